This is an optimization exercise on Yosys and OpenROAD, whose aim is small area, a short achievable clock period and few clock cycles, not a production implementation. Where RTL was checked, it was by simulation tests only, not by an equivalence proof against the original. Runs are listed by start time; runs that overlapped did not see each other's results, and the first one shown may already differ from the original design. Not every run is shown, and edits may drop behaviour that the tests do not exercise. For runs 10 to 12, only the layout was checked, not whether the RTL still works. Power figures rest on the tool's default switching activity, not on a simulated workload.

**flow/run.sh**
```bash
#!/bin/bash
# synth_recipe.tcl (not shown) runs the flow's synth.tcl, then flattens the netlist and writes it again
# the make line also repeats each setting of config.mk as NAME=value (left out here)
make -C /OpenROAD-flow-scripts/flow DESIGN_CONFIG=/design/flow/config.mk WORK_HOME=/design/flow/orfs CLKGATE_MAP_FILE= SYNTH_SCRIPT=/design/flow/synth_recipe.tcl finish
```
**flow/config.mk**
```make
export PLATFORM = sky130hd
export DESIGN_NAME = bp_unpack
export DESIGN_NICKNAME = bp_unpack
export VERILOG_FILES = /design/flow/design.v
export SDC_FILE = /design/flow/constraint.sdc
export NUM_CORES = 4
export LEC_CHECK = 0
export CAP_MARGIN = 20
export CORE_MARGIN = 2
export CORE_UTILIZATION = 30
export SLEW_MARGIN = 20
```
**flow/constraint.sdc**
```tcl
create_clock -name core_clock -period 7.0 [get_ports {clk}]
set_input_delay 1.4000 -clock core_clock [delete_from_list [all_inputs] [get_ports {clk}]]
set_output_delay 1.4000 -clock core_clock [all_outputs]
set_load 0.01 [all_outputs]
```
**flow/design.v**
```verilog
module bp_unpack (
    input  wire         clk,
    input  wire         rst,
    input  wire         blk_valid,
    output wire         blk_ready,
    input  wire [5:0]   blk_width,
    input  wire         blk_first,
    input  wire         in_valid,
    output wire         in_ready,
    input  wire [127:0] in_data,
    output reg          out_valid,
    input  wire         out_ready,
    output reg  [127:0] out_data
);
    reg        busy;       
    reg [5:0]  width;      
    reg [4:0]  grp;        
    reg [5:0]  nbits;      
    reg [63:0] acc [0:3];  
    reg [31:0] off [0:3];  
    wire slot = !out_valid || out_ready;      
    wire need = (nbits < width);              
    wire step = busy && slot && (!need || in_valid);
    assign blk_ready = !busy;
    assign in_ready  = busy && slot && need;
    wire [63:0] mask = (64'd1 << width) - 64'd1;
    wire [63:0]  merged [0:3];
    wire [31:0]  value  [0:3];
    genvar j;
    generate
        for (j = 0; j < 4; j = j + 1) begin : lane
            wire [63:0] word = {32'd0, in_data[32*j +: 32]};
            assign merged[j] = acc[j] | (need ? (word << nbits) : 64'd0);
            assign value[j]  = (merged[j][31:0] & mask[31:0]) + off[j];
            always @(posedge clk) begin
                if (rst) begin
                    off[j] <= 32'd0;
                end else if (blk_valid && blk_ready) begin
                    acc[j] <= 64'd0;
                    if (blk_first)
                        off[j] <= 32'd0;
                end else if (step) begin
                    acc[j] <= merged[j] >> width;
                    off[j] <= value[j];
                end
            end
        end
    endgenerate
    always @(posedge clk) begin
        if (rst) begin
            busy      <= 1'b0;
            width     <= 6'd0;
            grp       <= 5'd0;
            nbits     <= 6'd0;
            out_valid <= 1'b0;
        end else begin
            if (blk_valid && blk_ready) begin
                busy  <= 1'b1;
                width <= blk_width;
                grp   <= 5'd0;
                nbits <= 6'd0;
            end else if (step) begin
                nbits <= nbits + (need ? 6'd32 : 6'd0) - width;
                grp   <= grp + 5'd1;
                if (grp == 5'd31)
                    busy <= 1'b0;
            end
            if (step) begin
                out_valid <= 1'b1;
                out_data  <= {value[3], value[2], value[1], value[0]};
            end else if (out_ready) begin
                out_valid <= 1'b0;
            end
        end
    end
endmodule
```
==> results.py, run 1 <==
metrics = {
    "critical_path": {
        "timing.critical_path.from_type": "flip-flop",
        "timing.critical_path.fanout_max": 29,
        "timing.critical_path.to_type": "flip-flop",
        "criticalPathCategory": "reg -> reg",
        "arrival_time_reported_for_the_critical_path_endpoint_ns": 7.22,
        "r2r_cell_count": 20,
        "endpoint": "out_data[95]$_DFFE_PP_",
        "worst_setup_path_startpoint": "nbits[1]$_SDFFE_PP0P_",
        "reg2reg_end": "out_data[95]$_DFFE_PP_",
        "cpLargestDelayFamily": "simple AND/OR/NAND/NOR gates",
        "r2r_start": "nbits[1]$_SDFFE_PP0P_",
        "crit_slowest_cell": "nor3_1",
        "critical_path_required_ns": 7.41,
        "reg2reg_setup_slack_ns": 0.19,
        "cp_num_buf_inv": 2,
        "critical_path.max_stage_delay_ns": 1.19,
        "path_depth": 20,
        "timing.critical_path.cells": "ha_1, nor2b_4, o21ai_4, nand4_1, nor3_1, a211oi_1, buf_4, nor2_1, ha_1, and4_1, nand2_1, a211oi_1, o31a_1, o21a_1, o41ai_1, o21ai_0, o41ai_1, buf_4, xnor2_1, xnor2_1",
    },
    "job": {
        "max_cap_violations": 0,
    },
    "yosys": {
        "synth.lib_cells_used.distinct": 96,
        "most_used_dff_post_synth": "edfxtp_1",
        "synthesis.area_per_instance_um2": 8.75,
        "post_synth_edffs": 384,
        "synthesis.instances": 6120,
        "synthesis.yosys.warnings": 3,
        "postSynth.asyncResetShare_pct": 0,
        "synth.ff_latch_count": 531,
        "mappedNetlistArea_um2": 53500,
        "yosysSeqAreaShare_pct": 27.0,
        "synthesis.nets": 6404,
    },
    "drt": {
        "overall_via_count_from_detail_route": 59700,
        "drt_wl_total_um": 346000,
        "detail-route-antenna-nets": 0,
        "detailedRoute.firstPassIterationCount": 6,
        "final_routed_drc_violation_total": 0,
        "wl_per_cell_um": 39.2,
        "viasPerCell": 6.77,
        "drt_iter0_drc": 9505,
    },
    "timing": {
        "setup_violations": 0,
        "grt_setup_unrepaired": "no",
        "hold_viol": 0,
        "max_slew.worst_pin.slew_ns": 1.33,
        "maxSlewHeadroom_pct": 10.5,
        "post-route-period-util_pct": 97.3,
        "skew_ns": 0.0461,
        "timing.final.max_slew_violations": 0,
        "achievable-frequency_mhz": 147,
        "clock_period_minus_worst_slack_ns": 6.81,
    },
    "cells_and_area": {
        "finish.utilization_pct": 35.5,
        "fin_nets": 6677,
        "area_growth_syn_to_layout_pct": 18.1,
        "n_fill_cell": 18200,
        "layout-drive-gt1-share_pct": 17.2,
    },
    "clocking": {
        "cts_buffers": 69,
        "tritoncts": "built",
        "cts.sinks": 531,
        "postCtsSetupRepairBufs": 0,
        "clk_root_buffer_cell": "clkbuf_16",
        "clk_latency_ns": 0.71,
        "cts_repair_resize_count": 0,
        "path_clk_slew_ns": 0.07,
        "cts-root-to-sink-buffers": 3,
        "ctsHtreeMaxLevel": 3,
        "postCtsHoldBufs": 0,
    },
    "hold_path": {
        "hp-class": "reg -> reg",
    },
    "status": {
        "status": "finished clean",
    },
    "die": {
        "standard_cell_core_area_um2": 178000,
        "io_pins": 271,
        "start_util_pct": 30.1,
        "chipHeight_um": 426,
        "die_w_um": 426,
        "die_area_um2": 182000,
        "floorplan.rows": 155,
    },
    "pwr": {
        "overall_power_mw": 16.9,
        "vdd_drop_max_v": 0.000203,
        "p_per_area_nw_per_um2": 267,
        "power.leakage_nw": 24.6,
    },
    "global_routing": {
        "grt_start_max_net_pins": 146,
        "grtUsageTotal_pct": 36.6,
        "grt-ovfl-total": 0,
        "grt_first_pass_wirelength_um": 466000,
        "number_of_global_route_vias_before_repair": 55700,
        "number_of_antenna_violations_at_the_first_check_in_global_routing": 29,
    },
    "placed_design": {
        "buffer_ports.inserted": 270,
        "weighted_congestion_reported_at_the_end_of_routability_driven_placement": 1.06,
        "post-dp-hpwl_um": 263000,
    },
}
-- cell families after synthesis --
logic type / count (synthesis) / synth area share, %
xor gates and xnor gates: 123 / 2.01
adders and majority gates: 144 / 3.45
and+or+nand+nor: 1801 / 14.7
AOI/OAI and AO/OA: 1990 / 25.3
buffers and inverters: 603 / 4.78
muxes: 928 / 22.7
DFF: 531 / 27.0
-- power by group --
part	switching, mW	total, mW	internal, mW
Combinational	6.28	9.12	2.84
Sequential	0.180	4.04	3.86
Clock	1.64	3.72	2.08
Total	8.10	16.9	8.78
-- sequential cells by signal, summed over array words and instances, names as in the netlist --
name and count:
off 128, width 6, busy 1, out_data 128
out_valid 1, acc 256, grp 5, nbits 6
-- layer usage --
metal / GRT usage [%] / routed length, um / vias up
met5: 0 / 85 / -
met4: 26.5 / 31000 / 14
met3: 9.62 / 38500 / 1223
met2: 55.6 / 149000 / 4800
met1: 44.8 / 127000 / 29500
li1: - / - / 24200
-- worst register-to-register path, stage by stage (launching register included) --
cell and delay (ns):
dfxtp_4 0.72, ha_1 0.37, nor2b_4 0.15, o21ai_4 0.29, nand4_1 0.45, nor3_1 1.19, a211oi_1 0.17, buf_4 0.23
nor2_1 0.24, ha_1 0.35, and4_1 0.22, nand2_1 0.13, a211oi_1 0.11, o31a_1 0.36, o21a_1 0.20, o41ai_1 0.40
o21ai_0 0.21, o41ai_1 0.29, buf_4 0.17, xnor2_1 0.17, xnor2_1 0.11
-- cell usage in the layout, fill, tap and decap left out, drive strengths merged, types with 80 or more instances in the layout --
cell type and n:
nor2 753, nand2 543, a21oi 508, mux2i 505, buf 429, edfxtp 384
o21ai 325, clkdlybuf4s50 269, mux2 217, mux4 206, dfxtp 147, ha 138
a22o 115, o22ai 111, inv 107, a22oi 104, a211oi 103, nor3 103
nand3 95, xnor2 93, clkbuf 88, a221oi 80
-- Yosys cell counts, types with 17 or more instances --
cell type / n / area [um^2]
o211ai_1: 69 / 518
inv_1: 96 / 360
nor2b_1: 56 / 350
o22ai_1: 111 / 694
nand2b_1: 38 / 238
buf_2: 65 / 325
a31oi_1: 56 / 350
ha_1: 138 / 1730
o2bb2ai_1: 22 / 193
buf_4: 25 / 188
nand2_1: 543 / 2040
o21ai_0: 307 / 1540
or2_2: 17 / 106
buf_1: 90 / 338
a21o_1: 76 / 571
xnor2_1: 93 / 815
a21oi_1: 506 / 2530
and3_1: 31 / 194
nor2_1: 753 / 2830
mux2_2: 215 / 2420
a22oi_1: 104 / 781
mux2i_1: 502 / 5020
nand4_1: 24 / 150
nand3_1: 94 / 470
a22o_1: 115 / 1010
a221o_1: 33 / 330
nor4_1: 23 / 144
clkbuf_1: 304 / 1140
or3_1: 30 / 188
o221a_2: 17 / 191
nor3_1: 103 / 515
mux4_2: 206 / 4640
edfxtp_1: 384 / 11500
dfxtp_1: 147 / 2940
a211o_1: 32 / 280
o21bai_1: 29 / 218
a221oi_1: 76 / 666
xor2_1: 30 / 263
and2_1: 58 / 363
o21ai_1: 18 / 90.1
o22a_1: 24 / 210
a211oi_1: 102 / 766
o221ai_1: 71 / 622
o21a_1: 40 / 300
-- cell type report --
| class | instances | area, um^2 | share of cell area [%] |
|---|---|---|---|
| Multi-Input combinational cell | 4986 | 36900 | 58.3 |
| Sequential cell | 531 | 14500 | 23.0 |
| Timing Repair Buffer | 699 | 6180 | 9.78 |
| Tap cell | 2355 | 2950 | 4.66 |
| Clock buffer | 87 | 1900 | 3.00 |
| Inverter | 106 | 438 | 0.693 |
| Clock inverter | 38 | 338 | 0.534 |
| Antenna cell | 20 | 50.0 | 0.0792 |
-- stage by stage --
step	hold WS, ns	setup slack [ns]	std cells	setup TNS, ns	instance area [um^2]
after floorplan	0.441	-0.169	6120	-43.16	53800
after global routing	0.491	0.0512	8803	0	63200
final	0.472	0.192	8822	0	63200
after CTS	0.474	0.539	8800	0	63100
after global placement	0.449	0.0935	8674	0	60900
after detailed placement	0.464	0.0460	8675	0	60900
-- worst min-delay path by stage --
stage	start	end	cells after the start
after CTS	grp[4]$_SDFFE_PP0P_	grp[4]$_SDFFE_PP0P_	2
final	grp[4]$_SDFFE_PP0P_	grp[4]$_SDFFE_PP0P_	2
after global routing	off[2][26]$_SDFFE_PP0P_	off[2][26]$_SDFFE_PP0P_	1
after global placement	grp[4]$_SDFFE_PP0P_	grp[4]$_SDFFE_PP0P_	2
after floorplan	grp[4]$_SDFFE_PP0P_	grp[4]$_SDFFE_PP0P_	2
after detailed placement	off[0][28]$_SDFFE_PP0P_	off[0][28]$_SDFFE_PP0P_	1
Testbench counts, summed over its fixed seeds: cycles 16,904.
==> inputs of run 2 (changes only) <==
==> flow/design.v (replaced) <==
module bp_unpack (
    input  wire         clk,
    input  wire         rst,
    input  wire         blk_valid,
    output wire         blk_ready,
    input  wire [5:0]   blk_width,
    input  wire         blk_first,
    input  wire         in_valid,
    output wire         in_ready,
    input  wire [127:0] in_data,
    output reg          out_valid,
    input  wire         out_ready,
    output reg  [127:0] out_data
);
    reg        busy;       
    reg [5:0]  width;      
    reg [4:0]  grp;        
    reg [5:0]  s;          
    reg        needw;      
    reg        zf;         
    reg [31:0] R [0:3];    
    wire slot = !out_valid || out_ready;
    wire step = busy && slot && (!needw || in_valid);
    wire last = step && (grp == 5'd31);
    wire take = blk_valid && blk_ready;
    assign blk_ready = !busy || last;
    assign in_ready  = busy && slot && needw;
    wire [6:0] t     = {1'b0, s} + {1'b0, width};
    wire       tgt   = (t > 7'd32);
    wire [5:0] s_nx  = tgt ? (t[5:0] - 6'd32) : t[5:0];
    wire [6:0] t_nx  = {1'b0, s_nx} + {1'b0, width};
    wire [31:0] mask = (width[5] ? 32'hFFFFFFFF : ((32'd1 << width[4:0]) - 32'd1));
    wire [31:0] value [0:3];
    genvar j;
    generate
        for (j = 0; j < 4; j = j + 1) begin : lane
            wire [31:0] w   = in_data[32*j +: 32];
            wire [31:0] lo  = s[5] ? w : R[j];
            wire [62:0] win = {w[30:0], lo};
            wire [31:0] fld = win >> s[4:0];
            wire [31:0] off = zf ? 32'd0 : out_data[32*j +: 32];
            assign value[j] = (fld & mask) + off;
            always @(posedge clk) begin
                if (step && needw)
                    R[j] <= w;
            end
        end
    endgenerate
    always @(posedge clk) begin
        if (rst) begin
            busy      <= 1'b0;
            width     <= 6'd0;
            grp       <= 5'd0;
            s         <= 6'd32;
            needw     <= 1'b0;
            zf        <= 1'b0;
            out_valid <= 1'b0;
        end else begin
            if (take) begin
                busy  <= 1'b1;
                width <= blk_width;
                grp   <= 5'd0;
                s     <= 6'd32;
                needw <= (blk_width != 6'd0);
                zf    <= blk_first;
            end else if (step) begin
                grp   <= grp + 5'd1;
                s     <= s_nx;
                needw <= (t_nx > 7'd32);
                zf    <= 1'b0;
                if (last)
                    busy <= 1'b0;
            end
            if (step)
                out_valid <= 1'b1;
            else if (out_ready)
                out_valid <= 1'b0;
        end
    end
    always @(posedge clk) begin
        if (step)
            out_data <= {value[3], value[2], value[1], value[0]};
    end
endmodule
==> results.py, run 2 <==
metrics = {
    "yosys": {
        "post-synth-top-count-cell": "nand2_1",
        "synth.ff_latch_count": 277,
        "yosys.area.top_type": "edfxtp_1",
        "synthesis.instances": 3322,
        "yosysSeqAreaShare_pct": 27.1,
        "synthesis.yosys.warnings": 2,
        "mappedNetlistArea_um2": 29900,
        "most_used_dff_post_synth": "edfxtp_1",
        "synthesis.nets": 3607,
        "synth.top_cells.by_area": "edfxtp_1, mux4_2, mux2i_1",
        "synthesis.area_per_instance_um2": 9.01,
        "postSynth.asyncResetShare_pct": 0,
        "netlist.area_leader.share_pct": 25.7,
        "synth_commonest_cells": "nand2_1, nor2_1, mux2i_1",
        "post_synth_edffs": 256,
        "synth.lib_cells_used.distinct": 80,
    },
    "cells_and_area": {
        "n_fill_cell": 9994,
        "layout_commonest_cell": "nand2_1",
        "layout.area.seq_um2": 8130,
        "mostFrequentLayoutCells": "nand2_1, nor2_1, mux2i_1, clkdlybuf4s50_1, edfxtp_1",
        "layout-drive-gt1-share_pct": 12.2,
        "fin_nets": 3775,
        "finish.utilization_pct": 35.8,
        "regs_by_ff_count": "R x128, out_data x128",
        "area_growth_syn_to_layout_pct": 17.8,
        "multiInputGateArea_um2": 20500,
    },
    "placed_design": {
        "post-dp-hpwl_um": 96400,
        "buffer_ports.inserted": 270,
        "weighted_congestion_reported_at_the_end_of_routability_driven_placement": 1.00,
    },
    "job": {
        "max_cap_violations": 0,
    },
    "die": {
        "die_w_um": 320,
        "chipHeight_um": 320,
        "floorplan.rows": 115,
        "io_pins": 271,
        "standard_cell_core_area_um2": 98600,
        "start_util_pct": 30.4,
        "die_area_um2": 102000,
    },
    "drt": {
        "detailedRoute.firstPassIterationCount": 6,
        "wl_per_cell_um": 25.2,
        "overall_via_count_from_detail_route": 27100,
        "final_routed_drc_violation_total": 0,
        "detail-route-antenna-nets": 0,
        "drt_wl_total_um": 122000,
        "viasPerCell": 5.63,
        "drt_iter0_drc": 2817,
    },
    "hold_path": {
        "worst_hold_startpoint": "grp[4]$_SDFFE_PP0P_",
        "worstHoldEndpoint": "grp[4]$_SDFFE_PP0P_",
        "number_of_cells_on_the_worst_hold_path": 2,
        "hp-class": "reg -> reg",
    },
    "global_routing": {
        "grt-ovfl-total": 0,
        "grt_first_pass_wirelength_um": 178000,
        "number_of_global_route_vias_before_repair": 26200,
        "grtUsageTotal_pct": 23.2,
        "number_of_antenna_violations_at_the_first_check_in_global_routing": 9,
        "grt_start_max_net_pins": 141,
    },
    "timing": {
        "setup_violations": 0,
        "tns_ns": 0,
        "timing.final.max_slew_violations": 0,
        "maxSlewHeadroom_pct": 18.9,
        "skew_ns": 0.0261,
        "clock_period_minus_worst_slack_ns": 5.93,
        "hold_viol": 0,
        "post-route-period-util_pct": 84.8,
        "grt_setup_unrepaired": "no",
        "achievable-frequency_mhz": 169,
        "max_slew.worst_pin.slew_ns": 1.22,
    },
    "clocking": {
        "cts_repair_resize_count": 0,
        "tritoncts": "built",
        "clk_root_buffer_cell": "clkbuf_16",
        "ctsHtreeMaxLevel": 2,
        "path_clk_slew_ns": 0.06,
        "postCtsSetupRepairBufs": 0,
        "cts-root-to-sink-buffers": 3,
        "postCtsHoldBufs": 0,
        "clk_latency_ns": 0.59,
        "cts_buffers": 38,
        "cts.sinks": 277,
    },
    "critical_path": {
        "critical_path.most_common_cell": "nor2_1",
        "path_depth": 22,
        "r2r_start": "width[2]$_SDFFE_PP0P_",
        "arrival_time_reported_for_the_critical_path_endpoint_ns": 6.25,
        "timing.critical_path.fanout_max": 14,
        "r2r_cell_count": 22,
        "critical_path_required_ns": 7.32,
        "critical_path.max_stage_delay_ns": 0.71,
        "timing.critical_path.to_type": "flip-flop",
        "timing.critical_path.from_type": "flip-flop",
        "cp_num_buf_inv": 3,
        "criticalPathCategory": "reg -> reg",
        "timing.critical_path.cells": "nor2_1, inv_1, nor2_1, nand2_1, ha_1, nor2_1, nand2_1, nor2_1, a21oi_1, nor2_1, a211oi_1, buf_4, a211oi_1, ha_1, nand4_1, inv_1, a2111oi_2, a211oi_1, a2111oi_2, o31ai_1, a21oi_1, xnor2_1",
        "reg2reg_end": "out_data[127]$_DFFE_PP_",
        "cpLargestDelayFamily": "compound AO/OA/AOI/OAI gates",
        "crit_slowest_cell": "a211oi_1",
        "reg2reg_setup_slack_ns": 1.07,
    },
    "pwr": {
        "vdd_drop_max_v": 0.000162,
        "p_per_area_nw_per_um2": 227,
        "power.leakage_nw": 14.2,
    },
    "status": {
        "status": "finished clean",
    },
}
run 2: cell count changes in the layout (fill, tap and decap cells not counted), sizes merged, moves of 112 or more:
cell,previous run,this run
a21oi,508,244
a22o,115,3
buf,429,89
dfxtp,147,21
edfxtp,384,256
mux2,217,70
mux2i,505,290
nor2,753,358
o21ai,325,169
run 2: worst max path at each step:
stage	from	endpoint	slack [ns]
2_1_floorplan	out_ready	s[0]$_SDFFE_PP0P_	0.96
3_3_place_gp	in_data[40]	out_data[60]$_DFFE_PP_	0.75
3_5_place_dp	in_data[56]	out_data[61]$_DFFE_PP_	0.73
4_1_cts	width[2]$_SDFFE_PP0P_	out_data[127]$_DFFE_PP_	1.11
5_1_grt	width[2]$_SDFFE_PP0P_	out_data[127]$_DFFE_PP_	0.64
6_report	width[2]$_SDFFE_PP0P_	out_data[127]$_DFFE_PP_	1.07
run 2: area by class of cell:
class	instances	share of cell area, %
repair buffers	359	9.84
inverters	66	0.749
clock buffers	45	2.83
flip-flops and latches	277	23.1
multi-input cells	2748	58.0
diodes	9	0.0639
clock inverters	24	0.852
well taps	1287	4.57
run 2: stage by stage:
| step | std cells | cell area (um^2) | hold slack [ns] | total power, mW | worst slack (ns) |
|---|---|---|---|---|---|
| 2_1_floorplan | 3322 | 29900 | 0.441 | 4.53 | 0.961 |
| 3_3_place_gp | 4735 | 33900 | 0.447 | 5.89 | 0.755 |
| 3_5_place_dp | 4737 | 33900 | 0.457 | 5.90 | 0.731 |
| 4_1_cts | 4806 | 35200 | 0.465 | 8.03 | 1.11 |
| 5_1_grt | 4815 | 35300 | 0.492 | 8.43 | 0.642 |
| 6_report | 4815 | 35300 | 0.459 | 8.01 | 1.07 |
run 2: tightest hold or removal path: stages, from the launching register on:
cell	delay [ns]
dfxtp_1	0.31
nand2_1	0.05
a21oi_1	0.05
run 2: kinds of logic (layout without fill, tap and decap cells):
logic type,after synthesis,after routing,share of synthesized area [%]
other cells,0,9,0
buf+inv,297,494,4.59
flops,277,277,27.1
mux,531,531,25.2
compound gates,753,753,15.8
xor+xnor,114,114,3.34
fa+ha+maj,145,145,6.22
simple gates,1205,1205,17.7
run 2: power by group:
| part | switching, mW | internal (mW) |
|---|---|---|
| clock network | 0.849 | 1.25 |
| logic | 2.12 | 1.50 |
| registers | 0.175 | 2.11 |
| total | 3.14 | 4.87 |
run 2: per-layer routing:
metal,track usage [%],routed length (um),vias to the layer above
met4,14.2,8180,0
met2,38.7,57900,1070
li1,-,-,12700
met1,28.6,48100,13100
met5,0,0,-
met3,3.06,7420,248
Testbench counts for the RTL of run 2, summed over its fixed seeds: cycles 16,400.
==> inputs of run 3 (changes only) <==
--- a/flow/design.v
+++ b/flow/design.v
@@ -20,16 +20,26 @@
     reg        zf;         
     reg [31:0] R [0:3];    
-    wire slot = !out_valid || out_ready;
-    wire step = busy && slot && (!needw || in_valid);
+    reg         dv;        
+    reg         dz;        
+    reg [127:0] D;         
+    wire adv  = !out_valid || out_ready;
+    wire step = busy && adv && (!needw || in_valid);
     wire last = step && (grp == 5'd31);
     wire take = blk_valid && blk_ready;
     assign blk_ready = !busy || last;
-    assign in_ready  = busy && slot && needw;
+    assign in_ready  = busy && adv && needw;
     wire [6:0] t     = {1'b0, s} + {1'b0, width};
     wire       tgt   = (t > 7'd32);
     wire [5:0] s_nx  = tgt ? (t[5:0] - 6'd32) : t[5:0];
     wire [6:0] t_nx  = {1'b0, s_nx} + {1'b0, width};
-    wire [31:0] mask = (width[5] ? 32'hFFFFFFFF : ((32'd1 << width[4:0]) - 32'd1));
-    wire [31:0] value [0:3];
+    wire [31:0] mask;
+    genvar k;
+    generate
+        for (k = 0; k < 32; k = k + 1) begin : mk
+            assign mask[k] = (width > k);
+        end
+    endgenerate
+    wire [127:0] fld;
+    wire [127:0] value;
     genvar j;
     generate
@@ -38,7 +48,7 @@
             wire [31:0] lo  = s[5] ? w : R[j];
             wire [62:0] win = {w[30:0], lo};
-            wire [31:0] fld = win >> s[4:0];
-            wire [31:0] off = zf ? 32'd0 : out_data[32*j +: 32];
-            assign value[j] = (fld & mask) + off;
+            assign fld[32*j +: 32] = (win >> s[4:0]) & mask;
+            wire [31:0] off = dz ? 32'd0 : out_data[32*j +: 32];
+            assign value[32*j +: 32] = D[32*j +: 32] + off;
             always @(posedge clk) begin
                 if (step && needw)
@@ -55,4 +65,5 @@
             needw     <= 1'b0;
             zf        <= 1'b0;
+            dv        <= 1'b0;
             out_valid <= 1'b0;
         end else begin
@@ -72,13 +83,17 @@
                     busy <= 1'b0;
             end
-            if (step)
-                out_valid <= 1'b1;
-            else if (out_ready)
-                out_valid <= 1'b0;
+            if (adv) begin
+                dv        <= step;
+                out_valid <= dv;
+            end
         end
     end
     always @(posedge clk) begin
-        if (step)
-            out_data <= {value[3], value[2], value[1], value[0]};
+        if (step) begin
+            D     <= fld;
+            dz    <= zf;
+        end
+        if (adv && dv)
+            out_data <= value;
     end
 endmodule
==> results.py, run 3 <==
metrics = {
    "status": {
        "status": "finished clean",
    },
    "timing": {
        "grt_setup_unrepaired": "no",
        "timing.final.ws_setup_ns": 2.60,
        "hold_viol": 0,
        "clock_period_minus_worst_slack_ns": 4.40,
        "max_slew.worst_pin.slew_ns": 1.03,
        "setup_violations": 0,
        "post-route-period-util_pct": 62.9,
        "achievable-frequency_mhz": 227,
        "tns_ns": 0,
        "timing.final.max_slew_violations": 0,
        "maxSlewHeadroom_pct": 30.6,
        "skew_ns": 0.0189,
    },
    "yosys": {
        "mappedNetlistArea_um2": 33400,
        "synth.lib_cells_used.distinct": 81,
        "synthesis.area_per_instance_um2": 9.74,
        "most_used_dff_post_synth": "edfxtp_1",
        "synthesis.instances": 3431,
        "synth.ff_latch_count": 407,
        "postSynth.asyncResetShare_pct": 0,
        "yosys.area.top_type": "edfxtp_1",
        "yosysSeqAreaShare_pct": 35.9,
        "synth.top_cells.by_area": "edfxtp_1, mux4_2, nand2_1",
        "synth_commonest_cells": "nand2_1, edfxtp_1, nor2_1",
        "post_synth_edffs": 385,
        "post-synth-top-count-cell": "nand2_1",
        "synthesis.yosys.warnings": 2,
        "synthesis.nets": 3715,
        "netlist.area_leader.share_pct": 34.6,
    },
    "pwr": {
        "seq_power_share_pct": 37.3,
        "vdd_drop_max_v": 0.000226,
        "share_comb_of_total_power_pct": 28.9,
        "p_int_mw": 5.42,
        "switching_power_total_mw": 2.65,
        "power.leakage_nw": 14.7,
        "overall_power_mw": 8.07,
        "sw_frac_of_total_pct": 32.8,
        "clock_power_share_pct": 33.8,
        "p_per_area_nw_per_um2": 206,
    },
    "drt": {
        "final_routed_drc_violation_total": 0,
        "drt_iter0_drc": 3364,
        "wl_per_cell_um": 23.3,
        "viasPerCell": 5.52,
        "drt_wl_total_um": 119000,
        "overall_via_count_from_detail_route": 28100,
        "detailedRoute.firstPassIterationCount": 6,
        "detail-route-antenna-nets": 0,
    },
    "die": {
        "start_util_pct": 30.2,
        "chipHeight_um": 338,
        "standard_cell_core_area_um2": 111000,
        "die_w_um": 338,
        "io_pins": 271,
        "floorplan.rows": 122,
        "die_area_um2": 114000,
    },
    "global_routing": {
        "grtUsageTotal_pct": 20.2,
        "grt_first_pass_wirelength_um": 174000,
        "grt-ovfl-total": 0,
        "grt_start_max_net_pins": 152,
        "number_of_antenna_violations_at_the_first_check_in_global_routing": 13,
        "number_of_global_route_vias_before_repair": 25800,
    },
    "cells_and_area": {
        "finish.utilization_pct": 35.3,
        "mostFrequentLayoutCells": "nand2_1, edfxtp_1, nor2_1, clkdlybuf4s50_1, a21oi_1",
        "fin_nets": 3835,
        "area_growth_syn_to_layout_pct": 16.9,
        "layout-drive-gt1-share_pct": 10.8,
        "layout_commonest_cell": "nand2_1",
        "regs_by_ff_count": "D x128, R x128, out_data x128",
    },
    "clocking": {
        "clk_root_buffer_cell": "clkbuf_16",
        "cts-root-to-sink-buffers": 3,
        "cts_repair_resize_count": 0,
        "path_clk_slew_ns": 0.06,
        "ctsHtreeMaxLevel": 2,
        "postCtsHoldBufs": 0,
        "tritoncts": "built",
        "cts_buffers": 51,
        "postCtsSetupRepairBufs": 0,
        "clk_latency_ns": 0.64,
        "cts.sinks": 407,
    },
    "critical_path": {
        "reg2reg_end": "out_data[94]$_DFFE_PP_",
        "reg2reg_setup_slack_ns": 2.83,
        "timing.critical_path.to_type": "primary output",
        "critical_path_required_ns": 5.60,
        "r2r_cell_count": 14,
        "r2r_start": "dz$_DFFE_PP_",
        "timing.critical_path.fanout_max": 9,
        "timing.critical_path.from_type": "primary input",
        "arrival_time_reported_for_the_critical_path_endpoint_ns": 3.00,
        "criticalPathCategory": "in -> out",
    },
    "hold_path": {
        "worst_hold_startpoint": "zf$_SDFFE_PP0P_",
        "number_of_cells_on_the_worst_hold_path": 0,
        "worstHoldEndpoint": "dz$_DFFE_PP_",
        "hp-class": "reg -> reg",
    },
    "placed_design": {
        "post-dp-hpwl_um": 91500,
        "buffer_ports.inserted": 270,
        "place_ws_ns": 2.60,
        "weighted_congestion_reported_at_the_end_of_routability_driven_placement": 0.958,
    },
    "job": {
        "max_cap_violations": 0,
    },
}
## run 3: cell count changes in the layout (fill, tap and decap cells not counted), moves of 13 or more
cell	previous run	this run
mux2_2	70	33
clkbuf_16	39	52
edfxtp_1	256	385
nand2_1	485	573
and2_1	9	28
nor2_1	358	320
a211oi_1	110	148
mux4_2	171	202
mux2i_1	289	176
buf_4	80	27
## run 3: logic make-up after synthesis
logic type                 Yosys count  synth area share [%]
AOI/OAI and AO/OA                  783                  15.0
xor gates and xnor gates           115                  3.01
adders and majority gates          144                  5.52
buffers and inverters              293                  3.68
DFF                                407                  35.9
muxes                              411                  20.0
and+or+nand+nor                   1278                  16.9
## run 3: through the flow
step                      std cells  cell area (um^2)  hold slack (ns)
after floorplan                3431             33400            0.408
after global placement         4986             37400            0.445
after detailed placement       4986             37400            0.449
after CTS                      5081             39100            0.463
after global routing           5085             39100            0.483
final                          5087             39100            0.461
## run 3: how the worst max path moves through the flow
stage / to / cells after the start / startpoint
2_1_floorplan: s[0]$_SDFFE_PP0P_ / 5 / out_ready
3_3_place_gp: blk_ready / 5 / out_ready
3_5_place_dp: blk_ready / 5 / out_ready
4_1_cts: blk_ready / 5 / out_ready
5_1_grt: blk_ready / 5 / out_ready
6_report: blk_ready / 5 / out_ready
## run 3: final cells by class
| class | count | area [um^2] |
|---|---|---|
| fillers | 11100 | 71600 |
| multi-input cells | 2731 | 20200 |
| flip-flops and latches | 407 | 12000 |
| repair buffers | 304 | 3050 |
| well taps | 1488 | 1860 |
| clock buffers | 57 | 1320 |
| clock inverters | 38 | 397 |
| inverters | 56 | 224 |
| diodes | 6 | 15.0 |
## run 3: power by group through the flow
stage | sequential [mW] | clock (mW) | combinational [mW]
5_1_grt | 3.02 | 2.88 | 2.52
2_1_floorplan | 3.01 | 0 | 1.53
6_report | 3.01 | 2.73 | 2.33
3_3_place_gp | 3.06 | 0 | 2.26
4_1_cts | 3.01 | 2.81 | 2.29
3_5_place_dp | 3.06 | 0 | 2.28
## run 3: critical path, cell delays in order
cell and delay [ns]:
clkdlybuf4s50_1 0.44, nand2b_1 0.20, nand3_1 0.13, nand2_1 0.23
clkdlybuf4s50_1 0.59
## run 3: routing by layer
metal,global-route usage (%),routed length (um)
met5,0,43
met4,6.43,3650
met3,4.50,10900
met2,28.8,49800
met1,30.2,54200
Testbench counts for the RTL of run 3, summed over its fixed seeds: cycles 16,408.
==> inputs of run 4 (changes only) <==
==> flow/design.v (replaced) <==
module bp_unpack (
    input  wire         clk,
    input  wire         rst,
    input  wire         blk_valid,
    output wire         blk_ready,
    input  wire [5:0]   blk_width,
    input  wire         blk_first,
    input  wire         in_valid,
    output wire         in_ready,
    input  wire [127:0] in_data,
    output reg          out_valid,
    input  wire         out_ready,
    output reg  [127:0] out_data
);
    reg        pv;         
    reg [5:0]  pw;
    reg        pf;
    reg        busy;       
    reg [5:0]  width;      
    reg        wz;         
    reg [4:0]  grp;        
    reg [4:0]  s;          
    reg        strad;      
    reg        cons;       
    reg        zf;         
    reg        rv;         
    reg [127:0] R;         
    reg         dv;        
    reg         dz;        
    reg [127:0] D;         
    wire adv  = !out_valid || out_ready;
    wire step = busy && adv && (wz || (rv && (!strad || in_valid)));
    wire last = step && (grp == 5'd31);
    wire take = pv && (!busy || last);
    assign blk_ready = !pv;
    assign in_ready  = !rv || (busy && adv && cons);
    wire [4:0] s_nx = s + width[4:0];
    wire [6:0] t_nx = {2'b0, s_nx} + {1'b0, width};
    wire [31:0] mask;
    genvar k;
    generate
        for (k = 0; k < 32; k = k + 1) begin : mk
            assign mask[k] = (width > k);
        end
    endgenerate
    wire [127:0] fld;
    wire [127:0] value;
    genvar j;
    generate
        for (j = 0; j < 4; j = j + 1) begin : lane
            wire [62:0] win = {in_data[32*j +: 31], R[32*j +: 32]};
            reg  [38:0] l1;
            reg  [32:0] l2;
            reg  [31:0] l3;
            integer i;
            always @* begin
                for (i = 0; i < 39; i = i + 1)
                    case (s[4:3])
                        2'd0: l1[i] = win[i];
                        2'd1: l1[i] = win[i + 8];
                        2'd2: l1[i] = win[i + 16];
                        default: l1[i] = win[i + 24];
                    endcase
                for (i = 0; i < 33; i = i + 1)
                    case (s[2:1])
                        2'd0: l2[i] = l1[i];
                        2'd1: l2[i] = l1[i + 2];
                        2'd2: l2[i] = l1[i + 4];
                        default: l2[i] = l1[i + 6];
                    endcase
                for (i = 0; i < 32; i = i + 1)
                    l3[i] = s[0] ? l2[i + 1] : l2[i];
            end
            assign fld[32*j +: 32] = l3 & mask;
            wire [31:0] off = dz ? 32'd0 : out_data[32*j +: 32];
            assign value[32*j +: 32] = D[32*j +: 32] + off;
        end
    endgenerate
    always @(posedge clk) begin
        if (in_valid && in_ready)
            R <= in_data;
    end
    always @(posedge clk) begin
        if (rst) begin
            busy      <= 1'b0;
            width     <= 6'd0;
            wz        <= 1'b1;
            grp       <= 5'd0;
            s         <= 5'd0;
            strad     <= 1'b0;
            cons      <= 1'b0;
            zf        <= 1'b0;
            rv        <= 1'b0;
            pv        <= 1'b0;
            dv        <= 1'b0;
            out_valid <= 1'b0;
        end else begin
            if (in_valid && in_ready)
                rv <= 1'b1;
            else if (step && cons)
                rv <= 1'b0;
            if (blk_valid && blk_ready) begin
                pv <= 1'b1;
                pw <= blk_width;
                pf <= blk_first;
            end else if (take) begin
                pv <= 1'b0;
            end
            if (take) begin
                busy  <= 1'b1;
                width <= pw;
                wz    <= (pw == 6'd0);
                grp   <= 5'd0;
                s     <= 5'd0;
                strad <= 1'b0;
                cons  <= (pw == 6'd32);
                zf    <= pf;
            end else if (step) begin
                grp   <= grp + 5'd1;
                s     <= s_nx;
                strad <= (t_nx > 7'd32);
                cons  <= (t_nx >= 7'd32) && !wz;
                zf    <= 1'b0;
                if (last)
                    busy <= 1'b0;
            end
            if (adv) begin
                dv        <= step;
                out_valid <= dv;
            end
        end
    end
    always @(posedge clk) begin
        if (step) begin
            D  <= fld;
            dz <= zf;
        end
        if (adv && dv)
            out_data <= value;
    end
endmodule
==> results.py, run 4 <==
metrics = {
    "timing": {
        "maxSlewHeadroom_pct": 29.2,
        "max_slew.worst_pin.slew_ns": 1.06,
        "tns_ns": 0,
        "timing.final.ws_setup_ns": 2.75,
        "post-route-period-util_pct": 60.7,
        "timing.final.max_slew_violations": 0,
        "achievable-frequency_mhz": 235,
        "grt_setup_unrepaired": "no",
        "clock_period_minus_worst_slack_ns": 4.25,
        "holdWs_ns": 0.431,
        "skew_ns": 0.0274,
        "hold_viol": 0,
        "setup_violations": 0,
    },
    "yosys": {
        "postSynth.asyncResetShare_pct": 0,
        "synth.top_cells.by_area": "edfxtp_1, mux4_2, nor2_1",
        "synth_commonest_cells": "nor2_1, nand2_1, edfxtp_1",
        "yosys.area.top_type": "edfxtp_1",
        "synth.lib_cells_used.distinct": 76,
        "yosysSeqAreaShare_pct": 40.8,
        "mappedNetlistArea_um2": 30100,
        "netlist.area_leader.share_pct": 39.1,
        "synthesis.instances": 3031,
        "post_synth_edffs": 392,
        "most_used_dff_post_synth": "edfxtp_1",
        "post-synth-top-count-cell": "nor2_1",
        "synthesis.nets": 3312,
        "synth.ff_latch_count": 417,
        "synthesis.area_per_instance_um2": 9.92,
        "synthesis.yosys.warnings": 1,
    },
    "job": {
        "max_cap_violations": 0,
    },
    "critical_path": {
        "timing.critical_path.to_type": "primary output",
        "timing.critical_path.from_type": "primary input",
        "reg2reg_end": "out_data[28]$_DFFE_PP_",
        "criticalPathCategory": "in -> out",
        "timing.critical_path.cells": "clkdlybuf4s50_1, nand2b_1, nand3_1, nand2_1, clkdlybuf4s50_1",
        "reg2reg_setup_slack_ns": 3.16,
        "arrival_time_reported_for_the_critical_path_endpoint_ns": 2.85,
        "r2r_cell_count": 12,
        "critical_path.max_stage_delay_ns": 0.54,
        "r2r_start": "dz$_DFFE_PP_",
        "timing.critical_path.fanout_max": 5,
        "critical_path.most_common_cell": "clkdlybuf4s50_1",
        "crit_slowest_cell": "clkdlybuf4s50_1",
        "critical_path_required_ns": 5.60,
    },
    "pwr": {
        "p_per_area_nw_per_um2": 210,
        "vdd_drop_max_v": 0.000162,
        "power.leakage_nw": 13.9,
    },
    "drt": {
        "viasPerCell": 5.15,
        "overall_via_count_from_detail_route": 23400,
        "drt_wl_total_um": 91600,
        "wl_per_cell_um": 20.1,
        "detailedRoute.firstPassIterationCount": 6,
        "final_routed_drc_violation_total": 0,
        "drt_iter0_drc": 2293,
        "detail-route-antenna-nets": 0,
    },
    "cells_and_area": {
        "finalInstanceArea_um2": 35500,
        "regs_by_ff_count": "D x128, R x128, out_data x128",
        "mostFrequentLayoutCells": "nor2_1, nand2_1, edfxtp_1, clkdlybuf4s50_1, a21oi_1",
        "fin_nets": 3480,
        "layout_commonest_cell": "nor2_1",
        "area_growth_syn_to_layout_pct": 18.1,
        "layout-drive-gt1-share_pct": 9.63,
    },
    "global_routing": {
        "grt_first_pass_wirelength_um": 138000,
        "grt-ovfl-total": 0,
        "grtUsageTotal_pct": 17.4,
        "number_of_global_route_vias_before_repair": 22000,
        "number_of_antenna_violations_at_the_first_check_in_global_routing": 13,
        "grt_start_max_net_pins": 177,
    },
    "clocking": {
        "tritoncts": "built",
        "postCtsHoldBufs": 0,
        "cts_repair_resize_count": 0,
        "postCtsSetupRepairBufs": 0,
        "cts.sinks": 417,
        "ctsHtreeMaxLevel": 2,
        "path_clk_slew_ns": 0.06,
        "cts-root-to-sink-buffers": 3,
        "clk_root_buffer_cell": "clkbuf_16",
        "clk_latency_ns": 0.62,
        "cts_buffers": 50,
    },
    "die": {
        "floorplan.rows": 116,
        "die_w_um": 321,
        "die_area_um2": 103000,
        "start_util_pct": 30.2,
        "standard_cell_core_area_um2": 99700,
        "chipHeight_um": 321,
        "io_pins": 271,
    },
    "status": {
        "status": "finished clean",
    },
    "hold_path": {
        "worst_hold_startpoint": "zf$_SDFFE_PP0P_",
        "worstHoldEndpoint": "dz$_DFFE_PP_",
        "hp-class": "reg -> reg",
        "number_of_cells_on_the_worst_hold_path": 0,
    },
    "placed_design": {
        "weighted_congestion_reported_at_the_end_of_routability_driven_placement": 0.897,
        "post-dp-hpwl_um": 70500,
        "place_ws_ns": 2.76,
        "buffer_ports.inserted": 270,
        "dpl-instance-area_um2": 33900,
    },
}
-- run 4: changes by cell type after synthesis, sizes merged, moves of 13 or more --
cell    delta
nor2     +205
o21ai     -55
mux4      -66
and2      -25
nand3     -16
nand2    -144
a21oi     -63
nor3      -42
and3      -13
clkbuf    -14
a211oi   -124
mux2      +20
buf       -54
-- run 4: area by class of cell --
class / count / area, um^2
Sequential cell: 417 / 12300
Antenna cell: 6 / 15.0
Clock buffer: 64 / 1380
Inverter: 44 / 174
Fill cell: 9959 / 64200
Timing Repair Buffer: 285 / 2880
Multi-Input combinational cell: 2401 / 17000
Tap cell: 1298 / 1620
Clock inverter: 29 / 199
-- run 4: critical path, delay by kind of cell --
family | cells | cell delay (ns)
AND/OR/NAND/NOR | 3 | 0.45
buffers and inverters | 2 | 0.99
-- run 4: routing by layer --
metal	GRT usage [%]	up-vias	share of wire, %
met1	25.4	11200	48
li1	-	11400	-
met3	4.09	140	7.3
met4	5.12	16	2.8
met2	25.4	685	42
met5	0	-	0.11
-- run 4: cell families (layout without fill, tap and decap cells) --
group | Yosys count | count (layout) | share of synthesized area [%]
AOI/OAI and AO/OA | 539 | 539 | 11.3
and+or+nand+nor | 1251 | 1251 | 18.0
other | 0 | 6 | 0
muxes | 354 | 354 | 17.7
DFF | 417 | 417 | 40.8
adders and majority gates | 141 | 141 | 6.02
buffers and inverters | 213 | 422 | 2.85
xor gates and xnor gates | 116 | 116 | 3.38
-- run 4: worst max-delay path by stage --
stage | endpoint | slack [ns] | start | cells past startpoint
6_report | in_ready | 2.75 | out_ready | 5
5_1_grt | in_ready | 2.67 | out_ready | 5
4_1_cts | in_ready | 2.75 | out_ready | 5
3_5_place_dp | in_ready | 2.76 | out_ready | 5
3_3_place_gp | in_ready | 2.75 | out_ready | 5
2_1_floorplan | strad$_SDFFE_PP0P_ | 0.30 | out_ready | 6
-- run 4: power by group --
part | switching (mW) | internal, mW | total (mW)
clock | 1.11 | 1.43 | 2.54
combinational | 1.08 | 0.746 | 1.82
sequential | 0.119 | 2.96 | 3.08
total | 2.31 | 5.14 | 7.45
-- run 4: stage by stage --
stage | power [mW] | instances | utilization (%)
2_1_floorplan | 4.34 | 3031 | -
3_3_place_gp | 4.92 | 4445 | 34.0
3_5_place_dp | 4.94 | 4445 | 34.0
4_1_cts | 7.51 | 4538 | 35.6
5_1_grt | 7.81 | 4542 | 35.6
6_report | 7.45 | 4544 | 35.6
Testbench counts for the RTL of run 4, summed over its fixed seeds: cycles 16,416.
==> inputs of run 5 (changes only) <==
--- a/flow/design.v
+++ b/flow/design.v
@@ -46,4 +46,26 @@
     wire [127:0] fld;
     wire [127:0] value;
+    function [31:0] add32;
+        input [31:0] a, b;
+        reg [31:0] g, p;
+        integer i, l;
+        begin
+            g = a & b;
+            p = a ^ b;
+            for (l = 0; l < 5; l = l + 1)
+                for (i = 0; i < 32; i = i + 1)
+                    if ((i % (2 << l)) == (2 << l) - 1) begin
+                        g[i] = g[i] | (p[i] & g[i - (1 << l)]);
+                        p[i] = p[i] & p[i - (1 << l)];
+                    end
+            for (l = 3; l >= 0; l = l - 1)
+                for (i = 0; i < 32; i = i + 1)
+                    if (i >= (3 << l) - 1 && (i % (2 << l)) == (1 << l) - 1) begin
+                        g[i] = g[i] | (p[i] & g[i - (1 << l)]);
+                        p[i] = p[i] & p[i - (1 << l)];
+                    end
+            add32 = a ^ b ^ {g[30:0], 1'b0};
+        end
+    endfunction
     genvar j;
     generate
@@ -74,5 +96,5 @@
             assign fld[32*j +: 32] = l3 & mask;
             wire [31:0] off = dz ? 32'd0 : out_data[32*j +: 32];
-            assign value[32*j +: 32] = D[32*j +: 32] + off;
+            assign value[32*j +: 32] = add32(D[32*j +: 32], off);
         end
     endgenerate
==> results.py, run 5 <==
metrics = {
    "status": {
        "status": "finished clean",
    },
    "yosys": {
        "synthesis.area_per_instance_um2": 10.9,
        "netlist.area_leader.share_pct": 41.6,
        "most_used_dff_post_synth": "edfxtp_1",
        "synthesis.yosys.warnings": 1,
        "synth.top_cells.by_area": "edfxtp_1, mux4_2, nor2_1",
        "synthesis.instances": 2607,
        "postSynth.asyncResetShare_pct": 0,
        "post-synth-top-count-cell": "nor2_1",
        "synthesis.nets": 2940,
        "mappedNetlistArea_um2": 28300,
        "synth.ff_latch_count": 417,
        "yosys.area.top_type": "edfxtp_1",
        "post_synth_edffs": 392,
        "synth.lib_cells_used.distinct": 54,
        "synth_commonest_cells": "nor2_1, edfxtp_1, nand2_1",
        "yosysSeqAreaShare_pct": 43.4,
    },
    "die": {
        "chipHeight_um": 311,
        "floorplan.rows": 112,
        "die_w_um": 311,
        "standard_cell_core_area_um2": 93300,
        "start_util_pct": 30.3,
        "die_area_um2": 96800,
        "io_pins": 271,
    },
    "critical_path": {
        "worst_setup_path_startpoint": "dz$_DFFE_PP_",
        "r2r_cell_count": 14,
        "cp_num_buf_inv": 1,
        "cpLargestDelayFamily": "compound AO/OA/AOI/OAI gates",
        "critical_path_required_ns": 7.36,
        "path_depth": 14,
        "timing.critical_path.fanout_max": 69,
        "timing.critical_path.to_type": "flip-flop",
        "reg2reg_end": "out_data[127]$_DFFE_PP_",
        "r2r_start": "dz$_DFFE_PP_",
        "endpoint": "out_data[127]$_DFFE_PP_",
        "critical_path.max_stage_delay_ns": 0.66,
        "criticalPathCategory": "reg -> reg",
        "timing.critical_path.from_type": "flip-flop",
        "crit_slowest_cell": "buf_4",
        "reg2reg_setup_slack_ns": 2.58,
        "arrival_time_reported_for_the_critical_path_endpoint_ns": 4.78,
        "timing.critical_path.cells": "buf_4, nor2b_1, ha_1, fa_1, a211oi_1, o211ai_1, nand3_1, a21oi_1, o21ai_0, a31oi_1, a31o_2, fa_1, xnor2_1, xnor2_1",
    },
    "timing": {
        "post-route-period-util_pct": 63.2,
        "tns_ns": 0,
        "setup_violations": 0,
        "hold_viol": 0,
        "grt_setup_unrepaired": "no",
        "achievable-frequency_mhz": 226,
        "timing.final.max_slew_violations": 0,
        "skew_ns": 0.0177,
        "holdWs_ns": 0.486,
        "maxSlewHeadroom_pct": 31.4,
        "clock_period_minus_worst_slack_ns": 4.42,
        "max_slew.worst_pin.slew_ns": 1.03,
    },
    "drt": {
        "wl_per_cell_um": 19.8,
        "overall_via_count_from_detail_route": 19900,
        "detailedRoute.firstPassIterationCount": 6,
        "final_routed_drc_violation_total": 0,
        "drt_wl_total_um": 81500,
        "detail-route-antenna-nets": 0,
        "viasPerCell": 4.84,
        "drt_iter0_drc": 1815,
    },
    "pwr": {
        "power.leakage_nw": 13.5,
        "vdd_drop_max_v": 0.000183,
        "sw_frac_of_total_pct": 28.2,
        "switching_power_total_mw": 2.06,
        "p_int_mw": 5.27,
        "seq_power_share_pct": 41.9,
        "share_comb_of_total_power_pct": 20.3,
        "p_per_area_nw_per_um2": 217,
        "clock_power_share_pct": 37.9,
    },
    "global_routing": {
        "grt_use_met3_pct": 5.04,
        "grtUsageMet1_pct": 23.3,
        "grtUsageTotal_pct": 16.6,
        "grt_most_used_layer": "met2",
        "grt_start_max_net_pins": 177,
        "grt_first_pass_wirelength_um": 123000,
        "grt-ovfl-total": 0,
        "number_of_antenna_violations_at_the_first_check_in_global_routing": 24,
        "number_of_global_route_vias_before_repair": 19200,
        "grt_use_met2_pct": 24.4,
    },
    "cells_and_area": {
        "layout.area.seq_um2": 12300,
        "multiInputGateArea_um2": 14900,
        "finalInstanceArea_um2": 33900,
        "mostFrequentLayoutCells": "nor2_1, edfxtp_1, nand2_1, clkdlybuf4s50_1, mux2i_1",
        "fin_nets": 3141,
        "regs_by_ff_count": "D x128, R x128, out_data x128",
        "layout-drive-gt1-share_pct": 11.0,
        "n_fill_cell": 9250,
        "area_growth_syn_to_layout_pct": 19.7,
        "layout_commonest_cell": "nor2_1",
    },
    "clocking": {
        "tritoncts": "built",
        "path_clk_slew_ns": 0.06,
        "clk_latency_ns": 0.60,
        "cts-root-to-sink-buffers": 3,
        "cts_buffers": 48,
        "cts_repair_resize_count": 0,
        "ctsHtreeMaxLevel": 2,
        "postCtsHoldBufs": 0,
        "cts.sinks": 417,
        "postCtsSetupRepairBufs": 0,
        "clk_root_buffer_cell": "clkbuf_16",
    },
    "hold_path": {
        "number_of_cells_on_the_worst_hold_path": 2,
        "hp-class": "reg -> reg",
    },
    "placed_design": {
        "buffer_ports.inserted": 270,
        "dpl-instance-area_um2": 32100,
        "post-dp-hpwl_um": 63500,
        "weighted_congestion_reported_at_the_end_of_routability_driven_placement": 0.856,
    },
    "job": {
        "max_cap_violations": 0,
    },
}
-- run 5: changes by cell type in the layout (fill, tap and decap cells not counted), moves of 54 or more --
cell     before  now
inv_1        41  110
nand2_1     429  375
o21ai_0     107   48
a21oi_1     187  126
fa_1          6   66
nor2_1      523  455
-- run 5: area by class of cell --
class	instances	share of cell area, %
repair buffers	290	8.61
clock inverters	34	1.41
flip-flops and latches	417	36.3
multi-input cells	1938	44.0
clock buffers	56	3.73
inverters	113	1.28
diodes	6	0.0443
well taps	1254	4.63
-- run 5: per-layer routing --
layer | wire length (um) | vias to the layer above
met5 | 218 | -
met4 | 2690 | 36
met2 | 34600 | 550
met3 | 6270 | 135
met1 | 37700 | 9517
li1 | - | 9650
-- run 5: cell families (layout without fill, tap and decap cells) --
| kind of cell | count (synthesis) | after routing | share of synthesized area [%] |
|---|---|---|---|
| XOR/XNOR | 74 | 74 | 2.29 |
| multiplexers | 345 | 345 | 18.5 |
| AND/OR/NAND/NOR | 1036 | 1036 | 15.5 |
| flip-flops | 417 | 417 | 43.4 |
| other | 0 | 6 | 0 |
| adder cells (fa/ha/maj) | 193 | 193 | 10.3 |
| AO/OA/AOI/OAI | 290 | 290 | 6.07 |
| buffers and inverters | 252 | 493 | 4.02 |
-- run 5: power groups by stage --
stage / Clock, mW / Sequential (mW) / Combinational (mW)
5_1_grt: 2.94 / 3.09 / 1.65
2_1_floorplan: 0 / 3.10 / 0.961
6_report: 2.78 / 3.07 / 1.49
4_1_cts: 2.85 / 3.07 / 1.49
3_5_place_dp: 0 / 3.12 / 1.48
3_3_place_gp: 0 / 3.12 / 1.46
-- run 5: per-stage QoR --
stage               util (%)  std cells  setup WS (ns)  total power, mW
finish                  36.3       4108           2.58             7.33
global route            36.3       4107           2.19             7.68
CTS                     36.3       4102           2.60             7.40
detailed placement      34.4       4012           2.61             4.60
global placement        34.4       4012           2.67             4.58
floorplan                  -       2607           1.60             4.06
-- run 5: how the worst min path moves through the flow --
| stage | startpoint | endpoint | slack (ns) |
|---|---|---|---|
| 6_report | strad$_SDFFE_PP0P_ | strad$_SDFFE_PP0P_ | 0.49 |
| 5_1_grt | strad$_SDFFE_PP0P_ | strad$_SDFFE_PP0P_ | 0.51 |
| 4_1_cts | dv$_SDFFE_PP0N_ | dv$_SDFFE_PP0N_ | 0.50 |
| 3_5_place_dp | dv$_SDFFE_PP0N_ | dv$_SDFFE_PP0N_ | 0.48 |
| 3_3_place_gp | dv$_SDFFE_PP0N_ | dv$_SDFFE_PP0N_ | 0.47 |
| 2_1_floorplan | zf$_SDFFE_PP0P_ | dz$_DFFE_PP_ | 0.40 |
-- run 5: worst reg2reg max path, cell delays in order, from the launching register on --
cell and delay, ns:
edfxtp_1 0.61, buf_4 0.66, nor2b_1 0.16, ha_1 0.22
fa_1 0.42, a211oi_1 0.32, o211ai_1 0.14, nand3_1 0.12
a21oi_1 0.11, o21ai_0 0.28, a31oi_1 0.20, a31o_2 0.29
fa_1 0.37, xnor2_1 0.19, xnor2_1 0.09
Testbench counts for the RTL of run 5, summed over its fixed seeds: cycles 16,416.
==> inputs of run 6 (changes only) <==
--- a/flow/design.v
+++ b/flow/design.v
@@ -46,26 +46,4 @@
     wire [127:0] fld;
     wire [127:0] value;
-    function [31:0] add32;
-        input [31:0] a, b;
-        reg [31:0] g, p;
-        integer i, l;
-        begin
-            g = a & b;
-            p = a ^ b;
-            for (l = 0; l < 5; l = l + 1)
-                for (i = 0; i < 32; i = i + 1)
-                    if ((i % (2 << l)) == (2 << l) - 1) begin
-                        g[i] = g[i] | (p[i] & g[i - (1 << l)]);
-                        p[i] = p[i] & p[i - (1 << l)];
-                    end
-            for (l = 3; l >= 0; l = l - 1)
-                for (i = 0; i < 32; i = i + 1)
-                    if (i >= (3 << l) - 1 && (i % (2 << l)) == (1 << l) - 1) begin
-                        g[i] = g[i] | (p[i] & g[i - (1 << l)]);
-                        p[i] = p[i] & p[i - (1 << l)];
-                    end
-            add32 = a ^ b ^ {g[30:0], 1'b0};
-        end
-    endfunction
     genvar j;
     generate
@@ -96,5 +74,5 @@
             assign fld[32*j +: 32] = l3 & mask;
             wire [31:0] off = dz ? 32'd0 : out_data[32*j +: 32];
-            assign value[32*j +: 32] = add32(D[32*j +: 32], off);
+            assign value[32*j +: 32] = D[32*j +: 32] + off;
         end
     endgenerate
--- a/flow/config.mk
+++ b/flow/config.mk
@@ -9,3 +9,4 @@
 export CORE_MARGIN = 2
 export CORE_UTILIZATION = 30
+export SETUP_SLACK_MARGIN = 3.3
 export SLEW_MARGIN = 20
==> results.py, run 6 <==
metrics = {
    "clocking": {
        "cts_buffers": 50,
        "cts-root-to-sink-buffers": 3,
        "ctsHtreeMaxLevel": 2,
        "tritoncts": "built",
        "cts.sinks": 417,
        "clk_latency_ns": 0.62,
        "clk_root_buffer_cell": "clkbuf_16",
        "path_clk_slew_ns": 0.06,
    },
    "die": {
        "die_w_um": 321,
        "chipHeight_um": 321,
        "die_area_um2": 103000,
        "standard_cell_core_area_um2": 99700,
        "floorplan.rows": 116,
        "io_pins": 271,
        "start_util_pct": 30.2,
    },
    "critical_path": {
        "cp_num_buf_inv": 2,
        "crit_slowest_cell": "clkdlybuf4s50_1",
        "reg2reg_end": "out_data[27]$_DFFE_PP_",
        "r2r_cell_count": 11,
        "criticalPathCategory": "in -> out",
        "arrival_time_reported_for_the_critical_path_endpoint_ns": 2.36,
        "timing.critical_path.to_type": "primary output",
        "critical_path_required_ns": 5.60,
        "r2r_start": "dz$_DFFE_PP_",
        "timing.critical_path.from_type": "primary input",
        "worst_setup_path_startpoint": "out_ready",
        "endpoint": "in_ready",
        "cpLargestDelayFamily": "buffers and inverters",
        "path_depth": 5,
        "timing.critical_path.fanout_max": 5,
        "reg2reg_setup_slack_ns": 3.49,
        "timing.critical_path.cells": "clkdlybuf4s50_1, nand2b_4, nand3_1, nand2_1, clkbuf_2",
        "critical_path.max_stage_delay_ns": 0.45,
    },
    "yosys": {
        "yosys.area.top_type": "edfxtp_1",
        "postSynth.asyncResetShare_pct": 0,
        "synth.top_cells.by_area": "edfxtp_1, mux4_2, nor2_1",
        "post-synth-top-count-cell": "nor2_1",
        "yosysSeqAreaShare_pct": 40.8,
        "synthesis.nets": 3312,
        "synth_commonest_cells": "nor2_1, nand2_1, edfxtp_1",
        "synth.ff_latch_count": 417,
        "synthesis.yosys.warnings": 1,
        "synthesis.instances": 3031,
        "synth.lib_cells_used.distinct": 76,
        "netlist.area_leader.share_pct": 39.1,
        "most_used_dff_post_synth": "edfxtp_1",
        "mappedNetlistArea_um2": 30100,
        "synthesis.area_per_instance_um2": 9.92,
        "post_synth_edffs": 392,
    },
    "timing": {
        "skew_ns": 0.0251,
        "setup_violations": 0,
        "max_slew.worst_pin.slew_ns": 0.998,
        "timing.final.max_slew_violations": 0,
        "post-route-period-util_pct": 53.7,
        "hold_viol": 0,
        "tns_ns": 0,
        "achievable-frequency_mhz": 266,
        "clock_period_minus_worst_slack_ns": 3.76,
        "grt_setup_unrepaired": "yes",
        "maxSlewHeadroom_pct": 33.4,
        "holdWs_ns": 0.469,
    },
    "pwr": {
        "power.leakage_nw": 14.0,
        "p_per_area_nw_per_um2": 213,
        "vdd_drop_max_v": 0.000160,
    },
    "global_routing": {
        "grt_start_max_net_pins": 132,
        "grtUsageTotal_pct": 17.3,
        "number_of_global_route_vias_before_repair": 22000,
        "number_of_antenna_violations_at_the_first_check_in_global_routing": 18,
        "grt-ovfl-total": 0,
        "grt_first_pass_wirelength_um": 136000,
    },
    "drt": {
        "wl_per_cell_um": 20.1,
        "drt_iter0_drc": 2353,
        "routed_metal_1_wirelength_um": 43700,
        "detailedRoute.firstPassIterationCount": 5,
        "overall_via_count_from_detail_route": 23500,
        "detailroute.wirelength.met3_um": 6830,
        "detailed_routed_wire_length_on_met2_um": 38300,
        "highest-signal-layer": "met5",
        "detail-route-antenna-nets": 0,
        "viasPerCell": 5.16,
        "final_routed_drc_violation_total": 0,
        "drt_wl_total_um": 91600,
    },
    "cells_and_area": {
        "finalInstanceArea_um2": 35700,
        "layout-drive-gt1-share_pct": 10.1,
        "layout_commonest_cell": "nor2_1",
        "n_fill_cell": 9939,
        "area_growth_syn_to_layout_pct": 18.7,
        "regs_by_ff_count": "D x128, R x128, out_data x128",
        "fin_nets": 3487,
        "finish.utilization_pct": 35.8,
        "mostFrequentLayoutCells": "nor2_1, nand2_1, edfxtp_1, clkdlybuf4s50_1, a21oi_1",
    },
    "placed_design": {
        "post-dp-hpwl_um": 71400,
        "weighted_congestion_reported_at_the_end_of_routability_driven_placement": 0.908,
        "buffer_ports.inserted": 270,
        "dpl-instance-area_um2": 33900,
    },
    "job": {
        "max_cap_violations": 0,
    },
    "status": {
        "status": "finished clean",
    },
    "hold_path": {
        "hp-class": "reg -> reg",
    },
}
==> run 6: report_power, final <==
part	internal [mW]	switching (mW)	total (mW)
clock	1.60	1.11	2.71
sequential	2.96	0.128	3.09
combinational	0.748	1.07	1.82
total	5.32	2.31	7.62
==> run 6: cells by family after synthesis <==
family | after synthesis | synth area share [%]
AND/OR/NAND/NOR | 1251 | 18.0
AO/OA/AOI/OAI | 539 | 11.3
flip-flops | 417 | 40.8
multiplexers | 354 | 17.7
buffers and inverters | 213 | 2.85
adder cells (fa/ha/maj) | 141 | 6.02
XOR/XNOR | 116 | 3.38
==> run 6: layer usage <==
| metal | up-vias | global-route usage [%] |
|---|---|---|
| li1 | 11400 | - |
| met1 | 11200 | 25.7 |
| met2 | 770 | 25.1 |
| met3 | 148 | 3.81 |
| met4 | 26 | 5.06 |
| met5 | - | 0 |
==> run 6: through the flow <==
stage / power [mW] / cells / setup WS, ns
CTS: 7.67 / 4546 / 3.11
global route: 7.98 / 4548 / 3.17
detailed placement: 4.94 / 4450 / 2.84
global placement: 4.92 / 4450 / 2.83
finish: 7.62 / 4552 / 3.24
floorplan: 4.32 / 3031 / 3.12
==> run 6: timing repair <==
action | 4_1_cts | 5_1_grt
gates cloned | 0 | 0
setup buffers | 2 | 0
hold buffers | 0 | 0
setup endpoints to repair | 9 | 6
resized for setup | 2 | 5
==> run 6: cell type report <==
cell class	count	area, um^2	share of cell area, %
multi-input cells	2401	17000	47.6
diodes	6	15.0	0.0421
inverters	44	180	0.505
flip-flops and latches	417	12300	34.4
well taps	1298	1620	4.55
clock inverters	32	353	0.988
repair buffers	292	2900	8.14
clock buffers	62	1360	3.80
==> run 6: worst min path at each step <==
| stage | from | to | slack, ns | depth (start not counted) |
|---|---|---|---|---|
| 2_1_floorplan | zf$_SDFFE_PP0P_ | dz$_DFFE_PP_ | 0.40 | 0 |
| 3_3_place_gp | zf$_SDFFE_PP0P_ | dz$_DFFE_PP_ | 0.45 | 0 |
| 3_5_place_dp | zf$_SDFFE_PP0P_ | dz$_DFFE_PP_ | 0.46 | 0 |
| 4_1_cts | zf$_SDFFE_PP0P_ | dz$_DFFE_PP_ | 0.47 | 0 |
| 5_1_grt | zf$_SDFFE_PP0P_ | dz$_DFFE_PP_ | 0.48 | 0 |
| 6_report | zf$_SDFFE_PP0P_ | dz$_DFFE_PP_ | 0.47 | 0 |
==> run 6: worst reg2reg max path, cell delays in order (launching register included) <==
cell,delay [ns]
edfxtp_1,0.43
buf_4,0.34
buf_4,0.36
nor2b_1,0.11
ha_1,0.38
a21o_1,0.24
a31o_1,0.20
a211oi_2,0.28
a21boi_2,0.15
a211o_1,0.37
a211oi_1,0.31
xnor2_1,0.11
Testbench counts for the RTL of run 6, summed over its fixed seeds: cycles 16,416.
==> inputs of run 7 (changes only) <==
--- a/flow/design.v
+++ b/flow/design.v
@@ -46,4 +46,26 @@
     wire [127:0] fld;
     wire [127:0] value;
+    function [31:0] add32;
+        input [31:0] a, b;
+        reg [31:0] g, p;
+        integer i, l;
+        begin
+            g = a & b;
+            p = a ^ b;
+            for (l = 0; l < 5; l = l + 1)
+                for (i = 0; i < 32; i = i + 1)
+                    if ((i % (2 << l)) == (2 << l) - 1) begin
+                        g[i] = g[i] | (p[i] & g[i - (1 << l)]);
+                        p[i] = p[i] & p[i - (1 << l)];
+                    end
+            for (l = 3; l >= 0; l = l - 1)
+                for (i = 0; i < 32; i = i + 1)
+                    if (i >= (3 << l) - 1 && (i % (2 << l)) == (1 << l) - 1) begin
+                        g[i] = g[i] | (p[i] & g[i - (1 << l)]);
+                        p[i] = p[i] & p[i - (1 << l)];
+                    end
+            add32 = a ^ b ^ {g[30:0], 1'b0};
+        end
+    endfunction
     genvar j;
     generate
@@ -74,5 +96,5 @@
             assign fld[32*j +: 32] = l3 & mask;
             wire [31:0] off = dz ? 32'd0 : out_data[32*j +: 32];
-            assign value[32*j +: 32] = D[32*j +: 32] + off;
+            assign value[32*j +: 32] = add32(D[32*j +: 32], off);
         end
     endgenerate
==> results.py, run 7 <==
metrics = {
    "pwr": {
        "seq_power_share_pct": 43.2,
        "clock_power_share_pct": 35.0,
        "vdd_drop_max_v": 0.000162,
        "sw_frac_of_total_pct": 28.9,
        "p_int_mw": 5.04,
        "power.leakage_nw": 13.6,
        "share_comb_of_total_power_pct": 21.8,
        "p_per_area_nw_per_um2": 208,
        "switching_power_total_mw": 2.05,
    },
    "clocking": {
        "ctsHtreeMaxLevel": 2,
        "cts_buffers": 47,
        "cts-root-to-sink-buffers": 3,
        "clk_root_buffer_cell": "clkbuf_16",
        "clk_latency_ns": 0.59,
        "path_clk_slew_ns": 0.05,
        "cts.sinks": 417,
        "tritoncts": "built",
    },
    "cells_and_area": {
        "mostFrequentLayoutCells": "nor2_1, edfxtp_1, nand2_1, clkdlybuf4s50_1, mux2i_1",
        "layout-drive-gt1-share_pct": 12.9,
        "n_fill_cell": 9264,
        "layout_commonest_cell": "nor2_1",
        "regs_by_ff_count": "D x128, R x128, out_data x128",
        "finish.utilization_pct": 36.6,
        "area_growth_syn_to_layout_pct": 20.6,
        "finalInstanceArea_um2": 34100,
        "fin_nets": 3157,
    },
    "drt": {
        "detail-route-antenna-nets": 0,
        "final_routed_drc_violation_total": 0,
        "drt_wl_total_um": 83400,
        "viasPerCell": 4.89,
        "overall_via_count_from_detail_route": 20200,
        "wl_per_cell_um": 20.3,
        "detailedRoute.firstPassIterationCount": 8,
        "drt_iter0_drc": 1752,
    },
    "yosys": {
        "postSynth.asyncResetShare_pct": 0,
        "post_synth_edffs": 392,
        "synth_simple_gate_area_share_pct": 15.5,
        "synth.top_cells.by_area": "edfxtp_1, mux4_2, nor2_1",
        "post-synth-top-count-cell": "nor2_1",
        "yosysSeqAreaShare_pct": 43.4,
        "synth_commonest_cells": "nor2_1, edfxtp_1, nand2_1",
        "post_synth_fa_ha_maj_area_fraction_pct": 10.3,
        "most_used_dff_post_synth": "edfxtp_1",
        "synth.lib_cells_used.distinct": 54,
        "synth_compound_area_share_pct": 6.07,
        "synthesis.nets": 2940,
        "synthesis.yosys.warnings": 1,
        "mappedNetlistArea_um2": 28300,
        "synth.ff_latch_count": 417,
        "main_combinational_cell_family_by_area_after_synthesis": "multiplexers",
        "muxShareOfSynthArea_pct": 18.5,
        "netlist.area_leader.share_pct": 41.6,
        "synthesis.instances": 2607,
        "synthesis.area_per_instance_um2": 10.9,
        "synth_xor_area_share_pct": 2.29,
        "yosys.area.top_type": "edfxtp_1",
    },
    "critical_path": {
        "cpLargestDelayFamily": "buffers and inverters",
        "crit_slowest_cell": "clkdlybuf4s50_1",
        "timing.critical_path.from_type": "primary input",
        "critical_path_required_ns": 5.60,
        "timing.critical_path.to_type": "primary output",
        "timing.critical_path.cells": "clkdlybuf4s50_1, nand2b_4, nand3_2, nand2_2, buf_6",
        "timing.critical_path.fanout_max": 2,
        "critical_path.max_stage_delay_ns": 0.45,
        "reg2reg_setup_slack_ns": 3.41,
        "cp_num_buf_inv": 2,
        "criticalPathCategory": "in -> out",
        "arrival_time_reported_for_the_critical_path_endpoint_ns": 2.25,
    },
    "placed_design": {
        "dpl-instance-area_um2": 32100,
        "buffer_ports.inserted": 270,
        "post-dp-hpwl_um": 63300,
        "place_ws_ns": 2.67,
        "weighted_congestion_reported_at_the_end_of_routability_driven_placement": 0.868,
    },
    "timing": {
        "maxSlewHeadroom_pct": 20.2,
        "post-route-period-util_pct": 52.1,
        "timing.final.max_slew_violations": 0,
        "holdWs_ns": 0.489,
        "clock_period_minus_worst_slack_ns": 3.65,
        "grt_setup_unrepaired": "yes",
        "tns_ns": 0,
        "achievable-frequency_mhz": 274,
        "skew_ns": 0.0226,
        "max_slew.worst_pin.slew_ns": 1.20,
        "setup_violations": 0,
        "timing.final.ws_setup_ns": 3.35,
        "hold_viol": 0,
    },
    "die": {
        "floorplan.rows": 112,
        "chipHeight_um": 311,
        "standard_cell_core_area_um2": 93300,
        "die_w_um": 311,
        "start_util_pct": 30.3,
        "io_pins": 271,
        "die_area_um2": 96800,
    },
    "global_routing": {
        "grt_first_pass_wirelength_um": 124000,
        "number_of_global_route_vias_before_repair": 19300,
        "grtUsageTotal_pct": 16.8,
        "grt-ovfl-total": 0,
        "grt_start_max_net_pins": 179,
        "number_of_antenna_violations_at_the_first_check_in_global_routing": 16,
    },
    "job": {
        "max_cap_violations": 0,
    },
    "status": {
        "status": "finished clean",
    },
    "hold_path": {
        "hp-class": "reg -> reg",
    },
}
==> run 7: cell types whose count changed in the layout (fill, tap and decap cells not counted), sizes merged, moves of 17 or more <==
cell,change
a21o,-33
xnor2,-33
inv,+69
nor2,-68
a21oi,-62
fa,+60
nand3,-17
nor2b,-32
o21ai,-49
nand2,-54
==> run 7: worst paths after layout <==
| path | startpoint | end | depth (start not counted) |
|---|---|---|---|
| setup reg to reg | dz$_DFFE_PP_ | out_data[63]$_DFFE_PP_ | 14 |
| hold / removal | strad$_SDFFE_PP0P_ | strad$_SDFFE_PP0P_ | 2 |
| hold reg to reg | strad$_SDFFE_PP0P_ | strad$_SDFFE_PP0P_ | 2 |
| setup / recovery | out_ready | in_ready | 5 |
==> run 7: kinds of logic (layout without fill, tap and decap cells) <==
group                      Yosys count  in the layout
AOI/OAI and AO/OA                  290            290
xor gates and xnor gates            74             74
other                                0              3
adders and majority gates          193            193
and+or+nand+nor                   1036           1036
muxes                              345            345
buffers and inverters              252            506
DFF                                417            417
==> run 7: routing by layer <==
metal  track usage [%]  vias to the layer above  part of all wire [%]
li1                  -                     9689                     -
met2              25.1                      568                    43
met5                 0                        -                  0.19
met3              4.10                      145                   7.1
met4              4.96                       26                   3.2
met1              23.9                     9722                    46
==> run 7: worst min-delay path, delay by kind of cell, from the launching register on <==
kind | cells | cell delay (ns)
AOI/OAI and AO/OA | 2 | 0.13
DFF | 1 | 0.31
==> run 7: repair_timing <==
item,CTS,global route
resized for setup,14,48
hold buffers,0,0
pin swaps,3,26
gates cloned,3,2
setup buffers,5,10
setup endpoints to repair,31,12
==> run 7: layout make-up <==
cell class	instances	area [um^2]	area share, %
Tap cell	1254	1570	4.60
Multi-Input combinational cell	1938	15100	44.3
Inverter	113	435	1.28
Clock buffer	52	1190	3.50
Timing Repair Buffer	307	3180	9.31
Antenna cell	3	7.51	0.0220
Sequential cell	417	12300	36.0
Clock inverter	34	328	0.960
==> run 7: metrics by stage <==
step / std cells / total power [mW]
2_1_floorplan: 2607 / 4.06
3_3_place_gp: 4009 / 4.58
3_5_place_dp: 4009 / 4.61
4_1_cts: 4103 / 7.12
5_1_grt: 4117 / 7.42
6_report: 4118 / 7.10
==> run 7: power groups by stage <==
stage	registers [mW]	clock network [mW]	logic, mW
global placement	3.12	0	1.46
floorplan	3.09	0	0.962
detailed placement	3.12	0	1.48
global route	3.09	2.63	1.71
finish	3.07	2.48	1.55
CTS	3.07	2.54	1.51
Testbench counts for the RTL of run 7, summed over its fixed seeds: cycles 16,416.
==> inputs of run 8 (changes only) <==
--- a/flow/config.mk
+++ b/flow/config.mk
@@ -9,4 +9,4 @@
 export CORE_MARGIN = 2
 export CORE_UTILIZATION = 30
-export SETUP_SLACK_MARGIN = 3.3
+export SETUP_SLACK_MARGIN = 4.0
 export SLEW_MARGIN = 20
==> results.py, run 8 <==
metrics = {
    "placed_design": {
        "dp_cells": 4014,
        "weighted_congestion_reported_at_the_end_of_routability_driven_placement": 0.878,
        "buffer_ports.inserted": 270,
        "post-dp-hpwl_um": 63700,
        "dpl-instance-area_um2": 32200,
    },
    "clocking": {
        "cts-root-to-sink-buffers": 3,
        "cts.sinks": 417,
        "cts_buffers": 49,
        "path_clk_slew_ns": 0.06,
        "ctsHtreeMaxLevel": 2,
        "clk_root_buffer_cell": "clkbuf_16",
        "tritoncts": "built",
        "clk_latency_ns": 0.62,
    },
    "cells_and_area": {
        "multiInputGateArea_um2": 15900,
        "finalInstanceArea_um2": 35900,
        "n_fill_cell": 9102,
        "regs_by_ff_count": "D x128, R x128, out_data x128",
        "layout_commonest_cell": "nor2_1",
        "fin_nets": 3249,
        "layout.area.seq_um2": 12300,
        "layout-drive-gt1-share_pct": 20.5,
        "area_growth_syn_to_layout_pct": 26.8,
        "final-instance-count-excl-fill": 4212,
        "mostFrequentLayoutCells": "nor2_1, edfxtp_1, nand2_1, clkdlybuf4s50_1, mux2i_1",
        "finish.utilization_pct": 38.4,
    },
    "die": {
        "die_area_um2": 96800,
        "start_util_pct": 30.3,
        "standard_cell_core_area_um2": 93300,
        "chipHeight_um": 311,
        "floorplan.rows": 112,
        "die_w_um": 311,
        "io_pins": 271,
    },
    "pwr": {
        "switching_power_total_mw": 2.18,
        "vdd_drop_max_v": 0.000147,
        "power.leakage_nw": 14.7,
        "seq_power_share_pct": 41.7,
        "sw_frac_of_total_pct": 29.5,
        "share_comb_of_total_power_pct": 22.7,
        "p_per_area_nw_per_um2": 206,
        "p_int_mw": 5.20,
        "clock_power_share_pct": 35.6,
    },
    "global_routing": {
        "number_of_global_route_vias_before_repair": 20000,
        "grt_first_pass_wirelength_um": 127000,
        "grt-ovfl-total": 0,
        "number_of_antenna_violations_at_the_first_check_in_global_routing": 18,
        "grtUsageTotal_pct": 17.1,
        "grt_start_max_net_pins": 168,
    },
    "critical_path": {
        "critical_path_required_ns": 7.38,
        "timing.critical_path.to_type": "flip-flop",
        "arrival_time_reported_for_the_critical_path_endpoint_ns": 3.87,
        "timing.critical_path.from_type": "flip-flop",
        "timing.critical_path.fanout_max": 8,
        "criticalPathCategory": "reg -> reg",
    },
    "drt": {
        "wl_per_cell_um": 20.3,
        "drt_iter0_drc": 1642,
        "detail-route-antenna-nets": 0,
        "viasPerCell": 4.91,
        "final_routed_drc_violation_total": 0,
        "detailedRoute.firstPassIterationCount": 6,
        "overall_via_count_from_detail_route": 20700,
        "drt_wl_total_um": 85400,
    },
    "timing": {
        "setup_violations": 0,
        "tns_ns": 0,
        "achievable-frequency_mhz": 286,
        "hold_viol": 0,
        "clock_period_minus_worst_slack_ns": 3.49,
        "holdWs_ns": 0.490,
        "post-route-period-util_pct": 49.9,
        "skew_ns": 0.0262,
        "timing.final.max_slew_violations": 0,
        "grt_setup_unrepaired": "yes",
        "max_slew.worst_pin.slew_ns": 0.976,
        "maxSlewHeadroom_pct": 34.9,
    },
    "yosys": {
        "synthesis.area_per_instance_um2": 10.9,
        "yosysSeqAreaShare_pct": 43.4,
        "synth.ff_latch_count": 417,
        "synthesis.instances": 2607,
        "synth.top_cells.by_area": "edfxtp_1, mux4_2, nor2_1",
        "synth.lib_cells_used.distinct": 54,
        "netlist.area_leader.share_pct": 41.6,
        "synthesis.nets": 2940,
        "synth_commonest_cells": "nor2_1, edfxtp_1, nand2_1",
        "synthesis.yosys.warnings": 1,
        "post-synth-top-count-cell": "nor2_1",
        "yosys.area.top_type": "edfxtp_1",
        "post_synth_edffs": 392,
        "most_used_dff_post_synth": "edfxtp_1",
        "mappedNetlistArea_um2": 28300,
        "postSynth.asyncResetShare_pct": 0,
    },
    "job": {
        "max_cap_violations": 0,
    },
    "status": {
        "status": "finished clean",
    },
    "hold_path": {
        "hp-class": "reg -> reg",
    },
}
==> run 8: cell counts after synthesis <==
No cell type changed its count.
==> run 8: worst max-delay path, stage by stage (launching register included) <==
cell and delay (ns):
edfxtp_1 0.43, buf_12 0.18, buf_6 0.11, buf_12 0.12
nor2b_4 0.05, ha_4 0.15, fa_2 0.33, a211o_1 0.34
a21oi_4 0.22, a211oi_2 0.11, o21ai_2 0.19, a31oi_2 0.13
nand2_2 0.14, o31ai_4 0.09, fa_2 0.41, xnor2_2 0.14
xnor2_1 0.12
==> run 8: final timing paths <==
| check | slack (ns) | endpoint | start | depth (start not counted) |
|---|---|---|---|---|
| hold reg to reg | 0.49 | dv$_SDFFE_PP0N_ | dv$_SDFFE_PP0N_ | 2 |
| hold / removal | 0.49 | dv$_SDFFE_PP0N_ | dv$_SDFFE_PP0N_ | 2 |
| setup reg to reg | 3.51 | out_data[31]$_DFFE_PP_ | dz$_DFFE_PP_ | 16 |
| setup / recovery | 3.51 | out_data[31]$_DFFE_PP_ | dz$_DFFE_PP_ | 16 |
==> run 8: cells by family after synthesis <==
| logic type | share of synthesized area [%] |
|---|---|
| and+or+nand+nor | 15.5 |
| buffers and inverters | 4.02 |
| DFF | 43.4 |
| adders and majority gates | 10.3 |
| muxes | 18.5 |
| xor gates and xnor gates | 2.29 |
| AOI/OAI and AO/OA | 6.07 |
==> run 8: metrics by stage <==
| stage | power (mW) | setup slack, ns |
|---|---|---|
| floorplan | 4.07 | 3.12 |
| global placement | 4.59 | 2.87 |
| detailed placement | 4.61 | 2.83 |
| CTS | 7.35 | 3.53 |
| global route | 7.71 | 3.39 |
| finish | 7.38 | 3.51 |
==> run 8: cell type report <==
type                    count  area share (%)
well taps                1254            4.37
repair inverters            2          0.0558
clock buffers              60            3.74
inverters                 113            1.28
multi-input cells        1938            44.3
repair buffers            395            11.1
diodes                      1         0.00698
clock inverters            32           0.848
flip-flops and latches    417            34.3
==> run 8: power groups by stage <==
stage / Sequential (mW) / Clock (mW) / Combinational, mW
floorplan: 3.09 / 0 / 0.981
global route: 3.10 / 2.77 / 1.84
finish: 3.08 / 2.62 / 1.67
detailed placement: 3.14 / 0 / 1.48
global placement: 3.13 / 0 / 1.46
CTS: 3.08 / 2.68 / 1.59
==> run 8: repair_timing <==
action,in CTS,in global routing
setup endpoints to repair,398,145
hold buffers,0,0
pin swaps,47,52
setup buffers,64,35
cloned,5,1
gates resized for setup,234,118
==> run 8: metal layers <==
layer  GRT usage (%)  up-vias  routed length (um)
li1                -     9858                   -
met1            23.9     9996               38600
met2            25.9      620               37800
met3            4.45      157                5910
met4            5.30       32                2840
met5               0        -                 203
==> inputs of run 9 (changes only) <==
--- a/flow/config.mk
+++ b/flow/config.mk
@@ -8,5 +8,5 @@
 export CAP_MARGIN = 20
 export CORE_MARGIN = 2
-export CORE_UTILIZATION = 30
-export SETUP_SLACK_MARGIN = 4.0
+export CORE_UTILIZATION = 50
+export SETUP_SLACK_MARGIN = 3.6
 export SLEW_MARGIN = 20
==> results.py, run 9 <==
metrics = {
    "cells_and_area": {
        "regs_by_ff_count": "D x128, R x128, out_data x128",
        "finalInstanceArea_um2": 34000,
        "layout_commonest_cell": "nor2_1",
        "final-instance-count-excl-fill": 3640,
        "fin_nets": 3177,
        "layout-drive-gt1-share_pct": 14.7,
        "mostFrequentLayoutCells": "nor2_1, edfxtp_1, nand2_1, clkdlybuf4s50_1, mux2i_1",
        "layout.area.seq_um2": 12300,
        "n_fill_cell": 4658,
        "antennaDiodeCount": 0,
        "area_growth_syn_to_layout_pct": 20.3,
        "multiInputGateArea_um2": 15300,
    },
    "die": {
        "die_area_um2": 58500,
        "die_w_um": 242,
        "standard_cell_core_area_um2": 56200,
        "io_pins": 271,
        "chipHeight_um": 242,
        "floorplan.rows": 87,
        "start_util_pct": 50.4,
    },
    "yosys": {
        "synth.ff_latch_count": 417,
        "yosys.area.top_type": "edfxtp_1",
        "synthesis.instances": 2607,
        "mappedNetlistArea_um2": 28300,
        "most_used_dff_post_synth": "edfxtp_1",
        "synthesis.nets": 2940,
        "synthesis.area_per_instance_um2": 10.9,
        "synth_commonest_cells": "nor2_1, edfxtp_1, nand2_1",
        "netlist.area_leader.share_pct": 41.6,
        "synthesis.yosys.warnings": 1,
        "post-synth-top-count-cell": "nor2_1",
        "postSynth.asyncResetShare_pct": 0,
        "yosysSeqAreaShare_pct": 43.4,
        "synth.lib_cells_used.distinct": 54,
        "post_synth_edffs": 392,
        "synth.top_cells.by_area": "edfxtp_1, mux4_2, nor2_1",
    },
    "critical_path": {
        "crit_slowest_cell": "edfxtp_1",
        "r2r_cell_count": 15,
        "criticalPathCategory": "reg -> reg",
        "timing.critical_path.from_type": "flip-flop",
        "timing.critical_path.cells": "buf_4, buf_8, buf_16, nor2b_2, ha_1, o21a_1, a21oi_2, a211o_1, a21oi_2, o311ai_2, buf_4, a21oi_2, a31o_2, fa_2, xor2_1",
        "critical_path.most_common_cell": "a21oi_2",
        "arrival_time_reported_for_the_critical_path_endpoint_ns": 3.88,
        "critical_path_required_ns": 7.35,
        "timing.critical_path.to_type": "flip-flop",
        "timing.critical_path.fanout_max": 8,
        "critical_path.max_stage_delay_ns": 0.46,
    },
    "timing": {
        "maxSlewHeadroom_pct": 29.1,
        "hold_viol": 0,
        "grt_setup_unrepaired": "yes",
        "setup_violations": 0,
        "max_slew.worst_pin.slew_ns": 1.06,
        "achievable-frequency_mhz": 283,
        "clock_period_minus_worst_slack_ns": 3.53,
        "post-route-period-util_pct": 50.4,
        "tns_ns": 0,
        "skew_ns": 0.0357,
        "timing.final.max_slew_violations": 0,
    },
    "placed_design": {
        "buffer_ports.inserted": 270,
        "weighted_congestion_reported_at_the_end_of_routability_driven_placement": 0.916,
        "dp_cells": 3512,
        "dpl-instance-area_um2": 31500,
        "post-dp-hpwl_um": 58200,
    },
    "clocking": {
        "cts_buffers": 48,
        "tritoncts": "built",
        "path_clk_slew_ns": 0.06,
        "ctsHtreeMaxLevel": 2,
        "clk_latency_ns": 0.61,
        "cts.sinks": 417,
        "postCtsHoldBufs": 0,
        "cts-root-to-sink-buffers": 3,
        "clk_root_buffer_cell": "clkbuf_16",
    },
    "global_routing": {
        "number_of_antenna_violations_at_the_first_check_in_global_routing": 0,
        "grt-ovfl-total": 0,
        "number_of_global_route_vias_before_repair": 19900,
        "grt_first_pass_wirelength_um": 120000,
        "grtUsageTotal_pct": 26.8,
        "grt_start_max_net_pins": 179,
    },
    "drt": {
        "wl_per_cell_um": 22.0,
        "detail-route-antenna-nets": 0,
        "viasPerCell": 5.67,
        "drt_wl_total_um": 80200,
        "final_routed_drc_violation_total": 0,
        "drt_iter0_drc": 1859,
        "detailedRoute.firstPassIterationCount": 5,
        "overall_via_count_from_detail_route": 20600,
    },
    "pwr": {
        "p_per_area_nw_per_um2": 218,
        "power.leakage_nw": 13.9,
        "vdd_drop_max_v": 0.000222,
        "overall_power_mw": 7.42,
    },
    "hold_path": {
        "number_of_cells_on_the_worst_hold_path": 0,
        "hp-class": "reg -> reg",
    },
    "job": {
        "max_cap_violations": 0,
    },
    "status": {
        "status": "finished clean",
    },
}
run 9: report_power, final:
part	internal (mW)	switching, mW
registers	2.96	0.116
logic	0.681	0.904
clock network	1.67	1.09
total	5.31	2.11
run 9: layer usage:
layer	vias up	global-route usage, %	part of all wire [%]
li1	9701	-	-
met1	10100	43.2	49
met2	745	37.8	42
met3	88	3.33	6.8
met4	0	7.30	2.5
met5	-	0	0
run 9: layout make-up:
cell class,count,area share [%]
sequential,417,36.1
multi-input combinational,1938,44.8
inverter,113,1.31
clock inverter,35,1.42
timing repair buffer,326,9.87
clock buffer,55,3.67
tap,756,2.78
run 9: cell families (layout without fill, tap and decap cells):
| kind of cell | count (synthesis) | after routing | synth area share [%] |
|---|---|---|---|
| AND/OR/NAND/NOR | 1036 | 1036 | 15.5 |
| flip-flops | 417 | 417 | 43.4 |
| AO/OA/AOI/OAI | 290 | 290 | 6.07 |
| adder cells (fa/ha/maj) | 193 | 193 | 10.3 |
| XOR/XNOR | 74 | 74 | 2.29 |
| buffers and inverters | 252 | 529 | 4.02 |
| multiplexers | 345 | 345 | 18.5 |
run 9: what timing repair did:
| action | 4_1_cts | 5_1_grt |
|---|---|---|
| setup buffers | 21 | 10 |
| pin swaps | 39 | 24 |
| cloned | 4 | 3 |
| endpoints found under the setup margin | 70 | 49 |
| gates resized for setup | 73 | 33 |
| endpoints found under the hold margin | 0 | 0 |
run 9: critical path, delay by kind of cell, from the launching register on:
family          cells  cell delay, ns
compound gates      7            1.29
xor+xnor            1            0.14
fa+ha+maj           2            0.63
buf+inv             4            0.64
flops               1            0.46
simple gates        1            0.10
run 9: final timing paths:
kind	start	endpoint	slack (ns)
worst min-delay path	zf$_SDFFE_PP0P_	dz$_DFFE_PP_	0.44
worst max-delay path	dz$_DFFE_PP_	out_data[61]$_DFFE_PP_	3.47
worst max register to register	dz$_DFFE_PP_	out_data[61]$_DFFE_PP_	3.47
worst min register to register	zf$_SDFFE_PP0P_	dz$_DFFE_PP_	0.44
run 9: per-stage QoR:
step                      utilization [%]  hold WS, ns  worst slack [ns]
after floorplan                         -        0.401              3.12
after global placement               56.0        0.419              2.79
after detailed placement             56.0        0.414              2.80
after CTS                            60.1        0.434              3.44
after global routing                 60.6        0.463              3.37
final                                60.6        0.437              3.47
==> inputs of run 10 (changes only) <==
--- a/flow/design.v
+++ b/flow/design.v
@@ -95,6 +95,6 @@
             end
             assign fld[32*j +: 32] = l3 & mask;
-            wire [31:0] off = dz ? 32'd0 : out_data[32*j +: 32];
-            assign value[32*j +: 32] = add32(D[32*j +: 32], off);
+            wire [31:0] off = out_data[32*j +: 32];
+            assign value[32*j +: 32] = dz ? D[32*j +: 32] : add32(D[32*j +: 32], off);
         end
     endgenerate
--- a/flow/config.mk
+++ b/flow/config.mk
@@ -9,4 +9,4 @@
 export CORE_MARGIN = 2
 export CORE_UTILIZATION = 50
-export SETUP_SLACK_MARGIN = 3.6
+export SETUP_SLACK_MARGIN = 4.0
 export SLEW_MARGIN = 20
==> results.py, run 10 <==
metrics = {
    "status": {
        "status": "finished clean",
    },
    "job": {
        "max_cap_violations": 0,
    },
    "yosys": {
        "synth.top_cells.by_area": "edfxtp_1, mux4_2, nor2_1",
        "main_combinational_cell_family_by_area_after_synthesis": "multiplexers",
        "synth_simple_gate_area_share_pct": 10.7,
        "netlist.area_leader.share_pct": 41.4,
        "postSynth.asyncResetShare_pct": 0,
        "synth.ff_latch_count": 417,
        "post_synth_fa_ha_maj_area_fraction_pct": 10.2,
        "synth_xor_area_share_pct": 2.28,
        "synth_commonest_cells": "nor2_1, edfxtp_1, mux4_2",
        "mappedNetlistArea_um2": 28400,
        "post-synth-top-count-cell": "nor2_1",
        "synthesis.instances": 2433,
        "synth_compound_area_share_pct": 6.24,
        "most_used_dff_post_synth": "edfxtp_1",
        "synthesis.nets": 2766,
        "synth.lib_cells_used.distinct": 56,
        "muxShareOfSynthArea_pct": 23.8,
        "yosysSeqAreaShare_pct": 43.2,
        "post_synth_edffs": 392,
        "synthesis.yosys.warnings": 1,
        "yosys.area.top_type": "edfxtp_1",
        "synthesis.area_per_instance_um2": 11.7,
    },
    "drt": {
        "wl_per_cell_um": 22.8,
        "overall_via_count_from_detail_route": 20900,
        "detail-route-antenna-nets": 0,
        "highest-signal-layer": "met5",
        "drt_iter0_drc": 1811,
        "final_routed_drc_violation_total": 0,
        "detailroute.wirelength.met3_um": 6050,
        "drt_wl_total_um": 81100,
        "routed_metal_1_wirelength_um": 38200,
        "detailed_routed_wire_length_on_met2_um": 34600,
        "viasPerCell": 5.86,
        "detailedRoute.firstPassIterationCount": 6,
    },
    "timing": {
        "holdWs_ns": 0.446,
        "achievable-frequency_mhz": 285,
        "skew_ns": 0.0255,
        "timing.final.max_slew_violations": 0,
        "hold_viol": 0,
        "maxSlewHeadroom_pct": 18.5,
        "tns_ns": 0,
        "grt_setup_unrepaired": "yes",
        "post-route-period-util_pct": 50.2,
        "max_slew.worst_pin.slew_ns": 1.22,
        "setup_violations": 0,
        "clock_period_minus_worst_slack_ns": 3.51,
    },
    "placed_design": {
        "post-dp-hpwl_um": 57700,
        "weighted_congestion_reported_at_the_end_of_routability_driven_placement": 0.906,
        "buffer_ports.inserted": 270,
    },
    "clocking": {
        "cts-root-to-sink-buffers": 3,
        "postCtsHoldBufs": 0,
        "ctsHtreeMaxLevel": 2,
        "path_clk_slew_ns": 0.06,
        "cts_buffers": 48,
        "tritoncts": "built",
        "cts.sinks": 417,
        "clk_root_buffer_cell": "clkbuf_16",
        "clk_latency_ns": 0.61,
    },
    "die": {
        "standard_cell_core_area_um2": 56300,
        "start_util_pct": 50.5,
        "die_area_um2": 58700,
        "chipHeight_um": 242,
        "floorplan.rows": 87,
        "io_pins": 271,
        "die_w_um": 242,
    },
    "critical_path": {
        "arrival_time_reported_for_the_critical_path_endpoint_ns": 3.86,
        "critical_path_required_ns": 7.35,
        "timing.critical_path.fanout_max": 2,
        "timing.critical_path.from_type": "flip-flop",
        "criticalPathCategory": "reg -> reg",
        "timing.critical_path.to_type": "flip-flop",
    },
    "pwr": {
        "vdd_drop_max_v": 0.000193,
        "p_per_area_nw_per_um2": 214,
        "power.leakage_nw": 14.0,
    },
    "global_routing": {
        "number_of_global_route_vias_before_repair": 20000,
        "grt-ovfl-total": 0,
        "grt_start_max_net_pins": 201,
        "number_of_antenna_violations_at_the_first_check_in_global_routing": 3,
        "grtUsageTotal_pct": 26.9,
        "grt_first_pass_wirelength_um": 121000,
    },
    "cells_and_area": {
        "regs_by_ff_count": "D x128, R x128, out_data x128",
        "layout-drive-gt1-share_pct": 26.7,
        "area_growth_syn_to_layout_pct": 25.7,
        "layout_commonest_cell": "nor2_1",
        "fin_nets": 3098,
        "antennaDiodeCount": 0,
        "mostFrequentLayoutCells": "nor2_1, edfxtp_1, mux4_2, clkdlybuf4s50_1, mux2_2",
    },
    "hold_path": {
        "hp-class": "reg -> reg",
    },
}
-- run 10: cell count changes after synthesis, sizes merged, moves of 19 or more --
cell	change
nand2b	-19
nor2	+75
mux4	+20
nand2	-248
nor2b	-93
o21ai	+46
a21oi	-34
mux2	+99
-- run 10: final cells by class --
| type | count | area (um^2) |
|---|---|---|
| Tap cell | 756 | 946 |
| Inverter | 100 | 405 |
| Timing Repair Buffer | 417 | 4130 |
| Clock inverter | 31 | 350 |
| Fill cell | 4397 | 20600 |
| Timing Repair inverter | 2 | 20.0 |
| Multi-Input combinational cell | 1779 | 16300 |
| Clock buffer | 59 | 1280 |
| Sequential cell | 417 | 12300 |
-- run 10: kinds of logic (layout without fill, tap and decap cells) --
logic type,count (synthesis),after routing
simple gates,751,751
flops,417,417
xor+xnor,74,74
buf+inv,237,609
mux,462,462
compound gates,299,299
fa+ha+maj,193,193
-- run 10: final timing paths --
| check | startpoint | endpoint | slack, ns | cells after the start |
|---|---|---|---|---|
| worst max-delay path | out_data[64]$_DFFE_PP_ | out_data[95]$_DFFE_PP_ | 3.49 | 14 |
| worst min-delay path | zf$_SDFFE_PP0P_ | dz$_DFFE_PP_ | 0.45 | 0 |
| worst max register to register | out_data[64]$_DFFE_PP_ | out_data[95]$_DFFE_PP_ | 3.49 | 14 |
| worst min register to register | zf$_SDFFE_PP0P_ | dz$_DFFE_PP_ | 0.45 | 0 |
-- run 10: metal layers --
layer	vias up	GRT usage (%)
met5	-	0
met4	4	7.17
met3	130	4.15
met2	822	38.3
met1	10400	42.5
li1	9540	-
-- run 10: metrics by stage --
step,cells,instance area (um^2),total power [mW],setup WS [ns],util [%]
floorplan,2433,28600,4.21,3.61,-
global placement,3338,31800,4.75,2.85,56.4
detailed placement,3338,31800,4.80,2.87,56.4
CTS,3505,34300,7.51,3.39,61.0
global route,3561,35700,7.96,3.33,63.4
finish,3561,35700,7.64,3.49,63.4
-- run 10: timing repair --
item,in CTS,in global routing
resized for setup,135,231
setup buffers,73,55
endpoints found under the setup margin,321,280
pin swaps,40,80
gates cloned,4,1
-- run 10: worst max-delay path, stage by stage, from the launching register on --
cell      delay, ns
edfxtp_1       0.39
ha_2           0.20
fa_2           0.35
a21oi_2        0.16
nor2b_2        0.07
a311oi_4       0.32
o21ai_2        0.12
nor3b_4        0.23
o31ai_2        0.08
o41a_1         0.38
a31o_1         0.22
fa_2           0.34
xnor2_1        0.15
nor2_1         0.07
xor2_1         0.18
-- run 10: report_power, final --
group          internal, mW  switching, mW  leakage, nW
Clock                  1.53           1.08        0.791
Combinational         0.885           1.06         9.38
Sequential             2.95          0.139         3.87
Total                  5.37           2.27         14.0
==> inputs of run 11 (changes only) <==
--- a/flow/config.mk
+++ b/flow/config.mk
@@ -9,4 +9,4 @@
 export CORE_MARGIN = 2
 export CORE_UTILIZATION = 50
-export SETUP_SLACK_MARGIN = 4.0
+export SETUP_SLACK_MARGIN = 3.6
 export SLEW_MARGIN = 20
==> results.py, run 11 <==
metrics = {
    "drt": {
        "drt_wl_total_um": 77200,
        "viasPerCell": 5.80,
        "detailedRoute.firstPassIterationCount": 6,
        "routed_metal_1_wirelength_um": 37500,
        "drt_iter0_drc": 1956,
        "detail-route-antenna-nets": 0,
        "final_routed_drc_violation_total": 0,
        "detailroute.wirelength.met3_um": 5900,
        "wl_per_cell_um": 22.3,
        "highest-signal-layer": "met4",
        "detailed_routed_wire_length_on_met2_um": 31900,
        "overall_via_count_from_detail_route": 20100,
    },
    "yosys": {
        "muxShareOfSynthArea_pct": 23.8,
        "netlist.area_leader.share_pct": 41.4,
        "synthesis.yosys.warnings": 1,
        "post_synth_edffs": 392,
        "mappedNetlistArea_um2": 28400,
        "post-synth-top-count-cell": "nor2_1",
        "post_synth_fa_ha_maj_area_fraction_pct": 10.2,
        "synthesis.nets": 2766,
        "synth.ff_latch_count": 417,
        "synth_commonest_cells": "nor2_1, edfxtp_1, mux4_2",
        "synthesis.instances": 2433,
        "synth_simple_gate_area_share_pct": 10.7,
        "synth.lib_cells_used.distinct": 56,
        "yosysSeqAreaShare_pct": 43.2,
        "main_combinational_cell_family_by_area_after_synthesis": "multiplexers",
        "synthesis.area_per_instance_um2": 11.7,
        "synth_xor_area_share_pct": 2.28,
        "most_used_dff_post_synth": "edfxtp_1",
        "postSynth.asyncResetShare_pct": 0,
        "synth_compound_area_share_pct": 6.24,
        "yosys.area.top_type": "edfxtp_1",
        "synth.top_cells.by_area": "edfxtp_1, mux4_2, nor2_1",
    },
    "cells_and_area": {
        "antennaDiodeCount": 0,
        "regs_by_ff_count": "D x128, R x128, out_data x128",
        "layout-drive-gt1-share_pct": 19.1,
        "fin_nets": 2994,
        "area_growth_syn_to_layout_pct": 19.3,
        "finish.utilization_pct": 60.2,
        "final-instance-count-excl-fill": 3458,
        "mostFrequentLayoutCells": "nor2_1, edfxtp_1, clkdlybuf4s50_1, mux4_2, mux2i_1",
        "layout_commonest_cell": "nor2_1",
    },
    "pwr": {
        "p_int_mw": 5.27,
        "seq_power_share_pct": 41.3,
        "sw_frac_of_total_pct": 29.6,
        "switching_power_total_mw": 2.22,
        "clock_power_share_pct": 35.5,
        "p_per_area_nw_per_um2": 221,
        "share_comb_of_total_power_pct": 23.2,
        "power.leakage_nw": 13.1,
        "vdd_drop_max_v": 0.000192,
    },
    "clocking": {
        "cts_buffers": 49,
        "cts.sinks": 417,
        "cts-root-to-sink-buffers": 3,
        "clk_root_buffer_cell": "clkbuf_16",
        "path_clk_slew_ns": 0.06,
        "clk_latency_ns": 0.61,
        "tritoncts": "built",
        "ctsHtreeMaxLevel": 2,
        "postCtsHoldBufs": 0,
    },
    "global_routing": {
        "grt-ovfl-total": 0,
        "grtUsageTotal_pct": 25.9,
        "grt_start_max_net_pins": 201,
        "grt_first_pass_wirelength_um": 117000,
        "number_of_global_route_vias_before_repair": 19200,
        "number_of_antenna_violations_at_the_first_check_in_global_routing": 0,
    },
    "job": {
        "max_cap_violations": 0,
    },
    "placed_design": {
        "dp_cells": 3339,
        "post-dp-hpwl_um": 57600,
        "buffer_ports.inserted": 270,
        "weighted_congestion_reported_at_the_end_of_routability_driven_placement": 0.947,
    },
    "critical_path": {
        "cp_num_buf_inv": 0,
        "crit_slowest_cell": "edfxtp_1",
        "timing.critical_path.fanout_max": 4,
        "timing.critical_path.cells": "ha_2, fa_2, a21oi_2, nor2b_2, a311oi_4, o21ai_2, nor3b_4, o31ai_2, o41a_1, a31o_1, fa_2, xnor2_1, nor2_1, xor2_1",
        "criticalPathCategory": "reg -> reg",
        "cpLargestDelayFamily": "compound AO/OA/AOI/OAI gates",
        "critical_path.max_stage_delay_ns": 0.40,
        "critical_path.most_common_cell": "fa_2",
        "critical_path_required_ns": 7.35,
        "timing.critical_path.to_type": "flip-flop",
        "timing.critical_path.from_type": "flip-flop",
        "arrival_time_reported_for_the_critical_path_endpoint_ns": 3.87,
    },
    "die": {
        "die_area_um2": 58700,
        "floorplan.rows": 87,
        "standard_cell_core_area_um2": 56300,
        "start_util_pct": 50.5,
        "chipHeight_um": 242,
        "io_pins": 271,
        "die_w_um": 242,
    },
    "timing": {
        "post-route-period-util_pct": 50.4,
        "grt_setup_unrepaired": "yes",
        "timing.final.max_slew_violations": 0,
        "achievable-frequency_mhz": 283,
        "setup_violations": 0,
        "max_slew.worst_pin.slew_ns": 1.23,
        "clock_period_minus_worst_slack_ns": 3.53,
        "tns_ns": 0,
        "skew_ns": 0.0224,
        "hold_viol": 0,
        "maxSlewHeadroom_pct": 17.9,
    },
    "hold_path": {
        "hp-class": "reg -> reg",
    },
    "status": {
        "status": "finished clean",
    },
}
[run 11: cell families after synthesis]
group	count (synthesis)
xor gates and xnor gates	74
buffers and inverters	237
muxes	462
AOI/OAI and AO/OA	299
DFF	417
adders and majority gates	193
and+or+nand+nor	751
[run 11: cell type report]
type                    count  area [um^2]
fillers                  4569        22400
flip-flops and latches    417        12300
multi-input cells        1779        15500
well taps                 756          946
repair buffers            314         3110
inverters                 100          403
clock inverters            34          350
clock buffers              58         1320
[run 11: repair_timing]
action                                 4_1_cts  5_1_grt
endpoints found under the hold margin        0        0
setup endpoints to repair                  141      120
setup buffers                               15       12
pin swaps                                   14       37
resized for setup                           29       55
[run 11: path summary, 6_finish.rpt]
| path | from | endpoint | slack (ns) | cells past startpoint |
|---|---|---|---|---|
| max | out_data[64]$_DFFE_PP_ | out_data[95]$_DFFE_PP_ | 3.47 | 14 |
| min | zf$_SDFFE_PP0P_ | dz$_DFFE_PP_ | 0.45 | 0 |
| max reg2reg | out_data[64]$_DFFE_PP_ | out_data[95]$_DFFE_PP_ | 3.47 | 14 |
| min reg2reg | zf$_SDFFE_PP0P_ | dz$_DFFE_PP_ | 0.45 | 0 |
[run 11: stage by stage]
step           power [mW]  instance area, um^2  worst slack, ns  hold slack [ns]
3_3_place_gp         4.74                31600             2.69            0.433
4_1_cts              7.47                33500             3.42            0.440
5_1_grt              7.81                33900             3.32            0.457
2_1_floorplan        4.20                28400             3.60            0.408
3_5_place_dp         4.79                31600             2.69            0.426
6_report             7.49                33900             3.47            0.447
[run 11: layer usage]
layer  global-route usage [%]  vias to the layer above
met2                     35.5                      746
li1                         -                     9349
met4                     7.30                        0
met5                        0                        -
met3                     4.35                       91
met1                     41.8                     9868
[run 11: power by group through the flow]
stage | logic (mW) | clock network [mW] | registers [mW]
final | 1.74 | 2.66 | 3.09
after global placement | 1.61 | 0 | 3.13
after floorplan | 1.12 | 0 | 3.09
after detailed placement | 1.65 | 0 | 3.14
after global routing | 1.90 | 2.80 | 3.11
after CTS | 1.68 | 2.70 | 3.09
[run 11: worst reg2reg max path: stages, from the launching register on]
cell and delay, ns:
edfxtp_1 0.40, ha_2 0.21, fa_2 0.35, a21oi_2 0.14, nor2b_2 0.07, a311oi_4 0.29
o21ai_2 0.12, nor3b_4 0.29, o31ai_2 0.10, o41a_1 0.35, a31o_1 0.25, fa_2 0.33
xnor2_1 0.14, nor2_1 0.07, xor2_1 0.17
==> inputs of run 12 (changes only) <==
==> flow/flow/run.sh (new file) <==
#!/bin/bash
# Standard layout, with the port buffers made as buf_2 cells instead of the
# delay-buffer cell buffer_ports picks by default.
export BUFFER_PORTS_ARGS="-buffer_cell sky130_fd_sc_hd__buf_2"
bash standard.sh > standard.log 2>&1
==> flow/standard.sh (new file) <==
#!/bin/bash
# synth_recipe.tcl (not shown) runs the flow's synth.tcl, then flattens the netlist and writes it again
# the make line also repeats each setting of config.mk as NAME=value (left out here)
make -C /OpenROAD-flow-scripts/flow DESIGN_CONFIG=/design/flow/config.mk WORK_HOME=/design/flow/orfs CLKGATE_MAP_FILE= SYNTH_SCRIPT=/design/flow/synth_recipe.tcl "${@:-finish}"
removed: flow/run.sh
==> results.py, run 12 <==
metrics = {
    "status": {
        "status": "finished clean",
    },
    "clocking": {
        "tritoncts": "built",
        "cts.sinks": 417,
        "clk_root_buffer_cell": "clkbuf_16",
        "path_clk_slew_ns": 0.06,
        "clk_latency_ns": 0.62,
        "cts-root-to-sink-buffers": 3,
        "ctsHtreeMaxLevel": 2,
        "cts_buffers": 49,
    },
    "placed_design": {
        "post-dp-hpwl_um": 57000,
        "dpl-instance-area_um2": 30300,
        "weighted_congestion_reported_at_the_end_of_routability_driven_placement": 0.930,
        "dp_cells": 3338,
        "buffer_ports.inserted": 270,
    },
    "die": {
        "chipHeight_um": 242,
        "die_area_um2": 58700,
        "standard_cell_core_area_um2": 56300,
        "die_w_um": 242,
        "io_pins": 271,
        "floorplan.rows": 87,
        "start_util_pct": 50.5,
    },
    "yosys": {
        "yosysSeqAreaShare_pct": 43.2,
        "synthesis.yosys.warnings": 1,
        "mappedNetlistArea_um2": 28400,
        "synth.lib_cells_used.distinct": 56,
        "postSynth.asyncResetShare_pct": 0,
        "post_synth_edffs": 392,
        "synth_commonest_cells": "nor2_1, edfxtp_1, mux4_2",
        "netlist.area_leader.share_pct": 41.4,
        "synthesis.nets": 2766,
        "synth.ff_latch_count": 417,
        "synth.top_cells.by_area": "edfxtp_1, mux4_2, nor2_1",
        "post-synth-top-count-cell": "nor2_1",
        "most_used_dff_post_synth": "edfxtp_1",
        "synthesis.area_per_instance_um2": 11.7,
        "synthesis.instances": 2433,
        "yosys.area.top_type": "edfxtp_1",
    },
    "pwr": {
        "power.leakage_nw": 13.0,
        "p_per_area_nw_per_um2": 230,
        "vdd_drop_max_v": 0.000193,
    },
    "timing": {
        "clock_period_minus_worst_slack_ns": 3.62,
        "hold_viol": 0,
        "post-route-period-util_pct": 51.8,
        "setup_violations": 0,
        "achievable-frequency_mhz": 276,
        "tns_ns": 0,
        "grt_setup_unrepaired": "yes",
        "skew_ns": 0.0152,
        "max_slew.worst_pin.slew_ns": 1.10,
        "timing.final.max_slew_violations": 0,
        "maxSlewHeadroom_pct": 27.0,
    },
    "global_routing": {
        "grt_first_pass_wirelength_um": 115000,
        "grt_start_max_net_pins": 201,
        "number_of_global_route_vias_before_repair": 19000,
        "grtUsageTotal_pct": 25.5,
        "grt-ovfl-total": 0,
        "number_of_antenna_violations_at_the_first_check_in_global_routing": 0,
    },
    "critical_path": {
        "critical_path_required_ns": 7.36,
        "reg2reg_setup_slack_ns": 3.38,
        "timing.critical_path.fanout_max": 3,
        "criticalPathCategory": "reg -> reg",
        "timing.critical_path.from_type": "flip-flop",
        "timing.critical_path.to_type": "flip-flop",
        "arrival_time_reported_for_the_critical_path_endpoint_ns": 3.98,
    },
    "drt": {
        "drt_wl_total_um": 76400,
        "overall_via_count_from_detail_route": 20100,
        "detail-route-antenna-nets": 0,
        "final_routed_drc_violation_total": 0,
        "detailedRoute.firstPassIterationCount": 5,
        "drt_iter0_drc": 1784,
        "wl_per_cell_um": 22.1,
        "viasPerCell": 5.81,
    },
    "cells_and_area": {
        "final-instance-count-excl-fill": 3452,
        "area_growth_syn_to_layout_pct": 14.2,
        "layout-drive-gt1-share_pct": 28.3,
        "regs_by_ff_count": "D x128, R x128, out_data x128",
        "layout_commonest_cell": "nor2_1",
        "fin_nets": 2989,
        "finalInstanceArea_um2": 32500,
        "mostFrequentLayoutCells": "nor2_1, edfxtp_1, buf_2, mux4_2, mux2i_1",
        "antennaDiodeCount": 0,
        "finish.utilization_pct": 57.7,
    },
    "job": {
        "max_cap_violations": 0,
    },
    "hold_path": {
        "hp-class": "reg -> reg",
    },
}
[run 12: cell counts after synthesis]
No cell type changed its count.
[run 12: power breakdown]
group          internal (mW)  switching, mW  total [mW]
clock network           1.61           1.11        2.72
registers               2.95          0.141        3.09
logic                  0.687          0.956        1.64
total                   5.25           2.21        7.45
[run 12: worst max-delay path, cell delays in order, from the launching register on]
cell	delay, ns
edfxtp_1	0.38
ha_2	0.20
fa_2	0.35
a21oi_2	0.14
nor2b_2	0.07
a311oi_4	0.35
o21ai_2	0.13
nor3b_4	0.28
o31ai_2	0.09
o41a_1	0.43
a31o_1	0.22
fa_2	0.36
xnor2_2	0.15
nor2_1	0.06
xor2_1	0.17
[run 12: repair_timing]
action	CTS	global route
gates cloned	0	1
pin swaps	8	34
setup endpoints to repair	128	52
gates resized for setup	19	34
hold buffers	0	0
setup buffers	8	14
[run 12: layout make-up]
| type | count | area, um^2 |
|---|---|---|
| repair buffers | 309 | 1750 |
| fillers | 4739 | 23800 |
| well taps | 756 | 946 |
| multi-input cells | 1779 | 15400 |
| flip-flops and latches | 417 | 12300 |
| clock buffers | 59 | 1320 |
| inverters | 100 | 394 |
| clock inverters | 32 | 394 |
[run 12: final timing paths]
path              depth (start not counted)                endpoint                   start
hold reg to reg                           2  out_valid$_SDFFE_PP0N_         dv$_SDFFE_PP0N_
hold / removal                            2  out_valid$_SDFFE_PP0N_         dv$_SDFFE_PP0N_
setup reg to reg                         14  out_data[95]$_DFFE_PP_  out_data[64]$_DFFE_PP_
setup / recovery                         14  out_data[95]$_DFFE_PP_  out_data[64]$_DFFE_PP_
[run 12: cell families after synthesis]
logic type               synth area share, %
AND/OR/NAND/NOR                         10.7
multiplexers                            23.8
flip-flops                              43.2
AO/OA/AOI/OAI                           6.24
buffers and inverters                   3.53
adder cells (fa/ha/maj)                 10.2
XOR/XNOR                                2.28
[run 12: metrics by stage]
stage	hold WS, ns	power [mW]	setup slack (ns)
final	0.470	7.45	3.38
after detailed placement	0.452	4.71	3.13
after CTS	0.474	7.45	3.35
after global routing	0.485	7.77	3.23
after floorplan	0.408	4.20	3.60
after global placement	0.455	4.66	3.14
[run 12: per-layer routing]
metal / vias up / global-route usage, % / wire [um] / share of wire (%)
li1: 9334 / - / - / -
met1: 9892 / 40.6 / 36700 / 48
met2: 746 / 35.4 / 32000 / 42
met3: 99 / 5.13 / 5930 / 7.8
met4: 0 / 6.59 / 1820 / 2.4
met5: - / 0 / 0 / 0
==> inputs of run 13 (changes only) <==
--- a/flow/design.v
+++ b/flow/design.v
@@ -46,26 +46,4 @@
     wire [127:0] fld;
     wire [127:0] value;
-    function [31:0] add32;
-        input [31:0] a, b;
-        reg [31:0] g, p;
-        integer i, l;
-        begin
-            g = a & b;
-            p = a ^ b;
-            for (l = 0; l < 5; l = l + 1)
-                for (i = 0; i < 32; i = i + 1)
-                    if ((i % (2 << l)) == (2 << l) - 1) begin
-                        g[i] = g[i] | (p[i] & g[i - (1 << l)]);
-                        p[i] = p[i] & p[i - (1 << l)];
-                    end
-            for (l = 3; l >= 0; l = l - 1)
-                for (i = 0; i < 32; i = i + 1)
-                    if (i >= (3 << l) - 1 && (i % (2 << l)) == (1 << l) - 1) begin
-                        g[i] = g[i] | (p[i] & g[i - (1 << l)]);
-                        p[i] = p[i] & p[i - (1 << l)];
-                    end
-            add32 = a ^ b ^ {g[30:0], 1'b0};
-        end
-    endfunction
     genvar j;
     generate
@@ -96,5 +74,5 @@
             assign fld[32*j +: 32] = l3 & mask;
             wire [31:0] off = out_data[32*j +: 32];
-            assign value[32*j +: 32] = dz ? D[32*j +: 32] : add32(D[32*j +: 32], off);
+            assign value[32*j +: 32] = dz ? D[32*j +: 32] : D[32*j +: 32] + off;
         end
     endgenerate
==> flow/run.sh (new file) <==
#!/bin/bash
# synth_recipe.tcl (not shown) runs the flow's synth.tcl, then flattens the netlist and writes it again
# the make line also repeats each setting of config.mk as NAME=value (left out here)
make -C /OpenROAD-flow-scripts/flow DESIGN_CONFIG=/design/flow/config.mk WORK_HOME=/design/flow/orfs CLKGATE_MAP_FILE= SYNTH_SCRIPT=/design/flow/synth_recipe.tcl finish
removed: flow/flow/run.sh
removed: flow/standard.sh
==> results.py, run 13 <==
metrics = {
    "pwr": {
        "overall_power_mw": 7.54,
        "vdd_drop_max_v": 0.000257,
        "switching_power_total_mw": 2.35,
        "sw_frac_of_total_pct": 31.2,
        "clock_power_share_pct": 33.3,
        "share_comb_of_total_power_pct": 25.7,
        "power.leakage_nw": 12.8,
        "p_int_mw": 5.19,
        "p_per_area_nw_per_um2": 219,
        "seq_power_share_pct": 41.0,
    },
    "yosys": {
        "synthesis.yosys.warnings": 1,
        "yosys.area.top_type": "edfxtp_1",
        "synth.top_cells.by_area": "edfxtp_1, mux4_2, nor2_1",
        "mappedNetlistArea_um2": 29500,
        "postSynth.asyncResetShare_pct": 0,
        "synth.ff_latch_count": 417,
        "synthesis.instances": 3082,
        "synth.lib_cells_used.distinct": 69,
        "post_synth_edffs": 392,
        "synthesis.nets": 3363,
        "synth_commonest_cells": "nor2_1, nand2_1, edfxtp_1",
        "post-synth-top-count-cell": "nor2_1",
        "netlist.area_leader.share_pct": 39.9,
        "most_used_dff_post_synth": "edfxtp_1",
        "yosysSeqAreaShare_pct": 41.6,
        "synthesis.area_per_instance_um2": 9.56,
    },
    "clocking": {
        "cts-root-to-sink-buffers": 3,
        "ctsHtreeMaxLevel": 2,
        "path_clk_slew_ns": 0.06,
        "tritoncts": "built",
        "clk_latency_ns": 0.61,
        "cts.sinks": 417,
        "postCtsHoldBufs": 0,
        "clk_root_buffer_cell": "clkbuf_16",
        "cts_buffers": 47,
    },
    "critical_path": {
        "critical_path_required_ns": 5.60,
        "cp_num_buf_inv": 2,
        "arrival_time_reported_for_the_critical_path_endpoint_ns": 1.89,
        "cpLargestDelayFamily": "simple AND/OR/NAND/NOR gates",
        "timing.critical_path.from_type": "primary input",
        "critical_path.max_stage_delay_ns": 0.15,
        "criticalPathCategory": "in -> out",
        "timing.critical_path.to_type": "primary output",
        "timing.critical_path.cells": "clkbuf_2, nand2b_4, nand3_2, nand2_2, buf_6",
        "crit_slowest_cell": "nand2b_4",
        "timing.critical_path.fanout_max": 2,
        "reg2reg_setup_slack_ns": 3.78,
    },
    "die": {
        "start_util_pct": 50.8,
        "floorplan.rows": 88,
        "standard_cell_core_area_um2": 58000,
        "die_w_um": 247,
        "chipHeight_um": 247,
        "io_pins": 271,
        "die_area_um2": 60900,
    },
    "cells_and_area": {
        "finalInstanceArea_um2": 34400,
        "final-instance-count-excl-fill": 4056,
        "finish.utilization_pct": 59.2,
        "fin_nets": 3537,
        "area_growth_syn_to_layout_pct": 16.6,
        "regs_by_ff_count": "D x128, R x128, out_data x128",
        "mostFrequentLayoutCells": "nor2_1, nand2_1, edfxtp_1, clkdlybuf4s50_1",
        "layout_commonest_cell": "nor2_1",
        "layout-drive-gt1-share_pct": 8.45,
        "antennaDiodeCount": 0,
    },
    "drt": {
        "detailedRoute.firstPassIterationCount": 6,
        "viasPerCell": 5.87,
        "wl_per_cell_um": 21.2,
        "drt_iter0_drc": 2397,
        "detail-route-antenna-nets": 0,
        "overall_via_count_from_detail_route": 23800,
        "final_routed_drc_violation_total": 0,
        "drt_wl_total_um": 85900,
    },
    "global_routing": {
        "grt_first_pass_wirelength_um": 129000,
        "grt_start_max_net_pins": 189,
        "grt-ovfl-total": 0,
        "number_of_antenna_violations_at_the_first_check_in_global_routing": 0,
        "number_of_global_route_vias_before_repair": 21900,
        "grtUsageTotal_pct": 27.7,
    },
    "hold_path": {
        "hp-class": "reg -> reg",
    },
    "timing": {
        "timing.final.max_slew_violations": 0,
        "skew_ns": 0.0232,
        "grt_setup_unrepaired": "no",
        "tns_ns": 0,
        "post-route-period-util_pct": 47.0,
        "holdWs_ns": 0.467,
        "achievable-frequency_mhz": 304,
        "timing.final.ws_setup_ns": 3.71,
        "hold_viol": 0,
        "max_slew.worst_pin.slew_ns": 1.04,
        "clock_period_minus_worst_slack_ns": 3.29,
        "setup_violations": 0,
        "maxSlewHeadroom_pct": 30.6,
    },
    "placed_design": {
        "buffer_ports.inserted": 270,
        "place_ws_ns": 2.68,
        "post-dp-hpwl_um": 65000,
        "weighted_congestion_reported_at_the_end_of_routability_driven_placement": 0.942,
        "dp_cells": 3965,
        "dpl-instance-area_um2": 32700,
    },
    "status": {
        "status": "finished clean",
    },
    "job": {
        "max_cap_violations": 0,
    },
}
==> run 13: path summary, 6_finish.rpt <==
| path | from | endpoint | depth (start not counted) |
|---|---|---|---|
| max | out_ready | in_ready | 5 |
| min reg2reg | grp[4]$_SDFFE_PP0P_ | grp[4]$_SDFFE_PP0P_ | 2 |
| min | grp[4]$_SDFFE_PP0P_ | grp[4]$_SDFFE_PP0P_ | 2 |
| max reg2reg | width[0]$_SDFFE_PP0P_ | strad$_SDFFE_PP0P_ | 11 |
==> run 13: final cells by class <==
class | instances | area [um^2]
Tap cell | 765 | 957
Clock buffer | 62 | 1280
Timing Repair Buffer | 296 | 2980
Sequential cell | 417 | 12300
Clock inverter | 22 | 240
Multi-Input combinational cell | 2452 | 16400
Inverter | 42 | 168
Fill cell | 4939 | 23700
==> run 13: power groups by stage <==
stage | sequential (mW) | combinational [mW] | clock (mW)
floorplan | 3.07 | 1.32 | 0
global placement | 3.14 | 1.86 | 0
detailed placement | 3.14 | 1.89 | 0
CTS | 3.09 | 1.90 | 2.56
global route | 3.10 | 2.14 | 2.65
finish | 3.09 | 1.94 | 2.51
==> run 13: cell families after synthesis <==
logic type | after synthesis | synth area share, %
XOR/XNOR | 122 | 3.63
AND/OR/NAND/NOR | 1247 | 17.1
multiplexers | 339 | 16.4
AO/OA/AOI/OAI | 603 | 12.3
flip-flops | 417 | 41.6
buffers and inverters | 213 | 2.79
adder cells (fa/ha/maj) | 141 | 6.14
==> run 13: tightest hold or removal path, cell delays in order, from the launching register on <==
cell     delay, ns
dfxtp_1       0.32
nand2_1       0.05
a21oi_1       0.05
==> run 13: what timing repair did <==
action / CTS / global route
setup endpoints to repair: 179 / 152
gates cloned: 1 / 0
setup buffers: 1 / 5
resized for setup: 15 / 21
pin swaps: 2 / 1
==> run 13: routing by layer <==
layer | global-route usage, % | wire (um) | part of all wire [%] | up-vias
met5 | 0 | 0 | 0 | -
met4 | 7.25 | 2020 | 2.4 | 0
met3 | 3.38 | 5850 | 6.8 | 107
met2 | 39.1 | 35600 | 41 | 903
met1 | 44.6 | 42400 | 49 | 11300
li1 | - | - | - | 11500
Testbench counts for the RTL of run 13, summed over its fixed seeds: cycles 16,416.
==> inputs of run 14 (changes only) <==
==> flow/flow/run.sh (new file) <==
#!/bin/bash
# Standard layout, with the port buffers made as buf_2 cells instead of the
# delay-buffer cell buffer_ports picks by default.
export BUFFER_PORTS_ARGS="-buffer_cell sky130_fd_sc_hd__buf_2"
bash standard.sh > standard.log 2>&1
==> flow/standard.sh (new file) <==
#!/bin/bash
# synth_recipe.tcl (not shown) runs the flow's synth.tcl, then flattens the netlist and writes it again
# the make line also repeats each setting of config.mk as NAME=value (left out here)
make -C /OpenROAD-flow-scripts/flow DESIGN_CONFIG=/design/flow/config.mk WORK_HOME=/design/flow/orfs CLKGATE_MAP_FILE= SYNTH_SCRIPT=/design/flow/synth_recipe.tcl "${@:-finish}"
removed: flow/run.sh
==> results.py, run 14 <==
metrics = {
    "status": {
        "status": "finished clean",
    },
    "cells_and_area": {
        "antennaDiodeCount": 0,
        "layout-drive-gt1-share_pct": 16.5,
        "fin_nets": 3533,
        "regs_by_ff_count": "D x128, R x128, out_data x128",
        "area_growth_syn_to_layout_pct": 11.6,
        "finish.utilization_pct": 56.7,
        "layout_commonest_cell": "nor2_1",
        "final-instance-count-excl-fill": 4050,
        "mostFrequentLayoutCells": "nor2_1, nand2_1, edfxtp_1, buf_2, o21ai_0",
    },
    "die": {
        "die_w_um": 247,
        "chipHeight_um": 247,
        "floorplan.rows": 88,
        "die_area_um2": 60900,
        "io_pins": 271,
        "standard_cell_core_area_um2": 58000,
        "start_util_pct": 50.8,
    },
    "critical_path": {
        "reg2reg_setup_slack_ns": 3.76,
        "critical_path.most_common_cell": "buf_2",
        "criticalPathCategory": "in -> out",
        "r2r_start": "out_data[32]$_DFFE_PP_",
        "reg2reg_end": "out_data[56]$_DFFE_PP_",
        "arrival_time_reported_for_the_critical_path_endpoint_ns": 1.97,
        "r2r_cell_count": 12,
        "timing.critical_path.to_type": "primary output",
        "critical_path_required_ns": 5.60,
        "crit_slowest_cell": "nand2b_4",
        "timing.critical_path.cells": "buf_2, nand2b_4, nand3_2, nand2_2, buf_2",
        "timing.critical_path.fanout_max": 6,
        "timing.critical_path.from_type": "primary input",
        "cpLargestDelayFamily": "simple AND/OR/NAND/NOR gates",
        "cp_num_buf_inv": 2,
        "critical_path.max_stage_delay_ns": 0.17,
    },
    "drt": {
        "detail-route-antenna-nets": 0,
        "drt_wl_total_um": 84800,
        "drt_iter0_drc": 2121,
        "wl_per_cell_um": 20.9,
        "detailedRoute.firstPassIterationCount": 7,
        "viasPerCell": 5.89,
        "final_routed_drc_violation_total": 0,
        "overall_via_count_from_detail_route": 23900,
    },
    "yosys": {
        "synthesis.nets": 3363,
        "postSynth.asyncResetShare_pct": 0,
        "synth_xor_area_share_pct": 3.63,
        "muxShareOfSynthArea_pct": 16.4,
        "post_synth_edffs": 392,
        "yosysSeqAreaShare_pct": 41.6,
        "synth.lib_cells_used.distinct": 69,
        "synth.ff_latch_count": 417,
        "yosys.area.top_type": "edfxtp_1",
        "synthesis.instances": 3082,
        "synth_compound_area_share_pct": 12.3,
        "synth.top_cells.by_area": "edfxtp_1, mux4_2, nor2_1",
        "synthesis.yosys.warnings": 1,
        "netlist.area_leader.share_pct": 39.9,
        "synth_commonest_cells": "nor2_1, nand2_1, edfxtp_1",
        "most_used_dff_post_synth": "edfxtp_1",
        "main_combinational_cell_family_by_area_after_synthesis": "simple AND/OR/NAND/NOR gates",
        "synthesis.area_per_instance_um2": 9.56,
        "synth_simple_gate_area_share_pct": 17.1,
        "post_synth_fa_ha_maj_area_fraction_pct": 6.14,
        "post-synth-top-count-cell": "nor2_1",
        "mappedNetlistArea_um2": 29500,
    },
    "global_routing": {
        "grtUsageTotal_pct": 27.1,
        "grt-ovfl-total": 0,
        "grt_first_pass_wirelength_um": 126000,
        "number_of_antenna_violations_at_the_first_check_in_global_routing": 1,
        "number_of_global_route_vias_before_repair": 21400,
        "grt_start_max_net_pins": 181,
    },
    "clocking": {
        "clk_root_buffer_cell": "clkbuf_16",
        "cts.sinks": 417,
        "tritoncts": "built",
        "path_clk_slew_ns": 0.06,
        "postCtsHoldBufs": 0,
        "ctsHtreeMaxLevel": 2,
        "cts-root-to-sink-buffers": 3,
        "clk_latency_ns": 0.61,
        "cts_buffers": 48,
    },
    "timing": {
        "grt_setup_unrepaired": "no",
        "achievable-frequency_mhz": 297,
        "hold_viol": 0,
        "timing.final.max_slew_violations": 0,
        "tns_ns": 0,
        "setup_violations": 0,
        "max_slew.worst_pin.slew_ns": 1.01,
        "timing.final.ws_setup_ns": 3.63,
        "skew_ns": 0.0325,
        "post-route-period-util_pct": 48.1,
        "clock_period_minus_worst_slack_ns": 3.37,
        "maxSlewHeadroom_pct": 32.6,
    },
    "pwr": {
        "p_int_mw": 5.01,
        "vdd_drop_max_v": 0.000175,
        "sw_frac_of_total_pct": 31.9,
        "power.leakage_nw": 12.7,
        "clock_power_share_pct": 32.6,
        "share_comb_of_total_power_pct": 25.3,
        "p_per_area_nw_per_um2": 223,
        "seq_power_share_pct": 42.0,
        "switching_power_total_mw": 2.34,
    },
    "placed_design": {
        "weighted_congestion_reported_at_the_end_of_routability_driven_placement": 0.933,
        "dp_cells": 3965,
        "buffer_ports.inserted": 270,
        "post-dp-hpwl_um": 64700,
        "place_ws_ns": 3.02,
    },
    "hold_path": {
        "worstHoldEndpoint": "grp[4]$_SDFFE_PP0P_",
        "worst_hold_startpoint": "grp[4]$_SDFFE_PP0P_",
        "hp-class": "reg -> reg",
        "number_of_cells_on_the_worst_hold_path": 2,
    },
    "job": {
        "max_cap_violations": 0,
    },
}
## run 14: worst max path at each step
stage                               start                       to  slack (ns)  cells after the start
after global routing      D[96]$_DFFE_PP_  out_data[120]$_DFFE_PP_        3.60                     12
final                           out_ready                 in_ready        3.63                      5
after global placement          out_ready           D[0]$_DFFE_PP_        3.06                      6
after detailed placement        out_ready           D[0]$_DFFE_PP_        3.02                      6
after CTS                       out_ready                 in_ready        3.60                      5
after floorplan                 out_ready                 in_ready        3.81                      3
## run 14: cells by family (layout without fill, tap and decap cells)
group | Yosys count | after routing
xor gates and xnor gates | 122 | 122
and+or+nand+nor | 1247 | 1247
adders and majority gates | 141 | 141
DFF | 417 | 417
buffers and inverters | 213 | 416
muxes | 339 | 339
AOI/OAI and AO/OA | 603 | 603
## run 14: repair_timing
action / 4_1_cts / 5_1_grt
endpoints found under the setup margin: 10 / 181
setup buffers: 0 / 1
endpoints found under the hold margin: 0 / 0
gates resized for setup: 5 / 17
cloned: 0 / 1
## run 14: final cells by class
cell class              count  area [um^2]
fillers                  5127        25100
multi-input cells        2452        16500
flip-flops and latches    417        12300
repair buffers            291         1570
clock buffers              58         1270
well taps                 765          957
clock inverters            25          191
inverters                  42          165
## run 14: worst min-delay path: cells and delay by family (launching register included)
| kind | cells | cell delay [ns] |
|---|---|---|
| AOI/OAI and AO/OA | 1 | 0.05 |
| DFF | 1 | 0.31 |
| and+or+nand+nor | 1 | 0.05 |
## run 14: power groups by stage
stage	combinational (mW)	clock, mW	sequential, mW
floorplan	1.32	0	3.07
global placement	1.79	0	3.13
detailed placement	1.82	0	3.14
CTS	1.83	2.45	3.09
global route	2.07	2.54	3.10
finish	1.86	2.40	3.09
## run 14: stage by stage
| step | power (mW) | cell area, um^2 | hold slack (ns) |
|---|---|---|---|
| after floorplan | 4.39 | 29500 | 0.408 |
| after global placement | 4.92 | 31300 | 0.447 |
| after detailed placement | 4.96 | 31300 | 0.454 |
| after CTS | 7.37 | 32800 | 0.464 |
| after global routing | 7.71 | 32900 | 0.503 |
| final | 7.35 | 32900 | 0.462 |
## run 14: metal layers
| metal | wire length (um) | global-route usage [%] | share of wire, % | up-vias |
|---|---|---|---|---|
| met5 | 10 | 0 | 0.012 | - |
| met4 | 2070 | 7.39 | 2.4 | 2 |
| met3 | 6160 | 3.41 | 7.3 | 114 |
| met2 | 35100 | 37.7 | 41 | 893 |
| met1 | 41500 | 43.6 | 49 | 11400 |
| li1 | - | - | - | 11500 |
==> inputs of run 15 (changes only) <==
--- a/flow/design.v
+++ b/flow/design.v
@@ -21,8 +21,10 @@
     reg [4:0]  grp;        
     reg [4:0]  s;          
+    reg [5:0]  e;          
     reg        strad;      
     reg        cons;       
     reg        zf;         
     reg        rv;         
+    reg        irx, iry;   
     reg [127:0] R;         
     reg         dv;        
@@ -34,7 +36,10 @@
     wire take = pv && (!busy || last);
     assign blk_ready = !pv;
-    assign in_ready  = !rv || (busy && adv && cons);
-    wire [4:0] s_nx = s + width[4:0];
-    wire [6:0] t_nx = {2'b0, s_nx} + {1'b0, width};
+    assign in_ready  = iry || (irx && out_ready);
+    wire rv_n   = (in_valid && in_ready) || (rv && !(step && cons));
+    wire busy_n = take || (busy && !last);
+    wire cons_n = take ? (pw == 6'd32) : (step ? e_nx[5] : cons);
+    wire ov_n   = adv ? dv : out_valid;
+    wire [5:0] e_nx = {1'b0, e[4:0]} + width;
     wire [31:0] mask;
     genvar k;
@@ -88,16 +93,18 @@
             grp       <= 5'd0;
             s         <= 5'd0;
+            e         <= 6'd0;
             strad     <= 1'b0;
             cons      <= 1'b0;
             zf        <= 1'b0;
             rv        <= 1'b0;
+            irx       <= 1'b0;
+            iry       <= 1'b1;
             pv        <= 1'b0;
             dv        <= 1'b0;
             out_valid <= 1'b0;
         end else begin
-            if (in_valid && in_ready)
-                rv <= 1'b1;
-            else if (step && cons)
-                rv <= 1'b0;
+            rv  <= rv_n;
+            irx <= busy_n && cons_n;
+            iry <= !rv_n || (busy_n && cons_n && !ov_n);
             if (blk_valid && blk_ready) begin
                 pv <= 1'b1;
@@ -113,4 +120,5 @@
                 grp   <= 5'd0;
                 s     <= 5'd0;
+                e     <= pw;
                 strad <= 1'b0;
                 cons  <= (pw == 6'd32);
@@ -118,7 +126,8 @@
             end else if (step) begin
                 grp   <= grp + 5'd1;
-                s     <= s_nx;
-                strad <= (t_nx > 7'd32);
-                cons  <= (t_nx >= 7'd32) && !wz;
+                s     <= e[4:0];
+                e     <= e_nx;
+                strad <= e_nx[5] && (e_nx[4:0] != 5'd0);
+                cons  <= e_nx[5];
                 zf    <= 1'b0;
                 if (last)
@@ -132,5 +141,5 @@
     end
     always @(posedge clk) begin
-        if (step) begin
+        if (adv) begin
             D  <= fld;
             dz <= zf;
==> flow/run.sh (new file) <==
#!/bin/bash
# synth_recipe.tcl (not shown) runs the flow's synth.tcl, then flattens the netlist and writes it again
# the make line also repeats each setting of config.mk as NAME=value (left out here)
make -C /OpenROAD-flow-scripts/flow DESIGN_CONFIG=/design/flow/config.mk WORK_HOME=/design/flow/orfs CLKGATE_MAP_FILE= SYNTH_SCRIPT=/design/flow/synth_recipe.tcl finish
removed: flow/flow/run.sh
removed: flow/standard.sh
==> results.py, run 15 <==
metrics = {
    "drt": {
        "drt_wl_total_um": 86800,
        "viasPerCell": 5.98,
        "detailroute.wirelength.met3_um": 6630,
        "detail-route-antenna-nets": 0,
        "highest-signal-layer": "met4",
        "routed_metal_1_wirelength_um": 42800,
        "detailedRoute.firstPassIterationCount": 25,
        "wl_per_cell_um": 22.0,
        "overall_via_count_from_detail_route": 23600,
        "drt_iter0_drc": 2311,
        "final_routed_drc_violation_total": 0,
        "detailed_routed_wire_length_on_met2_um": 35500,
    },
    "timing": {
        "grt_setup_unrepaired": "no",
        "tns_ns": 0,
        "timing.final.max_slew_violations": 0,
        "setup_violations": 0,
        "achievable-frequency_mhz": 298,
        "maxSlewHeadroom_pct": 25.3,
        "holdWs_ns": 0.458,
        "post-route-period-util_pct": 48.0,
        "skew_ns": 0.0330,
        "hold_viol": 0,
        "max_slew.worst_pin.slew_ns": 1.11,
        "timing.final.ws_setup_ns": 3.64,
        "clock_period_minus_worst_slack_ns": 3.36,
    },
    "critical_path": {
        "r2r_cell_count": 11,
        "critical_path_required_ns": 5.60,
        "criticalPathCategory": "in -> out",
        "timing.critical_path.to_type": "primary output",
        "reg2reg_setup_slack_ns": 3.69,
        "crit_slowest_cell": "clkdlybuf4s15_1",
        "reg2reg_end": "out_data[63]$_DFFE_PP_",
        "r2r_start": "D[43]$_DFFE_PN_",
        "cp_num_buf_inv": 2,
        "arrival_time_reported_for_the_critical_path_endpoint_ns": 1.96,
        "timing.critical_path.fanout_max": 2,
        "timing.critical_path.cells": "clkdlybuf4s15_1, a21o_1, buf_2",
        "cpLargestDelayFamily": "buffers and inverters",
        "critical_path.max_stage_delay_ns": 0.22,
        "timing.critical_path.from_type": "primary input",
    },
    "yosys": {
        "synth_commonest_cells": "nand2_1, edfxtp_1, mux2i_1",
        "post-synth-top-count-cell": "nand2_1",
        "synth.top_cells.by_area": "edfxtp_1, mux2i_1, nand2_1",
        "post_synth_edffs": 392,
        "synthesis.nets": 3226,
        "synthesis.instances": 2950,
        "mappedNetlistArea_um2": 29900,
        "synth.lib_cells_used.distinct": 78,
        "postSynth.asyncResetShare_pct": 0,
        "netlist.area_leader.share_pct": 39.3,
        "yosys.area.top_type": "edfxtp_1",
        "most_used_dff_post_synth": "edfxtp_1",
        "yosysSeqAreaShare_pct": 41.5,
        "synthesis.yosys.warnings": 1,
        "synthesis.area_per_instance_um2": 10.1,
        "synth.ff_latch_count": 424,
    },
    "clocking": {
        "cts_buffers": 50,
        "clk_latency_ns": 0.61,
        "postCtsHoldBufs": 0,
        "path_clk_slew_ns": 0.06,
        "clk_root_buffer_cell": "clkbuf_16",
        "tritoncts": "built",
        "cts-root-to-sink-buffers": 3,
        "cts.sinks": 424,
        "ctsHtreeMaxLevel": 2,
    },
    "placed_design": {
        "place_ws_ns": 2.50,
        "buffer_ports.inserted": 270,
        "weighted_congestion_reported_at_the_end_of_routability_driven_placement": 0.940,
        "post-dp-hpwl_um": 65600,
    },
    "cells_and_area": {
        "mostFrequentLayoutCells": "nand2_1, edfxtp_1, mux2i_1, clkdlybuf4s50_1, nor2_1",
        "area_growth_syn_to_layout_pct": 17.0,
        "antennaDiodeCount": 0,
        "n_fill_cell": 4990,
        "finish.utilization_pct": 59.2,
        "layout_commonest_cell": "nand2_1",
        "regs_by_ff_count": "D x128, R x128, out_data x128",
        "layout.area.seq_um2": 12400,
        "layout-drive-gt1-share_pct": 12.1,
        "fin_nets": 3407,
        "multiInputGateArea_um2": 16800,
    },
    "die": {
        "io_pins": 271,
        "die_w_um": 249,
        "die_area_um2": 61800,
        "floorplan.rows": 89,
        "start_util_pct": 50.6,
        "chipHeight_um": 249,
        "standard_cell_core_area_um2": 59100,
    },
    "job": {
        "max_cap_violations": 0,
    },
    "global_routing": {
        "number_of_global_route_vias_before_repair": 21900,
        "grt_first_pass_wirelength_um": 132000,
        "grt_start_max_net_pins": 142,
        "grt-ovfl-total": 0,
        "number_of_antenna_violations_at_the_first_check_in_global_routing": 0,
        "grtUsageTotal_pct": 27.4,
    },
    "pwr": {
        "power.leakage_nw": 13.1,
        "p_per_area_nw_per_um2": 215,
        "vdd_drop_max_v": 0.000203,
    },
    "hold_path": {
        "worstHoldEndpoint": "dz$_DFFE_PN_",
        "number_of_cells_on_the_worst_hold_path": 0,
        "worst_hold_startpoint": "zf$_SDFFE_PP0P_",
        "hp-class": "reg -> reg",
    },
    "status": {
        "status": "finished clean",
    },
}
run 15: changes by cell type after synthesis, sizes merged, moves of 8 or more:
cell / previous run / this run
xor2: 61 / 45
a21o: 70 / 83
buf: 55 / 70
mux4: 112 / 80
mux2i: 200 / 268
nand3: 28 / 36
nor2: 582 / 262
o21bai: 11 / 23
clkbuf: 116 / 94
o21ai: 212 / 198
mux2: 27 / 152
o31ai: 6 / 15
nand2b: 19 / 11
run 15: repair_timing:
item | 4_1_cts | 5_1_grt
cloned | 2 | 0
endpoints found under the hold margin | 0 | 0
endpoints found under the setup margin | 191 | 89
pin swaps | 2 | 5
setup buffers | 1 | 4
gates resized for setup | 6 | 18
run 15: per-stage QoR:
| stage | instances | instance area, um^2 | total power [mW] |
|---|---|---|---|
| 2_1_floorplan | 2950 | 30000 | 4.26 |
| 3_3_place_gp | 3844 | 33200 | 4.81 |
| 3_5_place_dp | 3844 | 33200 | 4.84 |
| 4_1_cts | 3941 | 34900 | 7.55 |
| 5_1_grt | 3946 | 35000 | 7.86 |
| 6_report | 3946 | 35000 | 7.54 |
run 15: cell families after synthesis:
family,synth area share [%]
flops,41.5
compound gates,12.9
mux,20.7
simple gates,13.4
buf+inv,2.70
xor+xnor,3.04
fa+ha+maj,5.81
run 15: layer usage:
layer / vias up / track usage, %
met5: - / 0
met3: 102 / 3.93
met4: 0 / 6.81
met2: 923 / 37.8
li1: 11300 / -
met1: 11300 / 44.4
run 15: worst max path at each step:
stage,startpoint,end,slack (ns),cells after the start
after global placement,out_ready,out_data[81]$_DFFE_PP_,2.60,5
after CTS,out_ready,in_ready,3.58,3
after floorplan,out_ready,out_data[0]$_DFFE_PP_,1.95,3
after global routing,D[43]$_DFFE_PN_,out_data[63]$_DFFE_PP_,3.59,11
final,out_ready,in_ready,3.64,3
after detailed placement,out_ready,iry$_SDFF_PP1_,2.50,9
run 15: cell type report:
| type | count | area share [%] |
|---|---|---|
| Clock buffer | 65 | 4.00 |
| Clock inverter | 29 | 0.857 |
| Inverter | 40 | 0.443 |
| Multi-Input combinational cell | 2323 | 48.0 |
| Sequential cell | 424 | 35.5 |
| Tap cell | 773 | 2.76 |
| Timing Repair Buffer | 291 | 8.40 |
| Timing Repair inverter | 1 | 0.0143 |
run 15: power by group:
group | internal, mW | switching, mW
Combinational | 0.721 | 0.944
Clock | 1.60 | 1.10
Sequential | 3.02 | 0.153
Testbench counts for the RTL of run 15, summed over its fixed seeds: cycles 16,416.
==> inputs of run 16 (changes only) <==
--- a/flow/design.v
+++ b/flow/design.v
@@ -21,10 +21,8 @@
     reg [4:0]  grp;        
     reg [4:0]  s;          
-    reg [5:0]  e;          
     reg        strad;      
     reg        cons;       
     reg        zf;         
     reg        rv;         
-    reg        irx, iry;   
     reg [127:0] R;         
     reg         dv;        
@@ -36,10 +34,7 @@
     wire take = pv && (!busy || last);
     assign blk_ready = !pv;
-    assign in_ready  = iry || (irx && out_ready);
-    wire rv_n   = (in_valid && in_ready) || (rv && !(step && cons));
-    wire busy_n = take || (busy && !last);
-    wire cons_n = take ? (pw == 6'd32) : (step ? e_nx[5] : cons);
-    wire ov_n   = adv ? dv : out_valid;
-    wire [5:0] e_nx = {1'b0, e[4:0]} + width;
+    assign in_ready  = !rv || (busy && adv && cons);
+    wire [4:0] s_nx = s + width[4:0];
+    wire [6:0] t_nx = {2'b0, s_nx} + {1'b0, width};
     wire [31:0] mask;
     genvar k;
@@ -93,18 +88,16 @@
             grp       <= 5'd0;
             s         <= 5'd0;
-            e         <= 6'd0;
             strad     <= 1'b0;
             cons      <= 1'b0;
             zf        <= 1'b0;
             rv        <= 1'b0;
-            irx       <= 1'b0;
-            iry       <= 1'b1;
             pv        <= 1'b0;
             dv        <= 1'b0;
             out_valid <= 1'b0;
         end else begin
-            rv  <= rv_n;
-            irx <= busy_n && cons_n;
-            iry <= !rv_n || (busy_n && cons_n && !ov_n);
+            if (in_valid && in_ready)
+                rv <= 1'b1;
+            else if (step && cons)
+                rv <= 1'b0;
             if (blk_valid && blk_ready) begin
                 pv <= 1'b1;
@@ -120,5 +113,4 @@
                 grp   <= 5'd0;
                 s     <= 5'd0;
-                e     <= pw;
                 strad <= 1'b0;
                 cons  <= (pw == 6'd32);
@@ -126,8 +118,7 @@
             end else if (step) begin
                 grp   <= grp + 5'd1;
-                s     <= e[4:0];
-                e     <= e_nx;
-                strad <= e_nx[5] && (e_nx[4:0] != 5'd0);
-                cons  <= e_nx[5];
+                s     <= s_nx;
+                strad <= (t_nx > 7'd32);
+                cons  <= (t_nx >= 7'd32) && !wz;
                 zf    <= 1'b0;
                 if (last)
@@ -141,5 +132,5 @@
     end
     always @(posedge clk) begin
-        if (adv) begin
+        if (step) begin
             D  <= fld;
             dz <= zf;
==> flow/flow/run.sh (new file) <==
#!/bin/bash
# Standard layout, with the port buffers made as buf_1 cells instead of the
# delay-buffer cell buffer_ports picks by default.
export BUFFER_PORTS_ARGS="-buffer_cell sky130_fd_sc_hd__buf_1"
bash standard.sh > standard.log 2>&1
==> flow/standard.sh (new file) <==
#!/bin/bash
# synth_recipe.tcl (not shown) runs the flow's synth.tcl, then flattens the netlist and writes it again
# the make line also repeats each setting of config.mk as NAME=value (left out here)
make -C /OpenROAD-flow-scripts/flow DESIGN_CONFIG=/design/flow/config.mk WORK_HOME=/design/flow/orfs CLKGATE_MAP_FILE= SYNTH_SCRIPT=/design/flow/synth_recipe.tcl "${@:-finish}"
--- a/flow/config.mk
+++ b/flow/config.mk
@@ -9,4 +9,5 @@
 export CORE_MARGIN = 2
 export CORE_UTILIZATION = 50
+export CTS_BUF_LIST = sky130_fd_sc_hd__clkbuf_8
 export SETUP_SLACK_MARGIN = 3.6
 export SLEW_MARGIN = 20
removed: flow/run.sh
==> results.py, run 16 <==
metrics = {
    "status": {
        "status": "finished clean",
    },
    "yosys": {
        "synth.lib_cells_used.distinct": 69,
        "synth_simple_gate_area_share_pct": 17.1,
        "synth_commonest_cells": "nor2_1, nand2_1, edfxtp_1",
        "synth_compound_area_share_pct": 12.3,
        "yosysSeqAreaShare_pct": 41.6,
        "synthesis.yosys.warnings": 1,
        "synthesis.instances": 3082,
        "post_synth_edffs": 392,
        "most_used_dff_post_synth": "edfxtp_1",
        "synthesis.nets": 3363,
        "mappedNetlistArea_um2": 29500,
        "yosys.area.top_type": "edfxtp_1",
        "postSynth.asyncResetShare_pct": 0,
        "synth.top_cells.by_area": "edfxtp_1, mux4_2, nor2_1",
        "post_synth_fa_ha_maj_area_fraction_pct": 6.14,
        "synthesis.area_per_instance_um2": 9.56,
        "main_combinational_cell_family_by_area_after_synthesis": "simple AND/OR/NAND/NOR gates",
        "post-synth-top-count-cell": "nor2_1",
        "synth_xor_area_share_pct": 3.63,
        "netlist.area_leader.share_pct": 39.9,
        "synth.ff_latch_count": 417,
        "muxShareOfSynthArea_pct": 16.4,
    },
    "die": {
        "start_util_pct": 50.8,
        "chipHeight_um": 247,
        "die_w_um": 247,
        "standard_cell_core_area_um2": 58000,
        "die_area_um2": 60900,
        "io_pins": 271,
        "floorplan.rows": 88,
    },
    "global_routing": {
        "grt_most_used_layer": "met1",
        "grt_use_met2_pct": 38.8,
        "grt_start_max_net_pins": 242,
        "grt-ovfl-total": 0,
        "grt_use_met3_pct": 4.30,
        "grt_first_pass_wirelength_um": 127000,
        "number_of_global_route_vias_before_repair": 21800,
        "grtUsageMet1_pct": 43.1,
        "number_of_antenna_violations_at_the_first_check_in_global_routing": 2,
        "grtUsageTotal_pct": 27.3,
    },
    "clocking": {
        "cts.sinks": 417,
        "ctsHtreeMaxLevel": 3,
        "postCtsHoldBufs": 0,
        "clk_root_buffer_cell": "clkbuf_8",
        "tritoncts": "built",
        "cts_buffers": 78,
        "clk_latency_ns": 0.69,
        "cts-root-to-sink-buffers": 3,
        "path_clk_slew_ns": 0.06,
    },
    "pwr": {
        "power.leakage_nw": 12.2,
        "vdd_drop_max_v": 0.000173,
        "p_per_area_nw_per_um2": 222,
        "overall_power_mw": 7.24,
    },
    "timing": {
        "tns_ns": 0,
        "post-route-period-util_pct": 48.1,
        "timing.final.max_slew_violations": 0,
        "setup_violations": 0,
        "timing.final.ws_setup_ns": 3.63,
        "maxSlewHeadroom_pct": 31.3,
        "skew_ns": 0.0252,
        "max_slew.worst_pin.slew_ns": 1.03,
        "hold_viol": 0,
        "achievable-frequency_mhz": 297,
        "grt_setup_unrepaired": "yes",
        "clock_period_minus_worst_slack_ns": 3.37,
    },
    "drt": {
        "detailedRoute.firstPassIterationCount": 8,
        "overall_via_count_from_detail_route": 24100,
        "drt_iter0_drc": 2128,
        "wl_per_cell_um": 20.7,
        "drt_wl_total_um": 85300,
        "final_routed_drc_violation_total": 0,
        "viasPerCell": 5.86,
        "detail-route-antenna-nets": 0,
    },
    "critical_path": {
        "criticalPathCategory": "in -> out",
        "timing.critical_path.from_type": "primary input",
        "critical_path_required_ns": 5.60,
        "arrival_time_reported_for_the_critical_path_endpoint_ns": 1.97,
        "timing.critical_path.to_type": "primary output",
        "timing.critical_path.fanout_max": 6,
    },
    "cells_and_area": {
        "fin_nets": 3567,
        "area_growth_syn_to_layout_pct": 10.8,
        "layout-drive-gt1-share_pct": 9.35,
        "mostFrequentLayoutCells": "nor2_1, nand2_1, edfxtp_1, buf_1, o21ai_0",
        "regs_by_ff_count": "D x128, R x128, out_data x128",
        "layout_commonest_cell": "nor2_1",
    },
    "job": {
        "max_cap_violations": 0,
    },
    "placed_design": {
        "post-dp-hpwl_um": 64100,
        "buffer_ports.inserted": 270,
        "weighted_congestion_reported_at_the_end_of_routability_driven_placement": 0.942,
        "place_ws_ns": 3.00,
    },
    "hold_path": {
        "hp-class": "reg -> reg",
    },
}
[run 16: final cells by class]
cell class,instances,area [um^2]
antenna,1,2.50
clock buffer,81,1110
clock inverter,62,362
fill,5124,25400
inverter,42,163
multi-input combinational,2452,16500
sequential,417,12300
tap,765,957
timing repair buffer,295,1280
[run 16: cell families after synthesis]
| logic type | Yosys count |
|---|---|
| simple gates | 1247 |
| mux | 339 |
| compound gates | 603 |
| fa+ha+maj | 141 |
| xor+xnor | 122 |
| buf+inv | 213 |
| flops | 417 |
[run 16: final timing paths]
| check | slack, ns | depth (start not counted) | end | from |
|---|---|---|---|---|
| worst max-delay path | 3.63 | 5 | in_ready | out_ready |
| worst min-delay path | 0.46 | 2 | grp[4]$_SDFFE_PP0P_ | grp[4]$_SDFFE_PP0P_ |
| worst max register to register | 3.72 | 10 | out_data[85]$_DFFE_PP_ | D[66]$_DFFE_PP_ |
| worst min register to register | 0.46 | 2 | grp[4]$_SDFFE_PP0P_ | grp[4]$_SDFFE_PP0P_ |
[run 16: where the power goes]
part,internal [mW],total [mW],switching [mW],leakage (nW)
sequential,2.95,3.10,0.148,3.87
clock,1.19,2.30,1.11,0.851
combinational,0.684,1.84,1.16,7.44
[run 16: critical path, stage by stage]
cell      delay (ns)
buf_1           0.07
nand2b_4        0.17
nand3_1         0.11
nand2_2         0.07
buf_2           0.14
[run 16: repair_timing]
item	CTS	global route
endpoints found under the setup margin	125	100
pin swaps	0	0
setup buffers	1	4
gates resized for setup	5	20
cloned	0	1
[run 16: through the flow]
step / util (%) / instances / instance area, um^2 / hold WS (ns)
after CTS: 56.0 / 4109 / 32500 / 0.466
after floorplan: - / 3082 / 29500 / 0.408
after detailed placement: 53.4 / 3965 / 31000 / 0.458
after global placement: 53.4 / 3965 / 31000 / 0.449
final: 56.3 / 4115 / 32700 / 0.465
after global routing: 56.3 / 4115 / 32700 / 0.485
[run 16: per-layer routing]
| layer | wire length, um | share of wire [%] |
|---|---|---|
| met1 | 41800 | 49 |
| met2 | 35800 | 42 |
| met3 | 6090 | 7.1 |
| met4 | 1570 | 1.8 |
| met5 | 7 | 0.0082 |
Testbench counts for the RTL of run 16, summed over its fixed seeds: cycles 16,416.
==> inputs of run 17 (changes only) <==
--- a/flow/design.v
+++ b/flow/design.v
@@ -21,8 +21,10 @@
     reg [4:0]  grp;        
     reg [4:0]  s;          
+    reg [5:0]  e;          
     reg        strad;      
     reg        cons;       
     reg        zf;         
     reg        rv;         
+    reg        irx, iry;   
     reg [127:0] R;         
     reg         dv;        
@@ -34,7 +36,10 @@
     wire take = pv && (!busy || last);
     assign blk_ready = !pv;
-    assign in_ready  = !rv || (busy && adv && cons);
-    wire [4:0] s_nx = s + width[4:0];
-    wire [6:0] t_nx = {2'b0, s_nx} + {1'b0, width};
+    assign in_ready  = iry || (irx && out_ready);
+    wire rv_n   = (in_valid && in_ready) || (rv && !(step && cons));
+    wire busy_n = take || (busy && !last);
+    wire cons_n = take ? (pw == 6'd32) : (step ? e_nx[5] : cons);
+    wire ov_n   = adv ? dv : out_valid;
+    wire [5:0] e_nx = {1'b0, e[4:0]} + width;
     wire [31:0] mask;
     genvar k;
@@ -88,16 +93,18 @@
             grp       <= 5'd0;
             s         <= 5'd0;
+            e         <= 6'd0;
             strad     <= 1'b0;
             cons      <= 1'b0;
             zf        <= 1'b0;
             rv        <= 1'b0;
+            irx       <= 1'b0;
+            iry       <= 1'b1;
             pv        <= 1'b0;
             dv        <= 1'b0;
             out_valid <= 1'b0;
         end else begin
-            if (in_valid && in_ready)
-                rv <= 1'b1;
-            else if (step && cons)
-                rv <= 1'b0;
+            rv  <= rv_n;
+            irx <= busy_n && cons_n;
+            iry <= !rv_n || (busy_n && cons_n && !ov_n);
             if (blk_valid && blk_ready) begin
                 pv <= 1'b1;
@@ -113,4 +120,5 @@
                 grp   <= 5'd0;
                 s     <= 5'd0;
+                e     <= pw;
                 strad <= 1'b0;
                 cons  <= (pw == 6'd32);
@@ -118,7 +126,8 @@
             end else if (step) begin
                 grp   <= grp + 5'd1;
-                s     <= s_nx;
-                strad <= (t_nx > 7'd32);
-                cons  <= (t_nx >= 7'd32) && !wz;
+                s     <= e[4:0];
+                e     <= e_nx;
+                strad <= e_nx[5] && (e_nx[4:0] != 5'd0);
+                cons  <= e_nx[5];
                 zf    <= 1'b0;
                 if (last)
@@ -132,5 +141,5 @@
     end
     always @(posedge clk) begin
-        if (step) begin
+        if (adv) begin
             D  <= fld;
             dz <= zf;
--- a/flow/config.mk
+++ b/flow/config.mk
@@ -8,5 +8,5 @@
 export CAP_MARGIN = 20
 export CORE_MARGIN = 2
-export CORE_UTILIZATION = 50
+export CORE_UTILIZATION = 55
 export CTS_BUF_LIST = sky130_fd_sc_hd__clkbuf_8
 export SETUP_SLACK_MARGIN = 3.6
==> results.py, run 17 <==
metrics = {
    "drt": {
        "overall_via_count_from_detail_route": 23800,
        "drt_iter0_drc": 2555,
        "viasPerCell": 6.08,
        "final_routed_drc_violation_total": 0,
        "detail-route-antenna-nets": 0,
        "detailedRoute.firstPassIterationCount": 5,
        "wl_per_cell_um": 21.9,
        "drt_wl_total_um": 85600,
    },
    "hold_path": {
        "hp-class": "reg -> reg",
        "worst_hold_startpoint": "zf$_SDFFE_PP0P_",
    },
    "cells_and_area": {
        "layout_commonest_cell": "nand2_1",
        "fin_nets": 3431,
        "area_growth_syn_to_layout_pct": 10.2,
        "regs_by_ff_count": "D x128, R x128, out_data x128",
        "layout-drive-gt1-share_pct": 12.5,
        "finish.utilization_pct": 61.3,
        "n_fill_cell": 4578,
        "final-instance-count-excl-fill": 3915,
        "mostFrequentLayoutCells": "nand2_1, edfxtp_1, buf_1, mux2i_1, nor2_1",
        "finalInstanceArea_um2": 33000,
    },
    "timing": {
        "grt_setup_unrepaired": "no",
        "tns_ns": 0,
        "timing.final.max_slew_violations": 0,
        "achievable-frequency_mhz": 304,
        "skew_ns": 0.0301,
        "maxSlewHeadroom_pct": 25.4,
        "hold_viol": 0,
        "setup_violations": 0,
        "post-route-period-util_pct": 47.0,
        "max_slew.worst_pin.slew_ns": 1.11,
        "clock_period_minus_worst_slack_ns": 3.29,
    },
    "critical_path": {
        "worst_setup_path_startpoint": "D[43]$_DFFE_PN_",
        "r2r_start": "D[43]$_DFFE_PN_",
        "critical_path.max_stage_delay_ns": 0.51,
        "criticalPathCategory": "reg -> reg",
        "crit_slowest_cell": "edfxtp_1",
        "cp_num_buf_inv": 0,
        "arrival_time_reported_for_the_critical_path_endpoint_ns": 3.68,
        "timing.critical_path.fanout_max": 6,
        "critical_path_required_ns": 7.39,
        "timing.critical_path.from_type": "flip-flop",
        "timing.critical_path.cells": "ha_2, a21o_1, a31oi_1, o21ai_1, a221o_1, o211a_1, o41ai_4, o21ai_0, xnor2_1, o21ai_0",
        "critical_path.most_common_cell": "o21ai_0",
        "cpLargestDelayFamily": "compound AO/OA/AOI/OAI gates",
        "timing.critical_path.to_type": "flip-flop",
    },
    "die": {
        "standard_cell_core_area_um2": 53800,
        "die_area_um2": 56300,
        "die_w_um": 237,
        "io_pins": 271,
        "floorplan.rows": 85,
        "chipHeight_um": 237,
        "start_util_pct": 55.6,
    },
    "yosys": {
        "postSynth.asyncResetShare_pct": 0,
        "post_synth_edffs": 392,
        "yosys.area.top_type": "edfxtp_1",
        "synth_commonest_cells": "nand2_1, edfxtp_1, mux2i_1",
        "synthesis.area_per_instance_um2": 10.1,
        "synthesis.yosys.warnings": 1,
        "mappedNetlistArea_um2": 29900,
        "synthesis.nets": 3226,
        "synth.ff_latch_count": 424,
        "netlist.area_leader.share_pct": 39.3,
        "synth.top_cells.by_area": "edfxtp_1, mux2i_1, nand2_1",
        "most_used_dff_post_synth": "edfxtp_1",
        "yosysSeqAreaShare_pct": 41.5,
        "post-synth-top-count-cell": "nand2_1",
        "synth.lib_cells_used.distinct": 78,
        "synthesis.instances": 2950,
    },
    "clocking": {
        "clk_root_buffer_cell": "clkbuf_8",
        "path_clk_slew_ns": 0.07,
        "ctsHtreeMaxLevel": 3,
        "clk_latency_ns": 0.69,
        "tritoncts": "built",
        "cts_buffers": 80,
        "cts.sinks": 424,
        "cts-root-to-sink-buffers": 3,
        "postCtsHoldBufs": 0,
    },
    "pwr": {
        "seq_power_share_pct": 44.7,
        "p_per_area_nw_per_um2": 215,
        "switching_power_total_mw": 2.22,
        "sw_frac_of_total_pct": 31.3,
        "share_comb_of_total_power_pct": 21.8,
        "vdd_drop_max_v": 0.000155,
        "power.leakage_nw": 12.3,
        "p_int_mw": 4.88,
        "overall_power_mw": 7.10,
        "clock_power_share_pct": 33.5,
    },
    "placed_design": {
        "post-dp-hpwl_um": 63800,
        "buffer_ports.inserted": 270,
        "dp_cells": 3766,
        "dpl-instance-area_um2": 31400,
        "weighted_congestion_reported_at_the_end_of_routability_driven_placement": 0.977,
    },
    "global_routing": {
        "grt_start_max_net_pins": 185,
        "grt_first_pass_wirelength_um": 130000,
        "grtUsageTotal_pct": 29.9,
        "number_of_global_route_vias_before_repair": 22200,
        "grt-ovfl-total": 0,
        "number_of_antenna_violations_at_the_first_check_in_global_routing": 3,
    },
    "status": {
        "status": "finished clean",
    },
    "job": {
        "max_cap_violations": 0,
    },
}
[run 17: cells by family (layout without fill, tap and decap cells)]
| logic type | Yosys count | in the layout | synth area share (%) |
|---|---|---|---|
| flops | 424 | 424 | 41.5 |
| other cells | 0 | 1 | 0 |
| fa+ha+maj | 136 | 136 | 5.81 |
| buf+inv | 204 | 472 | 2.70 |
| simple gates | 953 | 953 | 13.4 |
| xor+xnor | 104 | 104 | 3.04 |
| compound gates | 629 | 629 | 12.9 |
| mux | 500 | 500 | 20.7 |
[run 17: repair_timing]
item | CTS | global route
gates resized for setup | 1 | 14
setup buffers | 0 | 1
pin swaps | 0 | 1
gates cloned | 0 | 2
endpoints found under the setup margin | 3 | 36
[run 17: area by class of cell]
type	count	area, um^2	area share (%)
multi-input combinational	2322	16800	50.9
sequential	424	12400	37.7
timing repair buffer	286	1210	3.66
clock buffer	81	1110	3.38
tap	696	871	2.64
clock inverter	64	414	1.26
inverter	40	156	0.474
timing repair inverter	1	5.00	0.0152
antenna	1	2.50	0.00758
[run 17: final timing paths]
kind | cells after the start | end | slack [ns]
worst max-delay path | 10 | out_data[59]$_DFFE_PP_ | 3.71
worst min-delay path | 0 | dz$_DFFE_PN_ | 0.46
worst max register to register | 10 | out_data[59]$_DFFE_PP_ | 3.71
worst min register to register | 0 | dz$_DFFE_PN_ | 0.46
[run 17: metal layers]
| layer | routed length [um] | track usage, % | up-vias |
|---|---|---|---|
| met5 | 12 | 0 | - |
| met4 | 2860 | 10.4 | 2 |
| met3 | 6560 | 4.80 | 149 |
| met2 | 34800 | 41.1 | 969 |
| met1 | 41400 | 47.3 | 11300 |
| li1 | - | - | 11400 |
[run 17: power groups by stage]
stage	Combinational (mW)	Sequential, mW	Clock [mW]
2_1_floorplan	1.10	3.16	0
6_report	1.55	3.17	2.38
3_5_place_dp	1.50	3.22	0
3_3_place_gp	1.48	3.21	0
4_1_cts	1.52	3.17	2.43
5_1_grt	1.70	3.19	2.54
[run 17: metrics by stage]
step	setup WS, ns	hold WS, ns
finish	3.71	0.457
global route	3.60	0.471
CTS	3.61	0.454
detailed placement	2.77	0.442
global placement	2.90	0.452
floorplan	1.95	0.408
Testbench counts for the RTL of run 17, summed over its fixed seeds: cycles 16,416.
==> inputs of run 18 (changes only) <==
--- a/flow/design.v
+++ b/flow/design.v
@@ -21,10 +21,8 @@
     reg [4:0]  grp;        
     reg [4:0]  s;          
-    reg [5:0]  e;          
     reg        strad;      
     reg        cons;       
     reg        zf;         
     reg        rv;         
-    reg        irx, iry;   
     reg [127:0] R;         
     reg         dv;        
@@ -36,10 +34,7 @@
     wire take = pv && (!busy || last);
     assign blk_ready = !pv;
-    assign in_ready  = iry || (irx && out_ready);
-    wire rv_n   = (in_valid && in_ready) || (rv && !(step && cons));
-    wire busy_n = take || (busy && !last);
-    wire cons_n = take ? (pw == 6'd32) : (step ? e_nx[5] : cons);
-    wire ov_n   = adv ? dv : out_valid;
-    wire [5:0] e_nx = {1'b0, e[4:0]} + width;
+    assign in_ready  = !rv || (busy && adv && cons);
+    wire [4:0] s_nx = s + width[4:0];
+    wire [6:0] t_nx = {2'b0, s_nx} + {1'b0, width};
     wire [31:0] mask;
     genvar k;
@@ -93,18 +88,16 @@
             grp       <= 5'd0;
             s         <= 5'd0;
-            e         <= 6'd0;
             strad     <= 1'b0;
             cons      <= 1'b0;
             zf        <= 1'b0;
             rv        <= 1'b0;
-            irx       <= 1'b0;
-            iry       <= 1'b1;
             pv        <= 1'b0;
             dv        <= 1'b0;
             out_valid <= 1'b0;
         end else begin
-            rv  <= rv_n;
-            irx <= busy_n && cons_n;
-            iry <= !rv_n || (busy_n && cons_n && !ov_n);
+            if (in_valid && in_ready)
+                rv <= 1'b1;
+            else if (step && cons)
+                rv <= 1'b0;
             if (blk_valid && blk_ready) begin
                 pv <= 1'b1;
@@ -120,5 +113,4 @@
                 grp   <= 5'd0;
                 s     <= 5'd0;
-                e     <= pw;
                 strad <= 1'b0;
                 cons  <= (pw == 6'd32);
@@ -126,8 +118,7 @@
             end else if (step) begin
                 grp   <= grp + 5'd1;
-                s     <= e[4:0];
-                e     <= e_nx;
-                strad <= e_nx[5] && (e_nx[4:0] != 5'd0);
-                cons  <= e_nx[5];
+                s     <= s_nx;
+                strad <= (t_nx > 7'd32);
+                cons  <= (t_nx >= 7'd32) && !wz;
                 zf    <= 1'b0;
                 if (last)
@@ -141,5 +132,5 @@
     end
     always @(posedge clk) begin
-        if (adv) begin
+        if (step) begin
             D  <= fld;
             dz <= zf;
--- a/flow/config.mk
+++ b/flow/config.mk
@@ -8,6 +8,7 @@
 export CAP_MARGIN = 20
 export CORE_MARGIN = 2
-export CORE_UTILIZATION = 55
+export CORE_UTILIZATION = 50
 export CTS_BUF_LIST = sky130_fd_sc_hd__clkbuf_8
+export CTS_CLUSTER_SIZE = 20
 export SETUP_SLACK_MARGIN = 3.6
 export SLEW_MARGIN = 20
==> results.py, run 18 <==
metrics = {
    "clocking": {
        "postCtsHoldBufs": 0,
        "cts.sinks": 417,
        "cts_buffers": 78,
        "cts-root-to-sink-buffers": 3,
        "clk_latency_ns": 0.69,
        "path_clk_slew_ns": 0.06,
        "tritoncts": "built",
        "ctsHtreeMaxLevel": 3,
        "clk_root_buffer_cell": "clkbuf_8",
    },
    "die": {
        "start_util_pct": 50.8,
        "die_w_um": 247,
        "floorplan.rows": 88,
        "io_pins": 271,
        "chipHeight_um": 247,
        "standard_cell_core_area_um2": 58000,
        "die_area_um2": 60900,
    },
    "timing": {
        "clock_period_minus_worst_slack_ns": 3.37,
        "skew_ns": 0.0252,
        "post-route-period-util_pct": 48.1,
        "maxSlewHeadroom_pct": 31.3,
        "setup_violations": 0,
        "max_slew.worst_pin.slew_ns": 1.03,
        "hold_viol": 0,
        "tns_ns": 0,
        "achievable-frequency_mhz": 297,
        "timing.final.ws_setup_ns": 3.63,
        "grt_setup_unrepaired": "yes",
        "timing.final.max_slew_violations": 0,
    },
    "yosys": {
        "synth.lib_cells_used.distinct": 69,
        "yosys.area.top_type": "edfxtp_1",
        "netlist.area_leader.share_pct": 39.9,
        "synthesis.yosys.warnings": 1,
        "synth.ff_latch_count": 417,
        "synthesis.instances": 3082,
        "post_synth_edffs": 392,
        "mappedNetlistArea_um2": 29500,
        "synth_commonest_cells": "nor2_1, nand2_1, edfxtp_1",
        "synthesis.area_per_instance_um2": 9.56,
        "postSynth.asyncResetShare_pct": 0,
        "yosysSeqAreaShare_pct": 41.6,
        "post-synth-top-count-cell": "nor2_1",
        "synth.top_cells.by_area": "edfxtp_1, mux4_2, nor2_1",
        "synthesis.nets": 3363,
        "most_used_dff_post_synth": "edfxtp_1",
    },
    "status": {
        "status": "finished clean",
    },
    "critical_path": {
        "timing.critical_path.to_type": "primary output",
        "arrival_time_reported_for_the_critical_path_endpoint_ns": 1.97,
        "timing.critical_path.cells": "buf_1, nand2b_4, nand3_1, nand2_2, buf_2",
        "critical_path.max_stage_delay_ns": 0.17,
        "crit_slowest_cell": "nand2b_4",
        "cpLargestDelayFamily": "simple AND/OR/NAND/NOR gates",
        "timing.critical_path.fanout_max": 6,
        "critical_path_required_ns": 5.60,
        "criticalPathCategory": "in -> out",
        "cp_num_buf_inv": 2,
        "timing.critical_path.from_type": "primary input",
    },
    "pwr": {
        "p_per_area_nw_per_um2": 222,
        "power.leakage_nw": 12.2,
        "overall_power_mw": 7.24,
        "vdd_drop_max_v": 0.000173,
    },
    "drt": {
        "drt_iter0_drc": 2128,
        "detail-route-antenna-nets": 0,
        "viasPerCell": 5.86,
        "overall_via_count_from_detail_route": 24100,
        "detailedRoute.firstPassIterationCount": 8,
        "final_routed_drc_violation_total": 0,
        "drt_wl_total_um": 85300,
        "wl_per_cell_um": 20.7,
    },
    "global_routing": {
        "grt-ovfl-total": 0,
        "grt_first_pass_wirelength_um": 127000,
        "grt_start_max_net_pins": 242,
        "grtUsageTotal_pct": 27.3,
        "number_of_antenna_violations_at_the_first_check_in_global_routing": 2,
        "number_of_global_route_vias_before_repair": 21800,
    },
    "placed_design": {
        "weighted_congestion_reported_at_the_end_of_routability_driven_placement": 0.942,
        "post-dp-hpwl_um": 64100,
        "buffer_ports.inserted": 270,
        "place_ws_ns": 3.00,
    },
    "cells_and_area": {
        "mostFrequentLayoutCells": "nor2_1, nand2_1, edfxtp_1, buf_1, o21ai_0",
        "n_fill_cell": 5124,
        "fin_nets": 3567,
        "regs_by_ff_count": "D x128, R x128, out_data x128",
        "layout-drive-gt1-share_pct": 9.35,
        "area_growth_syn_to_layout_pct": 10.8,
        "layout_commonest_cell": "nor2_1",
    },
    "hold_path": {
        "hp-class": "reg -> reg",
    },
    "job": {
        "max_cap_violations": 0,
    },
}
run 18: where the power goes:
group          switching (mW)  internal, mW
clock network            1.11          1.19
logic                    1.16         0.684
registers               0.148          2.95
run 18: per-layer routing:
| layer | GRT usage, % | vias to the layer above | wire (um) |
|---|---|---|---|
| met5 | 0 | - | 7 |
| met2 | 38.8 | 897 | 35800 |
| met3 | 4.30 | 116 | 6090 |
| met1 | 43.1 | 11500 | 41800 |
| met4 | 6.40 | 2 | 1570 |
| li1 | - | 11600 | - |
run 18: layout make-up:
class | count | area, um^2 | share of cell area [%]
Multi-Input combinational cell | 2452 | 16500 | 50.5
Sequential cell | 417 | 12300 | 37.6
Timing Repair Buffer | 295 | 1280 | 3.93
Clock buffer | 81 | 1110 | 3.41
Tap cell | 765 | 957 | 2.93
Clock inverter | 62 | 362 | 1.11
Inverter | 42 | 163 | 0.498
Antenna cell | 1 | 2.50 | 0.00766
run 18: worst paths after layout:
path | slack [ns] | from | to | cells past startpoint
max reg2reg | 3.72 | D[66]$_DFFE_PP_ | out_data[85]$_DFFE_PP_ | 10
max | 3.63 | out_ready | in_ready | 5
min | 0.46 | grp[4]$_SDFFE_PP0P_ | grp[4]$_SDFFE_PP0P_ | 2
min reg2reg | 0.46 | grp[4]$_SDFFE_PP0P_ | grp[4]$_SDFFE_PP0P_ | 2
run 18: worst reg2reg max path: cells and delay by family, from the launching register on:
family | cells | cell delay, ns
compound gates | 7 | 1.69
flops | 1 | 0.52
simple gates | 1 | 0.18
xor+xnor | 1 | 0.17
fa+ha+maj | 1 | 0.41
run 18: kinds of logic after synthesis:
kind of cell,synth area share [%]
simple gates,17.1
fa+ha+maj,6.14
mux,16.4
buf+inv,2.79
flops,41.6
xor+xnor,3.63
compound gates,12.3
run 18: per-stage QoR:
step / hold WS, ns / instance area (um^2) / std cells / utilization [%]
after detailed placement: 0.458 / 31000 / 3965 / 53.4
after CTS: 0.466 / 32500 / 4109 / 56.0
after floorplan: 0.408 / 29500 / 3082 / -
final: 0.465 / 32700 / 4115 / 56.3
after global routing: 0.485 / 32700 / 4115 / 56.3
after global placement: 0.449 / 31000 / 3965 / 53.4
run 18: what timing repair did:
action | CTS | global route
setup buffers | 1 | 4
gates resized for setup | 5 | 20
pin swaps | 0 | 0
cloned | 0 | 1
setup endpoints to repair | 125 | 100
Testbench counts for the RTL of run 18, summed over its fixed seeds: cycles 16,416.
==> inputs of run 19 (changes only) <==
--- a/flow/config.mk
+++ b/flow/config.mk
@@ -8,7 +8,6 @@
 export CAP_MARGIN = 20
 export CORE_MARGIN = 2
-export CORE_UTILIZATION = 50
+export CORE_UTILIZATION = 55
 export CTS_BUF_LIST = sky130_fd_sc_hd__clkbuf_8
-export CTS_CLUSTER_SIZE = 20
-export SETUP_SLACK_MARGIN = 3.6
+export SETUP_SLACK_MARGIN = 3.8
 export SLEW_MARGIN = 20
==> results.py, run 19 <==
metrics = {
    "timing": {
        "hold_viol": 0,
        "timing.final.max_slew_violations": 0,
        "maxSlewHeadroom_pct": 28.7,
        "achievable-frequency_mhz": 306,
        "clock_period_minus_worst_slack_ns": 3.27,
        "grt_setup_unrepaired": "yes",
        "skew_ns": 0.0191,
        "tns_ns": 0,
        "setup_violations": 0,
        "post-route-period-util_pct": 46.7,
        "timing.final.ws_setup_ns": 3.73,
        "max_slew.worst_pin.slew_ns": 1.07,
    },
    "yosys": {
        "synth.ff_latch_count": 417,
        "synthesis.nets": 3363,
        "synthesis.area_per_instance_um2": 9.56,
        "post_synth_edffs": 392,
        "yosysSeqAreaShare_pct": 41.6,
        "postSynth.asyncResetShare_pct": 0,
        "synth.top_cells.by_area": "edfxtp_1, mux4_2, nor2_1",
        "most_used_dff_post_synth": "edfxtp_1",
        "post-synth-top-count-cell": "nor2_1",
        "yosys.area.top_type": "edfxtp_1",
        "synthesis.instances": 3082,
        "synth.lib_cells_used.distinct": 69,
        "synthesis.yosys.warnings": 1,
        "mappedNetlistArea_um2": 29500,
        "netlist.area_leader.share_pct": 39.9,
        "synth_commonest_cells": "nor2_1, nand2_1, edfxtp_1",
    },
    "critical_path": {
        "r2r_start": "D[65]$_DFFE_PP_",
        "timing.critical_path.cells": "buf_1, nand2b_4, nand3_2, nand2_2, buf_6",
        "crit_slowest_cell": "nand2b_4",
        "criticalPathCategory": "in -> out",
        "cp_num_buf_inv": 2,
        "timing.critical_path.to_type": "primary output",
        "cpLargestDelayFamily": "simple AND/OR/NAND/NOR gates",
        "arrival_time_reported_for_the_critical_path_endpoint_ns": 1.87,
        "worst_setup_path_startpoint": "out_ready",
        "critical_path.max_stage_delay_ns": 0.14,
        "critical_path_required_ns": 5.60,
        "timing.critical_path.fanout_max": 2,
        "timing.critical_path.from_type": "primary input",
    },
    "global_routing": {
        "grtUsageTotal_pct": 29.6,
        "number_of_global_route_vias_before_repair": 21800,
        "number_of_antenna_violations_at_the_first_check_in_global_routing": 2,
        "grt_start_max_net_pins": 191,
        "grt-ovfl-total": 0,
        "grt_first_pass_wirelength_um": 128000,
    },
    "drt": {
        "drt_wl_total_um": 84900,
        "final_routed_drc_violation_total": 0,
        "detailedRoute.firstPassIterationCount": 6,
        "overall_via_count_from_detail_route": 24200,
        "detail-route-antenna-nets": 0,
        "drt_iter0_drc": 2534,
        "wl_per_cell_um": 21.0,
        "viasPerCell": 5.98,
    },
    "pwr": {
        "vdd_drop_max_v": 0.000152,
        "p_per_area_nw_per_um2": 222,
        "power.leakage_nw": 12.2,
    },
    "clocking": {
        "clk_root_buffer_cell": "clkbuf_8",
        "cts-root-to-sink-buffers": 3,
        "postCtsHoldBufs": 0,
        "ctsHtreeMaxLevel": 3,
        "cts_buffers": 75,
        "path_clk_slew_ns": 0.06,
        "clk_latency_ns": 0.66,
        "tritoncts": "built",
        "cts.sinks": 417,
    },
    "status": {
        "status": "finished clean",
    },
    "placed_design": {
        "dp_cells": 3886,
        "buffer_ports.inserted": 270,
        "post-dp-hpwl_um": 63100,
        "weighted_congestion_reported_at_the_end_of_routability_driven_placement": 0.931,
        "dpl-instance-area_um2": 30900,
        "place_ws_ns": 3.11,
    },
    "cells_and_area": {
        "layout_commonest_cell": "nor2_1",
        "area_growth_syn_to_layout_pct": 11.2,
        "layout-drive-gt1-share_pct": 10.4,
        "mostFrequentLayoutCells": "nor2_1, nand2_1, edfxtp_1, buf_1, mux2i_1",
        "fin_nets": 3576,
        "finish.utilization_pct": 62.1,
        "n_fill_cell": 4456,
        "antennaDiodeCount": 0,
        "regs_by_ff_count": "D x128, R x128, out_data x128",
        "finalInstanceArea_um2": 32800,
        "final-instance-count-excl-fill": 4040,
    },
    "die": {
        "die_w_um": 235,
        "io_pins": 271,
        "floorplan.rows": 84,
        "die_area_um2": 55400,
        "standard_cell_core_area_um2": 52800,
        "chipHeight_um": 235,
        "start_util_pct": 55.9,
    },
    "job": {
        "max_cap_violations": 0,
    },
    "hold_path": {
        "hp-class": "reg -> reg",
        "worst_hold_startpoint": "strad$_SDFFE_PP0P_",
    },
}
-- run 19: cell types whose count changed in the layout (fill, tap and decap cells not counted), sizes merged, moves of 2 or more --
cell / delta
buf: +12
inv: -11
clkbuf: -4
bufinv: +2
clkinvlp: +2
-- run 19: repair_timing --
item,4_1_cts,5_1_grt
gates resized for setup,20,42
setup endpoints to repair,131,230
setup buffers,7,11
pin swaps,1,6
cloned,0,2
-- run 19: area by class of cell --
cell class / count / area (um^2) / share of cell area (%)
multi-input cells: 2453 / 16600 / 50.7
clock inverters: 56 / 383 / 1.17
flip-flops and latches: 417 / 12300 / 37.5
clock buffers: 78 / 1070 / 3.27
well taps: 688 / 861 / 2.63
inverters: 42 / 163 / 0.496
repair buffers: 306 / 1380 / 4.21
-- run 19: logic make-up (layout without fill, tap and decap cells) --
kind of cell | Yosys count | in the layout | synth area share (%)
mux | 339 | 339 | 16.4
flops | 417 | 417 | 41.6
fa+ha+maj | 141 | 141 | 6.14
compound gates | 603 | 603 | 12.3
xor+xnor | 122 | 122 | 3.63
simple gates | 1247 | 1248 | 17.1
buf+inv | 213 | 482 | 2.79
-- run 19: path summary, 6_finish.rpt --
check | end | slack, ns | cells after the start
max | in_ready | 3.73 | 5
min | strad$_SDFFE_PP0P_ | 0.46 | 2
max reg2reg | out_data[95]$_DFFE_PP_ | 3.87 | 10
min reg2reg | strad$_SDFFE_PP0P_ | 0.46 | 2
-- run 19: metrics by stage --
| stage | hold WS [ns] | power, mW |
|---|---|---|
| 4_1_cts | 0.465 | 7.25 |
| 2_1_floorplan | 0.408 | 4.39 |
| 6_report | 0.463 | 7.26 |
| 3_3_place_gp | 0.449 | 4.89 |
| 3_5_place_dp | 0.455 | 4.93 |
| 5_1_grt | 0.476 | 7.62 |
-- run 19: power breakdown --
group          switching (mW)  total (mW)  internal, mW
logic                    1.17        1.87         0.700
registers               0.142        3.09          2.95
clock network            1.07        2.30          1.22
total                    2.39        7.26          4.87
-- run 19: worst register-to-register path, cell delays in order (launching register included) --
cell and delay [ns]:
edfxtp_1 0.52, ha_1 0.39, a211oi_2 0.29, o211ai_1 0.16, a311o_1 0.33, a21o_1 0.23
a311o_1 0.31, a31oi_1 0.23, xnor2_1 0.16, nand2_1 0.09, xnor2_1 0.16
-- run 19: routing by layer --
layer | part of all wire (%) | vias up | track usage [%]
met2 | 42 | 1009 | 42.5
met4 | 2.0 | 2 | 7.74
met5 | 0.020 | - | 0
li1 | - | 11600 | -
met3 | 7.2 | 119 | 3.93
met1 | 48 | 11400 | 46.9
==> inputs of run 20 (changes only) <==
--- a/flow/config.mk
+++ b/flow/config.mk
@@ -8,6 +8,6 @@
 export CAP_MARGIN = 20
 export CORE_MARGIN = 2
-export CORE_UTILIZATION = 55
+export CORE_UTILIZATION = 60
 export CTS_BUF_LIST = sky130_fd_sc_hd__clkbuf_8
-export SETUP_SLACK_MARGIN = 3.8
+export SETUP_SLACK_MARGIN = 3.9
 export SLEW_MARGIN = 20
==> results.py, run 20 <==
metrics = {
    "timing": {
        "post-route-period-util_pct": 46.8,
        "achievable-frequency_mhz": 305,
        "setup_violations": 0,
        "grt_setup_unrepaired": "yes",
        "maxSlewHeadroom_pct": 24.2,
        "hold_viol": 0,
        "skew_ns": 0.0236,
        "timing.final.ws_setup_ns": 3.72,
        "max_slew.worst_pin.slew_ns": 1.13,
        "tns_ns": 0,
        "clock_period_minus_worst_slack_ns": 3.28,
        "timing.final.max_slew_violations": 0,
    },
    "clocking": {
        "cts_buffers": 72,
        "ctsHtreeMaxLevel": 3,
        "clk_latency_ns": 0.67,
        "clk_root_buffer_cell": "clkbuf_8",
        "cts.sinks": 417,
        "tritoncts": "built",
        "postCtsHoldBufs": 0,
        "path_clk_slew_ns": 0.06,
        "cts-root-to-sink-buffers": 3,
    },
    "yosys": {
        "yosys.area.top_type": "edfxtp_1",
        "mappedNetlistArea_um2": 29500,
        "synthesis.area_per_instance_um2": 9.56,
        "netlist.area_leader.share_pct": 39.9,
        "synth_commonest_cells": "nor2_1, nand2_1, edfxtp_1",
        "synthesis.nets": 3363,
        "synthesis.yosys.warnings": 1,
        "postSynth.asyncResetShare_pct": 0,
        "post_synth_edffs": 392,
        "synthesis.instances": 3082,
        "yosysSeqAreaShare_pct": 41.6,
        "post-synth-top-count-cell": "nor2_1",
        "most_used_dff_post_synth": "edfxtp_1",
        "synth.top_cells.by_area": "edfxtp_1, mux4_2, nor2_1",
        "synth.ff_latch_count": 417,
        "synth.lib_cells_used.distinct": 69,
    },
    "drt": {
        "wl_per_cell_um": 21.1,
        "detail-route-antenna-nets": 0,
        "final_routed_drc_violation_total": 0,
        "detailedRoute.firstPassIterationCount": 6,
        "overall_via_count_from_detail_route": 24600,
        "drt_wl_total_um": 84900,
        "viasPerCell": 6.10,
        "drt_iter0_drc": 2813,
    },
    "pwr": {
        "power.leakage_nw": 12.3,
        "vdd_drop_max_v": 0.000189,
        "share_comb_of_total_power_pct": 27.0,
        "p_int_mw": 4.79,
        "overall_power_mw": 7.17,
        "switching_power_total_mw": 2.38,
        "seq_power_share_pct": 43.1,
        "p_per_area_nw_per_um2": 217,
        "clock_power_share_pct": 29.9,
        "sw_frac_of_total_pct": 33.2,
    },
    "cells_and_area": {
        "fin_nets": 3589,
        "finalInstanceArea_um2": 33000,
        "layout-drive-gt1-share_pct": 11.2,
        "regs_by_ff_count": "D x128, R x128, out_data x128",
        "layout_commonest_cell": "nor2_1",
        "mostFrequentLayoutCells": "nor2_1, nand2_1, edfxtp_1, buf_1, mux2i_1",
        "area_growth_syn_to_layout_pct": 12.1,
    },
    "global_routing": {
        "grt_start_max_net_pins": 186,
        "grt_first_pass_wirelength_um": 127000,
        "grt-ovfl-total": 0,
        "number_of_antenna_violations_at_the_first_check_in_global_routing": 0,
        "grtUsageTotal_pct": 32.6,
        "number_of_global_route_vias_before_repair": 22300,
    },
    "placed_design": {
        "weighted_congestion_reported_at_the_end_of_routability_driven_placement": 0.958,
        "buffer_ports.inserted": 270,
        "post-dp-hpwl_um": 62200,
        "place_ws_ns": 3.05,
        "dpl-instance-area_um2": 30900,
    },
    "die": {
        "die_w_um": 226,
        "die_area_um2": 50900,
        "start_util_pct": 60.5,
        "floorplan.rows": 81,
        "io_pins": 271,
        "chipHeight_um": 226,
        "standard_cell_core_area_um2": 48700,
    },
    "critical_path": {
        "worst_setup_path_startpoint": "out_ready",
        "r2r_start": "out_data[32]$_DFFE_PP_",
        "critical_path_required_ns": 5.60,
        "timing.critical_path.to_type": "primary output",
        "arrival_time_reported_for_the_critical_path_endpoint_ns": 1.88,
        "timing.critical_path.from_type": "primary input",
        "criticalPathCategory": "in -> out",
        "timing.critical_path.fanout_max": 3,
    },
    "hold_path": {
        "hp-class": "reg -> reg",
        "worst_hold_startpoint": "grp[4]$_SDFFE_PP0P_",
    },
    "job": {
        "max_cap_violations": 0,
    },
    "status": {
        "status": "finished clean",
    },
}
run 20: routing by layer:
metal	GRT usage [%]	part of all wire, %	up-vias
met1	50.2	46	11700
met4	9.76	2.5	0
met2	47.5	43	1180
met3	5.06	8.8	147
li1	-	-	11600
met5	0	0	-
run 20: timing repair:
action / 4_1_cts / 5_1_grt
gates cloned: 1 / 0
endpoints found under the hold margin: 0 / 0
setup buffers: 9 / 24
resized for setup: 30 / 74
pin swaps: 5 / 27
endpoints found under the setup margin: 159 / 215
run 20: final timing paths:
kind	end	slack (ns)	cells past startpoint
max	in_ready	3.72	5
min	grp[4]$_SDFFE_PP0P_	0.48	2
max reg2reg	out_data[56]$_DFFE_PP_	3.92	12
min reg2reg	grp[4]$_SDFFE_PP0P_	0.48	2
run 20: power groups by stage:
stage               Sequential, mW  Clock, mW  Combinational (mW)
floorplan                     3.07          0                1.32
global placement              3.14          0                1.74
detailed placement            3.15          0                1.78
CTS                           3.09       2.18                1.82
global route                  3.10       2.28                2.12
finish                        3.09       2.14                1.93
run 20: critical path: stages:
cell      delay (ns)
buf_1           0.07
nand2b_4        0.13
nand3_2         0.07
nand2_2         0.08
buf_6           0.13
run 20: metrics by stage:
stage	util (%)	hold slack (ns)	instances
floorplan	-	0.408	3082
global placement	63.3	0.449	3864
detailed placement	63.3	0.467	3864
CTS	66.5	0.475	4001
global route	67.8	0.499	4025
finish	67.8	0.479	4026
run 20: kinds of logic (layout without fill, tap and decap cells):
logic type | after synthesis | in the layout | synth area share (%)
flops | 417 | 417 | 41.6
mux | 339 | 339 | 16.4
other cells | 0 | 1 | 0
compound gates | 603 | 603 | 12.3
simple gates | 1247 | 1247 | 17.1
buf+inv | 213 | 492 | 2.79
fa+ha+maj | 141 | 141 | 6.14
xor+xnor | 122 | 122 | 3.63
run 20: cell type report:
| cell class | count | area, um^2 |
|---|---|---|
| tap | 664 | 831 |
| antenna | 1 | 2.50 |
| clock inverter | 51 | 289 |
| sequential | 417 | 12300 |
| timing repair buffer | 323 | 1570 |
| fill | 3893 | 15700 |
| clock buffer | 76 | 1050 |
| inverter | 42 | 179 |
| multi-input combinational | 2452 | 16800 |
==> inputs of run 21 (changes only) <==
--- a/flow/config.mk
+++ b/flow/config.mk
@@ -8,6 +8,6 @@
 export CAP_MARGIN = 20
 export CORE_MARGIN = 2
-export CORE_UTILIZATION = 60
+export CORE_UTILIZATION = 55
 export CTS_BUF_LIST = sky130_fd_sc_hd__clkbuf_8
-export SETUP_SLACK_MARGIN = 3.9
+export SETUP_SLACK_MARGIN = 4.0
 export SLEW_MARGIN = 20
==> results.py, run 21 <==
metrics = {
    "yosys": {
        "synth.lib_cells_used.distinct": 69,
        "post-synth-top-count-cell": "nor2_1",
        "synth_xor_area_share_pct": 3.63,
        "synth.ff_latch_count": 417,
        "post_synth_edffs": 392,
        "synthesis.yosys.warnings": 1,
        "synth_simple_gate_area_share_pct": 17.1,
        "yosys.area.top_type": "edfxtp_1",
        "most_used_dff_post_synth": "edfxtp_1",
        "mappedNetlistArea_um2": 29500,
        "post_synth_fa_ha_maj_area_fraction_pct": 6.14,
        "muxShareOfSynthArea_pct": 16.4,
        "synth_commonest_cells": "nor2_1, nand2_1, edfxtp_1",
        "main_combinational_cell_family_by_area_after_synthesis": "simple AND/OR/NAND/NOR gates",
        "synth.top_cells.by_area": "edfxtp_1, mux4_2, nor2_1",
        "postSynth.asyncResetShare_pct": 0,
        "synthesis.area_per_instance_um2": 9.56,
        "netlist.area_leader.share_pct": 39.9,
        "synthesis.instances": 3082,
        "synthesis.nets": 3363,
        "yosysSeqAreaShare_pct": 41.6,
        "synth_compound_area_share_pct": 12.3,
    },
    "placed_design": {
        "dp_cells": 3885,
        "place_ws_ns": 3.18,
        "post-dp-hpwl_um": 63300,
        "dpl-instance-area_um2": 30900,
        "weighted_congestion_reported_at_the_end_of_routability_driven_placement": 0.937,
        "buffer_ports.inserted": 270,
    },
    "die": {
        "standard_cell_core_area_um2": 52800,
        "io_pins": 271,
        "start_util_pct": 55.9,
        "die_area_um2": 55400,
        "chipHeight_um": 235,
        "floorplan.rows": 84,
        "die_w_um": 235,
    },
    "clocking": {
        "tritoncts": "built",
        "path_clk_slew_ns": 0.06,
        "cts-root-to-sink-buffers": 3,
        "cts_buffers": 76,
        "cts.sinks": 417,
        "ctsHtreeMaxLevel": 3,
        "clk_latency_ns": 0.68,
        "clk_root_buffer_cell": "clkbuf_8",
    },
    "timing": {
        "maxSlewHeadroom_pct": 37.0,
        "hold_viol": 0,
        "timing.final.max_slew_violations": 0,
        "clock_period_minus_worst_slack_ns": 3.29,
        "skew_ns": 0.0388,
        "achievable-frequency_mhz": 304,
        "timing.final.ws_setup_ns": 3.71,
        "setup_violations": 0,
        "grt_setup_unrepaired": "yes",
        "max_slew.worst_pin.slew_ns": 0.944,
        "post-route-period-util_pct": 46.9,
        "tns_ns": 0,
    },
    "cells_and_area": {
        "finalInstanceArea_um2": 33400,
        "layout_commonest_cell": "nor2_1",
        "area_growth_syn_to_layout_pct": 13.3,
        "fin_nets": 3600,
        "mostFrequentLayoutCells": "nor2_1, nand2_1, edfxtp_1, buf_1, mux2i_1",
        "regs_by_ff_count": "D x128, R x128, out_data x128",
        "final-instance-count-excl-fill": 4065,
        "layout-drive-gt1-share_pct": 12.6,
    },
    "critical_path": {
        "crit_slowest_cell": "nand2b_4",
        "timing.critical_path.from_type": "primary input",
        "timing.critical_path.to_type": "primary output",
        "timing.critical_path.cells": "buf_1, nand2b_4, nand3_2, nand2_2, buf_6",
        "critical_path_required_ns": 5.60,
        "timing.critical_path.fanout_max": 3,
        "critical_path.max_stage_delay_ns": 0.15,
        "criticalPathCategory": "in -> out",
        "arrival_time_reported_for_the_critical_path_endpoint_ns": 1.89,
    },
    "global_routing": {
        "number_of_antenna_violations_at_the_first_check_in_global_routing": 1,
        "number_of_global_route_vias_before_repair": 22300,
        "grt-ovfl-total": 0,
        "grtUsageTotal_pct": 30.0,
        "grt_first_pass_wirelength_um": 129000,
        "grt_start_max_net_pins": 179,
    },
    "drt": {
        "detail-route-antenna-nets": 0,
        "drt_iter0_drc": 2616,
        "overall_via_count_from_detail_route": 24400,
        "final_routed_drc_violation_total": 0,
        "detailedRoute.firstPassIterationCount": 7,
        "viasPerCell": 6.01,
        "drt_wl_total_um": 86500,
        "wl_per_cell_um": 21.3,
    },
    "pwr": {
        "p_per_area_nw_per_um2": 216,
        "vdd_drop_max_v": 0.000137,
        "power.leakage_nw": 12.4,
    },
    "hold_path": {
        "hp-class": "reg -> reg",
    },
    "job": {
        "max_cap_violations": 0,
    },
    "status": {
        "status": "finished clean",
    },
}
run 21: cell counts after synthesis:
No cell type changed its count.
run 21: cells by family after synthesis:
group | Yosys count
xor+xnor | 122
flops | 417
fa+ha+maj | 141
buf+inv | 213
mux | 339
compound gates | 603
simple gates | 1247
run 21: worst paths after layout:
path	startpoint	slack (ns)	depth (start not counted)	to
worst min-delay path	grp[4]$_SDFFE_PP0P_	0.46	2	grp[4]$_SDFFE_PP0P_
worst max-delay path	out_ready	3.71	5	in_ready
worst max register to register	D[100]$_DFFE_PP_	3.90	11	out_data[127]$_DFFE_PP_
worst min register to register	grp[4]$_SDFFE_PP0P_	0.46	2	grp[4]$_SDFFE_PP0P_
run 21: what timing repair did:
item | 4_1_cts | 5_1_grt
resized for setup | 65 | 102
hold endpoints to repair | 0 | 0
hold buffers | 0 | 0
setup endpoints to repair | 371 | 261
pin swaps | 24 | 56
cloned | 1 | 1
setup buffers | 22 | 20
run 21: report_power, final:
part	switching [mW]	total, mW	leakage [nW]	internal [mW]
combinational	1.22	1.97	7.70	0.748
sequential	0.150	3.10	3.87	2.95
clock	1.06	2.13	0.791	1.08
total	2.43	7.20	12.4	4.77
run 21: final cells by class:
type | count | area, um^2
Antenna cell | 1 | 2.50
Sequential cell | 417 | 12300
Fill cell | 4387 | 19400
Timing Repair Buffer | 329 | 1600
Clock inverter | 57 | 294
Inverter | 42 | 163
Tap cell | 688 | 861
Clock buffer | 78 | 1070
Multi-Input combinational cell | 2453 | 17100
run 21: worst max-delay path, delay by kind of cell:
kind                   cells  cell delay [ns]
buffers and inverters      2             0.21
and+or+nand+nor            3             0.29
run 21: metrics by stage:
stage	util [%]	total power [mW]	hold WS, ns
after global placement	58.5	4.90	0.447
after CTS	62.1	7.14	0.467
after floorplan	-	4.40	0.408
final	63.3	7.20	0.460
after global routing	63.3	7.56	0.490
after detailed placement	58.5	4.94	0.459
run 21: per-layer routing:
metal	share of wire (%)	routed length, um	vias up	global-route usage [%]
met1	47	40800	11600	46.0
met4	2.5	2130	0	8.22
met5	0	0	-	0
met2	42	36500	1049	43.3
li1	-	-	11600	-
met3	8.2	7070	149	5.84
==> inputs of run 22 (changes only) <==
--- a/flow/design.v
+++ b/flow/design.v
@@ -21,8 +21,10 @@
     reg [4:0]  grp;        
     reg [4:0]  s;          
+    reg [5:0]  e;          
     reg        strad;      
     reg        cons;       
     reg        zf;         
     reg        rv;         
+    reg        irx, iry;   
     reg [127:0] R;         
     reg         dv;        
@@ -34,7 +36,10 @@
     wire take = pv && (!busy || last);
     assign blk_ready = !pv;
-    assign in_ready  = !rv || (busy && adv && cons);
-    wire [4:0] s_nx = s + width[4:0];
-    wire [6:0] t_nx = {2'b0, s_nx} + {1'b0, width};
+    assign in_ready  = iry || (irx && out_ready);
+    wire rv_n   = (in_valid && in_ready) || (rv && !(step && cons));
+    wire busy_n = take || (busy && !last);
+    wire cons_n = take ? (pw == 6'd32) : (step ? e_nx[5] : cons);
+    wire ov_n   = adv ? dv : out_valid;
+    wire [5:0] e_nx = {1'b0, e[4:0]} + width;
     wire [31:0] mask;
     genvar k;
@@ -88,16 +93,18 @@
             grp       <= 5'd0;
             s         <= 5'd0;
+            e         <= 6'd0;
             strad     <= 1'b0;
             cons      <= 1'b0;
             zf        <= 1'b0;
             rv        <= 1'b0;
+            irx       <= 1'b0;
+            iry       <= 1'b1;
             pv        <= 1'b0;
             dv        <= 1'b0;
             out_valid <= 1'b0;
         end else begin
-            if (in_valid && in_ready)
-                rv <= 1'b1;
-            else if (step && cons)
-                rv <= 1'b0;
+            rv  <= rv_n;
+            irx <= busy_n && cons_n;
+            iry <= !rv_n || (busy_n && cons_n && !ov_n);
             if (blk_valid && blk_ready) begin
                 pv <= 1'b1;
@@ -113,4 +120,5 @@
                 grp   <= 5'd0;
                 s     <= 5'd0;
+                e     <= pw;
                 strad <= 1'b0;
                 cons  <= (pw == 6'd32);
@@ -118,7 +126,8 @@
             end else if (step) begin
                 grp   <= grp + 5'd1;
-                s     <= s_nx;
-                strad <= (t_nx > 7'd32);
-                cons  <= (t_nx >= 7'd32) && !wz;
+                s     <= e[4:0];
+                e     <= e_nx;
+                strad <= e_nx[5] && (e_nx[4:0] != 5'd0);
+                cons  <= e_nx[5];
                 zf    <= 1'b0;
                 if (last)
@@ -132,5 +141,5 @@
     end
     always @(posedge clk) begin
-        if (step) begin
+        if (adv) begin
             D  <= fld;
             dz <= zf;
--- a/flow/config.mk
+++ b/flow/config.mk
@@ -10,4 +10,4 @@
 export CORE_UTILIZATION = 55
 export CTS_BUF_LIST = sky130_fd_sc_hd__clkbuf_8
-export SETUP_SLACK_MARGIN = 4.0
+export SETUP_SLACK_MARGIN = 3.9
 export SLEW_MARGIN = 20
==> results.py, run 22 <==
metrics = {
    "critical_path": {
        "timing.critical_path.cells": "buf_8, a21o_1, buf_6",
        "path_depth": 3,
        "r2r_cell_count": 11,
        "crit_slowest_cell": "a21o_1",
        "critical_path_required_ns": 5.60,
        "criticalPathCategory": "in -> out",
        "critical_path.max_stage_delay_ns": 0.17,
        "cpLargestDelayFamily": "buffers and inverters",
        "timing.critical_path.fanout_max": 2,
        "timing.critical_path.from_type": "primary input",
        "timing.critical_path.to_type": "primary output",
        "cp_num_buf_inv": 2,
        "reg2reg_setup_slack_ns": 3.90,
        "arrival_time_reported_for_the_critical_path_endpoint_ns": 1.79,
    },
    "yosys": {
        "synth_commonest_cells": "nand2_1, edfxtp_1, mux2i_1",
        "synthesis.yosys.warnings": 1,
        "yosys.area.top_type": "edfxtp_1",
        "synthesis.nets": 3226,
        "synthesis.area_per_instance_um2": 10.1,
        "mappedNetlistArea_um2": 29900,
        "synth.top_cells.by_area": "edfxtp_1, mux2i_1, nand2_1",
        "postSynth.asyncResetShare_pct": 0,
        "post_synth_edffs": 392,
        "yosysSeqAreaShare_pct": 41.5,
        "synth.lib_cells_used.distinct": 78,
        "synthesis.instances": 2950,
        "synth.ff_latch_count": 424,
        "most_used_dff_post_synth": "edfxtp_1",
        "netlist.area_leader.share_pct": 39.3,
        "post-synth-top-count-cell": "nand2_1",
    },
    "drt": {
        "detailedRoute.firstPassIterationCount": 5,
        "viasPerCell": 6.08,
        "wl_per_cell_um": 22.1,
        "detail-route-antenna-nets": 0,
        "drt_wl_total_um": 87000,
        "final_routed_drc_violation_total": 0,
        "drt_iter0_drc": 2480,
        "overall_via_count_from_detail_route": 23900,
    },
    "die": {
        "floorplan.rows": 85,
        "standard_cell_core_area_um2": 53800,
        "io_pins": 271,
        "die_area_um2": 56300,
        "chipHeight_um": 237,
        "die_w_um": 237,
        "start_util_pct": 55.6,
    },
    "timing": {
        "skew_ns": 0.0328,
        "clock_period_minus_worst_slack_ns": 3.19,
        "timing.final.max_slew_violations": 0,
        "holdWs_ns": 0.460,
        "timing.final.ws_setup_ns": 3.81,
        "tns_ns": 0,
        "post-route-period-util_pct": 45.6,
        "max_slew.worst_pin.slew_ns": 1.07,
        "grt_setup_unrepaired": "yes",
        "achievable-frequency_mhz": 313,
        "hold_viol": 0,
        "maxSlewHeadroom_pct": 28.5,
        "setup_violations": 0,
    },
    "cells_and_area": {
        "mostFrequentLayoutCells": "nand2_1, edfxtp_1, mux2i_1, buf_1, nor2_1",
        "layout-drive-gt1-share_pct": 14.2,
        "multiInputGateArea_um2": 17000,
        "layout.area.seq_um2": 12400,
        "layout_commonest_cell": "nand2_1",
        "fin_nets": 3447,
        "regs_by_ff_count": "D x128, R x128, out_data x128",
        "final-instance-count-excl-fill": 3931,
        "area_growth_syn_to_layout_pct": 11.6,
        "n_fill_cell": 4553,
    },
    "placed_design": {
        "dp_cells": 3766,
        "place_ws_ns": 2.77,
        "buffer_ports.inserted": 270,
        "weighted_congestion_reported_at_the_end_of_routability_driven_placement": 0.977,
        "post-dp-hpwl_um": 63800,
    },
    "clocking": {
        "postCtsHoldBufs": 0,
        "cts_buffers": 80,
        "ctsHtreeMaxLevel": 3,
        "clk_root_buffer_cell": "clkbuf_8",
        "clk_latency_ns": 0.69,
        "cts-root-to-sink-buffers": 3,
        "tritoncts": "built",
        "cts.sinks": 424,
        "path_clk_slew_ns": 0.06,
    },
    "pwr": {
        "power.leakage_nw": 12.5,
        "vdd_drop_max_v": 0.000147,
        "overall_power_mw": 7.15,
        "p_per_area_nw_per_um2": 214,
    },
    "job": {
        "max_cap_violations": 0,
    },
    "global_routing": {
        "grt_first_pass_wirelength_um": 131000,
        "grt_start_max_net_pins": 185,
        "number_of_global_route_vias_before_repair": 22300,
        "number_of_antenna_violations_at_the_first_check_in_global_routing": 3,
        "grt-ovfl-total": 0,
        "grtUsageTotal_pct": 30.2,
    },
    "hold_path": {
        "hp-class": "reg -> reg",
        "number_of_cells_on_the_worst_hold_path": 0,
    },
    "status": {
        "status": "finished clean",
    },
}
-- run 22: cells by family after synthesis --
| group | synth area share, % |
|---|---|
| xor+xnor | 3.04 |
| compound gates | 12.9 |
| buf+inv | 2.70 |
| simple gates | 13.4 |
| fa+ha+maj | 5.81 |
| mux | 20.7 |
| flops | 41.5 |
-- run 22: per-stage QoR --
stage	cell area [um^2]	utilization (%)
floorplan	30000	-
global placement	31400	58.3
detailed placement	31400	58.3
CTS	33100	61.5
global route	33400	62.1
finish	33400	62.1
-- run 22: power breakdown --
part / internal [mW] / switching (mW)
combinational: 0.643 / 0.954
sequential: 3.02 / 0.156
clock: 1.24 / 1.14
-- run 22: final timing paths --
check	startpoint	to
hold / removal	zf$_SDFFE_PP0P_	dz$_DFFE_PN_
hold reg to reg	zf$_SDFFE_PP0P_	dz$_DFFE_PN_
setup / recovery	out_ready	in_ready
setup reg to reg	D[43]$_DFFE_PN_	out_data[59]$_DFFE_PP_
-- run 22: repair_timing --
action | in CTS | in global routing
cloned | 2 | 2
gates resized for setup | 27 | 49
setup buffers | 5 | 10
pin swaps | 5 | 21
endpoints found under the setup margin | 90 | 116
-- run 22: cell type report --
| type | instances | area share, % |
|---|---|---|
| Timing Repair Buffer | 302 | 4.19 |
| Antenna cell | 1 | 0.00749 |
| Timing Repair inverter | 1 | 0.0225 |
| Tap cell | 696 | 2.61 |
| Clock inverter | 64 | 1.24 |
| Multi-Input combinational cell | 2322 | 50.9 |
| Inverter | 40 | 0.476 |
| Clock buffer | 81 | 3.34 |
| Sequential cell | 424 | 37.2 |
-- run 22: worst register-to-register path, cell delays in order, from the launching register on --
cell      delay [ns]
edfxtp_1        0.53
ha_4            0.30
a21o_1          0.19
a31oi_2         0.19
o21ai_1         0.12
a221o_1         0.35
o211a_1         0.29
o41ai_4         0.28
buf_4           0.19
o21ai_1         0.09
xnor2_1         0.17
o21ai_0         0.10
-- run 22: layer usage --
layer	GRT usage [%]	part of all wire (%)
met5	0	0.014
met4	10.7	3.3
met3	5.10	7.9
met2	41.6	41
met1	47.5	48
Testbench counts for the RTL of run 22, summed over its fixed seeds: cycles 16,416.
==> inputs of run 23 (changes only) <==
--- a/flow/config.mk
+++ b/flow/config.mk
@@ -10,4 +10,4 @@
 export CORE_UTILIZATION = 55
 export CTS_BUF_LIST = sky130_fd_sc_hd__clkbuf_8
-export SETUP_SLACK_MARGIN = 3.9
+export SETUP_SLACK_MARGIN = 4.1
 export SLEW_MARGIN = 20
==> results.py, run 23 <==
metrics = {
    "critical_path": {
        "r2r_start": "D[0]$_DFFE_PN_",
        "cp_num_buf_inv": 2,
        "arrival_time_reported_for_the_critical_path_endpoint_ns": 1.80,
        "timing.critical_path.cells": "buf_8, a21o_1, buf_2",
        "reg2reg_end": "out_data[20]$_DFFE_PP_",
        "r2r_cell_count": 11,
        "reg2reg_setup_slack_ns": 3.92,
        "cpLargestDelayFamily": "buffers and inverters",
        "timing.critical_path.fanout_max": 2,
        "criticalPathCategory": "in -> out",
        "crit_slowest_cell": "a21o_1",
        "critical_path_required_ns": 5.60,
        "critical_path.max_stage_delay_ns": 0.16,
        "timing.critical_path.to_type": "primary output",
        "timing.critical_path.from_type": "primary input",
    },
    "timing": {
        "max_slew.worst_pin.slew_ns": 1.17,
        "clock_period_minus_worst_slack_ns": 3.20,
        "timing.final.max_slew_violations": 0,
        "maxSlewHeadroom_pct": 22.3,
        "tns_ns": 0,
        "setup_violations": 0,
        "hold_viol": 0,
        "achievable-frequency_mhz": 312,
        "skew_ns": 0.0270,
        "post-route-period-util_pct": 45.8,
        "grt_setup_unrepaired": "yes",
    },
    "yosys": {
        "postSynth.asyncResetShare_pct": 0,
        "mappedNetlistArea_um2": 29900,
        "post_synth_edffs": 392,
        "synth_compound_area_share_pct": 12.9,
        "synth.ff_latch_count": 424,
        "yosysSeqAreaShare_pct": 41.5,
        "netlist.area_leader.share_pct": 39.3,
        "synth_commonest_cells": "nand2_1, edfxtp_1, mux2i_1",
        "synth_simple_gate_area_share_pct": 13.4,
        "synthesis.nets": 3226,
        "synthesis.yosys.warnings": 1,
        "post-synth-top-count-cell": "nand2_1",
        "synth.top_cells.by_area": "edfxtp_1, mux2i_1, nand2_1",
        "synthesis.instances": 2950,
        "post_synth_fa_ha_maj_area_fraction_pct": 5.81,
        "synthesis.area_per_instance_um2": 10.1,
        "synth.lib_cells_used.distinct": 78,
        "most_used_dff_post_synth": "edfxtp_1",
        "main_combinational_cell_family_by_area_after_synthesis": "multiplexers",
        "muxShareOfSynthArea_pct": 20.7,
        "yosys.area.top_type": "edfxtp_1",
        "synth_xor_area_share_pct": 3.04,
    },
    "hold_path": {
        "worst_hold_startpoint": "zf$_SDFFE_PP0P_",
        "number_of_cells_on_the_worst_hold_path": 0,
        "hp-class": "reg -> reg",
        "worstHoldEndpoint": "dz$_DFFE_PN_",
    },
    "placed_design": {
        "buffer_ports.inserted": 270,
        "post-dp-hpwl_um": 63900,
        "weighted_congestion_reported_at_the_end_of_routability_driven_placement": 0.993,
        "dpl-instance-area_um2": 31400,
    },
    "die": {
        "chipHeight_um": 237,
        "start_util_pct": 55.6,
        "die_area_um2": 56300,
        "die_w_um": 237,
        "standard_cell_core_area_um2": 53800,
        "floorplan.rows": 85,
        "io_pins": 271,
    },
    "cells_and_area": {
        "mostFrequentLayoutCells": "nand2_1, edfxtp_1, mux2i_1, buf_1, nor2_1",
        "layout-drive-gt1-share_pct": 18.6,
        "layout_commonest_cell": "nand2_1",
        "multiInputGateArea_um2": 17800,
        "regs_by_ff_count": "D x128, R x128, out_data x128",
        "layout.area.seq_um2": 12400,
        "finalInstanceArea_um2": 34900,
        "finish.utilization_pct": 64.9,
        "n_fill_cell": 4392,
        "area_growth_syn_to_layout_pct": 16.7,
        "fin_nets": 3515,
    },
    "global_routing": {
        "grt_use_met2_pct": 42.6,
        "grt_first_pass_wirelength_um": 134000,
        "number_of_global_route_vias_before_repair": 22800,
        "grt_use_met3_pct": 4.60,
        "grt_most_used_layer": "met1",
        "grt_start_max_net_pins": 244,
        "grtUsageMet1_pct": 48.8,
        "grtUsageTotal_pct": 30.7,
        "number_of_antenna_violations_at_the_first_check_in_global_routing": 3,
        "grt-ovfl-total": 0,
    },
    "drt": {
        "drt_iter0_drc": 2482,
        "drt_wl_total_um": 90400,
        "detailedRoute.firstPassIterationCount": 8,
        "wl_per_cell_um": 22.6,
        "viasPerCell": 6.21,
        "final_routed_drc_violation_total": 0,
        "detail-route-antenna-nets": 0,
        "overall_via_count_from_detail_route": 24900,
    },
    "status": {
        "status": "finished clean",
    },
    "pwr": {
        "vdd_drop_max_v": 0.000168,
        "power.leakage_nw": 12.9,
        "p_per_area_nw_per_um2": 213,
        "overall_power_mw": 7.46,
    },
    "clocking": {
        "path_clk_slew_ns": 0.06,
        "postCtsHoldBufs": 0,
        "tritoncts": "built",
        "ctsHtreeMaxLevel": 3,
        "clk_root_buffer_cell": "clkbuf_8",
        "cts.sinks": 424,
        "cts_buffers": 80,
        "clk_latency_ns": 0.67,
        "cts-root-to-sink-buffers": 3,
    },
    "job": {
        "max_cap_violations": 0,
    },
}
-- run 23: changes by cell type in the layout (fill, tap and decap cells not counted), moves of 20 or more --
cell,before,now
buf_4,24,65
buf_6,2,22
o21ai_0,188,168
ha_1,124,91
ha_4,1,29
-- run 23: worst max path at each step --
stage              start                     to  slack (ns)  cells past startpoint
3_3_place_gp   out_ready         iry$_SDFF_PP1_        2.93                     10
6_report       out_ready               in_ready        3.80                      3
5_1_grt        out_ready               in_ready        3.79                      3
4_1_cts        out_ready               in_ready        3.78                      3
3_5_place_dp   out_ready         iry$_SDFF_PP1_        2.78                     10
2_1_floorplan  out_ready  out_data[0]$_DFFE_PP_        1.95                      3
-- run 23: layer usage --
metal  up-vias  share of wire, %
met5         -             0.028
met4         4               2.9
met3       158               8.7
met2      1142                41
met1     12000                47
li1      11500                 -
-- run 23: worst register-to-register path, stage by stage, from the launching register on --
cell and delay [ns]:
edfxtp_1 0.50, ha_4 0.24, fa_2 0.39, a21o_1 0.21, a21oi_4 0.17, o21ai_4 0.08
a41o_1 0.22, a31o_4 0.28, a211oi_4 0.36, buf_4 0.18, xor2_2 0.12, o21ai_1 0.07
-- run 23: final cells by class --
class / count / share of cell area (%)
Clock inverter: 67 / 1.33
Sequential cell: 424 / 35.6
Tap cell: 696 / 2.49
Inverter: 40 / 0.459
Antenna cell: 1 / 0.00716
Timing Repair Buffer: 369 / 5.84
Multi-Input combinational cell: 2323 / 51.0
Clock buffer: 82 / 3.23
Timing Repair inverter: 1 / 0.0215
-- run 23: timing repair --
item,in CTS,in global routing
pin swaps,43,85
setup buffers,48,30
endpoints found under the hold margin,0,0
endpoints found under the setup margin,256,135
cloned,3,3
gates resized for setup,92,147
-- run 23: kinds of logic (layout without fill, tap and decap cells) --
logic type | count (synthesis) | after routing
buffers and inverters | 204 | 559
other | 0 | 1
multiplexers | 500 | 500
AO/OA/AOI/OAI | 629 | 629
XOR/XNOR | 104 | 104
flip-flops | 424 | 424
adder cells (fa/ha/maj) | 136 | 136
AND/OR/NAND/NOR | 953 | 954
-- run 23: metrics by stage --
step                      std cells  hold slack, ns  setup WS (ns)
after CTS                      3969           0.444           3.78
after detailed placement       3769           0.430           2.78
final                          4003           0.471           3.80
after floorplan                2950           0.408           1.95
after global placement         3769           0.431           2.93
after global routing           4002           0.484           3.79
-- run 23: report_power, final --
group	switching, mW	total, mW	internal (mW)	leakage (nW)
clock network	1.15	2.47	1.32	0.890
registers	0.168	3.19	3.02	4.27
logic	1.04	1.80	0.762	7.76
==> inputs of run 24 (changes only) <==
--- a/flow/design.v
+++ b/flow/design.v
@@ -37,9 +37,9 @@
     assign blk_ready = !pv;
     assign in_ready  = iry || (irx && out_ready);
+    wire [5:0] e_nx = {1'b0, e[4:0]} + width;
     wire rv_n   = (in_valid && in_ready) || (rv && !(step && cons));
     wire busy_n = take || (busy && !last);
     wire cons_n = take ? (pw == 6'd32) : (step ? e_nx[5] : cons);
     wire ov_n   = adv ? dv : out_valid;
-    wire [5:0] e_nx = {1'b0, e[4:0]} + width;
     wire [31:0] mask;
     genvar k;
--- a/flow/config.mk
+++ b/flow/config.mk
@@ -10,4 +10,4 @@
 export CORE_UTILIZATION = 55
 export CTS_BUF_LIST = sky130_fd_sc_hd__clkbuf_8
-export SETUP_SLACK_MARGIN = 4.1
+export SETUP_SLACK_MARGIN = 3.9
 export SLEW_MARGIN = 20
==> results.py, run 24 <==
metrics = {
    "critical_path": {
        "arrival_time_reported_for_the_critical_path_endpoint_ns": 1.79,
        "reg2reg_setup_slack_ns": 3.90,
        "timing.critical_path.from_type": "primary input",
        "timing.critical_path.to_type": "primary output",
        "critical_path_required_ns": 5.60,
        "timing.critical_path.fanout_max": 2,
        "crit_slowest_cell": "a21o_1",
        "criticalPathCategory": "in -> out",
        "timing.critical_path.cells": "buf_8, a21o_1, buf_6",
        "r2r_cell_count": 11,
        "critical_path.max_stage_delay_ns": 0.17,
    },
    "yosys": {
        "yosysSeqAreaShare_pct": 41.5,
        "synth.lib_cells_used.distinct": 78,
        "post_synth_edffs": 392,
        "postSynth.asyncResetShare_pct": 0,
        "yosys.area.top_type": "edfxtp_1",
        "synthesis.yosys.warnings": 1,
        "post-synth-top-count-cell": "nand2_1",
        "synthesis.nets": 3226,
        "synth.ff_latch_count": 424,
        "netlist.area_leader.share_pct": 39.3,
        "synthesis.instances": 2950,
        "synth.top_cells.by_area": "edfxtp_1, mux2i_1, nand2_1",
        "synthesis.area_per_instance_um2": 10.1,
        "mappedNetlistArea_um2": 29900,
        "most_used_dff_post_synth": "edfxtp_1",
        "synth_commonest_cells": "nand2_1, edfxtp_1, mux2i_1",
    },
    "drt": {
        "overall_via_count_from_detail_route": 23900,
        "detail-route-antenna-nets": 0,
        "drt_iter0_drc": 2480,
        "final_routed_drc_violation_total": 0,
        "detailedRoute.firstPassIterationCount": 5,
        "drt_wl_total_um": 87000,
        "wl_per_cell_um": 22.1,
        "viasPerCell": 6.08,
    },
    "timing": {
        "hold_viol": 0,
        "clock_period_minus_worst_slack_ns": 3.19,
        "post-route-period-util_pct": 45.6,
        "timing.final.ws_setup_ns": 3.81,
        "tns_ns": 0,
        "grt_setup_unrepaired": "yes",
        "setup_violations": 0,
        "timing.final.max_slew_violations": 0,
        "skew_ns": 0.0328,
        "max_slew.worst_pin.slew_ns": 1.07,
        "achievable-frequency_mhz": 313,
        "maxSlewHeadroom_pct": 28.5,
    },
    "global_routing": {
        "grt_first_pass_wirelength_um": 131000,
        "grt_most_used_layer": "met1",
        "grtUsageMet1_pct": 47.5,
        "grt_use_met2_pct": 41.6,
        "number_of_global_route_vias_before_repair": 22300,
        "grt-ovfl-total": 0,
        "grtUsageTotal_pct": 30.2,
        "grt_start_max_net_pins": 185,
        "grt_use_met3_pct": 5.10,
        "number_of_antenna_violations_at_the_first_check_in_global_routing": 3,
    },
    "clocking": {
        "postCtsHoldBufs": 0,
        "path_clk_slew_ns": 0.06,
        "cts-root-to-sink-buffers": 3,
        "cts.sinks": 424,
        "clk_latency_ns": 0.69,
        "cts_buffers": 80,
        "ctsHtreeMaxLevel": 3,
        "tritoncts": "built",
        "clk_root_buffer_cell": "clkbuf_8",
    },
    "cells_and_area": {
        "multiInputGateArea_um2": 17000,
        "layout.area.seq_um2": 12400,
        "area_growth_syn_to_layout_pct": 11.6,
        "layout-drive-gt1-share_pct": 14.2,
        "regs_by_ff_count": "D x128, R x128, out_data x128",
        "n_fill_cell": 4553,
        "fin_nets": 3447,
        "mostFrequentLayoutCells": "nand2_1, edfxtp_1, mux2i_1, buf_1, nor2_1",
        "layout_commonest_cell": "nand2_1",
    },
    "pwr": {
        "switching_power_total_mw": 2.25,
        "vdd_drop_max_v": 0.000147,
        "clock_power_share_pct": 33.3,
        "p_per_area_nw_per_um2": 214,
        "power.leakage_nw": 12.5,
        "p_int_mw": 4.90,
        "sw_frac_of_total_pct": 31.5,
        "seq_power_share_pct": 44.4,
        "share_comb_of_total_power_pct": 22.3,
    },
    "die": {
        "floorplan.rows": 85,
        "standard_cell_core_area_um2": 53800,
        "chipHeight_um": 237,
        "io_pins": 271,
        "start_util_pct": 55.6,
        "die_w_um": 237,
        "die_area_um2": 56300,
    },
    "hold_path": {
        "number_of_cells_on_the_worst_hold_path": 0,
        "hp-class": "reg -> reg",
    },
    "placed_design": {
        "place_ws_ns": 2.77,
        "weighted_congestion_reported_at_the_end_of_routability_driven_placement": 0.977,
        "buffer_ports.inserted": 270,
        "post-dp-hpwl_um": 63800,
    },
    "job": {
        "max_cap_violations": 0,
    },
    "status": {
        "status": "finished clean",
    },
}
## run 24: cell families (layout without fill, tap and decap cells)
group	Yosys count	after routing	synth area share, %
fa+ha+maj	136	136	5.81
flops	424	424	41.5
mux	500	500	20.7
xor+xnor	104	104	3.04
other cells	0	1	0
simple gates	953	953	13.4
buf+inv	204	488	2.70
compound gates	629	629	12.9
## run 24: layout make-up
cell class | count | area share, %
multi-input combinational | 2322 | 50.9
sequential | 424 | 37.2
timing repair buffer | 302 | 4.19
clock buffer | 81 | 3.34
tap | 696 | 2.61
clock inverter | 64 | 1.24
inverter | 40 | 0.476
timing repair inverter | 1 | 0.0225
antenna | 1 | 0.00749
## run 24: worst max-delay path: cells and delay by family
kind            cells  cell delay (ns)
buf+inv             2             0.22
compound gates      1             0.17
## run 24: what timing repair did
item / CTS / global route
setup endpoints to repair: 90 / 116
resized for setup: 27 / 49
gates cloned: 2 / 2
pin swaps: 5 / 21
setup buffers: 5 / 10
## run 24: power groups by stage
stage / Sequential [mW] / Clock (mW) / Combinational (mW)
after floorplan: 3.16 / 0 / 1.10
after detailed placement: 3.22 / 0 / 1.50
after CTS: 3.17 / 2.43 / 1.53
after global routing: 3.19 / 2.54 / 1.75
after global placement: 3.21 / 0 / 1.48
final: 3.17 / 2.38 / 1.60
## run 24: worst paths after layout
kind | end | startpoint
worst min-delay path | dz$_DFFE_PN_ | zf$_SDFFE_PP0P_
worst max-delay path | in_ready | out_ready
worst max register to register | out_data[59]$_DFFE_PP_ | D[43]$_DFFE_PN_
worst min register to register | dz$_DFFE_PN_ | zf$_SDFFE_PP0P_
## run 24: stage by stage
step                hold WS, ns  utilization, %  total power [mW]  area (um^2)  std cells
finish                    0.460            62.1              7.15        33400       3931
global route              0.471            62.1              7.48        33400       3931
CTS                       0.454            61.5              7.13        33100       3918
detailed placement        0.442            58.3              4.72        31400       3766
global placement          0.452            58.3              4.69        31400       3766
floorplan                 0.408               -              4.26        30000       2950
## run 24: metal layers
metal	part of all wire [%]	routed length, um
met1	48	41400
met2	41	35900
met3	7.9	6850
met4	3.3	2890
met5	0.014	12
Testbench counts for the RTL of run 24, summed over its fixed seeds: cycles 16,416.

separate check: timing with driven ports:
Ports are ideal in the flow. The routed layouts listed here were re-timed in OpenROAD. Step 1 sets driving cells, clkbuf_16 on the clock port and buf_2 on the other inputs (assumed; they add their load-dependent delay and slew). Step 2 also shifts input and output timing later by t, the mid clock arrival at the registers, as if the neighbouring blocks saw the same clock. Slacks: ideal ports / drivers / drivers and shift; pairs: ideal ports / drivers.
| run | t, ns | setup slack, ns | slew at the worst register clock pin (ns) | worst data-port slew with drivers (ns) |
|---|---|---|---|---|
| run 1 | 0.767 | 0.192 / 0.192 / -0.285 | 0.07 / 0.07 | 0.09 |
| run 2 | 0.645 | 1.066 / 1.066 / 0.582 | 0.07 / 0.07 | 0.11 |
| run 3 | 0.704 | 2.599 / 2.572 / 2.572 | 0.06 / 0.06 | 0.22 |
| run 4 | 0.671 | 2.754 / 2.731 / 2.731 | 0.07 / 0.07 | 0.10 |
| run 5 | 0.663 | 2.576 / 2.576 / 2.576 | 0.07 / 0.07 | 0.11 |
| run 6 | 0.671 | 3.242 / 3.218 / 2.965 | 0.07 / 0.07 | 0.12 |
| run 7 | 0.651 | 3.354 / 3.331 / 3.026 | 0.07 / 0.07 | 0.10 |
| run 8 | 0.671 | 3.508 / 3.508 / 3.423 | 0.07 / 0.07 | 0.12 |
| run 9 | 0.651 | 3.472 / 3.472 / 3.307 | 0.06 / 0.06 | 0.06 |
| run 10 | 0.661 | 3.489 / 3.489 / 3.319 | 0.07 / 0.07 | 0.06 |
| run 11 | 0.661 | 3.472 / 3.472 / 3.125 | 0.07 / 0.07 | 0.07 |
| run 12 | 0.674 | 3.375 / 3.375 / 3.352 | 0.07 / 0.07 | 0.07 |
| run 13 | 0.656 | 3.711 / 3.686 / 3.164 | 0.07 / 0.07 | 0.06 |
| run 14 | 0.658 | 3.632 / 3.611 / 3.203 | 0.08 / 0.08 | 0.06 |
| run 15 | 0.661 | 3.642 / 3.613 / 3.281 | 0.07 / 0.07 | 0.05 |
| run 16 | 0.739 | 3.635 / 3.611 / 3.056 | 0.07 / 0.07 | 0.07 |
| run 17 | 0.738 | 3.712 / 3.702 / 3.273 | 0.07 / 0.07 | 0.06 |
| run 18 | 0.739 | 3.635 / 3.611 / 3.056 | 0.07 / 0.07 | 0.07 |
| run 19 | 0.710 | 3.729 / 3.709 / 3.212 | 0.07 / 0.07 | 0.06 |
| run 20 | 0.718 | 3.724 / 3.703 / 3.305 | 0.07 / 0.07 | 0.06 |
| run 21 | 0.718 | 3.714 / 3.691 / 3.373 | 0.06 / 0.06 | 0.06 |
| run 22 | 0.738 | 3.807 / 3.766 / 3.284 | 0.07 / 0.07 | 0.06 |
| run 23 | 0.722 | 3.797 / 3.750 / 3.543 | 0.07 / 0.07 | 0.10 |
| run 24 | 0.738 | 3.807 / 3.766 / 3.284 | 0.07 / 0.07 | 0.06 |
With both steps, setup timing fails in run 1, where it was met with ideal ports.
